This is an optimization exercise on Yosys and OpenROAD, whose aim is small area, a short achievable clock period and few clock cycles per item, not a production implementation.
Where RTL was checked, it was by simulation tests only, not by an equivalence proof against the original.
Order is by start time. A run may have started before the one above it ended, and the first run may already hold edits.
Not every run is shown, and edits may drop behaviour that the tests do not exercise.
Only the layout flow was run in runs 4, 5 and 7; the RTL was not checked for function there.
Power and IR drop assume default switching activity.

### flow/constraint.sdc
create_clock -name core_clock -period 6.0 [get_ports {clk}]
set_input_delay 1.2000 -clock core_clock [delete_from_list [all_inputs] [get_ports {clk}]]
set_output_delay 1.2000 -clock core_clock [all_outputs]
set_load 0.01 [all_outputs]
### flow/design.v
module simon_engine (
    input  wire         clk,
    input  wire         rst_n,       
    input  wire         start,
    input  wire [1:0]   op,
    input  wire         variant,
    input  wire [255:0] key,         
    input  wire [63:0]  din0,        
    input  wire [63:0]  din1,        
    output reg          busy,
    output reg          done,
    output reg          err,
    output reg          ks_valid,
    output wire [63:0]  dout0,
    output wire [63:0]  dout1
);
    localparam integer R = 2;               
    localparam integer N = 72 / R;          
    localparam [1:0] OP_KEXP = 2'd0, OP_ENC = 2'd1, OP_DEC = 2'd2;
    localparam [63:0] Z = 64'h3DC94C3A046D678B;
    reg [6:0]  cnt;             
    reg        kx;              
    reg        is_dec;
    reg        var_r;
    reg [255:0] xw;             
    reg [255:0] yw;             
    reg [63:0]  a, b;           
    assign dout0 = is_dec ? b : a;
    assign dout1 = is_dec ? a : b;
    function [63:0] rotl;
        input [63:0] x;
        input integer r;
        rotl = (x << r) | (x >> (64 - r));
    endfunction
    function [63:0] rotr;
        input [63:0] x;
        input integer r;
        rotr = (x >> r) | (x << (64 - r));
    endfunction
    function [63:0] round_f;
        input        v;
        input [63:0] x;
        begin
            if (v)
                round_f = (rotl(x, 1) ^ rotl(x, 8)) ^ rotl(x, 2);
            else
                round_f = (rotl(x, 1) & rotl(x, 8)) ^ rotl(x, 2);
        end
    endfunction
    function [127:0] ztab;
        input integer jj;
        input integer bwd;
        integer c, m;
        begin
            ztab = 128'd0;
            for (c = 0; c < N - 1; c = c + 1) begin
                m = bwd ? (76 - R * (c + 2) + jj) : (R * c + 4 + jj);
                ztab[c] = Z[(m + 62 * 4 - 4) % 62];
            end
        end
    endfunction
    localparam [127:0] ZF0 = ztab(0, 0), ZF1 = ztab(1, 0), ZF2 = ztab(2, 0), ZF3 = ztab(3, 0);
    localparam [127:0] ZB0 = ztab(0, 1), ZB1 = ztab(1, 1), ZB2 = ztab(2, 1), ZB3 = ztab(3, 1);
    wire [3:0] zf = {ZF3[cnt], ZF2[cnt], ZF1[cnt], ZF0[cnt]};
    wire [3:0] zbk = {ZB3[cnt], ZB2[cnt], ZB1[cnt], ZB0[cnt]};
    wire last  = (cnt == N - 1);
    wire first = (cnt == 7'd0);
    reg [63:0] kf [0:R+3];
    reg [63:0] kb [0:R+3];
    reg [255:0] xnext, ynext;
    reg [63:0] ta, tb, tk;
    integer j;
    always @* begin
        for (j = 0; j < 4; j = j + 1)
            kf[j] = xw[64*j +: 64];
        for (j = 0; j < R; j = j + 1)
            kf[j+4] = ~kf[j] ^ rotr(kf[j+3], 3) ^ rotr(kf[j+3], 4)
                    ^ kf[j+1] ^ rotr(kf[j+1], 1)
                    ^ {62'd0, 1'b1, ~zf[j]};
        for (j = 0; j < 4; j = j + 1)
            xnext[64*j +: 64] = kf[R + j];
        for (j = 0; j < 4; j = j + 1)
            kb[R+j] = yw[64*j +: 64];
        for (j = R - 1; j >= 0; j = j - 1)
            kb[j] = ~kb[j+4] ^ rotr(kb[j+3], 3) ^ rotr(kb[j+3], 4)
                  ^ kb[j+1] ^ rotr(kb[j+1], 1)
                  ^ {62'd0, 1'b1, ~zbk[j]};
        for (j = 0; j < 4; j = j + 1)
            ynext[64*j +: 64] = kb[j];
        ta = a;
        tb = b;
        for (j = 0; j < R; j = j + 1) begin
            tk = is_dec ? yw[64*(R-1-j) +: 64] : xw[64*j +: 64];
            {ta, tb} = {tb, ta ^ round_f(var_r, tb) ^ tk};
        end
    end
    wire accept = start && !busy;
    wire run_ok = ks_valid && (op == OP_ENC || op == OP_DEC);
    always @(posedge clk) begin
        if (busy) begin
            a <= ta;
            b <= tb;
        end else begin
            a <= op[1] ? din1 : din0;
            b <= op[1] ? din0 : din1;
        end
        if (accept && op == OP_KEXP)
            xw <= key;
        else if (busy)
            xw <= last ? yw : xnext;
        if (busy) begin
            if (last || (kx && first))
                yw <= xw;
            else if (!kx)
                yw <= ynext;
        end
    end
    always @(posedge clk) begin
        if (!rst_n) begin
            busy     <= 1'b0;
            done     <= 1'b0;
            err      <= 1'b0;
            ks_valid <= 1'b0;
        end else begin
            done <= 1'b0;
            if (busy) begin
                cnt <= cnt + 7'd1;
                if (last) begin
                    busy <= 1'b0;
                    done <= 1'b1;
                    if (kx)
                        ks_valid <= 1'b1;
                end
            end else if (accept) begin
                err <= 1'b0;
                cnt <= 7'd0;
                kx  <= (op == OP_KEXP);
                if (op == OP_KEXP) begin
                    ks_valid <= 1'b0;
                    busy     <= 1'b1;
                end else if (run_ok) begin
                    is_dec <= (op == OP_DEC);
                    var_r  <= variant;
                    busy   <= 1'b1;
                end else begin
                    err  <= 1'b1;
                    done <= 1'b1;
                end
            end
        end
    end
endmodule
### flow/run.sh
#!/bin/bash
# synth_recipe.tcl (not shown) runs the flow's synth.tcl, then flattens the netlist and writes it again
# the make line also repeats each setting of config.mk as NAME=value (left out here)
make -C /OpenROAD-flow-scripts/flow DESIGN_CONFIG=/design/flow/config.mk WORK_HOME=/design/flow/orfs CLKGATE_MAP_FILE= SYNTH_SCRIPT=/design/flow/synth_recipe.tcl finish
### flow/config.mk
export PLATFORM = sky130hd
export DESIGN_NAME = simon_engine
export DESIGN_NICKNAME = simon_engine
export VERILOG_FILES = /design/flow/design.v
export SDC_FILE = /design/flow/constraint.sdc
export NUM_CORES = 4
export LEC_CHECK = 0
export CAP_MARGIN = 20
export CORE_MARGIN = 2
export CORE_UTILIZATION = 40
export SLEW_MARGIN = 20
export SYNTH_MEMORY_MAX_BITS = 8192
==> results of run 1 <==
logic make-up after synthesis:
kind of cell / Yosys count / synth area share
and+or+nand+nor: 1245 / 0.104
AOI/OAI and AO/OA: 562 / 0.0702
adders and majority gates: 139 / 0.0367
DFF: 654 / 0.386
buffers and inverters: 268 / 0.0236
muxes: 567 / 0.124
xor gates and xnor gates: 1122 / 0.255
worst max-delay path, delay by kind of cell (launching register included):
kind / cells / cell delay (ps)
muxes: 1 / 440
buffers and inverters: 2 / 1260
DFF: 1 / 570
how the worst max path moves through the flow:
stage	end	slack [ps]	cells after the start
5_1_grt	xw[159]	1640	8
3_5_place_dp	xw[205]	1900	7
4_1_cts	dout1[20]	1730	3
2_1_floorplan	yw[0]	-260	8
6_report	dout1[20]	1800	3
3_3_place_gp	xw[252]	1950	8
flip-flops by register name (all words and copies together) (netlist names):
register	cells
done	1
is_dec	1
b	64
yw	256
xw	256
a	64
kx	1
busy	1
var_r	1
ks_valid	1
cnt	7
err	1
final cells by class:
cell class / count / share of cell area
well taps: 1536 / 0.0339
repair buffers: 558 / 0.100
clock inverters: 35 / 0.00614
diodes: 1 / 0.0000442
clock buffers: 112 / 0.0404
multi-input cells: 3635 / 0.495
inverters: 8 / 0.000530
flip-flops and latches: 654 / 0.323
layer usage:
layer / share of wire / track usage / vias to the layer above / wire [µm]
li1: - / - / 16600 / -
met1: 0.45 / 0.401 / 17500 / 76500
met2: 0.42 / 0.395 / 1726 / 72000
met3: 0.11 / 0.0733 / 206 / 18100
met4: 0.027 / 0.0799 / 16 / 4690
met5: 0.00058 / 0 / - / 100
where the power goes:
part / leakage, µW / total (µW) / switching (µW) / internal (µW)
registers: 0.00591 / 7510 / 1140 / 6370
clock network: 0.00128 / 5050 / 2090 / 2960
logic: 0.0151 / 15000 / 7120 / 7900
total: 0.0223 / 27600 / 10400 / 17200
stage by stage:
step	total power, µW	setup TNS, ps
after floorplan	18900	-66400
after global placement	22300	0
after detailed placement	22500	0
after CTS	27600	0
after global routing	29300	0
final	27600	0
synth_stat cells, drive strengths merged, types with 2 or more instances:
library cell and number:
nand2 852, xnor2 720, edfxtp 522, mux2i 391, nor2 290, xor2 261
o21ai 210, mux2 176, clkbuf 156, a21oi 147, ha 139, dfxtp 132
a31oi 128, xnor3 127, buf 104, or3 43, o221a 39, nor3 19
a211oi 17, xor3 14, and2 9, inv 8, nor2b 8, nand3 7
nand2b 5, a21boi 4, and3 4, nor3b 3, o311ai 3, a21o 2
o32ai 2, or3b 2
==> run_results.csv, run 1 <==
group,metric,value,unit
yosys,synth-edff-count,522,
yosys,ys_seq_area_frac,0.386,
clocking,post-cts-setup-buffers,0,
yosys,syn_nets,5086,
placed_design,portBuffers,521,
detailed_routing,dr_total_vias,36100,
yosys,synth_cells,4557,
global_routing,grt_pass1_vias,34300,
yosys,synth_top_area_frac,0.331,
placed_design,dp_cells,6389,
clocking,cts.path.max_buffers,3,
global_routing,antenna_found_initial,10,
timing,final_max_slew_viol_count,0,
die,core_area,0.118,mm²
global_routing,grt_pass1_wl,243,mm
hold_path,hold_start,"err",
placed_design,dp_hpwl,126,mm
timing,hold_viol,0,
detailed_routing,routed_wl,171,mm
yosys,yosys_register_bits,654,
pwr,leakagePower,0.0223,µW
layout,fill_cells,10900,
setup_path,cp_max_fo,76,
setup_path,worstPathArrival,3000,ps
timing,max_slew.worst_pin.slew,1220,ps
layout,final_util,0.481,
clocking,cts_htree_levels,3,
clocking,tritoncts,"built",
pwr,power.density,487,mW/mm²
layout,synthToLayoutAreaGrowth,19.5,%
layout,final_cell_mix,"nand2_1, xnor2_1, edfxtp_1",
setup_path,critical_path.startpoint_type,"flop",
timing,fin_skew,25.4,ps
yosys,synth_top_area_cell,"edfxtp_1",
layout,fin_area,0.0566,mm²
yosys,yosys-top-cells-area,"edfxtp_1, xnor2_1, mux2i_1",
layout,multi_input_area,0.0281,mm²
placed_design,gp_congestion,0.903,
global_routing,grt_max_degree,225,
hold_path,hp-class,"reg2reg",
clocking,clkSinkCount,654,
yosys,yosysWarnings,3,
setup_path,cpPeakStageDelay,770,ps
detailed_routing,ant_nets,0,
layout,final_common_cell,"nand2_1",
layout,fin_nets,5467,
hold_path,hold_depth,2,
job,cap_violations,0,
detailed_routing,drc,0,
die,std_cell_rows,126,
pwr,peakVddDrop,0.000228,V
setup_path,crit_path_end_kind,"primary output",
setup_path,worstReg2RegEnd,"xw[175]",
layout,fin_cells,6539,
layout,drive_gt1_frac,0.0844,
timing,whs,495,ps
yosys,avgSynthCellArea,10.4,µm²
setup_path,ff2ff_path_depth,8,
clocking,clkTransAtPathRegs,60,ps
setup_path,cp.required,4800,ps
timing,rsz0062_at_grt,"no",
setup_path,critical_path_class,"reg2out",
clocking,cts_buffers,81,
die,fp.dieH,348,µm
setup_path,r2r_start,"cnt[3]",
layout,seq_area,0.0183,mm²
timing,fin_crit_sh,0.700,
timing,finalSetupViolations,0,
yosys,ys_async_sr_fraction,0,
die,initial_core_util,0.402,
timing,fin_ws,1800,ps
placed_design,place_area,0.0540,mm²
timing,period_minus_slack,4200,ps
setup_path,r2r_slack,1910,ps
detailed_routing,firstDrtPassIters,7,
detailed_routing,wl_per_cell,26.2,µm
yosys,synth_cell_types,54,
die,ios,522,
global_routing,grt_overflow,0,
placed_design,place_ws,1900,ps
detailed_routing,via_per_inst,5.52,
die,dieWidth,348,µm
clocking,clk_latency,650,ps
global_routing,grt_use_total,0.275,
clocking,cts_resized,0,
detailed_routing,drt-initial-drc-count,4037,
yosys,synth_ff_type,"edfxtp_1",
outcome,outcome,"finished clean",
setup_path,cp-startpoint,"is_dec",
setup_path,crit_slowest_cell,"buf_4",
clocking,cts-root-buf,"clkbuf_16",
timing,max_freq,238,MHz
die,dieArea,0.121,mm²
setup_path,path_cells,"buf_4 > mux2_2 > clkdlybuf4s50_1",
yosys,syn-cell-area,0.0474,mm²
timing,relSlewSlack,0.188,
clocking,postCtsHoldBufs,0,
hold_path,min_to,"err",
Testbench counts, summed over its fixed seeds: cycles 20,128, items 544.
==> run 2: changes to the inputs <==
--- a/flow/design.v
+++ b/flow/design.v
@@ -14,7 +14,7 @@
     output wire [63:0]  dout0,
     output wire [63:0]  dout1
 );
-    localparam integer R = 2;               
+    localparam integer R = 3;               
     localparam integer N = 72 / R;          
     localparam [1:0] OP_KEXP = 2'd0, OP_ENC = 2'd1, OP_DEC = 2'd2;
     localparam [63:0] Z = 64'h3DC94C3A046D678B;
==> run 2 against run 1 <==
Compared with the run above: sequential share of layout area fell by 4.7 points; clock skew grew 13 ps; worst hold slack better by 12 ps; worst setup slack worse by 1000 ps; core utilization is 0.66 points lower; die area grew 18%; final area is 17% higher; critical endpoint is now b[52].
==> run_results.csv, run 2 <==
group,metric,value,unit
layout,synthToLayoutAreaGrowth,17.7,%
outcome,outcome,"finished clean",
global_routing,grt_overflow,0,
yosys,synth_top_area_frac,0.279,
clocking,postCtsHoldBufs,0,
setup_path,r2r_start,"is_dec",
yosys,syn-cell-area,0.0563,mm²
yosys,synth_cells,5563,
die,fp.dieH,379,µm
setup_path,crit_path_end_kind,"flop",
timing,finalSetupViolations,0,
yosys,syn_nets,6155,
setup_path,path_cells,"buf_12 > buf_12 > mux2i_1 > xnor2_1 > xnor2_1 > ha_1 > mux2i_1 > xor2_1 > xnor2_1 > xnor2_1 > ha_1 > mux2i_1 > xor2_1 > xnor2_1 > xnor2_1 > nand2_1 > o21ai_0",
layout,fill_cells,13200,
timing,period_minus_slack,5230,ps
clocking,post-cts-setup-buffers,0,
setup_path,cpPeakStageDelay,690,ps
job,cap_violations,0,
global_routing,grt_pass1_wl,312,mm
clocking,cts-root-buf,"clkbuf_16",
detailed_routing,drt-initial-drc-count,4978,
yosys,ys_top_cells_by_count,"xnor2_1, nand2_1, mux2i_1, edfxtp_1, o21ai_0",
placed_design,dp_hpwl,169,mm
yosys,avgSynthCellArea,10.1,µm²
die,std_cell_rows,137,
timing,relSlewSlack,0.199,
setup_path,cp-startpoint,"is_dec",
clocking,cts_buffers,84,
clocking,clk_latency,720,ps
placed_design,place_ws,889,ps
setup_path,critical_path_class,"reg2reg",
yosys,yosys_register_bits,654,
setup_path,cp.required,6550,ps
detailed_routing,wl_per_cell,28.2,µm
timing,fin_crit_sh,0.871,
placed_design,portBuffers,521,
timing,max_freq,191,MHz
setup_path,cp_max_fo,36,
clocking,clkSinkCount,654,
layout,final_cell_mix,"xnor2_1, nand2_1, mux2i_1",
detailed_routing,firstDrtPassIters,6,
die,initial_core_util,0.403,
yosys,synth_ff_type,"edfxtp_1",
detailed_routing,via_per_inst,5.55,
timing,final_max_slew_viol_count,0,
global_routing,grt_max_degree,175,
timing,hold_viol,0,
setup_path,r2r_slack,770,ps
detailed_routing,routed_wl,221,mm
layout,fin_nets,6493,
setup_path,ff2ff_path_depth,17,
setup_path,worstReg2RegEnd,"b[52]",
global_routing,grt_use_total,0.301,
setup_path,critical_path.startpoint_type,"flop",
yosys,yosysMostFrequentCell,"xnor2_1",
clocking,tritoncts,"built",
die,dieWidth,379,µm
layout,drive_gt1_frac,0.0660,
placed_design,gp_congestion,0.996,
yosys,ys_seq_area_frac,0.326,
yosys,yosys-top-cells-area,"edfxtp_1, xnor2_1, mux2i_1",
clocking,cts_resized,0,
setup_path,endpoint,"b[52]",
detailed_routing,drc,0,
setup_path,worstPathArrival,5780,ps
setup_path,crit_family,"XOR/XNOR gates",
detailed_routing,dr_total_vias,43600,
timing,rsz0062_at_grt,"no",
yosys,synth-edff-count,522,
clocking,clkTransAtPathRegs,60,ps
clocking,cts.path.max_buffers,3,
setup_path,crit_slowest_cell,"xnor2_1",
hold_path,hp-class,"reg2reg",
timing,max_slew.worst_pin.slew,1200,ps
setup_path,path_buf_inv,2,
layout,top_regs,"xw x256, yw x256",
global_routing,grt_pass1_vias,42800,
yosys,synth_top_area_cell,"edfxtp_1",
timing,fin_skew,37.9,ps
yosys,synth_cell_types,50,
detailed_routing,ant_nets,0,
yosys,ys_async_sr_fraction,0,
timing,fin_ws,773,ps
global_routing,antenna_found_initial,12,
setup_path,cpMostUsedCell,"xnor2_1",
yosys,yosysWarnings,3,
die,dieArea,0.144,mm²
die,ios,522,
die,core_area,0.140,mm²
setup_path,critical_path_depth,17,
clocking,cts_htree_levels,3,
layout,final_common_cell,"xnor2_1",
run 2: changes by cell type after synthesis, sizes merged, moves of 61 or more:
cell	change
a31oi	-61
clkbuf	+114
ha	+63
mux2i	+187
nand2	-61
nor2	-107
o21ai	+266
xnor2	+529
xor2	+185
run 2: how the worst min path moves through the flow:
| stage | slack [ps] | cells past startpoint | from | endpoint |
|---|---|---|---|---|
| CTS | 510 | 2 | err | err |
| global route | 530 | 2 | err | err |
| finish | 510 | 2 | err | err |
| floorplan | 500 | 2 | err | err |
| global placement | 480 | 2 | err | err |
| detailed placement | 500 | 2 | err | err |
run 2: per-stage QoR:
stage | util | hold slack [ps] | cells | area, µm² | setup TNS, ps
final | 0.474 | 506 | 7848 | 66200 | 0
after global routing | 0.474 | 528 | 7846 | 66200 | 0
after CTS | 0.474 | 507 | 7845 | 66200 | 0
after detailed placement | 0.454 | 499 | 7690 | 63400 | 0
after global placement | 0.454 | 483 | 7690 | 63400 | 0
after floorplan | - | 501 | 5563 | 56300 | -63770
run 2: routing by layer:
layer | global-route usage | share of wire
met1 | 0.409 | 0.42
met2 | 0.471 | 0.45
met3 | 0.0657 | 0.094
met4 | 0.102 | 0.035
met5 | 0 | 0.00017
run 2: cells by family after synthesis:
family / after synthesis / synth area share
buffers and inverters: 366 / 0.0259
xor gates and xnor gates: 1861 / 0.333
adders and majority gates: 202 / 0.0449
DFF: 654 / 0.326
AOI/OAI and AO/OA: 712 / 0.0667
muxes: 715 / 0.130
and+or+nand+nor: 1053 / 0.0738
run 2: worst reg2reg max path, stage by stage (launching register included):
cell,delay [ps]
edfxtp_1,650
buf_12,230
buf_12,290
mux2i_1,330
xnor2_1,130
xnor2_1,690
ha_1,370
mux2i_1,170
xor2_1,210
xnor2_1,110
xnor2_1,650
ha_1,370
mux2i_1,200
xor2_1,190
xnor2_1,180
xnor2_1,100
nand2_1,100
o21ai_0,100
run 2: final cells by class:
| type | count | area, µm² | share of cell area |
|---|---|---|---|
| well taps | 1876 | 2350 | 0.0355 |
| repair buffers | 613 | 6120 | 0.0924 |
| flip-flops and latches | 654 | 18300 | 0.277 |
| clock buffers | 111 | 2410 | 0.0364 |
| multi-input cells | 4543 | 36600 | 0.553 |
| clock inverters | 44 | 375 | 0.00567 |
| diodes | 2 | 5.00 | 0.0000756 |
| inverters | 5 | 18.8 | 0.000284 |
Testbench counts for the RTL of run 2, summed over its fixed seeds: cycles 13,600, items 544.
Power of run 2 is not shown: default switching activity piles up to over one toggle a cycle in this logic, so the estimate is an artifact.
==> run 3: changes to the inputs <==
--- a/flow/design.v
+++ b/flow/design.v
@@ -22,11 +22,13 @@
     reg        kx;              
     reg        is_dec;
     reg        var_r;
+    reg        last;            
+    reg        declast;         
     reg [255:0] xw;             
     reg [255:0] yw;             
     reg [63:0]  a, b;           
-    assign dout0 = is_dec ? b : a;
-    assign dout1 = is_dec ? a : b;
+    assign dout0 = a;
+    assign dout1 = b;
     function [63:0] rotl;
         input [63:0] x;
         input integer r;
@@ -63,7 +65,6 @@
     localparam [127:0] ZB0 = ztab(0, 1), ZB1 = ztab(1, 1), ZB2 = ztab(2, 1), ZB3 = ztab(3, 1);
     wire [3:0] zf = {ZF3[cnt], ZF2[cnt], ZF1[cnt], ZF0[cnt]};
     wire [3:0] zbk = {ZB3[cnt], ZB2[cnt], ZB1[cnt], ZB0[cnt]};
-    wire last  = (cnt == N - 1);
     wire first = (cnt == 7'd0);
     reg [63:0] kf [0:R+3];
     reg [63:0] kb [0:R+3];
@@ -98,8 +99,8 @@
     wire run_ok = ks_valid && (op == OP_ENC || op == OP_DEC);
     always @(posedge clk) begin
         if (busy) begin
-            a <= ta;
-            b <= tb;
+            a <= declast ? tb : ta;
+            b <= declast ? ta : tb;
         end else begin
             a <= op[1] ? din1 : din0;
             b <= op[1] ? din0 : din1;
@@ -119,11 +120,19 @@
         if (!rst_n) begin
             busy     <= 1'b0;
             done     <= 1'b0;
+            last     <= 1'b0;
+            declast  <= 1'b0;
             err      <= 1'b0;
             ks_valid <= 1'b0;
         end else begin
-            done <= 1'b0;
+            done    <= 1'b0;
+            last    <= 1'b0;
+            declast <= 1'b0;
             if (busy) begin
+                if (cnt == N - 2) begin
+                    last    <= 1'b1;
+                    declast <= is_dec;
+                end
                 cnt <= cnt + 7'd1;
                 if (last) begin
                     busy <= 1'b0;
==> run 3 against run 2 <==
Compared with the run above: via count rose by 7.6%; critical endpoint is now b[9]; register-to-register slack improved by 390 ps; worst hold slack got worse by 30 ps; die area is 1.7% higher; cell count increased by 3.2%; sequential share of layout area fell by 0.063 points; largest cell class unchanged; final area rose by 0.47%; routed wire length up 10%; fmax is 8.1% higher; sequential cell count is 2 higher; core utilization fell by 0.53 points.
==> run_results.csv, run 3 <==
group,metric,value,unit
die,dieWidth,382,µm
timing,finalSetupViolations,0,
timing,hold_viol,0,
detailed_routing,firstDrtPassIters,6,
yosys,yosysWarnings,3,
die,dieArea,0.146,mm²
die,fp.dieH,382,µm
placed_design,portBuffers,521,
hold_path,hold_depth,2,
die,ios,522,
setup_path,ff2ff_path_depth,11,
yosys,syn_nets,6326,
clocking,postCtsHoldBufs,0,
yosys,yosys_register_bits,656,
layout,top_regs,"xw x256, yw x256",
yosys,yosysMostFrequentCell,"xnor2_1",
yosys,synth_cells,5863,
global_routing,grt_use_total,0.323,
timing,period_minus_slack,4830,ps
layout,drive_gt1_frac,0.0571,
job,cap_violations,0,
timing,fin_crit_sh,0.806,
detailed_routing,dr_total_vias,46900,
layout,final_util,0.469,
clocking,cts_buffers,84,
hold_path,hp-class,"reg2reg",
timing,max_slew.worst_pin.slew,1180,ps
global_routing,antenna_found_initial,12,
yosys,syn-cell-area,0.0572,mm²
detailed_routing,via_per_inst,5.79,
timing,rsz0062_at_grt,"no",
die,std_cell_rows,138,
clocking,cts_resized,0,
detailed_routing,drc,0,
yosys,ys_seq_area_frac,0.321,
placed_design,dp_hpwl,187,mm
detailed_routing,wl_per_cell,30.0,µm
clocking,cts_htree_levels,3,
setup_path,cp_max_fo,14,
clocking,clkSinkCount,656,
yosys,synth_top_area_cell,"edfxtp_1",
layout,final_cell_mix,"xnor2_1, nand2_1, xor2_1",
yosys,synth_ff_type,"edfxtp_1",
timing,final_max_slew_viol_count,0,
timing,finalSetupTns,0,ps
setup_path,worstPathArrival,5450,ps
die,initial_core_util,0.404,
layout,synthToLayoutAreaGrowth,16.2,%
yosys,avgSynthCellArea,9.76,µm²
clocking,post-cts-setup-buffers,0,
timing,fin_skew,48.0,ps
yosys,synth-edff-count,522,
timing,whs,476,ps
detailed_routing,ant_nets,0,
global_routing,grt_max_degree,148,
global_routing,grt_pass1_wl,340,mm
clocking,cts.path.max_buffers,3,
setup_path,critical_path_class,"reg2reg",
clocking,clkTransAtPathRegs,60,ps
detailed_routing,drt-initial-drc-count,6006,
clocking,clk_latency,730,ps
setup_path,cp.required,6610,ps
clocking,tritoncts,"built",
setup_path,crit_path_end_kind,"flop",
setup_path,critical_path.startpoint_type,"flop",
timing,relSlewSlack,0.211,
yosys,ys_top_cells_by_count,"xnor2_1, nand2_1, xor2_1, edfxtp_1, mux2i_1",
yosys,ys_async_sr_fraction,0,
die,core_area,0.142,mm²
global_routing,grt_pass1_vias,44800,
clocking,cts-root-buf,"clkbuf_16",
placed_design,gp_congestion,0.985,
timing,max_freq,207,MHz
layout,final_common_cell,"xnor2_1",
global_routing,grt_overflow,0,
yosys,synth_cell_types,100,
layout,fin_nets,6600,
yosys,yosys-top-cells-area,"edfxtp_1, xnor2_1, mux2i_1",
yosys,synth_top_area_frac,0.274,
outcome,outcome,"finished clean",
detailed_routing,routed_wl,243,mm
[run 3: changes by cell type after synthesis, sizes merged, moves of 42 or more]
cell / delta
a211oi: +74
a21oi: +101
a31oi: -51
and3: +42
ha: -129
mux2: -98
mux2i: -69
nand2: -104
nand3: +57
nor2b: +43
nor3: +90
o21ai: -109
xor2: +126
[run 3: logic make-up (layout without fill, tap and decap cells)]
group,Yosys count,count (layout),synth area share
AO/OA/AOI/OAI,936,936,0.100
adder cells (fa/ha/maj),74,74,0.0161
other,0,3,0
flip-flops,656,656,0.321
XOR/XNOR,1933,1933,0.332
multiplexers,549,549,0.0985
AND/OR/NAND/NOR,1306,1306,0.101
buffers and inverters,409,751,0.0321
[run 3: critical path, cell delays in order, from the launching register on]
cell and delay (ps):
edfxtp_1 800, buf_4 360, buf_4 310, mux2i_1 370, xnor3_1 740, xnor2_1 330
o21ai_0 230, xnor2_1 760, o21ai_0 160, and3_1 280, mux2i_1 140, a221oi_1 230
[run 3: per-stage QoR]
stage / instances / instance area, µm² / setup WS (ps)
2_1_floorplan: 5863 / 57300 / 0.735
3_3_place_gp: 7941 / 63900 / 1310
3_5_place_dp: 7941 / 63900 / 1230
4_1_cts: 8095 / 66500 / 1210
5_1_grt: 8095 / 66500 / 1090
6_report: 8098 / 66500 / 1170
[run 3: final timing paths]
| check | from | endpoint | slack (ps) |
|---|---|---|---|
| setup / recovery | is_dec | b[9] | 1170 |
| hold / removal | err | err | 480 |
| setup reg to reg | is_dec | b[9] | 1170 |
| hold reg to reg | err | err | 480 |
[run 3: per-layer routing]
layer | track usage | share of wire | routed length, µm
met4 | 0.134 | 0.047 | 11500
met1 | 0.432 | 0.41 | 99300
met5 | 0 | 0.00012 | 30
met2 | 0.517 | 0.46 | 112000
met3 | 0.0509 | 0.086 | 20900
[run 3: area by class of cell]
class | count | area (µm²)
fill | 13500 | 75300
sequential | 656 | 18400
clock buffer | 114 | 2230
antenna | 3 | 7.51
inverter | 16 | 70.1
multi-input combinational | 4798 | 37200
timing repair buffer | 581 | 5920
tap | 1890 | 2360
clock inverter | 40 | 383
Testbench counts for the RTL of run 3, summed over its fixed seeds: cycles 13,600, items 544.
Power of run 3 is left out for the same reason.
==> run 4: changes to the inputs <==
--- a/flow/design.v
+++ b/flow/design.v
@@ -24,6 +24,8 @@
     reg        var_r;
     reg        last;            
     reg        declast;         
+    reg        ysel;            
+    reg        yen;             
     reg [255:0] xw;             
     reg [255:0] yw;             
     reg [63:0]  a, b;           
@@ -65,11 +67,10 @@
     localparam [127:0] ZB0 = ztab(0, 1), ZB1 = ztab(1, 1), ZB2 = ztab(2, 1), ZB3 = ztab(3, 1);
     wire [3:0] zf = {ZF3[cnt], ZF2[cnt], ZF1[cnt], ZF0[cnt]};
     wire [3:0] zbk = {ZB3[cnt], ZB2[cnt], ZB1[cnt], ZB0[cnt]};
-    wire first = (cnt == 7'd0);
     reg [63:0] kf [0:R+3];
     reg [63:0] kb [0:R+3];
     reg [255:0] xnext, ynext;
-    reg [63:0] ta, tb, tk;
+    reg [63:0] ta, tb, tk, knext;
     integer j;
     always @* begin
         for (j = 0; j < 4; j = j + 1)
@@ -91,30 +92,33 @@
         ta = a;
         tb = b;
         for (j = 0; j < R; j = j + 1) begin
-            tk = is_dec ? yw[64*(R-1-j) +: 64] : xw[64*j +: 64];
+            tk = (j == 0) ? 64'd0 : is_dec ? yw[64*(R-1-j) +: 64] : xw[64*j +: 64];
             {ta, tb} = {tb, ta ^ round_f(var_r, tb) ^ tk};
         end
+        knext = is_dec ? kb[R-1] : kf[R];
     end
     wire accept = start && !busy;
     wire run_ok = ks_valid && (op == OP_ENC || op == OP_DEC);
+    wire [63:0] kfirst = op[1] ? yw[64*(R-1) +: 64] : xw[63:0];
     always @(posedge clk) begin
         if (busy) begin
-            a <= declast ? tb : ta;
-            b <= declast ? ta : tb;
+            if (declast) begin
+                a <= tb;
+                b <= ta;
+            end else begin
+                a <= last ? ta : (ta ^ knext);
+                b <= tb;
+            end
         end else begin
-            a <= op[1] ? din1 : din0;
+            a <= (op[1] ? din1 : din0) ^ kfirst;
             b <= op[1] ? din0 : din1;
         end
         if (accept && op == OP_KEXP)
             xw <= key;
         else if (busy)
             xw <= last ? yw : xnext;
-        if (busy) begin
-            if (last || (kx && first))
-                yw <= xw;
-            else if (!kx)
-                yw <= ynext;
-        end
+        if (yen)
+            yw <= ysel ? xw : ynext;
     end
     always @(posedge clk) begin
         if (!rst_n) begin
@@ -122,23 +126,30 @@
             done     <= 1'b0;
             last     <= 1'b0;
             declast  <= 1'b0;
+            ysel     <= 1'b0;
+            yen      <= 1'b0;
             err      <= 1'b0;
             ks_valid <= 1'b0;
         end else begin
             done    <= 1'b0;
             last    <= 1'b0;
             declast <= 1'b0;
+            ysel    <= 1'b0;
+            yen     <= 1'b0;
             if (busy) begin
-                if (cnt == N - 2) begin
-                    last    <= 1'b1;
-                    declast <= is_dec;
-                end
                 cnt <= cnt + 7'd1;
                 if (last) begin
                     busy <= 1'b0;
                     done <= 1'b1;
                     if (kx)
                         ks_valid <= 1'b1;
+                end else if (cnt == N - 2) begin
+                    last    <= 1'b1;
+                    declast <= is_dec;
+                    ysel    <= 1'b1;
+                    yen     <= 1'b1;
+                end else begin
+                    yen     <= !kx;
                 end
             end else if (accept) begin
                 err <= 1'b0;
@@ -147,10 +158,13 @@
                 if (op == OP_KEXP) begin
                     ks_valid <= 1'b0;
                     busy     <= 1'b1;
+                    ysel     <= 1'b1;
+                    yen      <= 1'b1;
                 end else if (run_ok) begin
                     is_dec <= (op == OP_DEC);
                     var_r  <= variant;
                     busy   <= 1'b1;
+                    yen    <= 1'b1;
                 end else begin
                     err  <= 1'b1;
                     done <= 1'b1;
--- a/flow/config.mk
+++ b/flow/config.mk
@@ -5,8 +5,10 @@
 export SDC_FILE = /design/flow/constraint.sdc
 export NUM_CORES = 4
 export LEC_CHECK = 0
+export ABC_CLOCK_PERIOD_IN_PS = 3300
 export CAP_MARGIN = 20
 export CORE_MARGIN = 2
 export CORE_UTILIZATION = 40
+export SETUP_SLACK_MARGIN = 2.7
 export SLEW_MARGIN = 20
 export SYNTH_MEMORY_MAX_BITS = 8192
==> run 4 against run 3 <==
Compared with the run above: routed wire length is 5.9% lower; final area is 13% higher; worst setup slack better by 820 ps.
==> run_results.csv, run 4 <==
group,metric,value,unit
setup_path,crit_slowest_cell,"edfxtp_1",
yosys,syn-cell-area,0.0588,mm²
setup_path,worstPathArrival,4550,ps
yosys,synth_top_area_frac,0.267,
setup_path,ff2ff_path_depth,19,
timing,finalSetupViolations,0,
yosys,ys_async_sr_fraction,0,
yosys,avgSynthCellArea,10.8,µm²
die,fp.dieH,387,µm
timing,rsz0062_at_grt,"yes",
timing,max_freq,249,MHz
placed_design,dp_hpwl,166,mm
placed_design,gp_congestion,0.930,
yosys,yosysMostFrequentCell,"xnor2_1",
setup_path,cpPeakStageDelay,420,ps
yosys,yosys.area_share.simple,0.0551,
yosys,ys_top_cells_by_count,"xnor2_1, mux2i_1, edfxtp_1, xor2_1, o21ai_0",
die,ios,522,
detailed_routing,drt-initial-drc-count,4707,
die,dieArea,0.150,mm²
die,initial_core_util,0.403,
clocking,tritoncts,"built",
clocking,clkSinkCount,658,
detailed_routing,routed_wl,229,mm
yosys,synth_mux_area_frac,0.143,
global_routing,grt_overflow,0,
setup_path,cp_max_fo,7,
yosys,synth_compound_gate_area_share,0.0668,
yosys,ys_seq_area_frac,0.313,
global_routing,grt_max_degree,145,
detailed_routing,firstDrtPassIters,5,
yosys,synth_comb_area_leader,"XOR/XNOR gates",
clocking,clkTransAtPathRegs,60,ps
layout,top_regs,"xw x256, yw x256",
global_routing,antenna_found_initial,3,
timing,final_max_slew_viol_count,0,
setup_path,cpMostUsedCell,"xnor2_1",
yosys,synth_ff_type,"edfxtp_1",
die,dieWidth,387,µm
setup_path,crit_path_end_kind,"flop",
clocking,cts.path.max_buffers,3,
timing,fin_crit_sh,0.669,
timing,max_slew.worst_pin.slew,1110,ps
detailed_routing,drc,0,
setup_path,cp.required,6540,ps
detailed_routing,wl_per_cell,28.5,µm
clocking,cts-root-buf,"clkbuf_16",
placed_design,portBuffers,521,
setup_path,worstReg2RegEnd,"a[46]",
hold_path,hold_depth,2,
timing,fin_skew,39.6,ps
yosys,synth_xor_xnor_area_share,0.352,
clocking,cts_buffers,86,
yosys,synth-edff-count,522,
layout,final_common_cell,"xnor2_1",
setup_path,cp-startpoint,"var_r",
clocking,cts_htree_levels,3,
die,core_area,0.146,mm²
yosys,yosys-top-cells-area,"edfxtp_1, xnor2_1, mux2i_1",
detailed_routing,via_per_inst,5.62,
die,std_cell_rows,140,
global_routing,grt_use_total,0.294,
setup_path,endpoint,"a[46]",
setup_path,critical_path_class,"reg2reg",
layout,synthToLayoutAreaGrowth,28.3,%
clocking,clk_latency,720,ps
layout,final_cell_mix,"xnor2_1, edfxtp_1, clkdlybuf4s50_1",
layout,fill_cells,13000,
setup_path,critical_path_depth,19,
layout,fin_nets,6624,
yosys,synth_top_area_cell,"edfxtp_1",
timing,relSlewSlack,0.262,
layout,drive_gt1_frac,0.196,
yosys,synth_cell_types,58,
timing,hold_viol,0,
timing,finalSetupTns,0,ps
yosys,synth_cells,5416,
setup_path,critical_path.startpoint_type,"flop",
job,cap_violations,0,
timing,period_minus_slack,4020,ps
outcome,outcome,"finished clean",
setup_path,crit_family,"XOR/XNOR gates",
yosys,yosysWarnings,3,
global_routing,grt_pass1_vias,44300,
hold_path,hp-class,"reg2reg",
global_routing,grt_pass1_wl,322,mm
yosys,yosys_register_bits,658,
yosys,syn_nets,6007,
detailed_routing,dr_total_vias,45100,
yosys,synth-adder-area-share,0.0430,
setup_path,path_buf_inv,5,
setup_path,r2r_slack,1980,ps
detailed_routing,ant_nets,0,
setup_path,path_cells,"buf_12 > buf_6 > buf_8 > mux2i_4 > xnor2_2 > buf_4 > ha_1 > mux2i_1 > xnor3_1 > xnor2_2 > buf_4 > ha_1 > mux2i_1 > xnor2_1 > xnor2_1 > xnor2_1 > nand2_1 > o211ai_1 > o21ai_1",
setup_path,r2r_start,"var_r",
==> run 4: changes by cell type in the layout (fill, tap and decap cells not counted), sizes merged, moves of 128 or more <==
cell	previous run	this run
buf	61	395
nand2	687	367
ha	73	201
mux2	39	236
xnor3	108	254
xnor2	1241	1039
==> run 4: per-layer routing <==
layer	vias up	GRT usage	part of all wire
met5	-	0	0
met4	0	0.119	0.046
met3	373	0.0543	0.081
met2	1945	0.465	0.46
met1	22600	0.395	0.41
li1	20100	-	-
==> run 4: cell families after synthesis <==
| group | after synthesis |
|---|---|
| and+or+nand+nor | 780 |
| buffers and inverters | 413 |
| adders and majority gates | 202 |
| AOI/OAI and AO/OA | 709 |
| xor gates and xnor gates | 1844 |
| DFF | 658 |
| muxes | 810 |
==> run 4: worst min-delay path by stage <==
stage / start / endpoint / slack (ps)
floorplan: err / err / 490
global placement: err / err / 480
detailed placement: err / err / 480
CTS: err / err / 500
global route: err / err / 550
finish: err / err / 490
==> run 4: what timing repair did <==
action                     CTS  global route
setup buffers              222            98
setup endpoints to repair  134           166
gates resized for setup    419           205
gates cloned                 4             0
pin swaps                  244           242
hold buffers                 0             0
==> run 4: cell type report <==
class                   instances  area (µm²)  share of cell area
diodes                          1        2.50           0.0000332
flip-flops and latches        658       18500               0.245
well taps                    1917        2400              0.0318
clock buffers                 117        2450              0.0325
repair buffers                917        9030               0.120
inverters                      25         114             0.00151
clock inverters                43         352             0.00466
multi-input cells            4345       42600               0.565
==> run 4: tightest hold or removal path: cells and delay by family, from the launching register on <==
family / cells / cell delay, ps
compound gates: 1 / 70
flops: 1 / 320
simple gates: 1 / 50
==> run 4: stage by stage <==
stage               instances  area, µm²  hold slack (ps)   util  setup WS, ps
finish                   8023      75400              487  0.517          1980
global placement         7537      66300              475  0.455          1130
global route             8022      75400              547  0.517          1830
floorplan                5416      59500              488      -          2080
CTS                      7924      73500              499  0.504          2090
detailed placement       7538      66300              479  0.455          1090
Power of run 4 is left out for the same reason.
==> run 5: changes to the inputs <==
--- a/flow/design.v
+++ b/flow/design.v
@@ -14,7 +14,7 @@
     output wire [63:0]  dout0,
     output wire [63:0]  dout1
 );
-    localparam integer R = 3;               
+    localparam integer R = 4;               
     localparam integer N = 72 / R;          
     localparam [1:0] OP_KEXP = 2'd0, OP_ENC = 2'd1, OP_DEC = 2'd2;
     localparam [63:0] Z = 64'h3DC94C3A046D678B;
--- a/flow/config.mk
+++ b/flow/config.mk
@@ -5,10 +5,10 @@
 export SDC_FILE = /design/flow/constraint.sdc
 export NUM_CORES = 4
 export LEC_CHECK = 0
-export ABC_CLOCK_PERIOD_IN_PS = 3300
+export ABC_CLOCK_PERIOD_IN_PS = 4000
 export CAP_MARGIN = 20
 export CORE_MARGIN = 2
 export CORE_UTILIZATION = 40
-export SETUP_SLACK_MARGIN = 2.7
+export SETUP_SLACK_MARGIN = 2.0
 export SLEW_MARGIN = 20
 export SYNTH_MEMORY_MAX_BITS = 8192
==> run 5 against run 4 <==
Compared with the run above: final area grew 16%; first-iteration DRC count increased by 54%; routed wire length is 31% higher; register-to-register slack worse by 100 ps; area after synthesis up 16%; die area up 16%; critical path type unchanged; critical endpoint is now b[29].
==> run_results.csv, run 5 <==
group,metric,value,unit
placed_design,place_ws,721,ps
yosys,yosys-top-cells-area,"edfxtp_1, xnor2_1, xor2_1",
yosys,yosys_register_bits,658,
yosys,syn-cell-area,0.0684,mm²
die,core_area,0.170,mm²
yosys,synth_cell_types,97,
clocking,clk_latency,740,ps
clocking,cts_buffers,89,
setup_path,crit_path_end_kind,"flop",
yosys,ys_async_sr_fraction,0,
yosys,synth_top_area_cell,"edfxtp_1",
setup_path,r2r_start,"var_r",
global_routing,grt_overflow,0,
yosys,avgSynthCellArea,9.76,µm²
clocking,clkSinkCount,658,
global_routing,grt_use_total,0.325,
hold_path,min_to,"err",
global_routing,grt_pass1_wl,414,mm
detailed_routing,drt-initial-drc-count,7251,
placed_design,gp_congestion,0.975,
global_routing,grt_pass1_vias,56800,
setup_path,r2r_slack,1880,ps
detailed_routing,routed_wl,300,mm
placed_design,dp_hpwl,224,mm
timing,whs,505,ps
timing,relSlewSlack,0.199,
setup_path,cp_max_fo,7,
timing,max_freq,243,MHz
hold_path,hold_start,"err",
timing,final_max_slew_viol_count,0,
clocking,cts.path.max_buffers,3,
detailed_routing,drc,0,
setup_path,cp.required,6640,ps
layout,top_regs,"xw x256, yw x256",
setup_path,worstPathArrival,4760,ps
detailed_routing,via_per_inst,6.05,
timing,rsz0062_at_grt,"yes",
die,dieArea,0.174,mm²
die,ios,522,
yosys,synth_ff_type,"edfxtp_1",
global_routing,antenna_found_initial,15,
setup_path,critical_path_class,"reg2reg",
clocking,cts_htree_levels,3,
yosys,synth-edff-count,522,
die,initial_core_util,0.403,
placed_design,portBuffers,521,
detailed_routing,dr_total_vias,60200,
detailed_routing,ant_nets,0,
setup_path,ff2ff_path_depth,15,
job,cap_violations,0,
outcome,outcome,"finished clean",
yosys,synth_cells,7008,
timing,fin_ws,1880,ps
timing,max_slew.worst_pin.slew,1200,ps
hold_path,hp-class,"reg2reg",
yosys,yosysMostFrequentCell,"xnor2_1",
yosys,synth_top_area_frac,0.229,
timing,hold_viol,0,
placed_design,dp_cells,9425,
clocking,postCtsHoldBufs,0,
timing,fin_crit_sh,0.687,
die,fp.dieH,417,µm
layout,fin_nets,8103,
setup_path,critical_path.startpoint_type,"flop",
yosys,ys_seq_area_frac,0.269,
layout,drive_gt1_frac,0.200,
clocking,cts-root-buf,"clkbuf_16",
yosys,ys_top_cells_by_count,"xnor2_1, xor2_1, mux2i_1, edfxtp_1, a21oi_1",
die,dieWidth,417,µm
clocking,clkTransAtPathRegs,60,ps
setup_path,worstReg2RegEnd,"b[29]",
layout,final_cell_mix,"xnor2_1, xor2_1, edfxtp_1",
layout,fin_cells,9944,
detailed_routing,wl_per_cell,30.1,µm
clocking,tritoncts,"built",
hold_path,hold_depth,2,
layout,synthToLayoutAreaGrowth,28.1,%
yosys,yosysWarnings,3,
timing,finalSetupViolations,0,
timing,period_minus_slack,4120,ps
layout,fill_cells,15300,
layout,final_common_cell,"xnor2_1",
timing,fin_skew,28.6,ps
yosys,syn_nets,7470,
die,std_cell_rows,151,
detailed_routing,firstDrtPassIters,9,
global_routing,grt_max_degree,146,
timing,finalSetupTns,0,ps
## run 5: cell type report
class	instances	area [µm²]	area share
Multi-Input combinational cell	5847	53300	0.609
Sequential cell	658	18500	0.211
Timing Repair Buffer	987	9970	0.114
Tap cell	2218	2780	0.0317
Clock buffer	132	2530	0.0289
Clock inverter	36	273	0.00311
Inverter	58	244	0.00279
Antenna cell	8	20.0	0.000229
## run 5: cell families after synthesis
kind of cell,after synthesis,share of synthesized area
XOR/XNOR,2573,0.361
multiplexers,744,0.115
AND/OR/NAND/NOR,1015,0.0676
buffers and inverters,503,0.0311
flip-flops,658,0.269
adder cells (fa/ha/maj),72,0.0132
AO/OA/AOI/OAI,1443,0.144
## run 5: worst max-delay path: stages, from the launching register on
cell and delay [ps]:
edfxtp_1 430, buf_12 190, buf_16 160, mux2i_2 180
xnor2_2 380, buf_4 240, xor2_4 100, o211ai_1 420
buf_4 200, a211oi_1 70, o21ai_1 250, a21oi_1 180
a2111oi_2 420, a211oi_2 130, or4_1 490, and3_1 160
## run 5: through the flow
| stage | instance area [µm²] | util |
|---|---|---|
| floorplan | 68400 | - |
| global placement | 75700 | 0.446 |
| finish | 87600 | 0.516 |
| global route | 87600 | 0.516 |
| detailed placement | 75700 | 0.446 |
| CTS | 81500 | 0.481 |
## run 5: repair_timing
action / in CTS / in global routing
endpoints found under the setup margin: 148 / 187
setup buffers: 117 / 213
pin swaps: 75 / 156
gates resized for setup: 265 / 624
endpoints found under the hold margin: 0 / 0
gates cloned: 3 / 10
## run 5: per-layer routing
layer	vias up	wire length (µm)	track usage
met1	30000	122000	0.438
li1	26200	-	-
met5	-	7	0
met2	3280	137000	0.517
met4	2	16000	0.144
met3	647	25200	0.0452
## run 5: worst max path at each step
stage / startpoint / to / slack (ps) / depth (start not counted)
5_1_grt: var_r / b[29] / 1830 / 13
3_5_place_dp: var_r / b[10] / 720 / 13
6_report: var_r / b[29] / 1880 / 15
3_3_place_gp: var_r / b[9] / 760 / 13
2_1_floorplan: op[1] / xw[0] / 2150 / 7
4_1_cts: b[11] / b[29] / 1850 / 12
Power of run 5 is left out for the same reason.
==> run 6: changes to the inputs <==
==> flow/design.v: back to that of run 3 <==
--- a/flow/config.mk
+++ b/flow/config.mk
@@ -5,10 +5,10 @@
 export SDC_FILE = /design/flow/constraint.sdc
 export NUM_CORES = 4
 export LEC_CHECK = 0
-export ABC_CLOCK_PERIOD_IN_PS = 4000
+export ABC_CLOCK_PERIOD_IN_PS = 3500
 export CAP_MARGIN = 20
 export CORE_MARGIN = 2
 export CORE_UTILIZATION = 40
-export SETUP_SLACK_MARGIN = 2.0
+export SETUP_SLACK_MARGIN = 2.5
 export SLEW_MARGIN = 20
 export SYNTH_MEMORY_MAX_BITS = 8192
==> run 6 against run 5 <==
Compared with the run above: synthesized cell count down 16%; via count down 18%; still clean on timing, DRC and antenna; area after synthesis down 16%; clock-buffer cell count down 25; routed wire length down 16%; sequential cell count down 2; sequential share of layout area up 4.6 points.
==> run_results.csv, run 6 <==
group,metric,value,unit
outcome,outcome,"finished clean",
timing,finalSetupTns,0,ps
yosys,synth_ff_type,"edfxtp_1",
yosys,yosysWarnings,3,
layout,top_regs,"xw x256, yw x256",
yosys,synth_top_area_frac,0.274,
setup_path,critical_path_class,"reg2reg",
yosys,ys_async_sr_fraction,0,
timing,fin_crit_sh,0.591,
clocking,cts-root-buf,"clkbuf_16",
clocking,postCtsHoldBufs,0,
timing,fin_skew,43.2,ps
layout,fill_cells,12900,
clocking,cts.path.max_buffers,3,
detailed_routing,routed_wl,252,mm
global_routing,grt_max_degree,162,
setup_path,cpMostUsedCell,"buf_4",
detailed_routing,ant_nets,0,
setup_path,cp_max_fo,50,
die,initial_core_util,0.404,
placed_design,gp_congestion,0.968,
die,ios,522,
yosys,synth-edff-count,522,
placed_design,dp_hpwl,186,mm
timing,rsz0062_at_grt,"yes",
setup_path,worstPathArrival,3880,ps
yosys,ys_top_cells_by_count,"xnor2_1, nand2_1, xor2_1, edfxtp_1, mux2i_1",
detailed_routing,drt-initial-drc-count,6116,
global_routing,grt_pass1_vias,45600,
setup_path,path_cells,"nor3_4 > a41oi_4 > buf_4 > a21oi_4 > buf_4",
die,dieWidth,382,µm
yosys,syn_nets,6326,
yosys,yosys_register_bits,656,
timing,max_freq,282,MHz
global_routing,antenna_found_initial,12,
clocking,clkTransAtPathRegs,60,ps
global_routing,grt_pass1_wl,346,mm
setup_path,cp.required,6330,ps
clocking,tritoncts,"built",
yosys,syn-cell-area,0.0572,mm²
layout,fin_nets,6875,
layout,drive_gt1_frac,0.146,
detailed_routing,firstDrtPassIters,7,
die,core_area,0.142,mm²
layout,synthToLayoutAreaGrowth,25.0,%
global_routing,grt_overflow,0,
die,std_cell_rows,138,
job,cap_violations,0,
setup_path,crit_slowest_cell,"a21oi_4",
yosys,synth_cells,5863,
setup_path,cpPeakStageDelay,750,ps
setup_path,critical_path.startpoint_type,"flop",
global_routing,grt_use_total,0.328,
clocking,clkSinkCount,656,
placed_design,portBuffers,521,
yosys,yosysMostFrequentCell,"xnor2_1",
yosys,ys_seq_area_frac,0.321,
timing,hold_viol,0,
clocking,clk_latency,740,ps
setup_path,crit_path_end_kind,"flop",
timing,final_max_slew_viol_count,0,
timing,relSlewSlack,0.274,
yosys,synth_cell_types,100,
timing,finalSetupViolations,0,
hold_path,hp-class,"reg2reg",
detailed_routing,wl_per_cell,30.1,µm
layout,final_cell_mix,"xnor2_1, nand2_1, xor2_1",
yosys,yosys-top-cells-area,"edfxtp_1, xnor2_1, mux2i_1",
timing,period_minus_slack,3540,ps
die,fp.dieH,382,µm
yosys,synth_top_area_cell,"edfxtp_1",
detailed_routing,dr_total_vias,49100,
detailed_routing,drc,0,
timing,max_slew.worst_pin.slew,1060,ps
die,dieArea,0.146,mm²
clocking,cts_htree_levels,3,
layout,final_common_cell,"xnor2_1",
clocking,cts_buffers,85,
detailed_routing,via_per_inst,5.87,
yosys,avgSynthCellArea,9.76,µm²
## run 6: cell count changes after synthesis, moves of 41 or more
cell | before | now
a211oi_1 | 201 | 73
a211o_1 | 58 | 6
clkbuf_1 | 339 | 294
a21oi_1 | 396 | 237
nand2_1 | 232 | 685
mux2i_1 | 540 | 498
xor2_1 | 699 | 564
nor3_1 | 135 | 94
mux2_2 | 188 | 39
nor2_1 | 394 | 219
inv_1 | 56 | 14
o211ai_1 | 115 | 20
xnor2_1 | 1694 | 1208
o211a_1 | 65 | 7
## run 6: final timing paths
path	startpoint	to	slack, ps	cells past startpoint
worst min register to register	err	err	480	2
worst max-delay path	cnt[2]	yw[199]	2460	5
worst min-delay path	err	err	480	2
worst max register to register	cnt[2]	yw[199]	2460	5
## run 6: final cells by class
class	instances	area, µm²	share of cell area
sequential	656	18400	0.257
timing repair buffer	848	8580	0.120
clock inverter	48	423	0.00591
tap	1890	2360	0.0330
clock buffer	107	2280	0.0319
multi-input combinational	4805	39400	0.551
inverter	16	75.1	0.00105
antenna	3	7.51	0.000105
## run 6: repair_timing
action                                  CTS  global route
endpoints found under the hold margin     0             0
pin swaps                                60            74
endpoints found under the setup margin  133           243
cloned                                    9            13
gates resized for setup                 210           232
setup buffers                            93           156
## run 6: cell families after synthesis
| family | synth area share |
|---|---|
| xor gates and xnor gates | 0.332 |
| and+or+nand+nor | 0.101 |
| AOI/OAI and AO/OA | 0.100 |
| DFF | 0.321 |
| muxes | 0.0985 |
| buffers and inverters | 0.0321 |
| adders and majority gates | 0.0161 |
## run 6: metrics by stage
step                setup WS [ps]  hold WS [ps]  instance area [µm²]   util  std cells
global route                 2350           519                71500  0.505       8370
finish                       2460           476                71600  0.505       8373
floorplan                    56.2           488                57400      -       5863
detailed placement           1620           466                63800  0.450       7944
global placement             1620           458                63800  0.450       7944
CTS                          2400           477                68700  0.485       8201
## run 6: critical path: cells and delay by family (launching register included)
kind            cells  cell delay, ps
buf+inv             2            1130
compound gates      2             880
flops               1             690
simple gates        1             350
## run 6: per-layer routing
layer / GRT usage / wire length (µm)
met5: 0 / 84
met1: 0.444 / 99700
met4: 0.142 / 13600
met2: 0.505 / 112000
met3: 0.0675 / 27300
Testbench counts for the RTL of run 6, summed over its fixed seeds: cycles 13,600, items 544.
Power of run 6 is left out for the same reason.
==> run 7: changes to the inputs <==
==> flow/design.v: back to that of run 4 <==
==> run 7 against run 6 <==
Compared with the run above: worst hold slack hardly changed; cell count is 4.0% lower; final area is 6.6% higher.
==> run_results.csv, run 7 <==
group,metric,value,unit
outcome,outcome,"finished clean",
detailed_routing,ant_nets,0,
layout,drive_gt1_frac,0.206,
yosys,synth-edff-count,522,
yosys,yosysWarnings,3,
detailed_routing,dr_total_vias,44800,
die,std_cell_rows,140,
timing,final_max_slew_viol_count,0,
timing,finalSetupTns,0,ps
timing,finalSetupViolations,0,
placed_design,portBuffers,521,
layout,top_regs,"xw x256, yw x256",
setup_path,critical_path.startpoint_type,"flop",
setup_path,cp.required,6570,ps
timing,whs,476,ps
timing,rsz0062_at_grt,"yes",
placed_design,dp_cells,7513,
die,fp.dieH,387,µm
yosys,yosys-top-cells-area,"edfxtp_1, xnor2_1, mux2i_1",
timing,period_minus_slack,3990,ps
clocking,cts-root-buf,"clkbuf_16",
global_routing,grt_use_total,0.296,
setup_path,crit_slowest_cell,"edfxtp_1",
clocking,cts_buffers,87,
setup_path,critical_path_class,"reg2reg",
global_routing,antenna_found_initial,2,
layout,final_cell_mix,"xnor2_1, edfxtp_1, clkdlybuf4s50_1",
layout,num_antenna_cells,0,
placed_design,dp_hpwl,167,mm
layout,synthToLayoutAreaGrowth,29.8,%
layout,fin_cells,8039,
clocking,clkSinkCount,658,
setup_path,crit_path_end_kind,"flop",
timing,relSlewSlack,0.0785,
die,core_area,0.146,mm²
die,ios,522,
die,initial_core_util,0.403,
layout,final_common_cell,"xnor2_1",
yosys,syn-cell-area,0.0588,mm²
die,dieArea,0.150,mm²
global_routing,grt_max_degree,136,
yosys,syn_nets,6007,
yosys,ys_seq_area_frac,0.313,
detailed_routing,drt-initial-drc-count,4473,
yosys,synth_top_area_cell,"edfxtp_1",
global_routing,grt_overflow,0,
yosys,synth_ff_type,"edfxtp_1",
timing,hold_viol,0,
die,dieWidth,387,µm
clocking,clkTransAtPathRegs,60,ps
layout,fin_nets,6638,
timing,max_slew.worst_pin.slew,1380,ps
detailed_routing,drc,0,
clocking,cts.path.max_buffers,3,
yosys,synth_cell_types,58,
timing,fin_skew,43.4,ps
yosys,synth_top_area_frac,0.267,
setup_path,worstPathArrival,4560,ps
yosys,avgSynthCellArea,10.8,µm²
job,cap_violations,0,
setup_path,cpMostUsedCell,"xnor2_1",
clocking,tritoncts,"built",
timing,max_freq,251,MHz
detailed_routing,routed_wl,231,mm
global_routing,grt_pass1_vias,43800,
yosys,yosysMostFrequentCell,"xnor2_1",
setup_path,cp_max_fo,7,
setup_path,path_cells,"buf_6 > buf_12 > buf_16 > mux2i_4 > xnor2_4 > ha_1 > mux2i_1 > xnor3_2 > xnor2_4 > buf_4 > ha_1 > mux2i_1 > xnor2_1 > xnor2_1 > xnor2_1 > nand2_1 > o211ai_1 > o21ai_1",
timing,fin_crit_sh,0.665,
placed_design,gp_congestion,0.921,
hold_path,hp-class,"reg2reg",
detailed_routing,via_per_inst,5.57,
clocking,postCtsHoldBufs,0,
setup_path,cpPeakStageDelay,390,ps
yosys,yosys_register_bits,658,
clocking,clk_latency,750,ps
yosys,ys_async_sr_fraction,0,
yosys,synth_cells,5416,
yosys,ys_top_cells_by_count,"xnor2_1, mux2i_1, edfxtp_1, xor2_1, o21ai_0",
clocking,cts_htree_levels,3,
global_routing,grt_pass1_wl,323,mm
detailed_routing,wl_per_cell,28.7,µm
detailed_routing,firstDrtPassIters,7,
==> run 7: cells by family (layout without fill, tap and decap cells) <==
family,count (synthesis),count (layout),share of synthesized area
AOI/OAI and AO/OA,709,709,0.0668
xor gates and xnor gates,1844,1844,0.352
adders and majority gates,202,202,0.0430
buffers and inverters,413,1119,0.0274
DFF,658,658,0.313
muxes,810,810,0.143
and+or+nand+nor,780,780,0.0551
==> run 7: worst paths after layout <==
path | endpoint | startpoint | cells after the start | slack, ps
setup reg to reg | a[40] | var_r | 18 | 2010
hold / removal | err | err | 2 | 480
hold reg to reg | err | err | 2 | 480
setup / recovery | a[40] | var_r | 18 | 2010
==> run 7: critical path, delay by kind of cell (launching register included) <==
family	cells	cell delay, ps
flops	1	390
compound gates	2	200
simple gates	1	90
fa+ha+maj	2	550
buf+inv	4	620
mux	3	720
xor+xnor	6	1250
==> run 7: routing by layer <==
layer  share of wire  GRT usage  up-vias  routed length [µm]
li1                -          -    20200                   -
met1            0.41      0.397    22300               95600
met2            0.46      0.469     1970              106000
met3           0.082     0.0558      353               18900
met4           0.044      0.117        4               10200
met5         0.00014          0        -                  32
==> run 7: stage by stage <==
stage | area (µm²) | setup slack [ps] | utilization
finish | 76300 | 2010 | 0.523
detailed placement | 66500 | 1410 | 0.456
global route | 76300 | 1830 | 0.523
CTS | 73600 | 2100 | 0.505
global placement | 66500 | 1520 | 0.456
floorplan | 59900 | 2080 | -
==> run 7: final cells by class <==
cell class | count | area [µm²]
Timing Repair Buffer | 930 | 9310
Fill cell | 12700 | 69500
Clock buffer | 118 | 2380
Inverter | 25 | 114
Sequential cell | 658 | 18500
Tap cell | 1917 | 2400
Clock inverter | 46 | 462
Multi-Input combinational cell | 4345 | 43100
==> run 7: what timing repair did <==
| item | CTS | global route |
|---|---|---|
| endpoints found under the setup margin | 128 | 133 |
| setup buffers | 228 | 124 |
| pin swaps | 264 | 295 |
| resized for setup | 438 | 250 |
| cloned | 9 | 1 |
Power of run 7 is left out for the same reason.
==> run 8: changes to the inputs <==
==> flow/design.v: back to that of run 3 <==
==> flow/flow/run.sh (new file) <==
#!/bin/bash
# The standard layout (standard.sh: standard synthesis and ORFS steps),
# with the port buffers that buffer_ports inserts made of buf_2 cells.
set -euo pipefail
bash standard.sh finish "BUFFER_PORTS_ARGS=-buffer_cell sky130_fd_sc_hd__buf_2" > flow_finish.log 2>&1
==> flow/standard.sh (new file) <==
#!/bin/bash
# synth_recipe.tcl (not shown) runs the flow's synth.tcl, then flattens the netlist and writes it again
# the make line also repeats each setting of config.mk as NAME=value (left out here)
make -C /OpenROAD-flow-scripts/flow DESIGN_CONFIG=/design/flow/config.mk WORK_HOME=/design/flow/orfs CLKGATE_MAP_FILE= SYNTH_SCRIPT=/design/flow/synth_recipe.tcl "${@:-finish}"
removed: flow/run.sh
==> run 8 against run 7 <==
Compared with the run above: still clean on timing, DRC and antenna; clock-buffer cell count is 3 lower; first-iteration DRC count is 45% higher; sequential share of layout area is 2.9 points higher; fmax is 12% higher; die area is 2.6% lower; sequential cell count is 2 lower; clock skew is 10 ps lower; global-route usage is 3.2 points higher; critical path depth is 7 lower; via count is 8.2% higher; synthesized cell count is 8.3% higher; critical endpoint is now b[17]; highest routed layer unchanged.
==> run_results.csv, run 8 <==
group,metric,value,unit
outcome,outcome,"finished clean",
yosys,synth_mux_area_frac,0.0985,
layout,top_regs,"xw x256, yw x256",
yosys,yosysWarnings,3,
detailed_routing,routedLengthMet1,100,mm
hold_path,min_to,"err",
timing,hold_viol,0,
layout,final_common_cell,"xnor2_1",
setup_path,cpPeakStageDelay,450,ps
global_routing,antenna_found_initial,16,
yosys,synth_cells,5863,
die,initial_core_util,0.404,
timing,fin_skew,33.3,ps
global_routing,grt_pass1_vias,45900,
clocking,clkTransAtPathRegs,70,ps
yosys,syn_nets,6326,
layout,synthToLayoutAreaGrowth,18.6,%
clocking,cts.path.max_buffers,3,
setup_path,crit_path_end_kind,"flop",
yosys,synth_compound_gate_area_share,0.100,
detailed_routing,firstDrtPassIters,9,
layout,drive_gt1_frac,0.210,
placed_design,gp_congestion,0.972,
yosys,avgSynthCellArea,9.76,µm²
placed_design,dp_hpwl,186,mm
die,std_cell_rows,138,
timing,max_freq,280,MHz
clocking,cts_buffers,85,
global_routing,grt_pass1_wl,346,mm
yosys,synth_ff_type,"edfxtp_1",
yosys,yosys-top-cells-area,"edfxtp_1, xnor2_1, mux2i_1",
yosys,ys_top_cells_by_count,"xnor2_1, nand2_1, xor2_1, edfxtp_1, mux2i_1",
detailed_routing,drc,0,
detailed_routing,dr_wl_met2,113,mm
yosys,synth_comb_area_leader,"XOR/XNOR gates",
detailed_routing,via_per_inst,5.84,
die,dieArea,0.146,mm²
timing,period_minus_slack,3580,ps
setup_path,critical_path.startpoint_type,"flop",
setup_path,critical_path_class,"reg2reg",
setup_path,worstReg2RegEnd,"b[17]",
setup_path,worstPathArrival,4130,ps
setup_path,cp_max_fo,13,
yosys,synth_top_area_cell,"edfxtp_1",
layout,fin_nets,6802,
setup_path,crit_slowest_cell,"xnor3_1",
placed_design,portBuffers,521,
yosys,yosys_register_bits,656,
yosys,ys_seq_area_frac,0.321,
clocking,postCtsHoldBufs,0,
clocking,clkSinkCount,656,
detailed_routing,wl_per_cell,30.1,µm
timing,finalSetupTns,0,ps
yosys,synth-edff-count,522,
hold_path,hold_start,"err",
yosys,yosys.area_share.simple,0.101,
timing,rsz0062_at_grt,"yes",
die,dieWidth,382,µm
setup_path,path_cells,"buf_8 > bufbuf_16 > mux2i_2 > xnor3_2 > xnor2_2 > xnor2_2 > xnor3_1 > a21oi_1 > o32ai_1 > xnor2_1 > a221oi_1",
clocking,clk_latency,730,ps
detailed_routing,wl_met3,25.8,mm
setup_path,cpMostUsedCell,"xnor2_2",
layout,final_cell_mix,"xnor2_1, nand2_1, xor2_1",
yosys,synth_top_area_frac,0.274,
job,cap_violations,0,
yosys,synth_cell_types,100,
detailed_routing,routed_wl,250,mm
timing,final_max_slew_viol_count,0,
detailed_routing,highest_layer,"met5",
global_routing,grt_max_degree,177,
global_routing,grt_overflow,0,
hold_path,hold_depth,2,
timing,fin_crit_sh,0.596,
yosys,ys_async_sr_fraction,0,
layout,fin_cells,8302,
setup_path,r2r_start,"is_dec",
die,core_area,0.142,mm²
global_routing,grt_use_total,0.328,
detailed_routing,drt-initial-drc-count,6492,
yosys,yosysMostFrequentCell,"xnor2_1",
timing,max_slew.worst_pin.slew,1040,ps
setup_path,ff2ff_path_depth,11,
placed_design,dp_cells,7940,
yosys,syn-cell-area,0.0572,mm²
clocking,cts_htree_levels,3,
detailed_routing,dr_total_vias,48500,
die,ios,522,
timing,finalSetupViolations,0,
yosys,synth_xor_xnor_area_share,0.332,
setup_path,cp.required,6550,ps
detailed_routing,ant_nets,0,
hold_path,hp-class,"reg2reg",
setup_path,r2r_slack,2420,ps
yosys,synth-adder-area-share,0.0161,
clocking,cts-root-buf,"clkbuf_16",
timing,relSlewSlack,0.286,
clocking,tritoncts,"built",
die,fp.dieH,382,µm
==> run 8: changes by cell type after synthesis, moves of 52 or more <==
cell,previous run,this run
ha_1,201,73
nor3_1,39,94
nand2_1,367,685
a211oi_1,17,73
xor3_1,63,11
xor2_1,486,564
xnor2_1,1034,1208
mux2_2,236,39
mux2i_1,574,498
xnor3_1,254,85
==> run 8: worst max path at each step <==
stage,slack (ps),cells past startpoint,to,from
detailed placement,870,11,b[50],is_dec
global placement,940,10,a[58],is_dec
CTS,2460,11,b[17],is_dec
finish,2420,11,b[17],is_dec
global route,2330,12,a[61],var_r
floorplan,60,6,yw[0],cnt[2]
==> run 8: cell families (layout without fill, tap and decap cells) <==
| family | count (synthesis) | after routing |
|---|---|---|
| buffers and inverters | 409 | 945 |
| adder cells (fa/ha/maj) | 74 | 74 |
| multiplexers | 549 | 549 |
| other | 0 | 10 |
| AND/OR/NAND/NOR | 1306 | 1306 |
| XOR/XNOR | 1933 | 1936 |
| flip-flops | 656 | 656 |
| AO/OA/AOI/OAI | 936 | 936 |
==> run 8: layout make-up <==
type | count | area [µm²]
fill | 13300 | 73900
clock buffer | 115 | 2340
clock inverter | 35 | 315
multi-input combinational | 4801 | 38900
inverter | 16 | 85.1
antenna | 10 | 25.0
sequential | 656 | 18400
timing repair buffer | 779 | 5400
tap | 1890 | 2360
==> run 8: critical path: cells and delay by family, from the launching register on <==
family | cells | cell delay [ps]
xor+xnor | 5 | 1610
buf+inv | 2 | 600
mux | 1 | 410
compound gates | 3 | 390
flops | 1 | 380
==> run 8: stage by stage <==
stage | hold slack [ps] | cell area, µm² | utilization | setup WS, ps
5_1_grt | 528 | 67900 | 0.479 | 2330
4_1_cts | 497 | 66200 | 0.467 | 2460
3_5_place_dp | 479 | 61300 | 0.432 | 872
6_report | 490 | 67900 | 0.479 | 2420
2_1_floorplan | 488 | 57400 | - | 56.2
3_3_place_gp | 473 | 61300 | 0.432 | 935
==> run 8: routing by layer <==
| layer | GRT usage | vias to the layer above |
|---|---|---|
| met4 | 0.124 | 12 |
| li1 | - | 21300 |
| met3 | 0.0600 | 445 |
| met1 | 0.448 | 23900 |
| met5 | 0 | - |
| met2 | 0.515 | 2780 |
==> run 8: repair_timing <==
item / CTS / global route
endpoints found under the setup margin: 136 / 257
gates cloned: 11 / 6
resized for setup: 199 / 167
setup buffers: 106 / 79
pin swaps: 62 / 62
Testbench counts for the RTL of run 8, summed over its fixed seeds: cycles 13,600, items 544.
Power of run 8 is left out for the same reason.
==> run 9: changes to the inputs <==
--- a/flow/design.v
+++ b/flow/design.v
@@ -14,16 +14,20 @@
     output wire [63:0]  dout0,
     output wire [63:0]  dout1
 );
-    localparam integer R = 3;               
+    localparam integer R = 2;               
     localparam integer N = 72 / R;          
     localparam [1:0] OP_KEXP = 2'd0, OP_ENC = 2'd1, OP_DEC = 2'd2;
     localparam [63:0] Z = 64'h3DC94C3A046D678B;
     reg [6:0]  cnt;             
     reg        kx;              
     reg        is_dec;
-    reg        var_r;
+    reg        var_r;           
+    reg        nvar_r;          
     reg        last;            
     reg        declast;         
+    reg        btb;             
+    reg        ysel;            
+    reg        yen;             
     reg [255:0] xw;             
     reg [255:0] yw;             
     reg [63:0]  a, b;           
@@ -43,10 +47,7 @@
         input        v;
         input [63:0] x;
         begin
-            if (v)
-                round_f = (rotl(x, 1) ^ rotl(x, 8)) ^ rotl(x, 2);
-            else
-                round_f = (rotl(x, 1) & rotl(x, 8)) ^ rotl(x, 2);
+            round_f = (rotl(x | {64{v}}, 8) & rotl(x, 1)) ^ rotl(x & {64{v}}, 8) ^ rotl(x, 2);
         end
     endfunction
     function [127:0] ztab;
@@ -65,11 +66,10 @@
     localparam [127:0] ZB0 = ztab(0, 1), ZB1 = ztab(1, 1), ZB2 = ztab(2, 1), ZB3 = ztab(3, 1);
     wire [3:0] zf = {ZF3[cnt], ZF2[cnt], ZF1[cnt], ZF0[cnt]};
     wire [3:0] zbk = {ZB3[cnt], ZB2[cnt], ZB1[cnt], ZB0[cnt]};
-    wire first = (cnt == 7'd0);
     reg [63:0] kf [0:R+3];
     reg [63:0] kb [0:R+3];
     reg [255:0] xnext, ynext;
-    reg [63:0] ta, tb, tk;
+    reg [63:0] ta, tb, tk, knext;
     integer j;
     always @* begin
         for (j = 0; j < 4; j = j + 1)
@@ -91,30 +91,33 @@
         ta = a;
         tb = b;
         for (j = 0; j < R; j = j + 1) begin
-            tk = is_dec ? yw[64*(R-1-j) +: 64] : xw[64*j +: 64];
-            {ta, tb} = {tb, ta ^ round_f(var_r, tb) ^ tk};
+            tk = (j == 0) ? 64'd0 : is_dec ? yw[64*(R-1-j) +: 64] : xw[64*j +: 64];
+            {ta, tb} = {tb, ta ^ round_f((j == 0) ? var_r : !nvar_r, tb) ^ tk};
         end
+        knext = is_dec ? kb[R-1] : kf[R];
     end
     wire accept = start && !busy;
     wire run_ok = ks_valid && (op == OP_ENC || op == OP_DEC);
+    wire [63:0] kfirst = op[1] ? yw[64*(R-1) +: 64] : xw[63:0];
     always @(posedge clk) begin
-        if (busy) begin
-            a <= declast ? tb : ta;
-            b <= declast ? ta : tb;
-        end else begin
-            a <= op[1] ? din1 : din0;
+        if (declast)
+            a <= tb;
+        else if (busy)
+            a <= last ? ta : (ta ^ knext);
+        else
+            a <= (op[1] ? din1 : din0) ^ kfirst;
+        if (btb)
+            b <= tb;
+        else if (busy)
+            b <= ta;
+        else
             b <= op[1] ? din0 : din1;
-        end
         if (accept && op == OP_KEXP)
             xw <= key;
         else if (busy)
             xw <= last ? yw : xnext;
-        if (busy) begin
-            if (last || (kx && first))
-                yw <= xw;
-            else if (!kx)
-                yw <= ynext;
-        end
+        if (yen)
+            yw <= ysel ? xw : ynext;
     end
     always @(posedge clk) begin
         if (!rst_n) begin
@@ -122,23 +125,34 @@
             done     <= 1'b0;
             last     <= 1'b0;
             declast  <= 1'b0;
+            btb      <= 1'b0;
+            ysel     <= 1'b0;
+            yen      <= 1'b0;
             err      <= 1'b0;
             ks_valid <= 1'b0;
         end else begin
             done    <= 1'b0;
             last    <= 1'b0;
             declast <= 1'b0;
+            btb     <= 1'b0;
+            ysel    <= 1'b0;
+            yen     <= 1'b0;
             if (busy) begin
-                if (cnt == N - 2) begin
-                    last    <= 1'b1;
-                    declast <= is_dec;
-                end
                 cnt <= cnt + 7'd1;
                 if (last) begin
                     busy <= 1'b0;
                     done <= 1'b1;
                     if (kx)
                         ks_valid <= 1'b1;
+                end else if (cnt == N - 2) begin
+                    last    <= 1'b1;
+                    declast <= is_dec;
+                    btb     <= !is_dec;
+                    ysel    <= 1'b1;
+                    yen     <= 1'b1;
+                end else begin
+                    btb     <= 1'b1;
+                    yen     <= !kx;
                 end
             end else if (accept) begin
                 err <= 1'b0;
@@ -147,10 +161,16 @@
                 if (op == OP_KEXP) begin
                     ks_valid <= 1'b0;
                     busy     <= 1'b1;
+                    btb      <= 1'b1;
+                    ysel     <= 1'b1;
+                    yen      <= 1'b1;
                 end else if (run_ok) begin
                     is_dec <= (op == OP_DEC);
                     var_r  <= variant;
+                    nvar_r <= !variant;
                     busy   <= 1'b1;
+                    btb    <= 1'b1;
+                    yen    <= 1'b1;
                 end else begin
                     err  <= 1'b1;
                     done <= 1'b1;
--- a/flow/config.mk
+++ b/flow/config.mk
@@ -5,10 +5,10 @@
 export SDC_FILE = /design/flow/constraint.sdc
 export NUM_CORES = 4
 export LEC_CHECK = 0
-export ABC_CLOCK_PERIOD_IN_PS = 3500
+export ABC_CLOCK_PERIOD_IN_PS = 2500
 export CAP_MARGIN = 20
 export CORE_MARGIN = 2
 export CORE_UTILIZATION = 40
-export SETUP_SLACK_MARGIN = 2.5
+export SETUP_SLACK_MARGIN = 3.5
 export SLEW_MARGIN = 20
 export SYNTH_MEMORY_MAX_BITS = 8192
==> run 9 against run 8 <==
Compared with the run above: cell count down 21%; final area down 16%; global-route usage down 5.4 points; sequential cell count up 4; sequential share of layout area up 6.0 points; die area down 17%.
==> run_results.csv, run 9 <==
group,metric,value,unit
detailed_routing,ant_nets,0,
pwr,power.density,618,mW/mm²
clocking,tritoncts,"built",
global_routing,grt_overflow,0,
setup_path,r2r_start,"cnt[0]",
setup_path,critical_path_class,"reg2reg",
setup_path,cp_max_fo,3,
pwr,sw_frac_of_total,0.420,
setup_path,ff2ff_path_depth,11,
hold_path,hp-class,"reg2reg",
yosys,synth_ff_type,"edfxtp_1",
clocking,clkTransAtPathRegs,60,ps
setup_path,path_cells,"buf_6 > inv_8 > ha_4 > and2_4 > o311a_4 > a2111oi_4 > buf_4 > xnor3_2 > xnor2_2 > o21ai_1 > o21a_1",
timing,hold_viol,0,
pwr,p_sw,14700,µW
outcome,outcome,"finished clean",
job,cap_violations,0,
yosys,ys_top_cells_by_count,"xnor2_1, edfxtp_1, xor2_1, mux2i_1, mux2_2",
detailed_routing,wl_met3,13.0,mm
yosys,yosysWarnings,3,
timing,finalSetupTns,0,ps
die,dieArea,0.122,mm²
setup_path,crit_path_end_kind,"flop",
timing,rsz0062_at_grt,"yes",
setup_path,worstReg2RegEnd,"xw[253]",
yosys,yosys_register_bits,660,
yosys,synth_cells,4434,
layout,final_cell_mix,"xnor2_1, edfxtp_1, xor2_1",
hold_path,hold_depth,2,
detailed_routing,drt-initial-drc-count,3282,
pwr,seq_power_share,0.240,
placed_design,dp_hpwl,122,mm
die,std_cell_rows,126,
die,initial_core_util,0.404,
clocking,clk_latency,680,ps
global_routing,grt_use_total,0.274,
setup_path,cp.required,6430,ps
setup_path,worstPathArrival,2970,ps
layout,drive_gt1_frac,0.298,
setup_path,crit_family,"compound AO/OA/AOI/OAI gates",
yosys,synth-edff-count,523,
pwr,comb_power_share,0.617,
setup_path,path_buf_inv,3,
setup_path,r2r_slack,3460,ps
yosys,syn_nets,4834,
placed_design,portBuffers,521,
detailed_routing,routed_wl,173,mm
detailed_routing,firstDrtPassIters,8,
die,ios,522,
timing,final_max_slew_viol_count,0,
pwr,p_int,20300,µW
detailed_routing,highest_layer,"met4",
timing,fin_skew,34.8,ps
global_routing,grt_pass1_wl,247,mm
hold_path,min_to,"err",
placed_design,gp_congestion,0.909,
detailed_routing,wl_per_cell,26.6,µm
timing,period_minus_slack,2540,ps
clocking,cts_buffers,83,
layout,final_util,0.480,
setup_path,cpPeakStageDelay,410,ps
clocking,postCtsHoldBufs,0,
timing,fin_crit_sh,0.423,
layout,top_regs,"xw x256, yw x256",
timing,finalSetupViolations,0,
detailed_routing,dr_wl_met2,81.5,mm
die,fp.dieH,349,µm
pwr,leakagePower,0.0207,µW
yosys,ys_async_sr_fraction,0,
yosys,avgSynthCellArea,10.7,µm²
yosys,syn-cell-area,0.0477,mm²
clocking,cts_htree_levels,3,
timing,max_slew.worst_pin.slew,1240,ps
global_routing,grt_max_degree,134,
timing,relSlewSlack,0.175,
detailed_routing,dr_total_vias,36600,
yosys,yosys-top-cells-area,"edfxtp_1, xnor2_1, xor2_1",
pwr,peakVddDrop,0.000329,V
detailed_routing,drc,0,
yosys,ys_seq_area_frac,0.387,
timing,max_freq,394,MHz
clocking,cts-root-buf,"clkbuf_16",
global_routing,antenna_found_initial,6,
layout,fin_nets,5324,
setup_path,critical_path.startpoint_type,"flop",
global_routing,grt_pass1_vias,35600,
detailed_routing,routedLengthMet1,72.2,mm
yosys,synth_top_area_frac,0.330,
die,core_area,0.118,mm²
layout,synthToLayoutAreaGrowth,19.0,%
yosys,synth_cell_types,56,
hold_path,hold_start,"err",
setup_path,crit_slowest_cell,"edfxtp_1",
pwr,p_clk_frac,0.143,
clocking,clkSinkCount,660,
yosys,synth_top_area_cell,"edfxtp_1",
clocking,cts.path.max_buffers,3,
detailed_routing,via_per_inst,5.60,
layout,final_common_cell,"xnor2_1",
die,dieWidth,349,µm
yosys,yosysMostFrequentCell,"xnor2_1",
==> run 9: how the worst max path moves through the flow <==
stage | start | endpoint | slack, ps | depth (start not counted)
finish | cnt[0] | xw[253] | 3460 | 11
detailed placement | op[1] | xw[30] | 1810 | 7
floorplan | op[1] | xw[0] | 2210 | 5
CTS | cnt[0] | xw[253] | 3470 | 11
global route | cnt[1] | a[0] | 3340 | 11
global placement | op[1] | xw[89] | 1900 | 7
==> run 9: worst register-to-register path, delay by kind of cell, from the launching register on <==
kind,cells,cell delay (ps)
and+or+nand+nor,1,140
buffers and inverters,3,390
DFF,1,410
xor gates and xnor gates,2,490
AOI/OAI and AO/OA,4,690
adders and majority gates,1,190
==> run 9: power groups by stage <==
stage / Combinational (µW) / Clock [µW] / Sequential (µW)
finish: 21600 / 5000 / 8420
global route: 23400 / 5230 / 8490
CTS: 20300 / 5060 / 8350
detailed placement: 19400 / 0 / 8550
global placement: 19000 / 0 / 8540
floorplan: 15900 / 0 / 7520
==> run 9: layout make-up <==
type | count | area [µm²]
fill | 11000 | 61400
timing repair inverter | 2 | 17.5
multi-input combinational | 3450 | 28600
antenna | 2 | 5.00
clock inverter | 34 | 337
tap | 1536 | 1920
clock buffer | 118 | 2260
timing repair buffer | 716 | 4720
inverter | 11 | 85.1
sequential | 660 | 18800
==> run 9: per-layer routing <==
layer | vias to the layer above | GRT usage
met4 | 0 | 0.104
met2 | 1430 | 0.447
met3 | 264 | 0.0467
met5 | - | 0
met1 | 18200 | 0.360
li1 | 16600 | -
==> run 9: repair_timing <==
| item | CTS | global route |
|---|---|---|
| endpoints found under the setup margin | 751 | 191 |
| gates cloned | 11 | 3 |
| pin swaps | 16 | 51 |
| gates resized for setup | 274 | 87 |
| hold endpoints to repair | 0 | 0 |
| setup buffers | 69 | 79 |
==> run 9: cell families (layout without fill, tap and decap cells) <==
family,Yosys count,in the layout,synth area share
multiplexers,644,644,0.144
buffers and inverters,328,881,0.0271
adder cells (fa/ha/maj),10,10,0.00263
XOR/XNOR,1415,1415,0.273
AND/OR/NAND/NOR,570,572,0.0601
flip-flops,660,660,0.387
AO/OA/AOI/OAI,807,809,0.107
other,0,2,0
==> run 9: per-stage QoR <==
| step | instances | worst slack, ps | power [µW] | area [µm²] | hold slack, ps |
|---|---|---|---|---|---|
| floorplan | 4434 | 2210 | 23400 | 47800 | 488 |
| global placement | 6213 | 1900 | 27500 | 51400 | 460 |
| detailed placement | 6213 | 1810 | 27900 | 51400 | 475 |
| CTS | 6445 | 3470 | 33700 | 55500 | 483 |
| global route | 6528 | 3340 | 37100 | 56700 | 509 |
| finish | 6529 | 3460 | 35000 | 56700 | 487 |
Testbench counts for the RTL of run 9, summed over its fixed seeds: cycles 20,128, items 544.
==> run 10: changes to the inputs <==
--- a/flow/config.mk
+++ b/flow/config.mk
@@ -8,7 +8,8 @@
 export ABC_CLOCK_PERIOD_IN_PS = 2500
 export CAP_MARGIN = 20
 export CORE_MARGIN = 2
-export CORE_UTILIZATION = 40
+export CORE_UTILIZATION = 60
+export PLACE_DENSITY = 0.75
 export SETUP_SLACK_MARGIN = 3.5
 export SLEW_MARGIN = 20
 export SYNTH_MEMORY_MAX_BITS = 8192
==> run 10 against run 9 <==
Compared with the run above: routed wire length shrank 6.3%; power decreased by 5.1%; worst hold slack improved by 4.5 ps; largest power group unchanged; final area fell by 3.6%; critical path type unchanged; combinational power is 8% lower; core utilization increased by 21 points; area after synthesis unchanged; synthesized cell count stayed put; register-to-register slack better by 30 ps; critical path depth down 1; sequential power up 2.9%.
==> run_results.csv, run 10 <==
group,metric,value,unit
setup_path,path_buf_inv,2,
placed_design,gp_congestion,0.959,
timing,rsz0062_at_grt,"yes",
outcome,outcome,"finished clean",
die,ios,522,
detailed_routing,wl_per_cell,27.4,µm
global_routing,grt_pass1_vias,35900,
yosys,synth_comb_area_leader,"XOR/XNOR gates",
yosys,synth_mux_area_frac,0.144,
die,dieWidth,286,µm
yosys,synth-edff-count,523,
layout,fill_cells,6151,
placed_design,portBuffers,521,
setup_path,r2r_start,"cnt[1]",
setup_path,path_cells,"buf_6 > inv_4 > ha_4 > and2_4 > o311a_4 > a2111oi_4 > xnor3_1 > xnor2_1 > o21ai_1 > o21a_1",
setup_path,worstPathArrival,2900,ps
pwr,p_sw,14200,µW
clocking,clk_latency,640,ps
pwr,leakagePower,0.0200,µW
pwr,p_int,19100,µW
pwr,power.density,608,mW/mm²
clocking,cts_htree_levels,3,
timing,relSlewSlack,0.272,
yosys,synth_xor_xnor_area_share,0.273,
yosys,syn-cell-area,0.0477,mm²
die,core_area,0.0789,mm²
hold_path,hold_start,"err",
yosys,yosysMostFrequentCell,"xnor2_1",
detailed_routing,routed_wl,163,mm
detailed_routing,firstDrtPassIters,7,
yosys,syn_nets,4834,
setup_path,cp.required,6390,ps
timing,hold_viol,0,
timing,fin_crit_sh,0.418,
timing,final_max_slew_viol_count,0,
global_routing,grt_max_degree,173,
yosys,ys_seq_area_frac,0.387,
layout,top_regs,"xw x256, yw x256",
pwr,comb_power_share,0.598,
yosys,avgSynthCellArea,10.7,µm²
detailed_routing,ant_nets,0,
clocking,clkTransAtPathRegs,60,ps
global_routing,grt_pass1_wl,235,mm
layout,final_common_cell,"xnor2_1",
layout,synthToLayoutAreaGrowth,14.8,%
placed_design,dp_cells,5731,
clocking,cts_buffers,78,
clocking,clkSinkCount,660,
detailed_routing,via_per_inst,6.27,
layout,fin_nets,5219,
yosys,synth_cells,4434,
pwr,seq_power_share,0.260,
job,cap_violations,0,
setup_path,ff2ff_path_depth,10,
timing,fin_skew,32.7,ps
timing,max_slew.worst_pin.slew,1090,ps
yosys,ys_async_sr_fraction,0,
placed_design,dp_hpwl,113,mm
detailed_routing,dr_total_vias,37200,
pwr,peakVddDrop,0.000389,V
setup_path,crit_path_end_kind,"flop",
hold_path,hp-class,"reg2reg",
layout,drive_gt1_frac,0.271,
yosys,yosys.area_share.simple,0.0601,
clocking,postCtsHoldBufs,0,
timing,max_freq,399,MHz
clocking,tritoncts,"built",
layout,fin_cells,5935,
timing,finalSetupViolations,0,
layout,final_cell_mix,"xnor2_1, edfxtp_1, buf_2",
yosys,yosys_register_bits,660,
yosys,synth_compound_gate_area_share,0.107,
clocking,cts-root-buf,"clkbuf_16",
setup_path,critical_path_class,"reg2reg",
setup_path,critical_path.startpoint_type,"flop",
yosys,synth_top_area_frac,0.330,
setup_path,crit_slowest_cell,"edfxtp_1",
setup_path,cpPeakStageDelay,450,ps
layout,seq_area,0.0187,mm²
yosys,ys_top_cells_by_count,"xnor2_1, edfxtp_1, xor2_1, mux2i_1, mux2_2",
timing,period_minus_slack,2510,ps
timing,finalSetupTns,0,ps
detailed_routing,drt-initial-drc-count,4259,
global_routing,grt_overflow,0,
yosys,yosysWarnings,3,
global_routing,antenna_found_initial,4,
yosys,yosys-top-cells-area,"edfxtp_1, xnor2_1, xor2_1",
setup_path,cp_max_fo,4,
layout,multi_input_area,0.0284,mm²
die,initial_core_util,0.604,
clocking,cts.path.max_buffers,3,
yosys,synth_ff_type,"edfxtp_1",
pwr,sw_frac_of_total,0.427,
setup_path,crit_family,"compound AO/OA/AOI/OAI gates",
pwr,p_clk_frac,0.142,
yosys,synth-adder-area-share,0.00263,
die,dieArea,0.0817,mm²
setup_path,cp-startpoint,"cnt[1]",
global_routing,grt_use_total,0.384,
yosys,synth_top_area_cell,"edfxtp_1",
yosys,synth_cell_types,56,
hold_path,hold_depth,2,
detailed_routing,drc,0,
die,fp.dieH,286,µm
setup_path,critical_path_depth,10,
die,std_cell_rows,103,
-- run 10: cell types whose count changed in the layout (fill, tap and decap cells not counted), sizes merged --
cell,previous run,this run
bufinv,6,3
buf,709,608
clkinv,22,24
clkinvlp,1,2
bufbuf,4,2
inv,18,17
diode,2,1
and2,13,14
clkbuf,121,117
-- run 10: per-stage QoR --
step           cell area [µm²]  setup slack [ps]  hold slack [ps]  power (µW)   util
2_1_floorplan            47800              2210              488       23400      -
3_5_place_dp             50800              1930              482       27600  0.644
3_3_place_gp             50800              2010              453       27100  0.644
4_1_cts                  54100              3470              489       32600  0.686
5_1_grt                  54700              3380              505       35100  0.693
6_report                 54700              3490              491       33300  0.693
-- run 10: cell type report --
class,instances,share of cell area
Timing Repair Buffer,614,0.0687
Timing Repair inverter,3,0.000480
Tap cell,1050,0.0240
Clock buffer,113,0.0402
Inverter,11,0.00149
Clock inverter,32,0.00446
Multi-Input combinational cell,3451,0.519
Antenna cell,1,0.0000458
Sequential cell,660,0.342
-- run 10: kinds of logic after synthesis --
logic type	count (synthesis)
adders and majority gates	10
buffers and inverters	328
muxes	644
and+or+nand+nor	570
AOI/OAI and AO/OA	807
xor gates and xnor gates	1415
DFF	660
-- run 10: final timing paths --
check        endpoint  slack [ps]
max           xw[253]        3490
min               err         490
max reg2reg   xw[253]        3490
min reg2reg       err         490
-- run 10: power groups by stage --
| stage | sequential, µW | clock, µW | combinational [µW] |
|---|---|---|---|
| 5_1_grt | 8710 | 4880 | 21500 |
| 4_1_cts | 8540 | 4710 | 19400 |
| 2_1_floorplan | 7520 | 0 | 15900 |
| 6_report | 8660 | 4720 | 19900 |
| 3_5_place_dp | 8490 | 0 | 19100 |
| 3_3_place_gp | 8500 | 0 | 18600 |
-- run 10: worst min-delay path: stages, from the launching register on --
cell and delay (ps):
dfxtp_1 310, nand2_1 50, a21boi_0 80
-- run 10: layer usage --
metal,global-route usage,routed length (µm)
met5,0,13
met4,0.204,9970
met3,0.0694,16700
met2,0.609,74200
met1,0.503,61700
-- run 10: timing repair --
action | 4_1_cts | 5_1_grt
pin swaps | 10 | 16
cloned | 12 | 4
gates resized for setup | 172 | 63
endpoints found under the setup margin | 764 | 243
setup buffers | 20 | 22
hold endpoints to repair | 0 | 0
==> run 11: changes to the inputs <==
--- a/flow/config.mk
+++ b/flow/config.mk
@@ -9,6 +9,8 @@
 export CAP_MARGIN = 20
 export CORE_MARGIN = 2
 export CORE_UTILIZATION = 60
+export CTS_CLUSTER_DIAMETER = 100
+export CTS_CLUSTER_SIZE = 22
 export PLACE_DENSITY = 0.75
 export SETUP_SLACK_MARGIN = 3.5
 export SLEW_MARGIN = 20
==> run 11 against run 10 <==
Compared with the run above: clock skew shrank 11 ps; sequential share of layout area grew 0.83 points; final area shrank 2.5%; fmax shrank 3.4%; combinational power is essentially flat; clock power shrank 39%; largest cell class unchanged; largest power group unchanged; die area is the same; sequential cell count is the same; sequential power is essentially flat; via count shrank 0.72%; worst setup slack lost 89 ps; non-clock buffer count grew 2.
==> run_results.csv, run 11 <==
group,metric,value,unit
die,std_cell_rows,103,
layout,final_common_cell,"xnor2_1",
placed_design,portBuffers,521,
clocking,cts.path.max_buffers,3,
layout,multi_input_area,0.0284,mm²
detailed_routing,routed_wl,161,mm
setup_path,critical_path_class,"reg2reg",
global_routing,grt_overflow,0,
setup_path,r2r_slack,3400,ps
yosys,synth_cells,4434,
hold_path,hp-class,"reg2reg",
layout,top_regs,"xw x256, yw x256",
placed_design,place_ws,1930,ps
hold_path,hold_depth,2,
timing,finalSetupViolations,0,
global_routing,antenna_found_initial,7,
setup_path,cpPeakStageDelay,470,ps
die,dieWidth,286,µm
yosys,syn-cell-area,0.0477,mm²
global_routing,grt_max_degree,173,
setup_path,r2r_start,"last",
setup_path,ff2ff_path_depth,6,
setup_path,crit_family,"compound AO/OA/AOI/OAI gates",
yosys,ys_async_sr_fraction,0,
global_routing,grt_pass1_vias,35100,
global_routing,grt_use_total,0.380,
setup_path,crit_path_end_kind,"flop",
global_routing,grt_pass1_wl,232,mm
timing,fin_ws,3400,ps
timing,finalSetupTns,0,ps
die,ios,522,
yosys,synth_ff_type,"edfxtp_1",
setup_path,worstReg2RegEnd,"a[1]",
yosys,syn_nets,4834,
die,initial_core_util,0.604,
clocking,clkTransAtPathRegs,100,ps
placed_design,gp_congestion,0.959,
timing,max_freq,385,MHz
layout,drive_gt1_frac,0.262,
setup_path,crit_slowest_cell,"dfxtp_4",
detailed_routing,via_per_inst,6.31,
detailed_routing,ant_nets,0,
layout,synthToLayoutAreaGrowth,11.9,%
placed_design,dp_hpwl,113,mm
detailed_routing,drc,0,
detailed_routing,drt-initial-drc-count,4503,
detailed_routing,dr_total_vias,37000,
yosys,synth-edff-count,523,
pwr,leakagePower,0.0193,µW
hold_path,min_to,"err",
yosys,yosys-top-cells-area,"edfxtp_1, xnor2_1, xor2_1",
timing,max_slew.worst_pin.slew,1040,ps
yosys,yosysMostFrequentCell,"xnor2_1",
timing,fin_crit_sh,0.433,
setup_path,cp.required,6460,ps
yosys,ys_seq_area_frac,0.387,
pwr,power.density,588,mW/mm²
yosys,yosysWarnings,3,
yosys,synth_top_area_frac,0.330,
clocking,clk_latency,620,ps
timing,hold_viol,0,
job,cap_violations,0,
layout,fill_cells,6309,
yosys,avgSynthCellArea,10.7,µm²
setup_path,worstPathArrival,3050,ps
detailed_routing,firstDrtPassIters,5,
outcome,outcome,"finished clean",
layout,seq_area,0.0187,mm²
yosys,yosys_register_bits,660,
yosys,synth_top_area_cell,"edfxtp_1",
timing,fin_skew,21.6,ps
layout,final_cell_mix,"xnor2_1, edfxtp_1, buf_2",
hold_path,hold_start,"err",
clocking,cts_buffers,36,
layout,fin_nets,5179,
setup_path,path_buf_inv,2,
clocking,clkSinkCount,660,
setup_path,critical_path.startpoint_type,"flop",
setup_path,path_cells,"inv_16 > buf_8 > o21ai_0 > xor2_1 > a211oi_1 > a21oi_1",
timing,final_max_slew_viol_count,0,
yosys,synth_cell_types,56,
setup_path,cp_max_fo,96,
pwr,peakVddDrop,0.000322,V
yosys,ys_top_cells_by_count,"xnor2_1, edfxtp_1, xor2_1, mux2i_1, mux2_2",
detailed_routing,wl_per_cell,27.6,µm
die,dieArea,0.0817,mm²
timing,relSlewSlack,0.309,
clocking,cts-root-buf,"clkbuf_16",
die,fp.dieH,286,µm
timing,period_minus_slack,2600,ps
clocking,cts_htree_levels,2,
clocking,tritoncts,"built",
die,core_area,0.0789,mm²
timing,rsz0062_at_grt,"yes",
[run 11: cell type report]
class	count	share of cell area
clock buffers	62	0.0193
well taps	1050	0.0246
inverters	11	0.00153
repair inverters	3	0.000493
repair buffers	616	0.0707
flip-flops and latches	660	0.350
multi-input cells	3451	0.533
diodes	3	0.000141
clock inverters	2	0.000375
[run 11: worst reg2reg max path, cell delays in order, from the launching register on]
cell and delay (ps):
dfxtp_4 470, inv_16 370, buf_8 560, o21ai_0 340
xor2_1 210, a211oi_1 410, a21oi_1 80
[run 11: report_power, final]
group	internal [µW]	switching (µW)
Clock	1190	1660
Sequential	6780	1850
Combinational	9570	10300
Total	17500	13800
[run 11: worst max-delay path by stage]
stage | start | endpoint | slack, ps | cells after the start
2_1_floorplan | op[1] | xw[0] | 2210 | 5
3_3_place_gp | op[1] | xw[222] | 2010 | 7
3_5_place_dp | op[1] | xw[210] | 1930 | 7
4_1_cts | cnt[1] | xw[252] | 3440 | 10
5_1_grt | xw[196] | xw[253] | 3360 | 7
6_report | last | a[1] | 3400 | 6
[run 11: kinds of logic (layout without fill, tap and decap cells)]
logic type                 Yosys count  after routing  synth area share
muxes                              644            644             0.144
AOI/OAI and AO/OA                  807            809             0.107
DFF                                660            660             0.387
xor gates and xnor gates          1415           1415             0.273
other                                0              3                 0
adders and majority gates           10             10           0.00263
buffers and inverters              328            694            0.0271
and+or+nand+nor                    570            573            0.0601
[run 11: routing by layer]
layer,global-route usage,up-vias,part of all wire
met5,0,-,0.00015
met4,0.183,4,0.058
met3,0.0589,371,0.10
met2,0.606,2140,0.46
met1,0.507,18200,0.38
li1,-,16300,-
[run 11: what timing repair did]
item | in CTS | in global routing
gates resized for setup | 154 | 76
setup buffers | 24 | 20
endpoints found under the setup margin | 762 | 322
cloned | 12 | 4
pin swaps | 13 | 20
hold buffers | 0 | 0
hold endpoints to repair | 0 | 0
[run 11: through the flow]
step	std cells	total power [µW]	util	cell area [µm²]	hold WS, ps
after floorplan	4434	23400	-	47800	488
after global placement	5731	27100	0.644	50800	453
after detailed placement	5731	27600	0.644	50800	482
after CTS	5831	30700	0.669	52700	495
after global routing	5855	33100	0.676	53300	512
final	5858	31400	0.676	53300	498
==> run 12: changes to the inputs <==
--- a/flow/config.mk
+++ b/flow/config.mk
@@ -8,10 +8,8 @@
 export ABC_CLOCK_PERIOD_IN_PS = 2500
 export CAP_MARGIN = 20
 export CORE_MARGIN = 2
-export CORE_UTILIZATION = 60
-export CTS_CLUSTER_DIAMETER = 100
-export CTS_CLUSTER_SIZE = 22
-export PLACE_DENSITY = 0.75
+export CORE_UTILIZATION = 75
+export PLACE_DENSITY = 0.85
 export SETUP_SLACK_MARGIN = 3.5
 export SLEW_MARGIN = 20
 export SYNTH_MEMORY_MAX_BITS = 8192
==> run 12 against run 11 <==
Compared with the run above: cell count decreased by 2.7%; fmax down 4.1%; worst setup slack worse by 110 ps; worst hold slack gained 52 ps; combinational power up 3%; synthesized cell count is the same; sequential power is essentially flat; core utilization increased by 19 points; register-to-register slack worse by 110 ps; critical endpoint is now yw[63].
==> run_results.csv, run 12 <==
group,metric,value,unit
placed_design,dp_cells,5514,
yosys,syn_nets,4834,
timing,relSlewSlack,0.232,
clocking,cts_buffers,74,
yosys,yosysWarnings,3,
timing,finalSetupTns,0,ps
timing,max_slew.worst_pin.slew,1150,ps
timing,hold_viol,0,
detailed_routing,ant_nets,0,
yosys,synth-edff-count,523,
layout,seq_area,0.0187,mm²
setup_path,crit_path_end_kind,"flop",
detailed_routing,wl_per_cell,29.2,µm
hold_path,hold_start,"err",
yosys,synth_top_area_cell,"edfxtp_1",
yosys,synth_cells,4434,
setup_path,cp.required,6380,ps
job,cap_violations,0,
detailed_routing,routed_wl,166,mm
global_routing,grt_overflow,0,
clocking,clk_latency,640,ps
die,ios,522,
die,dieWidth,256,µm
layout,fin_nets,5196,
setup_path,worstReg2RegEnd,"yw[63]",
detailed_routing,dr_total_vias,39100,
layout,final_cell_mix,"xnor2_1, edfxtp_1, buf_2",
clocking,cts-root-buf,"clkbuf_16",
detailed_routing,drc,0,
yosys,ys_seq_area_frac,0.387,
timing,final_max_slew_viol_count,0,
timing,finalSetupViolations,0,
detailed_routing,via_per_inst,6.85,
yosys,syn-cell-area,0.0477,mm²
timing,fin_skew,20.4,ps
hold_path,hp-class,"reg2reg",
clocking,clkTransAtPathRegs,60,ps
global_routing,grt_max_degree,180,
die,fp.dieH,256,µm
setup_path,r2r_start,"cnt[1]",
pwr,peakVddDrop,0.000464,V
yosys,synth_ff_type,"edfxtp_1",
yosys,yosys-top-cells-area,"edfxtp_1, xnor2_1, xor2_1",
placed_design,gp_congestion,0.976,
yosys,yosysMostFrequentCell,"xnor2_1",
layout,fin_cells,5700,
die,initial_core_util,0.757,
setup_path,cp-startpoint,"cnt[1]",
die,core_area,0.0630,mm²
yosys,ys_async_sr_fraction,0,
yosys,yosys_register_bits,660,
setup_path,endpoint,"yw[63]",
pwr,leakagePower,0.0199,µW
timing,period_minus_slack,2710,ps
global_routing,grt_pass1_vias,38300,
global_routing,antenna_found_initial,5,
clocking,clkSinkCount,660,
detailed_routing,drt-initial-drc-count,6470,
die,dieArea,0.0656,mm²
layout,drive_gt1_frac,0.272,
layout,top_regs,"xw x256, yw x256",
timing,max_freq,369,MHz
yosys,synth_cell_types,56,
layout,multi_input_area,0.0285,mm²
outcome,outcome,"finished clean",
global_routing,grt_use_total,0.485,
yosys,avgSynthCellArea,10.7,µm²
clocking,tritoncts,"built",
setup_path,cp_max_fo,4,
layout,final_common_cell,"xnor2_1",
layout,synthToLayoutAreaGrowth,14.2,%
global_routing,grt_pass1_wl,240,mm
placed_design,dp_hpwl,109,mm
setup_path,critical_path_class,"reg2reg",
yosys,ys_top_cells_by_count,"xnor2_1, edfxtp_1, xor2_1, mux2i_1, mux2_2",
clocking,cts_htree_levels,3,
die,std_cell_rows,92,
setup_path,worstPathArrival,3090,ps
timing,rsz0062_at_grt,"yes",
placed_design,portBuffers,521,
clocking,cts.path.max_buffers,3,
setup_path,r2r_slack,3290,ps
pwr,power.density,620,mW/mm²
yosys,synth_top_area_frac,0.330,
setup_path,critical_path.startpoint_type,"flop",
layout,fill_cells,3402,
setup_path,ff2ff_path_depth,11,
detailed_routing,firstDrtPassIters,6,
timing,fin_crit_sh,0.451,
run 12: cell count changes in the layout (fill, tap and decap cells not counted), moves of 11 or more:
cell       delta
dfxtp_4      +13
xnor2_1      -11
buf_4        -13
clkbuf_16    +40
dfxtp_1      -11
xnor2_2      +11
run 12: area by class of cell:
class                           count  share of cell area
Sequential cell                   660               0.344
Multi-Input combinational cell   3451               0.525
Clock inverter                     20             0.00359
Timing Repair inverter              2            0.000322
Clock buffer                      113              0.0398
Timing Repair Buffer              596              0.0667
Antenna cell                        1           0.0000460
Inverter                           11             0.00145
Tap cell                          846              0.0195
run 12: metal layers:
metal	track usage	wire, µm	vias to the layer above
met4	0.336	14200	6
li1	-	-	16400
met2	0.740	73400	3310
met5	0	36	-
met3	0.142	23200	778
met1	0.595	55600	18600
run 12: cells by family (layout without fill, tap and decap cells):
logic type,count (synthesis),in the layout,synth area share
XOR/XNOR,1415,1415,0.273
AND/OR/NAND/NOR,570,573,0.0601
AO/OA/AOI/OAI,807,809,0.107
buffers and inverters,328,742,0.0271
multiplexers,644,644,0.144
other,0,1,0
adder cells (fa/ha/maj),10,10,0.00263
flip-flops,660,660,0.387
run 12: worst min-delay path by stage:
stage          end  slack [ps]  cells after the start
6_report       err         550                      2
5_1_grt        err         560                      2
4_1_cts        err         540                      2
3_5_place_dp   err         490                      2
3_3_place_gp   err         460                      2
2_1_floorplan  err         490                      2
run 12: where the power goes:
group	switching, µW	internal (µW)
logic	10900	9530
registers	1810	6820
clock network	1970	2660
run 12: what timing repair did:
| item | CTS | global route |
|---|---|---|
| resized for setup | 146 | 125 |
| hold buffers | 0 | 0 |
| gates cloned | 10 | 2 |
| pin swaps | 19 | 7 |
| setup buffers | 26 | 14 |
| endpoints found under the hold margin | 0 | 0 |
| endpoints found under the setup margin | 639 | 385 |
run 12: worst max-delay path: stages, from the launching register on:
cell,delay (ps)
edfxtp_1,410
buf_6,170
ha_4,160
inv_4,40
ha_4,140
and2b_1,160
a311oi_2,340
o2bb2ai_2,140
xnor2_2,360
xnor2_2,210
xor2_1,220
o21ai_1,100
run 12: metrics by stage:
stage	hold slack (ps)	setup slack, ps	utilization	power [µW]	instance area [µm²]
final	550	3290	0.864	33700	54400
after global routing	563	3310	0.864	35300	54400
after CTS	537	3390	0.853	32600	53700
after detailed placement	492	1920	0.802	27600	50500
after global placement	460	1920	0.802	26900	50500
after floorplan	488	2210	-	23400	47800
==> run 13: changes to the inputs <==
==> flow/config.mk (replaced) <==
export PLATFORM = sky130hd
export DESIGN_NAME = simon_engine
export DESIGN_NICKNAME = simon_engine
export VERILOG_FILES = /design/flow/design.v
export SDC_FILE = /design/flow/constraint.sdc
export NUM_CORES = 4
export LEC_CHECK = 0
export ABC_CLOCK_PERIOD_IN_PS = 2400
export CAP_MARGIN = 20
export CORE_MARGIN = 2
export CORE_UTILIZATION = 60
export PLACE_DENSITY = 0.75
export SETUP_SLACK_MARGIN = 3.6
export SLEW_MARGIN = 20
export SYNTH_MEMORY_MAX_BITS = 8192
==> run 13 against run 12 <==
Compared with the run above: still clean on timing, DRC and antenna; critical path depth down 7; clock-buffer cell count unchanged; core utilization down 15 points; synthesized cell count unchanged; largest cell class unchanged; highest routed layer unchanged.
==> run_results.csv, run 13 <==
group,metric,value,unit
layout,final_cell_mix,"xnor2_1, edfxtp_1, buf_2",
placed_design,portBuffers,521,
setup_path,critical_path.startpoint_type,"flop",
setup_path,path_cells,"buf_6 > clkbuf_8 > mux2i_1 > o21ai_0",
pwr,peakVddDrop,0.000359,V
yosys,ys_seq_area_frac,0.387,
global_routing,grt_pass1_wl,239,mm
timing,fin_ws,3480,ps
timing,hold_viol,0,
setup_path,crit_path_end_kind,"flop",
timing,fin_crit_sh,0.420,
yosys,synth-edff-count,523,
placed_design,dp_cells,5731,
die,ios,522,
layout,num_antenna_cells,0,
clocking,cts_htree_levels,3,
yosys,yosys-top-cells-area,"edfxtp_1, xnor2_1, xor2_1",
die,initial_core_util,0.604,
detailed_routing,routed_wl,167,mm
clocking,cts_buffers,78,
setup_path,cp.required,6360,ps
clocking,postCtsHoldBufs,0,
timing,finalSetupViolations,0,
layout,final_util,0.716,
yosys,ys_async_sr_fraction,0,
layout,fin_cells,6027,
detailed_routing,firstDrtPassIters,8,
pwr,power.density,605,mW/mm²
detailed_routing,drt-initial-drc-count,4690,
placed_design,dp_hpwl,113,mm
die,core_area,0.0789,mm²
detailed_routing,wl_per_cell,27.7,µm
yosys,synth_top_area_frac,0.330,
yosys,synth_top_area_cell,"edfxtp_1",
layout,top_regs,"xw x256, yw x256",
global_routing,met3_usage,0.0699,
layout,drive_gt1_frac,0.315,
die,dieArea,0.0817,mm²
yosys,synth_ff_type,"edfxtp_1",
detailed_routing,ant_nets,0,
detailed_routing,drc,0,
placed_design,place_ws,1930,ps
yosys,avgSynthCellArea,10.7,µm²
timing,finalSetupTns,0,ps
yosys,yosysWarnings,3,
layout,fill_cells,5866,
clocking,clkSinkCount,660,
yosys,syn_nets,4834,
die,std_cell_rows,103,
setup_path,cp_max_fo,44,
timing,fin_skew,33.8,ps
hold_path,hp-class,"reg2reg",
hold_path,hold_depth,2,
yosys,synth_cell_types,56,
clocking,cts.path.max_buffers,3,
timing,rsz0062_at_grt,"yes",
detailed_routing,dr_total_vias,38100,
timing,max_freq,397,MHz
yosys,synth_cells,4434,
timing,relSlewSlack,0.284,
clocking,clkTransAtPathRegs,60,ps
outcome,outcome,"finished clean",
timing,max_slew.worst_pin.slew,1070,ps
setup_path,ff2ff_path_depth,4,
setup_path,worstPathArrival,2880,ps
global_routing,antenna_found_initial,4,
yosys,yosys_register_bits,660,
global_routing,grt_pass1_vias,36500,
yosys,syn-cell-area,0.0477,mm²
global_routing,grt_use_total,0.392,
layout,final_common_cell,"xnor2_1",
yosys,ys_top_cells_by_count,"xnor2_1, edfxtp_1, xor2_1, mux2i_1, mux2_2",
clocking,tritoncts,"built",
detailed_routing,via_per_inst,6.32,
die,dieWidth,286,µm
global_routing,met1_usage,0.509,
timing,final_max_slew_viol_count,0,
die,fp.dieH,286,µm
setup_path,cpPeakStageDelay,640,ps
global_routing,grt_overflow,0,
layout,synthToLayoutAreaGrowth,18.5,%
timing,whs,493,ps
global_routing,grt_util_met2,0.619,
clocking,cts-root-buf,"clkbuf_16",
clocking,clk_latency,640,ps
job,cap_violations,0,
placed_design,gp_congestion,0.959,
setup_path,crit_slowest_cell,"dfxtp_4",
global_routing,grt_busiest_layer,"met2",
setup_path,critical_path_class,"reg2reg",
pwr,leakagePower,0.0210,µW
layout,fin_nets,5312,
timing,period_minus_slack,2520,ps
global_routing,grt_max_degree,143,
yosys,yosysMostFrequentCell,"xnor2_1",
## run 13: cell count changes in the layout (fill, tap and decap cells not counted), sizes merged
cell,before,now
clkbuf,122,117
buf,585,696
and2,13,15
nand2,214,213
bufinv,4,3
inv,14,17
clkinv,15,25
bufbuf,2,5
clkinvlp,0,2
diode,1,0
## run 13: layout make-up
| cell class | count | area, µm² | share of cell area |
|---|---|---|---|
| clock buffer | 113 | 2200 | 0.0389 |
| clock inverter | 32 | 244 | 0.00432 |
| tap | 1050 | 1310 | 0.0233 |
| timing repair buffer | 705 | 4630 | 0.0820 |
| inverter | 11 | 86.3 | 0.00153 |
| multi-input combinational | 3452 | 29200 | 0.516 |
| timing repair inverter | 4 | 37.5 | 0.000664 |
| sequential | 660 | 18800 | 0.333 |
## run 13: cells by family (layout without fill, tap and decap cells)
group | count (synthesis) | in the layout | synth area share
AOI/OAI and AO/OA | 807 | 809 | 0.107
xor gates and xnor gates | 1415 | 1415 | 0.273
adders and majority gates | 10 | 10 | 0.00263
buffers and inverters | 328 | 865 | 0.0271
DFF | 660 | 660 | 0.387
muxes | 644 | 644 | 0.144
and+or+nand+nor | 570 | 574 | 0.0601
## run 13: worst paths after layout
path	from	endpoint	slack, ps
min	err	err	490
min reg2reg	err	err	490
max reg2reg	last	xw[44]	3480
max	last	xw[44]	3480
## run 13: metrics by stage
step	power, µW	instance area, µm²
after floorplan	23400	47800
after global placement	27100	50800
after detailed placement	27600	50800
after CTS	33200	55100
after global routing	35900	56500
final	34200	56500
## run 13: per-layer routing
metal | vias to the layer above | routed length [µm]
li1 | 16600 | -
met1 | 18600 | 62400
met2 | 2378 | 76000
met3 | 491 | 17500
met4 | 4 | 11200
met5 | - | 33
## run 13: power by group
part	switching, µW	leakage, µW	internal [µW]
Clock	2040	0.00118	2680
Combinational	11100	0.0138	10100
Sequential	1390	0.00601	6850
Total	14500	0.0210	19700
## run 13: worst max-delay path: cells and delay by family (launching register included)
family | cells | cell delay (ps)
AOI/OAI and AO/OA | 1 | 100
buffers and inverters | 2 | 1030
DFF | 1 | 640
muxes | 1 | 320
## run 13: timing repair
action	CTS	global route
gates cloned	14	6
hold endpoints to repair	0	0
pin swaps	17	27
setup endpoints to repair	867	320
setup buffers	97	34
resized for setup	311	145
==> run 14: changes to the inputs <==
--- a/flow/design.v
+++ b/flow/design.v
@@ -64,8 +64,12 @@
     endfunction
     localparam [127:0] ZF0 = ztab(0, 0), ZF1 = ztab(1, 0), ZF2 = ztab(2, 0), ZF3 = ztab(3, 0);
     localparam [127:0] ZB0 = ztab(0, 1), ZB1 = ztab(1, 1), ZB2 = ztab(2, 1), ZB3 = ztab(3, 1);
-    wire [3:0] zf = {ZF3[cnt], ZF2[cnt], ZF1[cnt], ZF0[cnt]};
-    wire [3:0] zbk = {ZB3[cnt], ZB2[cnt], ZB1[cnt], ZB0[cnt]};
+    reg  [3:0] zf, zbk;
+    wire [6:0] cnt_n = busy ? cnt + 7'd1 : 7'd0;
+    always @(posedge clk) begin
+        zf  <= {ZF3[cnt_n], ZF2[cnt_n], ZF1[cnt_n], ZF0[cnt_n]};
+        zbk <= {ZB3[cnt_n], ZB2[cnt_n], ZB1[cnt_n], ZB0[cnt_n]};
+    end
     reg [63:0] kf [0:R+3];
     reg [63:0] kb [0:R+3];
     reg [255:0] xnext, ynext;
--- a/flow/config.mk
+++ b/flow/config.mk
@@ -5,11 +5,11 @@
 export SDC_FILE = /design/flow/constraint.sdc
 export NUM_CORES = 4
 export LEC_CHECK = 0
-export ABC_CLOCK_PERIOD_IN_PS = 2400
+export ABC_CLOCK_PERIOD_IN_PS = 2500
 export CAP_MARGIN = 20
 export CORE_MARGIN = 2
 export CORE_UTILIZATION = 60
 export PLACE_DENSITY = 0.75
-export SETUP_SLACK_MARGIN = 3.6
+export SETUP_SLACK_MARGIN = 3.5
 export SLEW_MARGIN = 20
 export SYNTH_MEMORY_MAX_BITS = 8192
==> run 14 against run 13 <==
Compared with the run above: clock skew is 2.3 ps lower; worst hold slack gained 44 ps; worst setup slack worse by 120 ps; die area up 9.4%; fmax is 4.6% lower; routed wire length rose by 22%; via count increased by 16%; highest routed layer unchanged.
==> run_results.csv, run 14 <==
group,metric,value,unit
yosys,synth-edff-count,523,
clocking,cts.path.max_buffers,3,
layout,top_regs,"xw x256, yw x256",
job,cap_violations,0,
setup_path,cp.required,6480,ps
layout,multi_input_area,0.0332,mm²
detailed_routing,dr_total_vias,44100,
layout,seq_area,0.0187,mm²
yosys,synth_top_area_cell,"edfxtp_1",
yosys,yosysWarnings,3,
die,ios,522,
die,fp.dieH,299,µm
yosys,synth_top_area_frac,0.301,
placed_design,dp_hpwl,142,mm
yosys,ys_seq_area_frac,0.355,
clocking,cts_buffers,78,
setup_path,cp_max_fo,26,
detailed_routing,wl_per_cell,30.9,µm
setup_path,crit_path_end_kind,"flop",
yosys,yosys-top-cells-area,"edfxtp_1, xnor2_1, xor2_1",
global_routing,grt_pass1_wl,279,mm
timing,relSlewSlack,0.290,
detailed_routing,drt-initial-drc-count,6587,
layout,final_cell_mix,"xnor2_1, edfxtp_1, buf_2",
timing,max_slew.worst_pin.slew,1060,ps
detailed_routing,ant_nets,0,
global_routing,grt_max_degree,194,
clocking,tritoncts,"built",
yosys,syn-cell-area,0.0522,mm²
layout,fill_cells,6549,
timing,whs,537,ps
placed_design,place_ws,2110,ps
timing,final_max_slew_viol_count,0,
timing,fin_ws,3360,ps
layout,drive_gt1_frac,0.244,
clocking,clkSinkCount,664,
clocking,cts_htree_levels,3,
detailed_routing,via_per_inst,6.67,
placed_design,dp_cells,6323,
die,dieWidth,299,µm
timing,max_freq,379,MHz
die,std_cell_rows,108,
pwr,power.density,455,mW/mm²
placed_design,place_area,0.0552,mm²
setup_path,path_cells,"buf_12 > buf_12 > mux2i_1 > xnor2_1 > xnor2_1 > a2111oi_0 > nor3_1",
setup_path,crit_slowest_cell,"a2111oi_0",
layout,fin_area,0.0608,mm²
outcome,outcome,"finished clean",
timing,fin_skew,31.5,ps
timing,rsz0062_at_grt,"yes",
yosys,avgSynthCellArea,10.5,µm²
placed_design,portBuffers,521,
setup_path,critical_path_class,"reg2reg",
yosys,syn_nets,5381,
global_routing,grt_overflow,0,
global_routing,antenna_found_initial,20,
detailed_routing,firstDrtPassIters,9,
setup_path,critical_path.startpoint_type,"flop",
pwr,peakVddDrop,0.000353,V
hold_path,hold_depth,2,
detailed_routing,drc,0,
global_routing,grt_use_total,0.427,
die,initial_core_util,0.604,
die,core_area,0.0865,mm²
setup_path,cpPeakStageDelay,550,ps
layout,synthToLayoutAreaGrowth,16.5,%
global_routing,grt_pass1_vias,39700,
timing,finalSetupTns,0,ps
yosys,ys_top_cells_by_count,"xnor2_1, edfxtp_1, xor2_1, o21ai_0, mux2i_1",
clocking,clk_latency,650,ps
yosys,synth_ff_type,"edfxtp_1",
yosys,yosysMostFrequentCell,"xnor2_1",
clocking,postCtsHoldBufs,0,
placed_design,gp_congestion,0.999,
setup_path,ff2ff_path_depth,7,
timing,hold_viol,0,
layout,final_common_cell,"xnor2_1",
yosys,synth_cells,4980,
timing,period_minus_slack,2640,ps
detailed_routing,routed_wl,204,mm
timing,finalSetupViolations,0,
yosys,yosys_register_bits,664,
clocking,clkTransAtPathRegs,60,ps
die,dieArea,0.0894,mm²
pwr,leakagePower,0.0217,µW
yosys,synth_cell_types,61,
layout,fin_nets,5792,
clocking,cts-root-buf,"clkbuf_16",
layout,fin_cells,6613,
hold_path,hp-class,"reg2reg",
yosys,ys_async_sr_fraction,0,
timing,fin_crit_sh,0.440,
setup_path,worstPathArrival,3120,ps
[run 14: final cells by class]
class | count | area share
Antenna cell | 12 | 0.000494
Clock buffer | 105 | 0.0348
Clock inverter | 30 | 0.00455
Inverter | 40 | 0.00364
Multi-Input combinational cell | 3915 | 0.547
Sequential cell | 664 | 0.308
Tap cell | 1155 | 0.0238
Timing Repair Buffer | 690 | 0.0777
Timing Repair inverter | 2 | 0.000288
[run 14: cells by family (layout without fill, tap and decap cells)]
group | Yosys count | in the layout | synth area share
AOI/OAI and AO/OA | 1142 | 1142 | 0.154
xor gates and xnor gates | 1462 | 1464 | 0.286
adders and majority gates | 11 | 11 | 0.00264
buffers and inverters | 407 | 867 | 0.0319
DFF | 664 | 664 | 0.355
muxes | 496 | 496 | 0.0998
other | 0 | 12 | 0
and+or+nand+nor | 798 | 802 | 0.0707
[run 14: worst max-delay path, delay by kind of cell, from the launching register on]
| kind | cells | cell delay, ps |
|---|---|---|
| xor+xnor | 2 | 330 |
| compound gates | 1 | 550 |
| mux | 1 | 480 |
| buf+inv | 2 | 500 |
| flops | 1 | 430 |
| simple gates | 1 | 170 |
[run 14: per-stage QoR]
stage	util	total power (µW)
final	0.703	27700
after global routing	0.703	28900
after CTS	0.683	26200
after detailed placement	0.638	21000
after global placement	0.638	20600
after floorplan	-	17600
[run 14: worst paths after layout]
path | from | endpoint | slack [ps]
max | is_dec | a[28] | 3360
min | err | err | 540
max reg2reg | is_dec | a[28] | 3360
min reg2reg | err | err | 540
[run 14: layer usage]
| layer | wire, µm | vias to the layer above | track usage |
|---|---|---|---|
| met5 | 99 | - | 0 |
| met3 | 36700 | 420 | 0.190 |
| met2 | 82900 | 3441 | 0.587 |
| met4 | 7280 | 8 | 0.113 |
| met1 | 77100 | 21400 | 0.606 |
| li1 | - | 18800 | - |
[run 14: what timing repair did]
item,CTS,global route
setup buffers,32,91
pin swaps,7,39
gates cloned,11,9
setup endpoints to repair,633,223
resized for setup,233,156
[run 14: power by group]
group          switching, µW  leakage, µW  internal [µW]
clock                   2090      0.00117           2610
combinational           8290       0.0145           7060
sequential              1340      0.00604           6290
total                  11700       0.0217          16000
Testbench counts for the RTL of run 14, summed over its fixed seeds: cycles 20,128, items 544.
==> run 15: changes to the inputs <==
--- a/flow/design.v
+++ b/flow/design.v
@@ -64,12 +64,8 @@
     endfunction
     localparam [127:0] ZF0 = ztab(0, 0), ZF1 = ztab(1, 0), ZF2 = ztab(2, 0), ZF3 = ztab(3, 0);
     localparam [127:0] ZB0 = ztab(0, 1), ZB1 = ztab(1, 1), ZB2 = ztab(2, 1), ZB3 = ztab(3, 1);
-    reg  [3:0] zf, zbk;
-    wire [6:0] cnt_n = busy ? cnt + 7'd1 : 7'd0;
-    always @(posedge clk) begin
-        zf  <= {ZF3[cnt_n], ZF2[cnt_n], ZF1[cnt_n], ZF0[cnt_n]};
-        zbk <= {ZB3[cnt_n], ZB2[cnt_n], ZB1[cnt_n], ZB0[cnt_n]};
-    end
+    wire [3:0] zf = {ZF3[cnt], ZF2[cnt], ZF1[cnt], ZF0[cnt]};
+    wire [3:0] zbk = {ZB3[cnt], ZB2[cnt], ZB1[cnt], ZB0[cnt]};
     reg [63:0] kf [0:R+3];
     reg [63:0] kb [0:R+3];
     reg [255:0] xnext, ynext;
--- a/flow/config.mk
+++ b/flow/config.mk
@@ -8,8 +8,8 @@
 export ABC_CLOCK_PERIOD_IN_PS = 2500
 export CAP_MARGIN = 20
 export CORE_MARGIN = 2
-export CORE_UTILIZATION = 60
-export PLACE_DENSITY = 0.75
+export CORE_UTILIZATION = 50
+export PLACE_DENSITY = 0.65
 export SETUP_SLACK_MARGIN = 3.5
 export SLEW_MARGIN = 20
 export SYNTH_MEMORY_MAX_BITS = 8192
==> run 15 against run 14 <==
Compared with the run above: final area down 8.8%; critical path depth increased by 3; worst hold slack got worse by 64 ps; via count fell by 18%; fmax up 3.9%; sequential power is 12% higher; clock-buffer cell count up 11; combinational power up 34%; first-iteration DRC count down 39%; largest cell class unchanged.
==> run_results.csv, run 15 <==
group,metric,value,unit
yosys,syn-cell-area,0.0477,mm²
yosys,synth_ff_type,"edfxtp_1",
setup_path,cpPeakStageDelay,420,ps
layout,drive_gt1_frac,0.287,
global_routing,grt_use_total,0.320,
yosys,synth_cells,4434,
setup_path,critical_path_class,"reg2reg",
global_routing,grt_pass1_wl,234,mm
global_routing,grt_pass1_vias,35100,
yosys,synth-edff-count,523,
yosys,synth_top_area_frac,0.330,
detailed_routing,drc,0,
yosys,yosys_register_bits,660,
layout,synthToLayoutAreaGrowth,16.3,%
yosys,avgSynthCellArea,10.7,µm²
yosys,ys_top_cells_by_count,"xnor2_1, edfxtp_1, xor2_1, mux2i_1, mux2_2",
die,core_area,0.0947,mm²
yosys,synth_cell_types,56,
pwr,p_clk_frac,0.151,
timing,relSlewSlack,0.256,
job,cap_violations,0,
timing,period_minus_slack,2540,ps
timing,fin_skew,19.8,ps
setup_path,crit_path_end_kind,"flop",
placed_design,gp_congestion,0.912,
timing,finalSetupViolations,0,
timing,max_freq,393,MHz
global_routing,antenna_found_initial,6,
timing,fin_crit_sh,0.424,
pwr,leakagePower,0.0202,µW
detailed_routing,firstDrtPassIters,5,
clocking,clkSinkCount,660,
layout,final_cell_mix,"xnor2_1, edfxtp_1, xor2_1",
clocking,clk_latency,680,ps
pwr,p_sw,14300,µW
die,dieWidth,313,µm
layout,final_common_cell,"xnor2_1",
yosys,synth_top_area_cell,"edfxtp_1",
timing,max_slew.worst_pin.slew,1120,ps
yosys,yosysWarnings,3,
setup_path,worstPathArrival,2970,ps
layout,fin_area,0.0554,mm²
clocking,cts_buffers,81,
detailed_routing,drt-initial-drc-count,3987,
global_routing,grt_overflow,0,
timing,rsz0062_at_grt,"yes",
placed_design,portBuffers,521,
timing,final_max_slew_viol_count,0,
pwr,peakVddDrop,0.000256,V
outcome,outcome,"finished clean",
pwr,comb_power_share,0.600,
pwr,power.density,617,mW/mm²
die,fp.dieH,313,µm
detailed_routing,via_per_inst,5.86,
layout,top_regs,"xw x256, yw x256",
pwr,sw_frac_of_total,0.419,
clocking,tritoncts,"built",
placed_design,dp_cells,5933,
setup_path,path_cells,"buf_6 > inv_8 > ha_4 > and2_4 > o311a_4 > a2111oi_4 > xnor3_2 > xor2_1 > nor2_1 > o21ai_1",
clocking,cts_htree_levels,3,
clocking,cts.path.max_buffers,3,
setup_path,cp_max_fo,4,
setup_path,crit_family,"compound AO/OA/AOI/OAI gates",
die,std_cell_rows,113,
yosys,ys_seq_area_frac,0.387,
yosys,yosys-top-cells-area,"edfxtp_1, xnor2_1, xor2_1",
yosys,syn_nets,4834,
detailed_routing,ant_nets,0,
setup_path,crit_slowest_cell,"edfxtp_1",
timing,finalSetupTns,0,ps
die,initial_core_util,0.503,
detailed_routing,routed_wl,165,mm
placed_design,dp_hpwl,115,mm
die,dieArea,0.0978,mm²
hold_path,hp-class,"reg2reg",
global_routing,grt_max_degree,142,
yosys,yosysMostFrequentCell,"xnor2_1",
setup_path,critical_path.startpoint_type,"flop",
pwr,p_int,19900,µW
pwr,seq_power_share,0.249,
yosys,ys_async_sr_fraction,0,
layout,fin_cells,6183,
die,ios,522,
detailed_routing,dr_total_vias,36200,
placed_design,place_area,0.0510,mm²
layout,fin_nets,5252,
detailed_routing,wl_per_cell,26.6,µm
clocking,cts-root-buf,"clkbuf_16",
setup_path,cp.required,6430,ps
setup_path,path_buf_inv,2,
timing,hold_viol,0,
clocking,clkTransAtPathRegs,60,ps
-- run 15: path summary, 6_finish.rpt --
path                  end  slack [ps]   start  depth (start not counted)
setup / recovery  xw[252]        3460  cnt[0]                         10
hold reg to reg       err         470     err                          2
setup reg to reg  xw[252]        3460  cnt[0]                         10
hold / removal        err         470     err                          2
-- run 15: power groups by stage --
stage	sequential [µW]	clock (µW)	combinational [µW]
finish	8510	5150	20500
global route	8590	5350	22200
CTS	8470	5190	19700
detailed placement	8520	0	19200
global placement	8530	0	18800
floorplan	7520	0	15900
-- run 15: worst reg2reg max path, stage by stage (launching register included) --
cell	delay, ps
edfxtp_1	420
buf_6	160
inv_8	60
ha_4	210
and2_4	140
o311a_4	310
a2111oi_4	240
xnor3_2	370
xor2_1	170
nor2_1	140
o21ai_1	80
-- run 15: area by class of cell --
class / instances / area, µm²
Antenna cell: 1 / 2.50
Clock buffer: 116 / 2380
Clock inverter: 32 / 334
Fill cell: 8206 / 39300
Inverter: 11 / 106
Multi-Input combinational cell: 3447 / 28300
Sequential cell: 660 / 18800
Tap cell: 1265 / 1580
Timing Repair Buffer: 649 / 3940
Timing Repair inverter: 2 / 20.0
-- run 15: stage by stage --
step	hold slack, ps	worst slack, ps	util	power [µW]
6_report	473	3460	0.585	34200
5_1_grt	510	3360	0.585	36200
4_1_cts	473	3480	0.576	33300
3_5_place_dp	465	1880	0.539	27700
3_3_place_gp	454	1920	0.539	27300
2_1_floorplan	488	2210	-	23400
-- run 15: cell families after synthesis --
logic type	after synthesis	share of synthesized area
xor+xnor	1415	0.273
compound gates	807	0.107
flops	660	0.387
mux	644	0.144
simple gates	570	0.0601
buf+inv	328	0.0271
fa+ha+maj	10	0.00263
-- run 15: what timing repair did --
item | 4_1_cts | 5_1_grt
pin swaps | 12 | 28
hold buffers | 0 | 0
cloned | 2 | 4
gates resized for setup | 250 | 68
endpoints found under the hold margin | 0 | 0
setup buffers | 36 | 59
endpoints found under the setup margin | 468 | 228
-- run 15: routing by layer --
layer	share of wire	up-vias	GRT usage
met2	0.47	1591	0.518
li1	-	16500	-
met5	0.000043	-	0
met1	0.40	17800	0.419
met3	0.079	337	0.0540
met4	0.054	2	0.148
Testbench counts for the RTL of run 15, summed over its fixed seeds: cycles 20,128, items 544.
==> run 16: changes to the inputs <==
--- a/flow/design.v
+++ b/flow/design.v
@@ -18,11 +18,10 @@
     localparam integer N = 72 / R;          
     localparam [1:0] OP_KEXP = 2'd0, OP_ENC = 2'd1, OP_DEC = 2'd2;
     localparam [63:0] Z = 64'h3DC94C3A046D678B;
-    reg [6:0]  cnt;             
+    reg [5:0]  cnt;             
     reg        kx;              
     reg        is_dec;
-    reg        var_r;           
-    reg        nvar_r;          
+    reg        var_r;
     reg        last;            
     reg        declast;         
     reg        btb;             
@@ -92,7 +91,7 @@
         tb = b;
         for (j = 0; j < R; j = j + 1) begin
             tk = (j == 0) ? 64'd0 : is_dec ? yw[64*(R-1-j) +: 64] : xw[64*j +: 64];
-            {ta, tb} = {tb, ta ^ round_f((j == 0) ? var_r : !nvar_r, tb) ^ tk};
+            {ta, tb} = {tb, ta ^ round_f(var_r, tb) ^ tk};
         end
         knext = is_dec ? kb[R-1] : kf[R];
     end
@@ -138,7 +137,7 @@
             ysel    <= 1'b0;
             yen     <= 1'b0;
             if (busy) begin
-                cnt <= cnt + 7'd1;
+                cnt <= cnt + 6'd1;
                 if (last) begin
                     busy <= 1'b0;
                     done <= 1'b1;
@@ -156,7 +155,7 @@
                 end
             end else if (accept) begin
                 err <= 1'b0;
-                cnt <= 7'd0;
+                cnt <= 6'd0;
                 kx  <= (op == OP_KEXP);
                 if (op == OP_KEXP) begin
                     ks_valid <= 1'b0;
@@ -167,7 +166,6 @@
                 end else if (run_ok) begin
                     is_dec <= (op == OP_DEC);
                     var_r  <= variant;
-                    nvar_r <= !variant;
                     busy   <= 1'b1;
                     btb    <= 1'b1;
                     yen    <= 1'b1;
--- a/flow/config.mk
+++ b/flow/config.mk
@@ -8,8 +8,8 @@
 export ABC_CLOCK_PERIOD_IN_PS = 2500
 export CAP_MARGIN = 20
 export CORE_MARGIN = 2
-export CORE_UTILIZATION = 50
-export PLACE_DENSITY = 0.65
+export CORE_UTILIZATION = 60
+export PLACE_DENSITY = 0.75
 export SETUP_SLACK_MARGIN = 3.5
 export SLEW_MARGIN = 20
 export SYNTH_MEMORY_MAX_BITS = 8192
==> run 16 against run 15 <==
Compared with the run above: first-iteration DRC count up 22%; combinational power grew 7%; via count increased by 7.8%; largest power group unchanged.
==> run_results.csv, run 16 <==
group,metric,value,unit
yosys,synth_comb_area_leader,"XOR/XNOR gates",
clocking,cts_buffers,78,
global_routing,grt_overflow,0,
setup_path,path_cells,"buf_6 > buf_6 > ha_4 > mux2i_2 > a211oi_2 > o41ai_2 > xnor2_2 > xor2_2 > xnor2_1 > o21ai_1",
yosys,synth-adder-area-share,0.00284,
yosys,synth_cells,4539,
detailed_routing,ant_nets,0,
yosys,synth_top_area_frac,0.323,
placed_design,dp_hpwl,115,mm
layout,drive_gt1_frac,0.276,
pwr,peakVddDrop,0.000361,V
yosys,avgSynthCellArea,10.7,µm²
die,std_cell_rows,104,
layout,fin_nets,5355,
setup_path,cpPeakStageDelay,450,ps
clocking,tritoncts,"built",
yosys,yosys_register_bits,658,
pwr,leakagePower,0.0208,µW
setup_path,cp_max_fo,3,
setup_path,critical_path_class,"reg2reg",
detailed_routing,drt-initial-drc-count,4850,
clocking,cts_htree_levels,3,
setup_path,cpMostUsedCell,"buf_6",
placed_design,place_area,0.0515,mm²
die,initial_core_util,0.604,
placed_design,portBuffers,521,
timing,hold_viol,0,
placed_design,gp_congestion,0.956,
global_routing,antenna_found_initial,2,
global_routing,grt_pass1_vias,37800,
layout,synthToLayoutAreaGrowth,16.0,%
yosys,yosysMostFrequentCell,"xnor2_1",
clocking,cts-root-buf,"clkbuf_16",
yosys,synth_compound_gate_area_share,0.0969,
clocking,clkSinkCount,658,
detailed_routing,wl_per_cell,28.3,µm
job,cap_violations,0,
yosys,yosys.area_share.simple,0.0676,
setup_path,crit_path_end_kind,"flop",
timing,relSlewSlack,0.319,
layout,fin_cells,6081,
timing,finalSetupViolations,0,
die,ios,522,
yosys,syn-cell-area,0.0485,mm²
global_routing,grt_use_total,0.397,
setup_path,crit_family,"XOR/XNOR gates",
global_routing,grt_max_degree,136,
detailed_routing,dr_total_vias,39100,
outcome,outcome,"finished clean",
yosys,synth_ff_type,"edfxtp_1",
timing,finalSetupTns,0,ps
timing,fin_crit_sh,0.425,
setup_path,worstPathArrival,2890,ps
detailed_routing,firstDrtPassIters,6,
die,dieArea,0.0831,mm²
placed_design,dp_cells,5837,
timing,rsz0062_at_grt,"yes",
setup_path,critical_path.startpoint_type,"flop",
hold_path,hp-class,"reg2reg",
yosys,syn_nets,4940,
timing,max_slew.worst_pin.slew,1020,ps
timing,final_max_slew_viol_count,0,
yosys,synth_cell_types,68,
global_routing,grt_pass1_wl,246,mm
die,core_area,0.0803,mm²
die,dieWidth,288,µm
clocking,clk_latency,640,ps
yosys,synth_mux_area_frac,0.160,
yosys,ys_async_sr_fraction,0,
die,fp.dieH,288,µm
yosys,yosys-top-cells-area,"edfxtp_1, xnor2_1, mux2i_1",
detailed_routing,routed_wl,172,mm
layout,final_cell_mix,"xnor2_1, edfxtp_1, buf_2",
layout,top_regs,"xw x256, yw x256",
timing,period_minus_slack,2550,ps
setup_path,crit_slowest_cell,"edfxtp_1",
setup_path,path_buf_inv,2,
yosys,synth-edff-count,521,
setup_path,cp.required,6350,ps
yosys,synth_xor_xnor_area_share,0.264,
pwr,power.density,627,mW/mm²
detailed_routing,drc,0,
yosys,ys_seq_area_frac,0.379,
clocking,postCtsHoldBufs,0,
yosys,yosysWarnings,3,
yosys,ys_top_cells_by_count,"xnor2_1, edfxtp_1, xor2_1, mux2i_1, mux2_2",
layout,fin_area,0.0562,mm²
clocking,cts.path.max_buffers,3,
clocking,clkTransAtPathRegs,60,ps
detailed_routing,via_per_inst,6.42,
layout,final_common_cell,"xnor2_1",
timing,max_freq,393,MHz
yosys,synth_top_area_cell,"edfxtp_1",
timing,fin_skew,22.4,ps
[run 16: cell count changes in the layout (fill, tap and decap cells not counted), moves of 40 or more]
| cell | before | now |
|---|---|---|
| a211oi_1 | 127 | 79 |
| a21oi_1 | 201 | 261 |
| buf_4 | 133 | 82 |
| dfxtp_1 | 12 | 56 |
| mux2i_1 | 325 | 418 |
| nor2_1 | 136 | 232 |
| nor3_1 | 0 | 40 |
| o211a_1 | 62 | 11 |
| o21ai_0 | 267 | 203 |
| o21ai_1 | 74 | 6 |
| o221a_1 | 52 | 1 |
| o221a_2 | 0 | 48 |
| or2_2 | 62 | 12 |
| xnor2_1 | 826 | 780 |
[run 16: metal layers]
| metal | up-vias | wire length (µm) | global-route usage |
|---|---|---|---|
| met1 | 19100 | 63500 | 0.515 |
| li1 | 16900 | - | - |
| met5 | - | 13 | 0 |
| met4 | 2 | 11300 | 0.221 |
| met2 | 2472 | 78800 | 0.629 |
| met3 | 533 | 18500 | 0.0747 |
[run 16: repair_timing]
item | CTS | global route
setup buffers | 39 | 37
pin swaps | 12 | 20
gates cloned | 15 | 6
endpoints found under the hold margin | 0 | 0
resized for setup | 197 | 109
setup endpoints to repair | 708 | 221
[run 16: final cells by class]
class                   instances  area, µm²
multi-input cells            3553      29500
inverters                      18        111
clock buffers                 104       2180
repair inverters                1       8.76
fillers                      5897      24100
flip-flops and latches        658      18600
clock inverters                42        256
diodes                          1       2.50
well taps                    1060       1330
repair buffers                644       4170
[run 16: power breakdown]
| group | internal, µW | total [µW] | switching [µW] | leakage, µW |
|---|---|---|---|---|
| sequential | 6810 | 8640 | 1830 | 0.00598 |
| combinational | 10500 | 21900 | 11400 | 0.0136 |
| clock | 2640 | 4720 | 2080 | 0.00120 |
| total | 20000 | 35200 | 15300 | 0.0208 |
[run 16: per-stage QoR]
step | worst slack, ps | power (µW) | utilization | hold slack [ps]
6_report | 3450 | 35200 | 0.700 | 465
3_5_place_dp | 1670 | 28900 | 0.641 | 459
5_1_grt | 3370 | 37200 | 0.700 | 497
2_1_floorplan | 2690 | 24400 | - | 488
3_3_place_gp | 1690 | 28300 | 0.641 | 454
4_1_cts | 3480 | 34100 | 0.687 | 468
[run 16: worst register-to-register path, delay by kind of cell, from the launching register on]
family          cells  cell delay [ps]
compound gates      3              600
xor+xnor            3              630
fa+ha+maj           1              150
buf+inv             2              290
flops               1              450
mux                 1              160
[run 16: kinds of logic after synthesis]
| logic type | count (synthesis) |
|---|---|
| xor gates and xnor gates | 1370 |
| AOI/OAI and AO/OA | 743 |
| muxes | 730 |
| and+or+nand+nor | 693 |
| adders and majority gates | 11 |
| DFF | 658 |
| buffers and inverters | 334 |
[run 16: worst paths after layout]
kind	start	slack, ps	cells past startpoint	endpoint
max reg2reg	cnt[0]	3450	10	yw[0]
min reg2reg	err	470	2	err
min	err	470	2	err
max	cnt[0]	3450	10	yw[0]
Testbench counts for the RTL of run 16, summed over its fixed seeds: cycles 20,128, items 544.
==> run 17: changes to the inputs <==
--- a/flow/design.v
+++ b/flow/design.v
@@ -18,10 +18,11 @@
     localparam integer N = 72 / R;          
     localparam [1:0] OP_KEXP = 2'd0, OP_ENC = 2'd1, OP_DEC = 2'd2;
     localparam [63:0] Z = 64'h3DC94C3A046D678B;
-    reg [5:0]  cnt;             
+    reg [6:0]  cnt;             
     reg        kx;              
     reg        is_dec;
-    reg        var_r;
+    reg        var_r;           
+    reg        nvar_r;          
     reg        last;            
     reg        declast;         
     reg        btb;             
@@ -91,7 +92,7 @@
         tb = b;
         for (j = 0; j < R; j = j + 1) begin
             tk = (j == 0) ? 64'd0 : is_dec ? yw[64*(R-1-j) +: 64] : xw[64*j +: 64];
-            {ta, tb} = {tb, ta ^ round_f(var_r, tb) ^ tk};
+            {ta, tb} = {tb, ta ^ round_f((j == 0) ? var_r : !nvar_r, tb) ^ tk};
         end
         knext = is_dec ? kb[R-1] : kf[R];
     end
@@ -137,7 +138,7 @@
             ysel    <= 1'b0;
             yen     <= 1'b0;
             if (busy) begin
-                cnt <= cnt + 6'd1;
+                cnt <= cnt + 7'd1;
                 if (last) begin
                     busy <= 1'b0;
                     done <= 1'b1;
@@ -155,7 +156,7 @@
                 end
             end else if (accept) begin
                 err <= 1'b0;
-                cnt <= 6'd0;
+                cnt <= 7'd0;
                 kx  <= (op == OP_KEXP);
                 if (op == OP_KEXP) begin
                     ks_valid <= 1'b0;
@@ -166,6 +167,7 @@
                 end else if (run_ok) begin
                     is_dec <= (op == OP_DEC);
                     var_r  <= variant;
+                    nvar_r <= !variant;
                     busy   <= 1'b1;
                     btb    <= 1'b1;
                     yen    <= 1'b1;
--- a/flow/config.mk
+++ b/flow/config.mk
@@ -8,8 +8,8 @@
 export ABC_CLOCK_PERIOD_IN_PS = 2500
 export CAP_MARGIN = 20
 export CORE_MARGIN = 2
-export CORE_UTILIZATION = 60
-export PLACE_DENSITY = 0.75
+export CORE_UTILIZATION = 65
+export PLACE_DENSITY = 0.7
 export SETUP_SLACK_MARGIN = 3.5
 export SLEW_MARGIN = 20
 export SYNTH_MEMORY_MAX_BITS = 8192
==> run 17 against run 16 <==
Compared with the run above: still clean on timing, DRC and antenna; first-iteration DRC count is 3.6% lower; non-clock buffer count is 17 lower; clock skew is 3.3 ps lower; routed wire length is 5.9% lower; die area is 9.1% lower; sequential share of layout area is 0.94 points higher; core utilization is 5.2 points higher.
==> run_results.csv, run 17 <==
group,metric,value,unit
setup_path,crit_slowest_cell,"edfxtp_1",
job,cap_violations,0,
setup_path,crit_path_end_kind,"flop",
yosys,ys_top_cells_by_count,"xnor2_1, edfxtp_1, xor2_1, mux2i_1, mux2_2",
detailed_routing,firstDrtPassIters,6,
hold_path,hp-class,"reg2reg",
die,core_area,0.0727,mm²
layout,fin_nets,5230,
die,dieWidth,275,µm
global_routing,grt_pass1_wl,232,mm
setup_path,cp_max_fo,3,
placed_design,dp_cells,5634,
die,fp.dieH,275,µm
detailed_routing,dr_total_vias,37500,
pwr,leakagePower,0.0201,µW
global_routing,grt_overflow,0,
yosys,yosys_register_bits,660,
setup_path,worstPathArrival,2940,ps
pwr,power.density,612,mW/mm²
yosys,yosysMostFrequentCell,"xnor2_1",
layout,final_util,0.752,
global_routing,grt_pass1_vias,36000,
layout,top_regs,"xw x256, yw x256",
setup_path,critical_path.startpoint_type,"flop",
timing,max_freq,387,MHz
setup_path,critical_path_depth,9,
yosys,synth_cells,4434,
clocking,cts.path.max_buffers,3,
layout,fill_cells,5276,
timing,finalSetupViolations,0,
yosys,avgSynthCellArea,10.7,µm²
clocking,postCtsHoldBufs,0,
timing,finalSetupTns,0,ps
yosys,synth_top_area_frac,0.330,
setup_path,cp.required,6360,ps
placed_design,portBuffers,521,
yosys,synth_cell_types,56,
setup_path,path_cells,"inv_2 > ha_4 > and2_4 > o311a_4 > a2111oi_4 > xnor3_2 > xor2_2 > nor2_1 > o21ai_1",
layout,final_common_cell,"xnor2_1",
detailed_routing,wl_per_cell,27.7,µm
yosys,syn-cell-area,0.0477,mm²
timing,period_minus_slack,2580,ps
layout,drive_gt1_frac,0.275,
clocking,tritoncts,"built",
die,ios,522,
timing,max_slew.worst_pin.slew,1070,ps
hold_path,hold_depth,2,
yosys,ys_async_sr_fraction,0,
setup_path,ff2ff_path_depth,9,
detailed_routing,via_per_inst,6.41,
die,std_cell_rows,99,
timing,fin_ws,3420,ps
detailed_routing,drc,0,
layout,seq_area,0.0187,mm²
timing,relSlewSlack,0.286,
placed_design,gp_congestion,0.929,
yosys,ys_seq_area_frac,0.387,
global_routing,grt_max_degree,138,
pwr,peakVddDrop,0.000485,V
clocking,cts_buffers,78,
yosys,synth_top_area_cell,"edfxtp_1",
global_routing,antenna_found_initial,3,
placed_design,dp_hpwl,112,mm
timing,fin_skew,19.0,ps
layout,synthToLayoutAreaGrowth,14.8,%
setup_path,crit_family,"compound AO/OA/AOI/OAI gates",
yosys,syn_nets,4834,
yosys,synth-edff-count,523,
clocking,cts_htree_levels,3,
placed_design,place_ws,1580,ps
timing,hold_viol,0,
die,dieArea,0.0755,mm²
yosys,yosysWarnings,3,
setup_path,cpPeakStageDelay,440,ps
timing,fin_crit_sh,0.431,
clocking,clk_latency,630,ps
layout,fin_cells,5846,
detailed_routing,routed_wl,162,mm
setup_path,path_buf_inv,1,
timing,rsz0062_at_grt,"yes",
setup_path,critical_path_class,"reg2reg",
timing,final_max_slew_viol_count,0,
detailed_routing,ant_nets,0,
clocking,cts-root-buf,"clkbuf_16",
clocking,clkTransAtPathRegs,60,ps
layout,final_cell_mix,"xnor2_1, edfxtp_1, buf_2",
global_routing,grt_use_total,0.414,
pwr,finalPower,33500,µW
outcome,outcome,"finished clean",
yosys,yosys-top-cells-area,"edfxtp_1, xnor2_1, xor2_1",
clocking,clkSinkCount,660,
detailed_routing,drt-initial-drc-count,4675,
layout,multi_input_area,0.0284,mm²
yosys,synth_ff_type,"edfxtp_1",
die,initial_core_util,0.655,
run 17: layout make-up:
cell class,count,share of cell area
clock buffers,100,0.0393
clock inverters,36,0.00487
repair buffers,627,0.0706
multi-input cells,3449,0.520
repair inverters,3,0.000526
diodes,1,0.0000457
inverters,11,0.00185
well taps,959,0.0219
flip-flops and latches,660,0.341
run 17: report_power, final:
group	switching [µW]	internal (µW)
clock	2020	2650
sequential	1810	6790
combinational	10500	9690
run 17: final timing paths:
kind	start	end	slack, ps
max	cnt[0]	xw[252]	3420
min	err	err	480
max reg2reg	cnt[0]	xw[252]	3420
min reg2reg	err	err	480
run 17: what timing repair did:
item	4_1_cts	5_1_grt
setup endpoints to repair	698	269
pin swaps	18	14
gates resized for setup	154	74
setup buffers	28	35
gates cloned	10	2
run 17: logic make-up (layout without fill, tap and decap cells):
kind of cell	Yosys count	in the layout	share of synthesized area
other	0	1	0
buffers and inverters	328	777	0.0271
XOR/XNOR	1415	1415	0.273
flip-flops	660	660	0.387
adder cells (fa/ha/maj)	10	10	0.00263
AND/OR/NAND/NOR	570	572	0.0601
AO/OA/AOI/OAI	807	808	0.107
multiplexers	644	644	0.144
run 17: routing by layer:
layer / routed length [µm] / GRT usage / vias up
met1: 62000 / 0.541 / 18300
met2: 74100 / 0.657 / 2274
met3: 15600 / 0.0704 / 462
li1: - / - / 16400
met5: 13 / 0 / -
met4: 10200 / 0.232 / 2
run 17: stage by stage:
step	hold slack [ps]	cell area [µm²]
after floorplan	488	47800
after global placement	453	50700
after detailed placement	472	50700
after CTS	480	53900
after global routing	523	54700
final	479	54700
run 17: worst reg2reg max path: cells and delay by family (launching register included):
family / cells / cell delay [ps]
AO/OA/AOI/OAI: 3 / 650
XOR/XNOR: 2 / 590
adder cells (fa/ha/maj): 1 / 230
buffers and inverters: 1 / 170
flip-flops: 1 / 440
AND/OR/NAND/NOR: 2 / 240
Testbench counts for the RTL of run 17, summed over its fixed seeds: cycles 20,128, items 544.
==> run 18: changes to the inputs <==
--- a/flow/design.v
+++ b/flow/design.v
@@ -112,10 +112,10 @@
             b <= ta;
         else
             b <= op[1] ? din0 : din1;
-        if (accept && op == OP_KEXP)
+        if (busy)
+            xw <= last ? yw : xnext;
+        else if (start && op == OP_KEXP)
             xw <= key;
-        else if (busy)
-            xw <= last ? yw : xnext;
         if (yen)
             yw <= ysel ? xw : ynext;
     end
--- a/flow/config.mk
+++ b/flow/config.mk
@@ -8,8 +8,8 @@
 export ABC_CLOCK_PERIOD_IN_PS = 2500
 export CAP_MARGIN = 20
 export CORE_MARGIN = 2
-export CORE_UTILIZATION = 65
-export PLACE_DENSITY = 0.7
+export CORE_UTILIZATION = 60
+export PLACE_DENSITY = 0.75
 export SETUP_SLACK_MARGIN = 3.5
 export SLEW_MARGIN = 20
 export SYNTH_MEMORY_MAX_BITS = 8192
==> run 18 against run 17 <==
Compared with the run above: synthesized cell count rose by 2.3%; combinational power fell by 36%; still clean on timing, DRC and antenna; die area rose by 8.6%; first-iteration DRC count fell by 14%; sequential share of layout area rose by 0.27 points; sequential power fell by 19%; via count fell by 1.5%; register-to-register slack improved by 50 ps; largest cell class unchanged.
==> run_results.csv, run 18 <==
group,metric,value,unit
die,dieWidth,286,µm
timing,period_minus_slack,2530,ps
timing,rsz0062_at_grt,"yes",
detailed_routing,routed_wl,155,mm
global_routing,grt_pass1_wl,227,mm
clocking,tritoncts,"built",
pwr,seq_power_share,0.284,
layout,fill_cells,6111,
timing,final_max_slew_viol_count,0,
timing,fin_skew,20.8,ps
yosys,synth_top_area_cell,"edfxtp_1",
yosys,synth_cells,4536,
clocking,clkSinkCount,660,
die,fp.dieH,286,µm
detailed_routing,drt-initial-drc-count,4011,
pwr,sw_frac_of_total,0.416,
die,ios,522,
setup_path,cp.required,6350,ps
clocking,cts.path.max_buffers,3,
yosys,synth_cell_types,54,
pwr,power.density,455,mW/mm²
yosys,yosysWarnings,3,
hold_path,hp-class,"reg2reg",
detailed_routing,ant_nets,0,
layout,fin_nets,5318,
timing,max_freq,395,MHz
yosys,yosysMostFrequentCell,"xnor2_1",
timing,hold_viol,0,
layout,top_regs,"xw x256, yw x256",
timing,finalSetupViolations,0,
detailed_routing,via_per_inst,6.13,
timing,fin_crit_sh,0.422,
global_routing,grt_use_total,0.367,
placed_design,portBuffers,521,
layout,drive_gt1_frac,0.249,
job,cap_violations,0,
die,core_area,0.0790,mm²
detailed_routing,drc,0,
setup_path,r2r_slack,3470,ps
detailed_routing,firstDrtPassIters,6,
yosys,yosys-top-cells-area,"edfxtp_1, xnor2_1, xor2_1",
yosys,ys_top_cells_by_count,"xnor2_1, edfxtp_1, xor2_1, mux2i_1, mux2_2",
global_routing,grt_max_degree,232,
yosys,syn_nets,4937,
outcome,outcome,"finished clean",
global_routing,antenna_found_initial,3,
layout,seq_area,0.0187,mm²
layout,multi_input_area,0.0281,mm²
detailed_routing,wl_per_cell,25.8,µm
clocking,clkTransAtPathRegs,60,ps
die,dieArea,0.0820,mm²
clocking,cts_buffers,76,
die,initial_core_util,0.605,
placed_design,place_area,0.0510,mm²
setup_path,critical_path_class,"reg2reg",
layout,fin_area,0.0544,mm²
setup_path,crit_path_end_kind,"flop",
setup_path,cp_max_fo,8,
clocking,cts_htree_levels,3,
yosys,ys_seq_area_frac,0.386,
die,std_cell_rows,103,
detailed_routing,dr_total_vias,36900,
yosys,synth_ff_type,"edfxtp_1",
yosys,avgSynthCellArea,10.5,µm²
pwr,p_int,14400,µW
pwr,p_sw,10300,µW
timing,relSlewSlack,0.285,
layout,final_cell_mix,"xnor2_1, edfxtp_1, buf_2",
global_routing,grt_overflow,0,
pwr,leakagePower,0.0195,µW
global_routing,grt_pass1_vias,35700,
setup_path,critical_path.startpoint_type,"flop",
layout,final_common_cell,"xnor2_1",
setup_path,worstPathArrival,2880,ps
placed_design,gp_congestion,0.950,
pwr,comb_power_share,0.526,
pwr,p_clk_frac,0.190,
yosys,synth_top_area_frac,0.328,
clocking,clk_latency,640,ps
clocking,cts-root-buf,"clkbuf_16",
timing,max_slew.worst_pin.slew,1070,ps
pwr,peakVddDrop,0.000284,V
layout,synthToLayoutAreaGrowth,13.7,%
timing,finalSetupTns,0,ps
yosys,syn-cell-area,0.0478,mm²
placed_design,dp_hpwl,110,mm
yosys,yosys_register_bits,660,
yosys,synth-edff-count,523,
yosys,ys_async_sr_fraction,0,
[run 18: what timing repair did]
action	CTS	global route
gates resized for setup	138	49
gates cloned	5	2
hold buffers	0	0
setup buffers	28	18
setup endpoints to repair	570	155
pin swaps	9	12
hold endpoints to repair	0	0
[run 18: power by group through the flow]
| stage | registers [µW] | logic (µW) | clock network, µW |
|---|---|---|---|
| floorplan | 6240 | 10200 | 0 |
| global placement | 6910 | 12100 | 0 |
| detailed placement | 6930 | 12400 | 0 |
| CTS | 6940 | 12700 | 4720 |
| global route | 7050 | 14100 | 4880 |
| finish | 7010 | 13000 | 4700 |
[run 18: worst paths after layout]
check | start | end | cells after the start
max | cnt[1] | yw[0] | 11
min | err | err | 2
max reg2reg | cnt[1] | yw[0] | 11
min reg2reg | err | err | 2
[run 18: logic make-up (layout without fill, tap and decap cells)]
family / count (synthesis) / after routing / share of synthesized area
xor+xnor: 1353 / 1353 / 0.260
compound gates: 839 / 841 / 0.0974
mux: 718 / 718 / 0.159
flops: 660 / 660 / 0.386
simple gates: 574 / 574 / 0.0625
buf+inv: 381 / 819 / 0.0317
fa+ha+maj: 11 / 11 / 0.00288
other cells: 0 / 1 / 0
[run 18: critical path: stages (launching register included)]
cell	delay, ps
edfxtp_1	380
buf_4	180
ha_1	220
inv_1	90
ha_1	180
nor2b_1	120
a211oi_1	230
a21oi_1	90
o31ai_2	340
xnor2_1	190
xnor2_1	150
o21ai_1	80
[run 18: area by class of cell]
type / count / area share
clock inverter: 29 / 0.00585
clock buffer: 108 / 0.0386
timing repair buffer: 612 / 0.0660
antenna: 1 / 0.0000460
timing repair inverter: 2 / 0.000322
sequential: 660 / 0.344
multi-input combinational: 3497 / 0.516
tap: 1050 / 0.0242
inverter: 68 / 0.00509
[run 18: metrics by stage]
stage	power, µW	hold WS (ps)	setup slack, ps	cells	utilization
6_report	24700	492	3470	6027	0.688
2_1_floorplan	16400	488	2200	4536	-
3_5_place_dp	19400	476	2120	5836	0.645
5_1_grt	26000	522	3360	6026	0.688
3_3_place_gp	19100	464	2170	5836	0.645
4_1_cts	24300	486	3500	6006	0.683
[run 18: per-layer routing]
layer  up-vias  wire length (µm)  track usage
met5         -                13            0
met4         2              9520        0.199
li1      16700                 -            -
met1     17900             60600        0.480
met3       390             14100       0.0627
met2      1972             71300        0.583
Testbench counts for the RTL of run 18, summed over its fixed seeds: cycles 20,128, items 544.

port drivers added, routing unchanged:
The results above use ideal ports. As a check the final layouts listed here were re-extracted and re-timed, cells and wires unchanged.
Step 1 assumes that a clkbuf_16 drives the clock port and a buf_2 every other input.
Step 2 moves the port delays by t, midway between the first and last clock arrival at a register: inputs arrive t later, outputs are due t later. That takes back most of the time a late clock gives input paths.
a / b / c = ideal / step 1 / step 2; a / b = the first two.
| run | shift t [ns] | setup WS [ns] | hold slack, ns |
|---|---|---|---|
| run 1 | 0.719 | 1.802 / 1.725 / 1.723 | 0.495 / 0.495 / 0.495 |
| run 2 | 0.786 | 0.773 / 0.773 / 0.773 | 0.506 / 0.506 / 0.506 |
| run 3 | 0.783 | 1.165 / 1.165 / 1.165 | 0.476 / 0.476 / 0.476 |
| run 4 | 0.783 | 1.984 / 1.984 / 1.984 | 0.487 / 0.487 / 0.487 |
| run 5 | 0.811 | 1.880 / 1.880 / 1.868 | 0.505 / 0.505 / 0.505 |
| run 6 | 0.800 | 2.457 / 2.457 / 1.937 | 0.476 / 0.476 / 0.476 |
| run 7 | 0.817 | 2.010 / 2.010 / 1.689 | 0.476 / 0.476 / 0.476 |
| run 8 | 0.796 | 2.423 / 2.423 / 1.766 | 0.490 / 0.490 / 0.490 |
| run 9 | 0.734 | 3.460 / 3.460 / 2.735 | 0.487 / 0.487 / 0.487 |
| run 10 | 0.698 | 3.491 / 3.398 / 2.701 | 0.491 / 0.491 / 0.491 |
| run 11 | 0.680 | 3.403 / 3.403 / 2.729 | 0.498 / 0.498 / 0.498 |
| run 12 | 0.709 | 3.293 / 3.293 / 2.713 | 0.550 / 0.550 / 0.550 |
| run 13 | 0.695 | 3.479 / 3.456 / 2.761 | 0.493 / 0.493 / 0.493 |
| run 14 | 0.712 | 3.359 / 3.359 / 2.833 | 0.537 / 0.537 / 0.537 |
| run 15 | 0.740 | 3.458 / 3.442 / 2.769 | 0.473 / 0.473 / 0.473 |
| run 16 | 0.704 | 3.452 / 3.309 / 2.604 | 0.465 / 0.465 / 0.465 |
| run 17 | 0.694 | 3.416 / 3.322 / 2.628 | 0.479 / 0.479 / 0.479 |
| run 18 | 0.699 | 3.470 / 3.428 / 2.831 | 0.492 / 0.492 / 0.492 |
After both steps setup and hold are still met in every run listed. For run 16, which loses most, drivers alone change the setup slack by -0.143 ns; drivers and shift together by -0.848 ns.
